Context: an optimization exercise on an open-source flow, tuned for small area, a short achievable clock period and few clock cycles per item. The choices shown serve that exercise and are no tape-out recipe. At most, simulation tests tie the RTL to the original design; equivalence was not proved. Order is by start time. A run may have started before the one above it ended, and the first run may already hold edits. The series may have gaps, and a smaller design here may also do less where the tests do not look. Only the layout flow was run in runs 3 to 6, 8, 12 and 15; the RTL was not checked for function there. Power figures rest on the tool's default switching activity, not on a simulated workload.

===== design/flow/run.sh =====
#!/bin/bash
# synth_recipe.tcl (not shown) runs the flow's synth.tcl, then flattens the netlist and writes it again
# the make line also repeats each setting of config.mk as NAME=value (left out here)
make -C /OpenROAD-flow-scripts/flow DESIGN_CONFIG=/design/flow/config.mk WORK_HOME=/design/flow/orfs CLKGATE_MAP_FILE= SYNTH_SCRIPT=/design/flow/synth_recipe.tcl finish

===== design/flow/config.mk =====
export PLATFORM = sky130hd
export DESIGN_NAME = ook_dec
export DESIGN_NICKNAME = ook_dec
export VERILOG_FILES = /design/flow/design.v
export SDC_FILE = /design/flow/constraint.sdc
export NUM_CORES = 4
export LEC_CHECK = 0
export CAP_MARGIN = 20
export CORE_MARGIN = 2
export CORE_UTILIZATION = 40
export SLEW_MARGIN = 20

===== design/flow/constraint.sdc =====
create_clock -name core_clock -period 36.0 [get_ports {clk}]
set_input_delay 7.2000 -clock core_clock [delete_from_list [all_inputs] [get_ports {clk}]]
set_output_delay 7.2000 -clock core_clock [all_outputs]
set_load 0.01 [all_outputs]

===== design/flow/design.v =====
module ook_dec (
    input  wire        clk,
    input  wire        rst,
    input  wire        dw_en,
    input  wire [3:0]  dw_idx,
    input  wire        dw_valid,
    input  wire [5:0]  dw_klen,
    input  wire [31:0] dw_key,
    input  wire [2:0]  dw_vlen,
    input  wire [31:0] dw_val,
    input  wire        in_valid,
    output wire        in_ready,
    input  wire        in_bit,
    input  wire        in_last,
    output wire        out_valid,
    input  wire        out_ready,
    output wire [1:0]  out_kind,
    output wire [7:0]  out_byte
);
    localparam integer NE = 16;
    localparam [2:0] S_FILL  = 3'd0,
                     S_MATCH = 3'd1,
                     S_EMIT  = 3'd2,
                     S_CLOSE = 3'd3,
                     S_DONE  = 3'd4;
    localparam [1:0] K_BYTE = 2'd0, K_CLOSE = 2'd1, K_DONE = 2'd2;
    reg        d_valid [0:NE-1];
    reg [5:0]  d_klen  [0:NE-1];
    reg [31:0] d_key   [0:NE-1];
    reg [2:0]  d_vlen  [0:NE-1];
    reg [31:0] d_val   [0:NE-1];
    reg [2:0]  state;
    reg [31:0] win;        
    reg [5:0]  cnt;        
    reg        ended;      
    reg        tok_open;   
    reg [31:0] val_r;
    reg [2:0]  vlen_r;
    reg [2:0]  bcnt;
    assign in_ready  = (state == S_FILL) && !ended && (cnt != 6'd32);
    assign out_valid = (state == S_EMIT) || (state == S_CLOSE) || (state == S_DONE);
    assign out_kind  = (state == S_CLOSE) ? K_CLOSE : (state == S_DONE) ? K_DONE : K_BYTE;
    assign out_byte  = val_r[8*bcnt[1:0] +: 8];
    reg        hit;
    reg [3:0]  best;
    reg [5:0]  best_len;
    reg [31:0] mask;
    integer k;
    always @(*) begin
        hit      = 1'b0;
        best     = 4'd0;
        best_len = 6'd0;
        for (k = 0; k < NE; k = k + 1) begin
            mask = (d_klen[k] >= 6'd32) ? 32'hffffffff : ((32'd1 << d_klen[k]) - 32'd1);
            if (d_valid[k] && d_klen[k] <= cnt && ((win ^ d_key[k]) & mask) == 32'd0 &&
                d_klen[k] > best_len) begin
                hit      = 1'b1;
                best     = k[3:0];
                best_len = d_klen[k];
            end
        end
    end
    always @(posedge clk) begin
        if (rst) begin
            for (k = 0; k < NE; k = k + 1) d_valid[k] <= 1'b0;
        end else if (dw_en) begin
            d_valid[dw_idx] <= dw_valid;
            d_klen[dw_idx]  <= dw_klen;
            d_key[dw_idx]   <= dw_key;
            d_vlen[dw_idx]  <= dw_vlen;
            d_val[dw_idx]   <= dw_val;
        end
    end
    always @(posedge clk) begin
        if (rst) begin
            state    <= S_FILL;
            cnt      <= 6'd0;
            ended    <= 1'b0;
            tok_open <= 1'b0;
        end else begin
            case (state)
                S_FILL: begin
                    if (ended && cnt == 6'd0)
                        state <= S_DONE;
                    else if (ended || cnt == 6'd32)
                        state <= S_MATCH;
                    else if (in_valid) begin
                        win[cnt[4:0]] <= in_bit;
                        cnt           <= cnt + 6'd1;
                        ended         <= in_last;
                    end
                end
                S_MATCH: begin
                    if (hit) begin
                        win    <= win >> best_len;
                        cnt    <= cnt - best_len;
                        val_r  <= d_val[best];
                        vlen_r <= d_vlen[best];
                        bcnt   <= 3'd0;
                        if (d_vlen[best] != 3'd0) begin
                            tok_open <= 1'b1;
                            state    <= S_EMIT;
                        end else
                            state <= S_FILL;
                    end else begin
                        win <= win >> 1;
                        cnt <= cnt - 6'd1;
                        if (tok_open) begin
                            tok_open <= 1'b0;
                            state    <= S_CLOSE;
                        end else
                            state <= S_FILL;
                    end
                end
                S_EMIT: if (out_ready) begin
                    bcnt <= bcnt + 3'd1;
                    if (bcnt + 3'd1 == vlen_r) state <= S_FILL;
                end
                S_CLOSE: if (out_ready) state <= S_FILL;
                S_DONE: if (out_ready) begin
                    ended    <= 1'b0;
                    tok_open <= 1'b0;
                    state    <= S_FILL;
                end
                default: state <= S_FILL;
            endcase
        end
    end
endmodule

==> results of run 1 <==
-- registers in the layout (all words and copies together) (netlist names) --
signal	flops
bcnt	3
d_valid	16
cnt	6
d_vlen	48
val_r	32
state	3
ended	1
vlen_r	3
tok_open	1
d_val	512
d_key	512
win	32
d_klen	96
-- cell usage in the layout (no fill, tap or decap), types with 26 or more instances in the layout --
cell / count
mux2_2: 26
or3_1: 26
a21oi_1: 380
edfxtp_1: 1254
ha_1: 195
o22ai_1: 183
xor2_1: 241
nand2_1: 660
nand2b_1: 55
buf_4: 338
mux2i_1: 89
nor2b_1: 62
a31oi_1: 219
a211oi_1: 126
a21o_1: 49
o21a_1: 50
clkinv_1: 28
and3_1: 49
and2_1: 56
o221ai_1: 29
o21ai_0: 363
a22oi_1: 36
o211ai_1: 58
nor3b_1: 26
inv_1: 163
nor3_1: 132
nand3_1: 161
clkbuf_16: 144
o31ai_1: 37
nor4_1: 51
nor2_1: 355
nand4_1: 86
or2_2: 43
xnor2_1: 328
clkdlybuf4s50_1: 89
a221oi_1: 28
clkinv_2: 26
-- Yosys cell counts, drive strengths merged, types with 164 or more instances --
library cell	count	area [sq um]
nand3	164	826
o21ai	390	1960
nor2	380	1450
inv	166	623
edfxtp	1254	37700
a31oi	221	1390
ha	198	2480
xor2	241	2110
clkbuf	332	1250
xnor2	328	2870
a21oi	392	1970
o22ai	183	1140
nand2	670	2540
-- cell type report --
class | instances | share of cell area [%]
tap | 2355 | 3.59
clock buffer | 168 | 4.50
clock inverter | 93 | 1.58
timing repair buffer | 449 | 4.56
inverter | 175 | 0.800
antenna | 13 | 0.0396
sequential | 1265 | 46.1
multi-input combinational | 4759 | 38.8
-- logic make-up after synthesis --
family | share of synthesized area (%)
flip-flops | 52.8
adder cells (fa/ha/maj) | 3.55
XOR/XNOR | 6.94
AND/OR/NAND/NOR | 13.4
multiplexers | 2.20
AO/OA/AOI/OAI | 17.5
buffers and inverters | 3.69
-- power by group through the flow --
| stage | combinational (W) | clock [W] | sequential [W] |
|---|---|---|---|
| 2_1_floorplan | 0.000580 | 0 | 0.00171 |
| 3_3_place_gp | 0.00106 | 0 | 0.00173 |
| 3_5_place_dp | 0.00107 | 0 | 0.00173 |
| 4_1_cts | 0.00107 | 0.00156 | 0.00170 |
| 5_1_grt | 0.00115 | 0.00162 | 0.00170 |
| 6_report | 0.00111 | 0.00155 | 0.00170 |
-- layer usage --
metal,vias to the layer above,wire [um],track usage (%)
met3,853,30700,6.75
met2,3738,129000,47.2
met1,29600,114000,41.0
met4,20,19300,18.1
met5,-,122,0
li1,25600,-,-
-- through the flow --
stage / power, W / TNS, ns / cell area, sq um
2_1_floorplan: 0.00229 / 0 / 71800
3_3_place_gp: 0.00279 / 0 / 76200
3_5_place_dp: 0.00280 / -5.82 / 76200
4_1_cts: 0.00434 / 0 / 81300
5_1_grt: 0.00447 / -1.05 / 82100
6_report: 0.00437 / 0 / 82100
-- path summary, 6_finish.rpt --
path	startpoint	end	slack (ns)
worst max-delay path	d_klen[0][5]	win[5]	1.66
worst min-delay path	tok_open	tok_open	0.51
worst max register to register	d_klen[0][5]	win[5]	1.66
worst min register to register	tok_open	tok_open	0.51
-- worst min-delay path, cell delays in order (launching register included) --
cell	delay, ns
dfxtp_1	0.32
nand2_1	0.06
a211oi_1	0.07
-- timing repair --
item,4_1_cts,5_1_grt
setup buffers,4,45
gates cloned,1,5
resized for setup,11,79
setup endpoints to repair,46,116
hold endpoints to repair,0,0
pin swaps,1,26
hold buffers,0,0
==> qor.yml, run 1 <==
status:
  run_status: "finished clean"
worst_setup_path:
  critPathRequiredTime_ns: 36.66
  crit_type: "reg2reg"
  cp.arrival_ns: 35.00
  depth_of_the_worst_register_to_register_path: 158
  critical_path.top_delay_family: "simple AND/OR/NAND/NOR gates"
  critical_path_peak_fanout: 17
  worst_path_max_delay_cell: "or4b_4"
  critical_path_cell_count: 158
  crit_top_cell: "buf_4"
  crit_buf_inv: 25
  startpoint_type: "register"
  critPathCaptureType: "register"
  max_incr_delay_on_cp_ns: 0.60
final_layout:
  layout.filler_cells: 16500
  final_net_count: 7077
  multi_input_area_sq_um: 31800
  seq_area_sq_um: 37900
  final_util_pct: 46.0
  finish.cell_count_without_fillers: 9277
  areaGrowthSynthToFinish_pct: 14.4
  layout_cell_share_with_drive_strength_beyond_1_pct: 12.1
timing:
  max_slew_margin_pct: 17.8
  timing.final.hold_violations: 0
  final_min_period_over_clock_period_pct: 95.4
  grt_setup_unrepaired: "true"
  timing.final.setup_violations: 0
  timing.final.ws_setup_ns: 1.66
  final.min_clock_period_ns: 34.34
  slew_viol_final: 0
  tightest_pin_transition_ns: 1.23
  fmax_ghz: 0.0291
  worst_clock_skew_ns: 0.0379
  hold_slack_ns: 0.510
floorplan:
  design.core.area_sq_um: 178000
  chipWidth_um: 428
  fp.dieArea_sq_um: 183000
  ioPinCount: 97
  num_rows: 155
  die_height_um: 428
  initial_core_util_pct: 40.2
global_routing:
  global_route.overflow_total: 0
  grt_pass1_vias: 55400
  grt_max_degree: 129
  grt_antenna_before_repair: 37
  grt_first_pass_wirelength_mm: 409
  grt.total_usage_pct: 31.1
clock_tree:
  root_buffer: "clkbuf_16"
  clock_sinks: 1265
  cts-root-to-sink-buffers: 3
  tritoncts: "built"
  numCtsBuffers: 143
  clk-insertion-delay-late_ns: 0.82
  clock_pin_slew_of_the_registers_on_the_worst_case_setup_and_hold_paths_ns: 0.06
  cts-htree-levels: 4
min_path:
  timing.hold.worst_path_depth: 2
  worst_hold_path_type: "reg2reg"
run:
  max_cap_violations: 0
place:
  numPlacedInstances: 8945
  place.port_buffers: 96
  place_worst_setup_slack_ns: -0.657
  routabilityCongestion: 0.995
  dp_hpwl_mm: 178
synth:
  synth_seq_area_share_pct: 52.8
  mapped_cells: 6682
  synth_area_sq_um: 71800
  synth.avg_cell_area_sq_um: 10.7
  synth.distinct_cells: 130
  synth_top_flop_cell: "edfxtp_1"
  postSynth.asyncResetShare_pct: 0
  synth_enable_flop_cells: 1254
  synth_seq_cells: 1265
  synth_nets: 6966
  ys_warn_count: 1
power_and_ir_drop:
  powerDensity_nw_per_um2: 53.2
  comb_power_share_pct: 25.5
  power.internal_w: 0.00289
  sequentialPowerShare_pct: 39.0
  leakagePower_nw: 27.8
  ir_worst_vdd_uv: 51.0
  power.clock.fraction_pct: 35.5
  switchingPower_w: 0.00148
  power.share.switching_pct: 33.8
detailed_routing:
  detail_route.first_pass.iterations: 6
  totalWireLength_mm: 293
  avgRoutedWirePerCell_um: 31.6
  routed_via_count: 59900
  initialDrtViolationCount: 8976
  drt.antenna.violating_nets: 0
  vias_per_cell: 6.46
  drcViolationCount: 0
Testbench counts, summed over its fixed seeds: cycles 64,142, bits 32,818.
==> run 2: changes to the inputs <==
==> design/flow/design.v (replaced) <==
module ook_dec (
    input  wire        clk,
    input  wire        rst,
    input  wire        dw_en,
    input  wire [3:0]  dw_idx,
    input  wire        dw_valid,
    input  wire [5:0]  dw_klen,
    input  wire [31:0] dw_key,
    input  wire [2:0]  dw_vlen,
    input  wire [31:0] dw_val,
    input  wire        in_valid,
    output wire        in_ready,
    input  wire        in_bit,
    input  wire        in_last,
    output wire        out_valid,
    input  wire        out_ready,
    output wire [1:0]  out_kind,
    output wire [7:0]  out_byte
);
    localparam integer NE = 16;
    localparam [1:0] K_BYTE = 2'd0, K_CLOSE = 2'd1, K_DONE = 2'd2;
    integer k;
    reg        d_valid [0:NE-1];
    reg [4:0]  d_klen  [0:NE-1];    
    reg [31:0] d_key   [0:NE-1];
    reg [2:0]  d_vlen  [0:NE-1];
    reg [31:0] d_val   [0:NE-1];
    always @(posedge clk) begin
        if (rst) begin
            for (k = 0; k < NE; k = k + 1) d_valid[k] <= 1'b0;
        end else if (dw_en) begin
            d_valid[dw_idx] <= dw_valid;
            d_klen[dw_idx]  <= dw_klen[4:0];
            d_key[dw_idx]   <= dw_key;
            d_vlen[dw_idx]  <= dw_vlen;
            d_val[dw_idx]   <= dw_val;
        end
    end
    reg        acc_r;      
    reg        bit_r, last_r;
    reg        rdy_r;
    assign in_ready = rdy_r;
    reg [31:0] bbuf;       
    reg [4:0]  wp;         
    reg [4:0]  sp;         
    reg [4:0]  rp;         
    reg [5:0]  n;          
    reg [5:0]  a;          
    reg [31:0] oh;         
    reg [5:0]  wp1;        
    reg [NE-1:0] alv;      
    reg        bhit;       
    reg [3:0]  bidx;
    reg [5:0]  blen;
    reg        ended;      
    localparam integer QD = 2;
    reg [4:0]  q [0:QD-1];    
    reg        qh, qt;
    reg [1:0]  qc;
    wire       qfull  = (qc == QD);
    wire       qempty = (qc == 2'd0);
    wire a0    = (a == 6'd0);
    wire avail = !a0 || acc_r;
    wire sbit  = a0 ? bit_r : bbuf[rp];
    wire fin   = ended ? (a == 6'd1) : (a0 && acc_r && last_r);
    reg [NE-1:0] m, comp, cont;
    always @(*) begin
        for (k = 0; k < NE; k = k + 1) begin
            m[k]    = d_valid[k] && alv[k] && ((|(d_key[k] & oh)) == sbit);
            comp[k] = m[k] && (d_klen[k] == wp1[4:0]);
            cont[k] = m[k] && (d_klen[k] != wp1[4:0]);
        end
    end
    reg [3:0] cidx;
    always @(*) begin
        cidx = 4'd0;
        for (k = NE - 1; k >= 0; k = k - 1)
            if (comp[k]) cidx = k[3:0];
    end
    wire chit = |comp;
    wire decide = avail && ((cont == {NE{1'b0}}) || fin);
    wire go     = avail && !(decide && qfull);
    wire       dhit = chit || bhit;
    wire [3:0] didx = chit ? cidx : bidx;
    wire [5:0] dlen = chit ? wp1 : bhit ? blen : 6'd1;
    wire [5:0] n_in = n + {5'd0, acc_r};
    always @(posedge clk) begin
        bit_r  <= in_bit;
        last_r <= in_last;
        if (acc_r) bbuf[wp] <= bit_r;
        if (rst) begin
            acc_r <= 1'b0;
            rdy_r <= 1'b1;
            wp    <= 5'd0;
            sp    <= 5'd0;
            rp    <= 5'd0;
            n     <= 6'd0;
            a     <= 6'd0;
            oh    <= 32'd1;
            wp1   <= 6'd1;
            alv   <= {NE{1'b1}};
            bhit  <= 1'b0;
            ended <= 1'b0;
        end else begin
            acc_r <= in_valid && rdy_r;
            rdy_r <= (n_in <= 6'd30) || (n_in == 6'd31 && !(in_valid && rdy_r));
            if (acc_r) wp <= wp + 5'd1;
            if (acc_r && last_r) ended <= 1'b1;
            if (out_valid && out_ready && out_kind == K_DONE) ended <= 1'b0;
            if (go && decide) begin
                sp   <= sp + dlen[4:0];
                rp   <= sp + dlen[4:0];
                n    <= n_in - dlen;
                a    <= n_in - dlen;
                oh   <= 32'd1;
                wp1  <= 6'd1;
                alv  <= {NE{1'b1}};
                bhit <= 1'b0;
            end else if (go) begin
                rp   <= rp + 5'd1;
                n    <= n_in;
                a    <= a + {5'd0, acc_r} - 6'd1;
                oh   <= {oh[30:0], 1'b0};
                wp1  <= wp1 + 6'd1;
                alv  <= cont;
                if (chit) begin
                    bhit <= 1'b1;
                    bidx <= cidx;
                    blen <= wp1;
                end
            end else begin
                n    <= n_in;
                a    <= a + {5'd0, acc_r};
            end
        end
    end
    reg        ov;
    reg [1:0]  okind;
    reg [7:0]  obyte;
    reg [1:0]  bcnt;
    reg        topen;
    assign out_valid = ov;
    assign out_kind  = okind;
    assign out_byte  = obyte;
    wire [4:0]  head = q[qh];
    wire        hhit = head[4];
    wire [3:0]  hidx = head[3:0];
    wire [2:0]  hvl  = d_vlen[hidx];
    wire [31:0] hval = d_val[hidx];
    wire        adv  = !ov || out_ready;
    wire        push = go && decide;
    wire        pop  = adv && !qempty && (!hhit || hvl == 3'd0 || {1'b0, bcnt} + 3'd1 == hvl);
    wire        dcond = ended && (n == 6'd0) && qempty && !(ov && okind == K_DONE);
    always @(posedge clk) begin
        if (push) q[qt] <= {dhit, didx};
        if (rst) begin
            qh    <= 1'b0;
            qt    <= 1'b0;
            qc    <= 2'd0;
            ov    <= 1'b0;
            bcnt  <= 2'd0;
            topen <= 1'b0;
        end else begin
            if (push) qt <= ~qt;
            if (pop)  qh <= ~qh;
            qc <= qc + {1'b0, push} - {1'b0, pop};
            if (adv) begin
                if (!qempty) begin
                    if (hhit) begin
                        if (hvl != 3'd0) begin
                            ov    <= 1'b1;
                            okind <= K_BYTE;
                            obyte <= hval[8*bcnt +: 8];
                            topen <= 1'b1;
                            bcnt  <= pop ? 2'd0 : bcnt + 2'd1;
                        end else
                            ov <= 1'b0;
                    end else begin
                        ov    <= topen;
                        okind <= K_CLOSE;
                        topen <= 1'b0;
                    end
                end else if (dcond) begin
                    ov    <= 1'b1;
                    okind <= K_DONE;
                end else
                    ov <= 1'b0;
            end
            if (ov && out_ready && okind == K_DONE) topen <= 1'b0;
        end
    end
endmodule
==> run 2 against run 1 <==
  * Sequential share of layout area is 19 points higher
  * Core utilization increased by 0.28 points
  * Final area shrank 27%
  * Combinational power is essentially flat
  * Sequential power grew 6%
  * Via count down 51%
  * Maximum frequency grew to 3.5 times the previous value
  * First-iteration DRC count fell by 61%
  * Critical path type is now in2reg
==> qor.yml, run 2 <==
status:
  run_status: "finished clean"
run:
  max_cap_violations: 0  # unchanged
worst_setup_path:
  critical_path_peak_fanout: 55  # +38
  critical_path.top_delay_family: "buffers and inverters"
  crit_buf_inv: 2  # -92%
  cp.arrival_ns: 10.19  # -24.81 ns
  critPathCaptureType: "register"
  critPathRequiredTime_ns: 36.47  # -0.19 ns
  startpoint_type: "input pin"
  critical_path.cell_chain: "clkdlybuf4s50_1 > nand2_1 > nor2_4 > buf_4 > or2_2"
  worst_path_max_delay_cell: "buf_4"
  crit_type: "in2reg"
  max_incr_delay_on_cp_ns: 0.87  # +0.27 ns
synth:
  synth_enable_flop_cells: 1230  # -1.9%
  synth.avg_cell_area_sq_um: 17.3  # +61%
  synthDominantAreaCellType: "edfxtp_1"
  synth_top_flop_cell: "edfxtp_1"
  mapped_cells: 3017  # -55%
  yosys.cell_count.top_type: "edfxtp_1"
  synth_nets: 3127  # -55%
  synth.top_cells.by_area: "edfxtp_1 (71%), mux4_2 (6.5%), a22oi_1 (3.8%)"
  synth.distinct_cells: 83  # -36%
  synth_seq_cells: 1326  # +4.8%
  synth_area_sq_um: 52300  # -27%
  ys_warn_count: 1  # unchanged
  synth_seq_area_share_pct: 74.3  # +22 points
  synth_top_area_share_pct: 70.6  # +18 points
  most_instantiated_cells_after_synthesis: "edfxtp_1 (1230), a22oi_1 (264), mux4_2 (150), nor2_1 (128), nand2_1 (119)"
  postSynth.asyncResetShare_pct: 0  # unchanged
final_layout:
  biggestRegsByFlops: "d_key x512, d_val x512, d_klen x80"
  final_util_pct: 46.3  # +0.28 points
  final_net_count: 3297  # -53%
  layout.filler_cells: 11000  # -33%
  areaGrowthSynthToFinish_pct: 14.8
  antenna_cells_inserted: 0  # -13
  layout_cell_share_with_drive_strength_beyond_1_pct: 16.2  # +4.1 points
  most-common-layout-cells: "edfxtp_1 (1230), a22oi_1 (264), mux4_2 (150)"
  finish.cell_count_without_fillers: 5037  # -46%
  layout.cells.most_common: "edfxtp_1"
  seq_area_sq_um: 38900  # +2.6%
  multi_input_area_sq_um: 12700  # -60%
clock_tree:
  root_buffer: "clkbuf_16"
  cts_hold_buf: 0  # unchanged
  cts-root-to-sink-buffers: 3  # unchanged
  clock_sinks: 1326  # +4.8%
  clk-insertion-delay-late_ns: 0.76  # -0.06 ns
  numCtsBuffers: 142  # -0.70%
  cts.repair.resized: 0  # -11
  post-cts-setup-buffer-count: 0  # -4
  tritoncts: "built"
  cts-htree-levels: 4  # unchanged
  clock_pin_slew_of_the_registers_on_the_worst_case_setup_and_hold_paths_ns: 0.06  # about the same
timing:
  max_slew_margin_pct: 19.4  # +1.6 points
  slew_viol_final: 0  # unchanged
  grt_setup_unrepaired: "false"
  final_min_period_over_clock_period_pct: 27.0  # -68 points
  final.min_clock_period_ns: 9.71  # -24.63 ns
  tightest_pin_transition_ns: 1.20  # -0.0246 ns
  timing.final.ws_setup_ns: 26.29  # +24.63 ns
  timing.final.hold_violations: 0  # unchanged
  fmax_ghz: 0.103  # +250%
  timing.final.setup_violations: 0  # unchanged
  final.setup.tns_ns: 0  # unchanged
  worst_clock_skew_ns: 0.0262  # -0.0117 ns
global_routing:
  grt_pass1_vias: 28800  # -48%
  grt_max_degree: 124  # -3.9%
  global_route.overflow_total: 0  # unchanged
  grt.total_usage_pct: 20.9  # -10 points
  grt_antenna_before_repair: 7  # -81%
  grt_first_pass_wirelength_mm: 201  # -51%
floorplan:
  design.core.area_sq_um: 130000  # -27%
  die_height_um: 366  # -15%
  chipWidth_um: 366  # -15%
  num_rows: 132  # -15%
  ioPinCount: 97  # unchanged
  fp.dieArea_sq_um: 134000  # -27%
  initial_core_util_pct: 40.3  # +0.091 points
power_and_ir_drop:
  powerDensity_nw_per_um2: 72.3  # +36%
  ir_worst_vdd_uv: 74.2  # +45%
  design_power_total_w: 0.00434  # -0.61%
  leakagePower_nw: 19.0  # -31%
place:
  place.port_buffers: 95  # -1.0%
  dp_hpwl_mm: 77.4  # -57%
  routabilityCongestion: 0.821  # -17%
  place_worst_setup_slack_ns: 25.45  # +26.11 ns
  numPlacedInstances: 4785  # -47%
detailed_routing:
  detail_route.first_pass.iterations: 5  # -1
  drcViolationCount: 0  # unchanged
  vias_per_cell: 5.79  # -10%
  totalWireLength_mm: 139  # -52%
  initialDrtViolationCount: 3494  # -61%
  drt.antenna.violating_nets: 0  # unchanged
  routed_via_count: 29200  # -51%
  avgRoutedWirePerCell_um: 27.6  # -12%
min_path:
  worst_hold_path_type: "reg2reg"
-- run 2: cell types whose count changed after synthesis, moves of 249 or more --
cell and change:
a21oi_1 -329, clkbuf_1 -253, nand2_1 -546, nor2_1 -249
o21ai_0 -302, xnor2_1 -262
-- run 2: cell families after synthesis --
group,Yosys count,synth area share [%]
DFF,1326,74.3
and+or+nand+nor,564,5.52
AOI/OAI and AO/OA,538,7.34
muxes,249,8.48
buffers and inverters,194,1.68
xor gates and xnor gates,121,2.03
adders and majority gates,25,0.627
-- run 2: where the power goes --
part           internal [W]  leakage, nW  switching, W  total, W
clock              0.000805         2.17      0.000599   0.00140
sequential          0.00176         11.9     0.0000378   0.00180
combinational      0.000468         4.95      0.000671   0.00114
-- run 2: path summary, 6_finish.rpt --
path              slack, ns  startpoint  cells after the start           to
setup reg to reg      29.91       rp[1]                     13      blen[2]
hold / removal         0.46     alv[14]                      1      alv[14]
hold reg to reg        0.46     alv[14]                      1      alv[14]
setup / recovery      26.29   dw_idx[0]                      5  d_valid[11]
-- run 2: layout make-up --
type                       count  area share (%)
clock buffer                 185            6.38
clock inverter                67            1.02
inverter                      22           0.138
multi-input combinational   1497            21.2
sequential                  1326            64.8
tap                         1742            3.63
timing repair buffer         198            2.84
-- run 2: routing by layer --
| metal | routed length, um | vias up | track usage, % |
|---|---|---|---|
| li1 | - | 12500 | - |
| met1 | 58200 | 15200 | 29.1 |
| met2 | 66600 | 1233 | 33.8 |
| met3 | 11500 | 210 | 3.92 |
| met4 | 2910 | 10 | 5.38 |
| met5 | 60 | - | 0 |
-- run 2: worst register-to-register path: stages (launching register included) --
cell and delay [ns]:
dfxtp_1 0.81, mux4_1 0.69, nand2_1 0.09, a21oi_1 0.08
or4_1 0.79, nand2_2 0.43, mux2i_1 0.26, a211oi_2 0.41
a31oi_2 0.28, nor2_2 0.60, inv_2 0.32, nand2b_2 0.19
buf_4 0.54, nor2_1 0.30
-- run 2: per-stage QoR --
step | area [sq um] | hold WS, ns
4_1_cts | 60000 | 0.463
2_1_floorplan | 52300 | 0.429
3_5_place_dp | 55600 | 0.450
5_1_grt | 60000 | 0.488
6_report | 60000 | 0.464
3_3_place_gp | 55600 | 0.444
Testbench counts for the RTL of run 2, summed over its fixed seeds: cycles 33,215, bits 32,818.
==> run 3: changes to the inputs <==
--- a/design/flow/design.v
+++ b/design/flow/design.v
@@ -1,2 +1,23 @@
+module ook_dec_ohdec (
+    input  wire [4:0]  wp1,
+    output reg  [31:0] oh
+);
+    integer t;
+    always @(*)
+        for (t = 0; t < 32; t = t + 1)
+            oh[t] = (wp1 == ((t + 1) % 32));
+endmodule
+module ook_dec_seldec (
+    input  wire [3:0]  idx,
+    input  wire [1:0]  b,
+    output reg  [15:0] es,
+    output reg  [3:0]  bs
+);
+    integer t;
+    always @(*) begin
+        for (t = 0; t < 16; t = t + 1) es[t] = (idx == t);
+        for (t = 0; t < 4; t = t + 1)  bs[t] = (b == t);
+    end
+endmodule
 module ook_dec (
     input  wire        clk,
@@ -21,20 +42,38 @@
     localparam [1:0] K_BYTE = 2'd0, K_CLOSE = 2'd1, K_DONE = 2'd2;
     integer k;
-    reg        d_valid [0:NE-1];
+    reg        rst_r;
+    reg        dwr_en;
+    reg [3:0]  dwr_idx;
+    reg [2:0]  dwr_vlc;
+    reg [4:0]  dwr_klen;
+    reg [31:0] dwr_key;
+    reg [31:0] dwr_val;
+    always @(posedge clk) begin
+        rst_r    <= rst;
+        dwr_en   <= dw_en && !rst;
+        dwr_idx  <= dw_idx;
+        dwr_vlc  <= dw_valid ? dw_vlen : 3'b111;
+        dwr_klen <= dw_klen[4:0];
+        dwr_key  <= dw_key;
+        dwr_val  <= dw_val;
+    end
+    reg [2:0]  d_vlc   [0:NE-1];
     reg [4:0]  d_klen  [0:NE-1];    
     reg [31:0] d_key   [0:NE-1];
-    reg [2:0]  d_vlen  [0:NE-1];
     reg [31:0] d_val   [0:NE-1];
     always @(posedge clk) begin
-        if (rst) begin
-            for (k = 0; k < NE; k = k + 1) d_valid[k] <= 1'b0;
-        end else if (dw_en) begin
-            d_valid[dw_idx] <= dw_valid;
-            d_klen[dw_idx]  <= dw_klen[4:0];
-            d_key[dw_idx]   <= dw_key;
-            d_vlen[dw_idx]  <= dw_vlen;
-            d_val[dw_idx]   <= dw_val;
-        end
-    end
+        for (k = 0; k < NE; k = k + 1)
+            if (dwr_en && dwr_idx == k) d_vlc[k] <= dwr_vlc;
+            else if (rst_r)             d_vlc[k] <= 3'b111;
+        if (dwr_en) begin
+            d_klen[dwr_idx] <= dwr_klen;
+            d_key[dwr_idx]  <= dwr_key;
+            d_val[dwr_idx]  <= dwr_val;
+        end
+    end
+    reg [NE-1:0] d_valid;
+    always @(*)
+        for (k = 0; k < NE; k = k + 1)
+            d_valid[k] = !(d_vlc[k][2] && d_vlc[k][1:0] != 2'd0);
     reg        acc_r;      
     reg        bit_r, last_r;
@@ -47,5 +86,4 @@
     reg [5:0]  n;          
     reg [5:0]  a;          
-    reg [31:0] oh;         
     reg [5:0]  wp1;        
     reg [NE-1:0] alv;      
@@ -54,9 +92,10 @@
     reg [5:0]  blen;
     reg        ended;      
-    localparam integer QD = 2;
-    reg [4:0]  q [0:QD-1];    
+    wire [31:0] oh;        
+    ook_dec_ohdec u_oh (.wp1(wp1[4:0]), .oh(oh));
+    reg [4:0]  q0, q1;     
     reg        qh, qt;
     reg [1:0]  qc;
-    wire       qfull  = (qc == QD);
+    wire       qfull  = qc[1];
     wire       qempty = (qc == 2'd0);
     wire a0    = (a == 6'd0);
@@ -81,4 +120,5 @@
     wire decide = avail && ((cont == {NE{1'b0}}) || fin);
     wire go     = avail && !(decide && qfull);
+    wire push   = go && decide;
     wire       dhit = chit || bhit;
     wire [3:0] didx = chit ? cidx : bidx;
@@ -89,6 +129,6 @@
         last_r <= in_last;
         if (acc_r) bbuf[wp] <= bit_r;
-        if (rst) begin
-            acc_r <= 1'b0;
+        acc_r <= in_valid && rdy_r && !rst;
+        if (rst_r) begin
             rdy_r <= 1'b1;
             wp    <= 5'd0;
@@ -97,5 +137,4 @@
             n     <= 6'd0;
             a     <= 6'd0;
-            oh    <= 32'd1;
             wp1   <= 6'd1;
             alv   <= {NE{1'b1}};
@@ -103,15 +142,13 @@
             ended <= 1'b0;
         end else begin
-            acc_r <= in_valid && rdy_r;
             rdy_r <= (n_in <= 6'd30) || (n_in == 6'd31 && !(in_valid && rdy_r));
             if (acc_r) wp <= wp + 5'd1;
             if (acc_r && last_r) ended <= 1'b1;
             if (out_valid && out_ready && out_kind == K_DONE) ended <= 1'b0;
-            if (go && decide) begin
+            if (push) begin
                 sp   <= sp + dlen[4:0];
                 rp   <= sp + dlen[4:0];
                 n    <= n_in - dlen;
                 a    <= n_in - dlen;
-                oh   <= 32'd1;
                 wp1  <= 6'd1;
                 alv  <= {NE{1'b1}};
@@ -121,5 +158,4 @@
                 n    <= n_in;
                 a    <= a + {5'd0, acc_r} - 6'd1;
-                oh   <= {oh[30:0], 1'b0};
                 wp1  <= wp1 + 6'd1;
                 alv  <= cont;
@@ -143,16 +179,28 @@
     assign out_kind  = okind;
     assign out_byte  = obyte;
-    wire [4:0]  head = q[qh];
+    wire [4:0]  head = qh ? q1 : q0;
     wire        hhit = head[4];
     wire [3:0]  hidx = head[3:0];
-    wire [2:0]  hvl  = d_vlen[hidx];
-    wire [31:0] hval = d_val[hidx];
-    wire        adv  = !ov || out_ready;
-    wire        push = go && decide;
-    wire        pop  = adv && !qempty && (!hhit || hvl == 3'd0 || {1'b0, bcnt} + 3'd1 == hvl);
-    wire        dcond = ended && (n == 6'd0) && qempty && !(ov && okind == K_DONE);
-    always @(posedge clk) begin
-        if (push) q[qt] <= {dhit, didx};
-        if (rst) begin
+    wire [2:0]  hvl  = d_vlc[hidx];
+    wire [15:0] es;
+    wire [3:0]  bs;
+    ook_dec_seldec u_sel (.idx(hidx), .b(bcnt), .es(es), .bs(bs));
+    reg [31:0] hval;
+    reg [7:0]  hbyte;
+    always @(*) begin
+        hval = 32'd0;
+        for (k = 0; k < NE; k = k + 1)
+            hval = hval | (d_val[k] & {32{es[k]}});
+        hbyte = (hval[7:0]   & {8{bs[0]}}) | (hval[15:8]  & {8{bs[1]}}) |
+                (hval[23:16] & {8{bs[2]}}) | (hval[31:24] & {8{bs[3]}});
+    end
+    wire adv   = !ov || out_ready;
+    wire hlast = !hhit || hvl == 3'd0 || {1'b0, bcnt} + 3'd1 == hvl;
+    wire pop   = adv && !qempty && hlast;
+    wire dcond = ended && (n == 6'd0) && qempty && !(ov && okind == K_DONE);
+    always @(posedge clk) begin
+        if (push && !qt) q0 <= {dhit, didx};
+        if (push &&  qt) q1 <= {dhit, didx};
+        if (rst || rst_r) begin
             qh    <= 1'b0;
             qt    <= 1'b0;
@@ -171,7 +219,7 @@
                             ov    <= 1'b1;
                             okind <= K_BYTE;
-                            obyte <= hval[8*bcnt +: 8];
+                            obyte <= hbyte;
                             topen <= 1'b1;
-                            bcnt  <= pop ? 2'd0 : bcnt + 2'd1;
+                            bcnt  <= hlast ? 2'd0 : bcnt + 2'd1;
                         end else
                             ov <= 1'b0;
--- a/design/flow/config.mk
+++ b/design/flow/config.mk
@@ -8,4 +8,5 @@
 export CAP_MARGIN = 20
 export CORE_MARGIN = 2
-export CORE_UTILIZATION = 40
+export CORE_UTILIZATION = 60
 export SLEW_MARGIN = 20
+export SYNTH_HIERARCHICAL = 1
==> run 3 against run 2 <==
  * Register-to-register slack worse by 1.2 ns
  * Clock skew is 0.017 ns higher
  * Power decreased by 2.3%
  * Non-clock buffer count fell by 5
==> qor.yml, run 3 <==
status:
  run_status: "finished clean"
place:
  routabilityCongestion: 0.887  # +8.1%
  dp_hpwl_mm: 81.4  # +5.1%
  place_worst_setup_slack_ns: 26.72  # +1.27 ns
  place.port_buffers: 95  # unchanged
worst_setup_path:
  critical_path.cell_chain: "clkdlybuf4s50_1"
  cp.arrival_ns: 1.65  # -8.54 ns
  worst_path_max_delay_cell: "clkdlybuf4s50_1"
  critical_path_peak_fanout: 2  # -96%
  max_incr_delay_on_cp_ns: 0.54  # -0.33 ns
  startpoint_type: "register"
  critical_path.top_delay_family: "buffers and inverters"
  crit_type: "reg2out"
  crit_buf_inv: 1  # -1
  critPathCaptureType: "output port"
  critPathRequiredTime_ns: 28.80  # -7.67 ns
synth:
  synth.top_cells.by_area: "edfxtp_1 (70%), a22oi_1 (5.7%), dfxtp_1 (5.5%)"
  synth_seq_area_share_pct: 75.9  # +1.6 points
  synthDominantAreaCellType: "edfxtp_1"
  postSynth.asyncResetShare_pct: 0  # unchanged
  most_instantiated_cells_after_synthesis: "edfxtp_1 (1214), a22oi_1 (394), clkbuf_1 (147), dfxtp_1 (141), nor2_1 (124)"
  ys_warn_count: 10  # +9
  mapped_cells: 3241  # +7.4%
  yosys.cell_count.top_type: "edfxtp_1"
  synth_top_area_share_pct: 70.5  # -0.17 points
  synth.avg_cell_area_sq_um: 16.0  # -7.9%
  synth_nets: 3351  # +7.2%
  synth_area_sq_um: 51700  # -1.1%
  synth.distinct_cells: 91  # +9.6%
  synth_top_flop_cell: "edfxtp_1"
  synth_seq_cells: 1355  # +2.2%
  synth_enable_flop_cells: 1214  # -1.3%
timing:
  slew_viol_final: 0  # unchanged
  timing.final.setup_violations: 0  # unchanged
  final.setup.tns_ns: 0  # unchanged
  timing.final.hold_violations: 0  # unchanged
  fmax_ghz: 0.113  # +9.7%
  timing.final.ws_setup_ns: 27.15  # +0.862 ns
  grt_setup_unrepaired: "false"
  final.min_clock_period_ns: 8.85  # -0.862 ns
  worst_clock_skew_ns: 0.0430  # +0.0168 ns
  tightest_pin_transition_ns: 1.32  # +0.111 ns
  max_slew_margin_pct: 12.2  # -7.3 points
  final_min_period_over_clock_period_pct: 24.6  # -2.4 points
floorplan:
  ioPinCount: 97  # unchanged
  num_rows: 107  # -19%
  die_height_um: 298  # -19%
  fp.dieArea_sq_um: 88600  # -34%
  chipWidth_um: 298  # -19%
  design.core.area_sq_um: 85300  # -34%
  initial_core_util_pct: 60.6  # +20 points
clock_tree:
  clk-insertion-delay-late_ns: 0.77  # about the same
  clock_sinks: 1355  # +2.2%
  post-cts-setup-buffer-count: 0  # unchanged
  cts.repair.resized: 0  # unchanged
  cts-root-to-sink-buffers: 3  # unchanged
  cts-htree-levels: 4  # unchanged
  cts_hold_buf: 0  # unchanged
  tritoncts: "built"
  clock_pin_slew_of_the_registers_on_the_worst_case_setup_and_hold_paths_ns: 0.06  # about the same
  numCtsBuffers: 138  # -2.8%
  root_buffer: "clkbuf_16"
detailed_routing:
  drt.antenna.violating_nets: 0  # unchanged
  drcViolationCount: 0  # unchanged
  topRoutingLayerUsed: "met4"
  metal1_wirelength_mm: 56.5  # -3.0%
  dr_wl_met3_mm: 16.7  # +45%
  dr_wl_met2_mm: 68.0  # +2.1%
  initialDrtViolationCount: 4546  # +30%
  routed_via_count: 31700  # +8.6%
  detail_route.first_pass.iterations: 6  # +1
  totalWireLength_mm: 146  # +4.5%
  avgRoutedWirePerCell_um: 31.3  # +13%
  vias_per_cell: 6.81  # +18%
final_layout:
  layout.cells.most_common: "edfxtp_1"
  layout.filler_cells: 5694  # -48%
  areaGrowthSynthToFinish_pct: 13.9
  layout_cell_share_with_drive_strength_beyond_1_pct: 11.8  # -4.4 points
  most-common-layout-cells: "edfxtp_1 (1214), a22oi_1 (394), clkbuf_16 (141)"
  biggestRegsByFlops: "d_key x512, d_val x512, d_klen x80"
  final_net_count: 3502  # +6.2%
global_routing:
  grt_max_degree: 60  # -52%
  grt_pass1_vias: 30700  # +6.4%
  grt.total_usage_pct: 32.9  # +12 points
  global_route.overflow_total: 0  # unchanged
  grt_first_pass_wirelength_mm: 208  # +3.7%
  grt_antenna_before_repair: 4  # -3
power_and_ir_drop:
  design_power_total_w: 0.00424  # -2.3%
  ir_worst_vdd_uv: 62.8  # -15%
  powerDensity_nw_per_um2: 72.0  # -0.47%
  leakagePower_nw: 19.0  # -0.28%
run:
  max_cap_violations: 0  # unchanged
min_path:
  worst_hold_path_type: "reg2reg"
run 3: cell types whose count changed after synthesis, moves of 59 or more:
cell / previous run / this run
a221oi_1: 3 / 76
a22o_1: 0 / 73
a22oi_1: 264 / 394
clkbuf_1: 79 / 147
mux2i_1: 82 / 23
mux4_2: 150 / 5
run 3: path summary, 6_finish.rpt:
check	start	to	cells past startpoint	slack (ns)
worst min register to register	sp[0]	sp[0]	2	0.47
worst max register to register	wp1[4]	sp[4]	20	28.69
worst min-delay path	sp[0]	sp[0]	2	0.47
worst max-delay path	okind[0]	out_kind[0]	1	27.15
run 3: per-stage QoR:
step	utilization, %	hold slack [ns]	instance area [sq um]	cells
global placement	63.6	0.451	54200	4396
CTS	69.1	0.474	58900	4651
global route	69.1	0.510	58900	4651
finish	69.1	0.475	58900	4652
detailed placement	63.6	0.466	54300	4396
floorplan	-	0.436	51700	3241
run 3: cell type report:
class | instances | area [sq um] | share of cell area (%)
antenna | 1 | 2.50 | 0.00425
clock buffer | 187 | 3810 | 6.47
clock inverter | 68 | 843 | 1.43
inverter | 41 | 169 | 0.287
multi-input combinational | 1663 | 11700 | 19.8
sequential | 1355 | 39300 | 66.7
tap | 1144 | 1430 | 2.43
timing repair buffer | 193 | 1690 | 2.86
run 3: logic make-up after synthesis:
family | after synthesis | synth area share [%]
compound gates | 808 | 11.5
xor+xnor | 128 | 2.20
buf+inv | 223 | 1.73
fa+ha+maj | 25 | 0.634
flops | 1355 | 75.9
mux | 42 | 0.997
simple gates | 660 | 7.03
run 3: per-module statistics from Yosys (local to each module, per instance):
module	cells inside	times used	flops+latches	cell area [sq um]
ook_dec	3170	1	1355	51200
ook_dec_seldec	24	1	0	299
ook_dec_ohdec	47	1	0	221
run 3: layer usage:
metal  vias to the layer above  global-route usage, %
met5                         -                      0
met4                         0                   10.8
met3                       282                   6.56
met2                      1999                   51.1
met1                     16000                   47.3
li1                      13400                      -
run 3: report_power, final:
part | internal (W) | switching [W]
registers | 0.00179 | 0.0000624
logic | 0.000340 | 0.000594
clock network | 0.000863 | 0.000593
==> run 4: changes to the inputs <==
--- a/design/flow/config.mk
+++ b/design/flow/config.mk
@@ -9,4 +9,5 @@
 export CORE_MARGIN = 2
 export CORE_UTILIZATION = 60
+export CTS_BUF_LIST = sky130_fd_sc_hd__clkbuf_4 sky130_fd_sc_hd__clkbuf_8
 export SLEW_MARGIN = 20
 export SYNTH_HIERARCHICAL = 1
==> run 4 against run 3 <==
  * Still clean
  * Final area fell by 0.47%
  * Power fell by 3.4%
  * Die area did not move
  * Worst hold slack barely moved
  * Non-clock buffer count did not move
  * Worst setup slack got worse by 0.14 ns
  * Sequential cell count did not move
  * Register-to-register slack barely moved
  * Clock skew fell by 0.0041 ns
  * Via count rose by 0.62%
  * Core utilization fell by 0.33 points
  * Critical endpoint unchanged
  * Largest power group unchanged
==> qor.yml, run 4 <==
synth:
  dominant_combinational_cell_family_by_area_after_synthesis: "compound AO/OA/AOI/OAI gates"
  ys_warn_count: 10  # unchanged
  synth.avg_cell_area_sq_um: 16.0  # unchanged
  most_instantiated_cells_after_synthesis: "edfxtp_1 (1214), a22oi_1 (394), clkbuf_1 (147), dfxtp_1 (141), nor2_1 (124)"
  synth_enable_flop_cells: 1214  # unchanged
  synth_nets: 3351  # unchanged
  synthDominantAreaCellType: "edfxtp_1"
  fraction_of_synthesized_area_in_multiplexers_pct: 0.997  # unchanged
  synth.top_cells.by_area: "edfxtp_1 (70%), a22oi_1 (5.7%), dfxtp_1 (5.5%)"
  yosys.cell_count.top_type: "edfxtp_1"
  compound_gate_portion_of_the_synthesized_area_pct: 11.5  # unchanged
  synth.distinct_cells: 91  # unchanged
  synth_top_flop_cell: "edfxtp_1"
  post_synth_xor_area_fraction_pct: 2.20  # unchanged
  synth_seq_cells: 1355  # unchanged
  synth_area_sq_um: 51700  # unchanged
  postSynth.asyncResetShare_pct: 0  # unchanged
  synth_simple_gate_area_share_pct: 7.03  # unchanged
  yosys.area_share.adder_pct: 0.634  # unchanged
  mapped_cells: 3241  # unchanged
  synth_top_area_share_pct: 70.5  # unchanged
  synth_seq_area_share_pct: 75.9  # unchanged
detailed_routing:
  totalWireLength_mm: 146  # +0.22%
  vias_per_cell: 6.66  # -2.2%
  dr_wl_met3_mm: 17.0  # +1.6%
  drcViolationCount: 0  # unchanged
  metal1_wirelength_mm: 56.8  # +0.64%
  initialDrtViolationCount: 4402  # -3.2%
  topRoutingLayerUsed: "met4"
  detail_route.first_pass.iterations: 8  # +2
  avgRoutedWirePerCell_um: 30.5  # -2.6%
  drt.antenna.violating_nets: 0  # unchanged
  dr_wl_met2_mm: 67.8  # -0.25%
  routed_via_count: 31900  # +0.62%
floorplan:
  num_rows: 107  # unchanged
  design.core.area_sq_um: 85300  # unchanged
  die_height_um: 298  # unchanged
  ioPinCount: 97  # unchanged
  fp.dieArea_sq_um: 88600  # unchanged
  chipWidth_um: 298  # unchanged
  initial_core_util_pct: 60.6  # unchanged
worst_setup_path:
  worst_path_max_delay_cell: "clkdlybuf4s50_1"
  cp.arrival_ns: 1.79  # +0.14 ns
  critical_path.cell_chain: "clkdlybuf4s50_1"
  depth_of_the_worst_register_to_register_path: 20  # unchanged
  critPathCaptureType: "output port"
  crit_type: "reg2out"
  critical_path_cell_count: 1  # unchanged
  regToRegSetupSlack_ns: 28.69  # about the same
  critPathRequiredTime_ns: 28.80  # about the same
  startpoint_type: "register"
  crit_buf_inv: 1  # unchanged
  max_incr_delay_on_cp_ns: 0.54  # about the same
  critical_path.top_delay_family: "buffers and inverters"
  r2r-end: "sp[4]"
  critical_path_peak_fanout: 2  # unchanged
  crit-reg2reg-launch: "wp1[4]"
place:
  dp_hpwl_mm: 81.4  # unchanged
  place.port_buffers: 95  # unchanged
  place_worst_setup_slack_ns: 26.72  # unchanged
  routabilityCongestion: 0.887  # unchanged
  postPlaceCellArea_sq_um: 54300  # unchanged
final_layout:
  most-common-layout-cells: "edfxtp_1 (1214), a22oi_1 (394), clkbuf_8 (232)"
  design_area_sq_um: 58600  # -0.47%
  layout_cell_share_with_drive_strength_beyond_1_pct: 15.7  # +3.9 points
  biggestRegsByFlops: "d_key x512, d_val x512, d_klen x80"
  layout.cells.most_common: "edfxtp_1"
  final_net_count: 3570  # +1.9%
  layout.filler_cells: 5751  # +1.0%
  multi_input_area_sq_um: 11700  # unchanged
  areaGrowthSynthToFinish_pct: 13.4
  seq_area_sq_um: 39300  # unchanged
power_and_ir_drop:
  powerDensity_nw_per_um2: 69.8  # -2.9%
  leakagePower_nw: 19.0  # +0.32%
  ir_worst_vdd_uv: 43.3  # -31%
min_path:
  hold_end: "sp[0]"
  timing.hold.worst_path_depth: 2  # unchanged
  worstHoldStart: "sp[0]"
  worst_hold_path_type: "reg2reg"
run:
  max_cap_violations: 0  # unchanged
timing:
  timing.final.ws_setup_ns: 27.01  # -0.139 ns
  grt_setup_unrepaired: "false"
  final.setup.tns_ns: 0  # unchanged
  slew_viol_final: 0  # unchanged
  max_slew_margin_pct: 17.9  # +5.8 points
  tightest_pin_transition_ns: 1.23  # -0.0863 ns
  final.min_clock_period_ns: 8.99  # +0.139 ns
  timing.final.setup_violations: 0  # unchanged
  hold_slack_ns: 0.475  # -0.000405 ns
  timing.final.hold_violations: 0  # unchanged
  fmax_ghz: 0.111  # -1.5%
  worst_clock_skew_ns: 0.0390  # -0.00406 ns
  final_min_period_over_clock_period_pct: 25.0  # +0.39 points
clock_tree:
  cts.repair.resized: 0  # unchanged
  post-cts-setup-buffer-count: 0  # unchanged
  tritoncts: "built"
  cts_hold_buf: 0  # unchanged
  cts-htree-levels: 4  # unchanged
  numCtsBuffers: 206  # +49%
  root_buffer: "clkbuf_8"
  clk-insertion-delay-late_ns: 0.89  # +0.12 ns
  clock_pin_slew_of_the_registers_on_the_worst_case_setup_and_hold_paths_ns: 0.07  # about the same
  clock_sinks: 1355  # unchanged
  cts-root-to-sink-buffers: 3  # unchanged
global_routing:
  grt_antenna_before_repair: 5  # +1
  grt.total_usage_pct: 33.0  # +0.084 points
  grt_max_degree: 60  # unchanged
  grt_first_pass_wirelength_mm: 209  # +0.43%
  global_route.overflow_total: 0  # unchanged
  grt_pass1_vias: 31200  # +1.6%
status:
  run_status: "finished clean"
run 4: cell type report:
cell class | instances | area share, %
Antenna cell | 4 | 0.0171
Clock buffer | 315 | 6.51
Clock inverter | 70 | 0.943
Inverter | 41 | 0.288
Multi-Input combinational cell | 1663 | 19.9
Sequential cell | 1355 | 67.0
Tap cell | 1144 | 2.44
Timing Repair Buffer | 193 | 2.88
run 4: per-layer routing:
metal / GRT usage (%) / vias to the layer above
met3: 7.64 / 259
met2: 51.0 / 1987
li1: - / 13500
met1: 46.6 / 16100
met5: 0 / -
met4: 11.3 / 0
run 4: Yosys stat by module (local to each module, per instance):
module	times used	flops+latches
ook_dec	1	1355
ook_dec_seldec	1	0
ook_dec_ohdec	1	0
run 4: where the power goes:
part | switching (W) | internal, W | leakage, nW
registers | 0.0000625 | 0.00179 | 12.2
clock network | 0.000586 | 0.000728 | 2.32
logic | 0.000592 | 0.000340 | 4.52
total | 0.00124 | 0.00286 | 19.0
run 4: worst max-delay path by stage:
stage | end | startpoint | slack, ns
finish | out_kind[0] | okind[0] | 27.01
floorplan | qc[1] | out_ready | 27.38
global placement | qc[1] | out_ready | 26.72
detailed placement | obyte[1] | out_ready | 26.72
CTS | out_kind[0] | okind[0] | 26.94
global route | out_kind[0] | okind[0] | 26.94
run 4: cells by family after synthesis:
| family | after synthesis |
|---|---|
| AOI/OAI and AO/OA | 808 |
| adders and majority gates | 25 |
| muxes | 42 |
| DFF | 1355 |
| xor gates and xnor gates | 128 |
| buffers and inverters | 223 |
| and+or+nand+nor | 660 |
run 4: stage by stage:
| stage | utilization [%] | power, W | instances |
|---|---|---|---|
| 2_1_floorplan | - | 0.00247 | 3241 |
| 3_3_place_gp | 63.6 | 0.00277 | 4396 |
| 3_5_place_dp | 63.6 | 0.00279 | 4396 |
| 4_1_cts | 68.7 | 0.00409 | 4781 |
| 5_1_grt | 68.8 | 0.00425 | 4783 |
| 6_report | 68.8 | 0.00410 | 4785 |
==> run 5: changes to the inputs <==
==> design/flow/flow/run.sh (new file) <==
#!/bin/bash
set -euo pipefail
export BUFFER_PORTS_ARGS="-buffer_cell sky130_fd_sc_hd__buf_2"
bash standard.sh > run_standard.log 2>&1
==> design/flow/standard.sh (new file) <==
#!/bin/bash
# synth_recipe.tcl (not shown) runs the flow's synth.tcl, then flattens the netlist and writes it again
# the make line also repeats each setting of config.mk as NAME=value (left out here)
make -C /OpenROAD-flow-scripts/flow DESIGN_CONFIG=/design/flow/config.mk WORK_HOME=/design/flow/orfs CLKGATE_MAP_FILE= SYNTH_SCRIPT=/design/flow/synth_recipe.tcl "${@:-finish}"
--- a/design/flow/config.mk
+++ b/design/flow/config.mk
@@ -9,5 +9,4 @@
 export CORE_MARGIN = 2
 export CORE_UTILIZATION = 60
-export CTS_BUF_LIST = sky130_fd_sc_hd__clkbuf_4 sky130_fd_sc_hd__clkbuf_8
 export SLEW_MARGIN = 20
 export SYNTH_HIERARCHICAL = 1
removed: design/flow/run.sh
==> run 5 against run 4 <==
  * Still clean on timing, DRC and antenna
  * Maximum frequency grew 6.0%
  * Die area is the same
  * Sequential power is essentially flat
  * Worst setup slack gained 0.51 ns
  * Critical path type unchanged
  * Critical endpoint unchanged
  * Largest cell class unchanged
==> qor.yml, run 5 <==
power_and_ir_drop:
  power.share.switching_pct: 29.9  # -0.38 points
  switchingPower_w: 0.00124  # -0.33%
  power.internal_w: 0.00290  # +1.5%
  powerDensity_nw_per_um2: 71.1  # +1.9%
  power.clock.fraction_pct: 33.0  # +0.9 points
  leakagePower_nw: 18.8  # -1.0%
  ir_worst_vdd_uv: 53.8  # +24%
  design_power_total_w: 0.00413  # +0.95%
  comb_power_share_pct: 22.3  # -0.4 points
  sequentialPowerShare_pct: 44.8  # -0.4 points
detailed_routing:
  detail_route.first_pass.iterations: 6  # -2
  routed_via_count: 31300  # -1.7%
  avgRoutedWirePerCell_um: 31.2  # +2.4%
  initialDrtViolationCount: 3930  # -11%
  drcViolationCount: 0  # unchanged
  totalWireLength_mm: 145  # -0.55%
  vias_per_cell: 6.74  # +1.2%
  drt.antenna.violating_nets: 0  # unchanged
clock_tree:
  clk-insertion-delay-late_ns: 0.75  # -0.14 ns
  cts-htree-levels: 4  # unchanged
  tritoncts: "built"
  cts.repair.resized: 0  # unchanged
  clock_sinks: 1355  # unchanged
  numCtsBuffers: 135  # -34%
  cts-root-to-sink-buffers: 3  # unchanged
  post-cts-setup-buffer-count: 0  # unchanged
  clock_pin_slew_of_the_registers_on_the_worst_case_setup_and_hold_paths_ns: 0.06  # about the same
  root_buffer: "clkbuf_16"
  cts_hold_buf: 0  # unchanged
timing:
  slew_viol_final: 0  # unchanged
  final_min_period_over_clock_period_pct: 23.6  # -1.4 points
  max_slew_margin_pct: 17.7  # -0.28 points
  hold_slack_ns: 0.462  # -0.0121 ns
  fmax_ghz: 0.118  # +6.0%
  grt_setup_unrepaired: "false"
  worst_clock_skew_ns: 0.0284  # -0.0105 ns
  tightest_pin_transition_ns: 1.23  # +0.00416 ns
  final.setup.tns_ns: 0  # unchanged
  final.min_clock_period_ns: 8.48  # -0.510 ns
  timing.final.hold_violations: 0  # unchanged
  timing.final.setup_violations: 0  # unchanged
synth:
  synth_top_area_share_pct: 70.5  # unchanged
  synth_area_sq_um: 51700  # unchanged
  synth_enable_flop_cells: 1214  # unchanged
  synthDominantAreaCellType: "edfxtp_1"
  yosys.cell_count.top_type: "edfxtp_1"
  synth_seq_cells: 1355  # unchanged
  most_instantiated_cells_after_synthesis: "edfxtp_1 (1214), a22oi_1 (394), clkbuf_1 (147), dfxtp_1 (141), nor2_1 (124)"
  synth.top_cells.by_area: "edfxtp_1 (70%), a22oi_1 (5.7%), dfxtp_1 (5.5%)"
  ys_warn_count: 10  # unchanged
  synth.avg_cell_area_sq_um: 16.0  # unchanged
  synth_nets: 3351  # unchanged
  synth.distinct_cells: 91  # unchanged
  synth_top_flop_cell: "edfxtp_1"
  postSynth.asyncResetShare_pct: 0  # unchanged
  synth_seq_area_share_pct: 75.9  # unchanged
  mapped_cells: 3241  # unchanged
worst_setup_path:
  critPathCaptureType: "output port"
  critical_path_peak_fanout: 2  # unchanged
  cp.arrival_ns: 1.28  # -0.51 ns
  worst_path_max_delay_cell: "edfxtp_1"
  critPathRequiredTime_ns: 28.80  # about the same
  crit_type: "reg2out"
  critical_path.top_delay_family: "flip-flops"
  startpoint_type: "register"
  crit_buf_inv: 1  # unchanged
  max_incr_delay_on_cp_ns: 0.39  # -0.15 ns
  critical_path.cell_chain: "buf_2"
final_layout:
  finish.cell_count_without_fillers: 4645  # -2.9%
  layout.filler_cells: 5788  # +0.64%
  layout.cells.most_common: "edfxtp_1"
  areaGrowthSynthToFinish_pct: 12.4
  layout_cell_share_with_drive_strength_beyond_1_pct: 14.2  # -1.5 points
  most-common-layout-cells: "edfxtp_1 (1214), a22oi_1 (394), dfxtp_1 (137), clkbuf_16 (137), nand2_1 (121)"
  biggestRegsByFlops: "d_key x512, d_val x512, d_klen x80"
  final_net_count: 3502  # -1.9%
floorplan:
  ioPinCount: 97  # unchanged
  initial_core_util_pct: 60.6  # unchanged
  fp.dieArea_sq_um: 88600  # unchanged
  chipWidth_um: 298  # unchanged
  num_rows: 107  # unchanged
  design.core.area_sq_um: 85300  # unchanged
  die_height_um: 298  # unchanged
status:
  run_status: "finished clean"
global_routing:
  grt_util_met2_pct: 50.1  # -0.93 points
  grt_max_degree: 62  # +3.3%
  groute.layer.met3.usage_pct: 7.98  # +0.34 points
  grt_antenna_before_repair: 1  # -4
  top_usage_layer: "met2"
  grt.total_usage_pct: 32.6  # -0.37 points
  met1_usage_pct: 46.1  # -0.45 points
  global_route.overflow_total: 0  # unchanged
  grt_first_pass_wirelength_mm: 206  # -1.5%
  grt_pass1_vias: 30200  # -3.1%
min_path:
  worst_hold_path_type: "reg2reg"
place:
  routabilityCongestion: 0.872  # -1.7%
  dp_hpwl_mm: 81.6  # +0.31%
  place.port_buffers: 95  # unchanged
  numPlacedInstances: 4399  # +0.068%
run:
  max_cap_violations: 0  # unchanged
run 5: final timing paths:
kind	endpoint	cells past startpoint	slack [ns]	from
max	out_kind[0]	1	27.52	okind[0]
min	sp[0]	2	0.46	sp[0]
max reg2reg	sp[4]	20	28.70	wp1[4]
min reg2reg	sp[0]	2	0.46	sp[0]
run 5: cells by family (layout without fill, tap and decap cells):
group | Yosys count | count (layout) | share of synthesized area (%)
AND/OR/NAND/NOR | 660 | 660 | 7.03
other | 0 | 1 | 0
XOR/XNOR | 128 | 128 | 2.20
flip-flops | 1355 | 1355 | 75.9
multiplexers | 42 | 42 | 0.997
buffers and inverters | 223 | 482 | 1.73
AO/OA/AOI/OAI | 808 | 808 | 11.5
adder cells (fa/ha/maj) | 25 | 25 | 0.634
run 5: per-module statistics from Yosys (local to each module, per instance):
module / cell area (sq um) / cells
ook_dec_ohdec: 221 / 47
ook_dec_seldec: 299 / 24
ook_dec: 51200 / 3170
run 5: routing by layer:
layer,share of wire [%],vias to the layer above
met5,0,-
li1,-,13400
met2,46,1899
met3,12,271
met1,39,15800
met4,3.1,0
run 5: power by group through the flow:
stage                     logic, W  registers, W  clock network (W)
final                     0.000920       0.00185            0.00136
after global placement    0.000897       0.00188                  0
after floorplan           0.000619       0.00185                  0
after detailed placement  0.000908       0.00188                  0
after global routing      0.000997       0.00186            0.00144
after CTS                 0.000912       0.00185            0.00138
run 5: final cells by class:
| cell class | count | area [sq um] | area share (%) |
|---|---|---|---|
| diodes | 1 | 2.50 | 0.00431 |
| clock buffers | 186 | 3740 | 6.44 |
| clock inverters | 59 | 557 | 0.958 |
| inverters | 41 | 169 | 0.291 |
| multi-input cells | 1663 | 11700 | 20.1 |
| flip-flops and latches | 1355 | 39300 | 67.6 |
| well taps | 1144 | 1430 | 2.46 |
| repair buffers | 196 | 1250 | 2.16 |
run 5: worst reg2reg max path, stage by stage (launching register included):
cell and delay [ns]:
dfxtp_1 0.30, buf_4 0.38, nand2b_1 0.44, nor2_1 0.28, buf_4 0.31, a22oi_1 0.27, nand4_1 0.32, nor4_1 0.83
nor3_1 0.14, o211a_1 0.30, or3_4 0.39, nor4b_4 0.85, a31oi_1 0.32, ha_1 0.30, fa_1 0.43, a21o_1 0.18
a21oi_1 0.30, nand2b_1 0.16, mux2i_1 0.09, or4_1 0.51, a21oi_1 0.15
run 5: per-stage QoR:
step | instance area, sq um | util, % | worst slack, ns
2_1_floorplan | 51700 | - | 27.38
3_3_place_gp | 53800 | 63.1 | 27.13
3_5_place_dp | 53800 | 63.1 | 27.08
4_1_cts | 58100 | 68.1 | 27.47
5_1_grt | 58100 | 68.1 | 27.45
6_report | 58100 | 68.1 | 27.52
==> run 6: changes to the inputs <==
--- a/design/flow/config.mk
+++ b/design/flow/config.mk
@@ -9,4 +9,7 @@
 export CORE_MARGIN = 2
 export CORE_UTILIZATION = 60
+export CTS_CLUSTER_DIAMETER = 100
+export CTS_CLUSTER_SIZE = 24
+export GPL_TIMING_DRIVEN = 0
 export SLEW_MARGIN = 20
 export SYNTH_HIERARCHICAL = 1
==> run 6 against run 5 <==
  * Non-clock buffer count up 135
  * Maximum frequency is essentially flat
  * Critical endpoint is now out_byte[0]
  * Clock skew up 0.025 ns
==> qor.yml, run 6 <==
status:
  run_status: "finished clean"
global_routing:
  grt_first_pass_wirelength_mm: 218  # +5.7%
  grt.total_usage_pct: 34.4  # +1.8 points
  global_route.overflow_total: 0  # unchanged
  grt_pass1_vias: 30900  # +2.2%
  grt_antenna_before_repair: 8  # +7
  grt_max_degree: 62  # unchanged
place:
  place.port_buffers: 95  # unchanged
  routabilityCongestion: 0.938  # +7.6%
  postPlaceCellArea_sq_um: 55000  # +2.2%
  dp_hpwl_mm: 99.4  # +22%
synth:
  postSynth.asyncResetShare_pct: 0  # unchanged
  synth_area_sq_um: 51700  # unchanged
  mapped_cells: 3241  # unchanged
  synth.top_cells.by_area: "edfxtp_1 (70%), a22oi_1 (5.7%), dfxtp_1 (5.5%)"
  synth.distinct_cells: 91  # unchanged
  ys_warn_count: 10  # unchanged
  synth_nets: 3351  # unchanged
  synth_seq_area_share_pct: 75.9  # unchanged
  synth_seq_cells: 1355  # unchanged
  synthDominantAreaCellType: "edfxtp_1"
  most_instantiated_cells_after_synthesis: "edfxtp_1 (1214), a22oi_1 (394), clkbuf_1 (147), dfxtp_1 (141), nor2_1 (124)"
  yosys.cell_count.top_type: "edfxtp_1"
  synth_enable_flop_cells: 1214  # unchanged
  synth.avg_cell_area_sq_um: 16.0  # unchanged
  synth_top_area_share_pct: 70.5  # unchanged
  synth_top_flop_cell: "edfxtp_1"
power_and_ir_drop:
  power.clock.fraction_pct: 23.1  # -9.9 points
  sequentialPowerShare_pct: 50.1  # +5.3 points
  leakagePower_nw: 18.0  # -4.6%
  power.internal_w: 0.00249  # -14%
  comb_power_share_pct: 26.8  # +4.5 points
  ir_worst_vdd_uv: 51.6  # -4.1%
  powerDensity_nw_per_um2: 64.6  # -9.1%
  power.share.switching_pct: 32.4  # +2.5 points
  switchingPower_w: 0.00120  # -3.3%
timing:
  hold_slack_ns: 0.484  # +0.0214 ns
  grt_setup_unrepaired: "false"
  max_slew_margin_pct: 16.7  # -0.98 points
  timing.final.hold_violations: 0  # unchanged
  slew_viol_final: 0  # unchanged
  fmax_ghz: 0.118  # about the same
  final.min_clock_period_ns: 8.47  # -0.00810 ns
  final.setup.tns_ns: 0  # unchanged
  final_min_period_over_clock_period_pct: 23.5  # about the same
  timing.final.setup_violations: 0  # unchanged
  tightest_pin_transition_ns: 1.25  # +0.0148 ns
  worst_clock_skew_ns: 0.0530  # +0.0246 ns
worst_setup_path:
  crit_buf_inv: 1  # unchanged
  critical_path_cell_count: 1  # unchanged
  critical_path_peak_fanout: 1  # -1
  max_incr_delay_on_cp_ns: 0.44  # +0.05 ns
  startpoint_type: "register"
  depth_of_the_worst_register_to_register_path: 22  # +10%
  critPathCaptureType: "output port"
  critPathRequiredTime_ns: 28.80  # about the same
  worst_path_max_delay_cell: "edfxtp_1"
  r2r-end: "sp[4]"
  crit_type: "reg2out"
  crit-reg2reg-launch: "wp1[4]"
  cp.arrival_ns: 1.27  # about the same
  worst_setup_path_endpoint: "out_byte[0]"
  critical_path.cell_chain: "buf_2"
  cp-startpoint: "obyte[0]"
  critical_path.top_delay_family: "flip-flops"
  regToRegSetupSlack_ns: 28.23  # -0.47 ns
detailed_routing:
  drcViolationCount: 0  # unchanged
  initialDrtViolationCount: 5301  # +35%
  detail_route.first_pass.iterations: 8  # +2
  totalWireLength_mm: 154  # +6.3%
  drt.antenna.violating_nets: 0  # unchanged
  avgRoutedWirePerCell_um: 33.1  # +6.1%
  routed_via_count: 32300  # +3.2%
  vias_per_cell: 6.95  # +3.1%
final_layout:
  layout.cells.most_common: "edfxtp_1"
  design_area_sq_um: 57000  # -1.9%
  layout_cell_share_with_drive_strength_beyond_1_pct: 10.1  # -4.1 points
  final_net_count: 3569  # +1.9%
  most-common-layout-cells: "edfxtp_1 (1214), a22oi_1 (394), clkbuf_1 (185)"
  biggestRegsByFlops: "d_key x512, d_val x512, d_klen x80"
  areaGrowthSynthToFinish_pct: 10.2
floorplan:
  initial_core_util_pct: 60.6  # unchanged
  die_height_um: 298  # unchanged
  num_rows: 107  # unchanged
  design.core.area_sq_um: 85300  # unchanged
  chipWidth_um: 298  # unchanged
  ioPinCount: 97  # unchanged
  fp.dieArea_sq_um: 88600  # unchanged
clock_tree:
  clock_sinks: 1355  # unchanged
  numCtsBuffers: 67  # -50%
  cts.repair.resized: 0  # unchanged
  root_buffer: "clkbuf_16"
  cts-htree-levels: 3  # -1
  post-cts-setup-buffer-count: 0  # unchanged
  cts-root-to-sink-buffers: 3  # unchanged
  clk-insertion-delay-late_ns: 0.67  # -0.08 ns
  tritoncts: "built"
  clock_pin_slew_of_the_registers_on_the_worst_case_setup_and_hold_paths_ns: 0.10  # +0.04 ns
  cts_hold_buf: 0  # unchanged
run:
  max_cap_violations: 0  # unchanged
min_path:
  worst_hold_path_type: "reg2reg"
  timing.hold.worst_path_depth: 2  # unchanged
run 6: layout make-up:
cell class,count,area [sq um]
multi-input combinational,1663,11700
tap,1144,1430
clock inverter,10,155
timing repair buffer,149,1660
buffer,182,744
sequential,1355,39300
antenna,2,5.00
clock buffer,106,1820
inverter,41,179
fill,5994,28300
run 6: cells by family after synthesis:
| family | Yosys count | synth area share, % |
|---|---|---|
| XOR/XNOR | 128 | 2.20 |
| flip-flops | 1355 | 75.9 |
| AO/OA/AOI/OAI | 808 | 11.5 |
| multiplexers | 42 | 0.997 |
| buffers and inverters | 223 | 1.73 |
| adder cells (fa/ha/maj) | 25 | 0.634 |
| AND/OR/NAND/NOR | 660 | 7.03 |
run 6: worst min path at each step:
stage            start      end  slack, ns
3_3_place_gp    alv[1]   alv[1]       0.45
5_1_grt        alv[11]  alv[11]       0.51
6_report         rdy_r    acc_r       0.48
2_1_floorplan   alv[1]   alv[1]       0.44
4_1_cts         alv[1]   alv[1]       0.48
3_5_place_dp    alv[1]   alv[1]       0.45
run 6: Yosys stat by module, one instance, submodules excluded:
| module | flops+latches | times used | area, sq um |
|---|---|---|---|
| ook_dec | 1355 | 1 | 51200 |
| ook_dec_seldec | 0 | 1 | 299 |
| ook_dec_ohdec | 0 | 1 | 221 |
run 6: power groups by stage:
stage / combinational, W / sequential (W) / clock [W]
2_1_floorplan: 0.000619 / 0.00185 / 0
3_3_place_gp: 0.000927 / 0.00188 / 0
3_5_place_dp: 0.000962 / 0.00188 / 0
4_1_cts: 0.000967 / 0.00184 / 0.000855
5_1_grt: 0.00105 / 0.00185 / 0.000904
6_report: 0.000987 / 0.00185 / 0.000852
run 6: stage by stage:
step / utilization [%] / cells / worst slack (ns) / power, W
after global routing: 66.8 / 4650 / 27.52 / 0.00381
after CTS: 66.8 / 4650 / 27.50 / 0.00367
after floorplan: - / 3241 / 27.38 / 0.00247
after global placement: 62.9 / 4480 / 26.38 / 0.00281
final: 66.9 / 4652 / 27.53 / 0.00369
after detailed placement: 64.5 / 4534 / 27.13 / 0.00284
run 6: layer usage:
metal	vias to the layer above	GRT usage, %	share of wire (%)
met3	290	6.93	13
met2	2282	53.3	46
met5	-	0	0.0084
met1	16300	50.4	38
met4	2	9.44	2.8
li1	13500	-	-
==> run 7: changes to the inputs <==
--- a/design/flow/design.v
+++ b/design/flow/design.v
@@ -80,8 +80,5 @@
     reg        rdy_r;
     assign in_ready = rdy_r;
-    reg [31:0] bbuf;       
-    reg [4:0]  wp;         
-    reg [4:0]  sp;         
-    reg [4:0]  rp;         
+    reg [31:0] sr;         
     reg [5:0]  n;          
     reg [5:0]  a;          
@@ -101,5 +98,6 @@
     wire a0    = (a == 6'd0);
     wire avail = !a0 || acc_r;
-    wire sbit  = a0 ? bit_r : bbuf[rp];
+    wire [32:0] sr_x = {sr, bit_r};
+    wire sbit  = sr_x[a];    
     wire fin   = ended ? (a == 6'd1) : (a0 && acc_r && last_r);
     reg [NE-1:0] m, comp, cont;
@@ -128,11 +126,8 @@
         bit_r  <= in_bit;
         last_r <= in_last;
-        if (acc_r) bbuf[wp] <= bit_r;
+        if (acc_r) sr <= {sr[30:0], bit_r};
         acc_r <= in_valid && rdy_r && !rst;
         if (rst_r) begin
             rdy_r <= 1'b1;
-            wp    <= 5'd0;
-            sp    <= 5'd0;
-            rp    <= 5'd0;
             n     <= 6'd0;
             a     <= 6'd0;
@@ -143,10 +138,7 @@
         end else begin
             rdy_r <= (n_in <= 6'd30) || (n_in == 6'd31 && !(in_valid && rdy_r));
-            if (acc_r) wp <= wp + 5'd1;
             if (acc_r && last_r) ended <= 1'b1;
             if (out_valid && out_ready && out_kind == K_DONE) ended <= 1'b0;
             if (push) begin
-                sp   <= sp + dlen[4:0];
-                rp   <= sp + dlen[4:0];
                 n    <= n_in - dlen;
                 a    <= n_in - dlen;
@@ -155,5 +147,4 @@
                 bhit <= 1'b0;
             end else if (go) begin
-                rp   <= rp + 5'd1;
                 n    <= n_in;
                 a    <= a + {5'd0, acc_r} - 6'd1;
==> run 7 against run 6 <==
  * Final area fell by 3.2%
  * Synthesized cell count fell by 6.8%
  * Cell count fell by 6.3%
  * Clock power fell by 2%
  * Routed wire length fell by 3.2%
  * Maximum frequency fell by 1.4%
  * Highest routed layer is now met4
  * Die area fell by 3.3%
  * Register-to-register slack improved by 0.76 ns
  * Worst hold slack got worse by 0.042 ns
  * Non-clock buffer count fell by 11
  * Area after synthesis fell by 3.4%
  * Worst setup slack got worse by 0.12 ns
==> qor.yml, run 7 <==
status:
  run_status: "finished clean"
worst_setup_path:
  critical_path.cell_chain: "buf_2 > nand2b_1 > o21ai_0 > or3b_1 > nor2_2"
  critPathCaptureType: "register"
  max_incr_delay_on_cp_ns: 0.75  # +0.31 ns
  critPathRequiredTime_ns: 36.27  # +7.47 ns
  worst_path_max_delay_cell: "nor2_2"
  crit_type: "in2reg"
  startpoint_type: "input pin"
  regToRegSetupSlack_ns: 28.99  # +0.76 ns
  cp.arrival_ns: 8.87  # +7.60 ns
  critical_path_peak_fanout: 8  # +7
floorplan:
  num_rows: 105  # -1.9%
  ioPinCount: 97  # unchanged
  initial_core_util_pct: 60.8  # +0.13 points
  chipWidth_um: 293  # -1.7%
  design.core.area_sq_um: 82200  # -3.6%
  fp.dieArea_sq_um: 85600  # -3.3%
  die_height_um: 293  # -1.7%
min_path:
  worst_hold_path_type: "reg2reg"
clock_tree:
  cts-root-to-sink-buffers: 3  # unchanged
  cts_hold_buf: 0  # unchanged
  root_buffer: "clkbuf_16"
  clock_pin_slew_of_the_registers_on_the_worst_case_setup_and_hold_paths_ns: 0.09  # about the same
  clk-insertion-delay-late_ns: 0.67  # about the same
  numCtsBuffers: 66  # -1.5%
  cts-htree-levels: 3  # unchanged
  post-cts-setup-buffer-count: 0  # unchanged
  cts.repair.resized: 0  # unchanged
  tritoncts: "built"
  clock_sinks: 1340  # -1.1%
power_and_ir_drop:
  power.internal_w: 0.00242  # -2.8%
  powerDensity_nw_per_um2: 63.7  # -1.5%
  power.clock.fraction_pct: 23.9  # +0.8 points
  leakagePower_nw: 17.5  # -2.8%
  sequentialPowerShare_pct: 51.8  # +1.7 points
  power.share.switching_pct: 31.1  # -1.3 points
  switchingPower_w: 0.00109  # -8.6%
  comb_power_share_pct: 24.3  # -2.5 points
  ir_worst_vdd_uv: 55.1  # +6.8%
synth:
  post_synth_xor_area_fraction_pct: 2.10  # -0.094 points
  synth_seq_area_share_pct: 78.0  # +2.0 points
  mapped_cells: 3019  # -6.8%
  synthDominantAreaCellType: "edfxtp_1"
  synth_enable_flop_cells: 1214  # unchanged
  synth_top_area_share_pct: 72.9  # +2.5 points
  fraction_of_synthesized_area_in_multiplexers_pct: 0.603  # -0.39 points
  compound_gate_portion_of_the_synthesized_area_pct: 10.6  # -0.89 points
  yosys.cell_count.top_type: "edfxtp_1"
  synth_area_sq_um: 50000  # -3.4%
  dominant_combinational_cell_family_by_area_after_synthesis: "compound AO/OA/AOI/OAI gates"
  synth_top_flop_cell: "edfxtp_1"
  synth.distinct_cells: 83  # -8.8%
  synth_nets: 3119  # -6.9%
  most_instantiated_cells_after_synthesis: "edfxtp_1 (1214), a22oi_1 (428), clkbuf_1 (132), dfxtp_1 (126), nor2_1 (118)"
  yosys.area_share.adder_pct: 0.390  # -0.24 points
  ys_warn_count: 10  # unchanged
  synth_simple_gate_area_share_pct: 6.73  # -0.30 points
  synth_seq_cells: 1340  # -1.1%
  synth.top_cells.by_area: "edfxtp_1 (73%), a22oi_1 (6.4%), dfxtp_1 (5.0%)"
  synth.avg_cell_area_sq_um: 16.6  # +3.7%
  postSynth.asyncResetShare_pct: 0  # unchanged
final_layout:
  final_net_count: 3338  # -6.5%
  most-common-layout-cells: "edfxtp_1 (1214), a22oi_1 (428), clkbuf_1 (160)"
  areaGrowthSynthToFinish_pct: 10.4
  layout_cell_share_with_drive_strength_beyond_1_pct: 10.7  # +0.59 points
  layout.cells.most_common: "edfxtp_1"
  biggestRegsByFlops: "d_key x512, d_val x512, d_klen x80"
  design_area_sq_um: 55200  # -3.2%
global_routing:
  global_route.overflow_total: 0  # unchanged
  grt_max_degree: 54  # -13%
  grt_pass1_vias: 28900  # -6.3%
  grt.total_usage_pct: 34.8  # +0.33 points
  grt_antenna_before_repair: 4  # -4
  grt_first_pass_wirelength_mm: 209  # -4.2%
detailed_routing:
  drt.antenna.violating_nets: 0  # unchanged
  drcViolationCount: 0  # unchanged
  avgRoutedWirePerCell_um: 34.2  # +3.3%
  initialDrtViolationCount: 4834  # -8.8%
  vias_per_cell: 7.00  # +0.71%
  totalWireLength_mm: 149  # -3.2%
  routed_via_count: 30500  # -5.6%
  detail_route.first_pass.iterations: 6  # -2
timing:
  slew_viol_final: 0  # unchanged
  worst_clock_skew_ns: 0.0471  # -0.00585 ns
  timing.final.ws_setup_ns: 27.41  # -0.123 ns
  grt_setup_unrepaired: "false"
  final.setup.tns_ns: 0  # unchanged
  tightest_pin_transition_ns: 1.28  # +0.0288 ns
  timing.final.setup_violations: 0  # unchanged
  fmax_ghz: 0.116  # -1.4%
  timing.final.hold_violations: 0  # unchanged
  final.min_clock_period_ns: 8.59  # +0.123 ns
  final_min_period_over_clock_period_pct: 23.9  # +0.34 points
  max_slew_margin_pct: 14.9  # -1.8 points
place:
  place.port_buffers: 95  # unchanged
  routabilityCongestion: 0.883  # -5.9%
  place_worst_setup_slack_ns: 26.75  # -0.381 ns
  dp_hpwl_mm: 95.8  # -3.6%
  postPlaceCellArea_sq_um: 53100  # -3.4%
run:
  max_cap_violations: 0  # unchanged
run 7: critical path: cells and delay by family:
kind	cells	cell delay, ns
and+or+nand+nor	3	1.39
AOI/OAI and AO/OA	1	0.17
buffers and inverters	1	0.08
run 7: path summary, 6_finish.rpt:
kind	startpoint	to	cells past startpoint
worst max-delay path	out_ready	obyte[0]	5
worst min-delay path	bit_r	sr[0]	0
worst max register to register	wp1[3]	n[5]	26
worst min register to register	bit_r	sr[0]	0
run 7: modules after synthesis (local to each module, per instance):
module	flops+latches	cell area, sq um	copies in the design	cells inside
ook_dec_seldec	0	299	1	24
ook_dec_ohdec	0	221	1	47
ook_dec	1340	49500	1	2948
run 7: area by class of cell:
| type | instances | area, sq um |
|---|---|---|
| Tap cell | 1070 | 1340 |
| Sequential cell | 1340 | 39000 |
| Fill cell | 5614 | 27100 |
| Clock buffer | 104 | 1820 |
| Antenna cell | 6 | 15.0 |
| Multi-Input combinational cell | 1482 | 10400 |
| Inverter | 28 | 135 |
| Timing Repair Buffer | 151 | 1640 |
| Clock inverter | 9 | 148 |
| Buffer | 169 | 714 |
run 7: kinds of logic (layout without fill, tap and decap cells):
family	after synthesis	in the layout
other	0	6
flip-flops	1340	1340
multiplexers	26	26
adder cells (fa/ha/maj)	15	15
XOR/XNOR	120	120
AND/OR/NAND/NOR	604	604
AO/OA/AOI/OAI	717	717
buffers and inverters	197	461
run 7: per-stage QoR:
| stage | hold slack [ns] | total power [W] | utilization (%) | std cells |
|---|---|---|---|---|
| 6_report | 0.442 | 0.00351 | 67.1 | 4359 |
| 5_1_grt | 0.462 | 0.00363 | 67.1 | 4353 |
| 4_1_cts | 0.447 | 0.00350 | 67.0 | 4351 |
| 3_5_place_dp | 0.425 | 0.00268 | 64.6 | 4238 |
| 3_3_place_gp | 0.423 | 0.00265 | 63.0 | 4184 |
| 2_1_floorplan | 0.408 | 0.00235 | - | 3019 |
run 7: routing by layer:
layer | wire, um | GRT usage (%) | share of wire, % | up-vias
met5 | 0 | 0 | 0 | -
met4 | 4480 | 10.1 | 3.0 | 0
met3 | 18300 | 7.04 | 12 | 276
met2 | 68600 | 54.0 | 46 | 2100
met1 | 57800 | 50.6 | 39 | 15600
li1 | - | - | - | 12600
run 7: power by group through the flow:
stage	registers (W)	clock network, W	logic (W)
6_report	0.00182	0.000839	0.000855
5_1_grt	0.00183	0.000894	0.000911
4_1_cts	0.00182	0.000845	0.000835
2_1_floorplan	0.00183	0	0.000526
3_3_place_gp	0.00185	0	0.000796
3_5_place_dp	0.00185	0	0.000831
Testbench counts for the RTL of run 7, summed over its fixed seeds: cycles 33,215, bits 32,818.
==> run 8: changes to the inputs <==
--- a/design/flow/design.v
+++ b/design/flow/design.v
@@ -96,4 +96,11 @@
     wire       qfull  = qc[1];
     wire       qempty = (qc == 2'd0);
+    reg        ov;
+    reg [1:0]  okind;
+    reg [7:0]  obyte;
+    reg [1:0]  bcnt;
+    reg        topen;
+    wire       adv   = !ov || out_ready;       
+    wire       dshow = ov && okind == K_DONE;    
     wire a0    = (a == 6'd0);
     wire avail = !a0 || acc_r;
@@ -139,5 +146,5 @@
             rdy_r <= (n_in <= 6'd30) || (n_in == 6'd31 && !(in_valid && rdy_r));
             if (acc_r && last_r) ended <= 1'b1;
-            if (out_valid && out_ready && out_kind == K_DONE) ended <= 1'b0;
+            if (adv && dshow) ended <= 1'b0;
             if (push) begin
                 n    <= n_in - dlen;
@@ -162,9 +169,4 @@
         end
     end
-    reg        ov;
-    reg [1:0]  okind;
-    reg [7:0]  obyte;
-    reg [1:0]  bcnt;
-    reg        topen;
     assign out_valid = ov;
     assign out_kind  = okind;
@@ -186,11 +188,40 @@
                 (hval[23:16] & {8{bs[2]}}) | (hval[31:24] & {8{bs[3]}});
     end
-    wire adv   = !ov || out_ready;
     wire hlast = !hhit || hvl == 3'd0 || {1'b0, bcnt} + 3'd1 == hvl;
-    wire pop   = adv && !qempty && hlast;
-    wire dcond = ended && (n == 6'd0) && qempty && !(ov && okind == K_DONE);
+    wire dcond = ended && (n == 6'd0) && qempty && !dshow;
+    reg        nv, npop, ntopen;
+    reg [1:0]  nk, nb;
+    always @(*) begin
+        nv     = 1'b0;
+        nk     = K_BYTE;
+        nb     = bcnt;
+        npop   = 1'b0;
+        ntopen = topen && !dshow;
+        if (!qempty) begin
+            npop = hlast;
+            if (hhit) begin
+                if (hvl != 3'd0) begin
+                    nv     = 1'b1;
+                    ntopen = 1'b1;
+                    nb     = hlast ? 2'd0 : bcnt + 2'd1;
+                end
+            end else begin
+                nv     = topen;
+                nk     = K_CLOSE;
+                ntopen = 1'b0;
+            end
+        end else if (dcond) begin
+            nv = 1'b1;
+            nk = K_DONE;
+        end
+    end
+    wire pop = adv && npop;
     always @(posedge clk) begin
         if (push && !qt) q0 <= {dhit, didx};
         if (push &&  qt) q1 <= {dhit, didx};
+        if (adv) begin
+            okind <= nk;
+            obyte <= hbyte;
+        end
         if (rst || rst_r) begin
             qh    <= 1'b0;
@@ -205,26 +236,8 @@
             qc <= qc + {1'b0, push} - {1'b0, pop};
             if (adv) begin
-                if (!qempty) begin
-                    if (hhit) begin
-                        if (hvl != 3'd0) begin
-                            ov    <= 1'b1;
-                            okind <= K_BYTE;
-                            obyte <= hbyte;
-                            topen <= 1'b1;
-                            bcnt  <= hlast ? 2'd0 : bcnt + 2'd1;
-                        end else
-                            ov <= 1'b0;
-                    end else begin
-                        ov    <= topen;
-                        okind <= K_CLOSE;
-                        topen <= 1'b0;
-                    end
-                end else if (dcond) begin
-                    ov    <= 1'b1;
-                    okind <= K_DONE;
-                end else
-                    ov <= 1'b0;
+                ov    <= nv;
+                bcnt  <= nb;
+                topen <= ntopen;
             end
-            if (ov && out_ready && okind == K_DONE) topen <= 1'b0;
         end
     end
--- a/design/flow/config.mk
+++ b/design/flow/config.mk
@@ -11,5 +11,4 @@
 export CTS_CLUSTER_DIAMETER = 100
 export CTS_CLUSTER_SIZE = 24
-export GPL_TIMING_DRIVEN = 0
 export SLEW_MARGIN = 20
 export SYNTH_HIERARCHICAL = 1
==> run 8 against run 7 <==
  * Global-route usage decreased by 2.1 points
  * Clock skew increased by 0.0093 ns
  * Sequential power about the same
  * Clock-buffer cell count increased by 6
  * Final area decreased by 1.5%
  * Still clean
  * Routed wire length decreased by 5.1%
  * Maximum frequency decreased by 1.9%
  * Largest cell class unchanged
  * First-iteration DRC count decreased by 13%
  * Core utilization decreased by 2.1 points
  * Synthesized cell count increased by 1.5%
  * Cell count decreased by 1.8%
  * Sequential cell count unchanged
==> qor.yml, run 8 <==
worst_setup_path:
  startpoint_type: "input pin"
  cp.arrival_ns: 9.32  # +0.45 ns
  crit_type: "in2reg"
  regToRegSetupSlack_ns: 29.81  # +0.82 ns
  critPathCaptureType: "register"
  critical_path_peak_fanout: 11  # +3
  critPathRequiredTime_ns: 36.56  # +0.29 ns
timing:
  final.setup.tns_ns: 0  # unchanged
  fmax_ghz: 0.114  # -1.9%
  tightest_pin_transition_ns: 1.26  # -0.0128 ns
  max_slew_margin_pct: 15.6  # +0.74 points
  final_min_period_over_clock_period_pct: 24.3  # +0.45 points
  timing.final.setup_violations: 0  # unchanged
  final.min_clock_period_ns: 8.76  # +0.163 ns
  grt_setup_unrepaired: "false"
  slew_viol_final: 0  # unchanged
  worst_clock_skew_ns: 0.0564  # +0.00930 ns
  timing.final.hold_violations: 0  # unchanged
min_path:
  worst_hold_path_type: "reg2reg"
synth:
  synth.distinct_cells: 93  # +12%
  synth_enable_flop_cells: 1214  # unchanged
  synth_seq_area_share_pct: 77.0  # -0.99 points
  synth_area_sq_um: 50600  # +1.3%
  synth_top_flop_cell: "edfxtp_1"
  fraction_of_synthesized_area_in_multiplexers_pct: 0.813  # +0.21 points
  synth_nets: 3164  # +1.4%
  compound_gate_portion_of_the_synthesized_area_pct: 11.0  # +0.38 points
  synth.top_cells.by_area: "edfxtp_1 (72%), a22oi_1 (6.1%), dfxtp_1 (5.0%)"
  synthDominantAreaCellType: "edfxtp_1"
  yosys.cell_count.top_type: "edfxtp_1"
  postSynth.asyncResetShare_pct: 0  # unchanged
  yosys.area_share.adder_pct: 0.386  # -0.0050 points
  synth.avg_cell_area_sq_um: 16.5  # -0.20%
  synth_top_area_share_pct: 72.0  # -0.93 points
  dominant_combinational_cell_family_by_area_after_synthesis: "compound AO/OA/AOI/OAI gates"
  post_synth_xor_area_fraction_pct: 1.99  # -0.11 points
  mapped_cells: 3064  # +1.5%
  ys_warn_count: 10  # unchanged
  synth_simple_gate_area_share_pct: 6.93  # +0.20 points
  most_instantiated_cells_after_synthesis: "edfxtp_1 (1214), a22oi_1 (409), dfxtp_1 (126), nor2_1 (117), nand4_1 (100)"
  synth_seq_cells: 1340  # unchanged
detailed_routing:
  detail_route.first_pass.iterations: 6  # unchanged
  routed_via_count: 29600  # -3.0%
  avgRoutedWirePerCell_um: 33.1  # -3.4%
  drt.antenna.violating_nets: 0  # unchanged
  vias_per_cell: 6.91  # -1.2%
  initialDrtViolationCount: 4193  # -13%
  totalWireLength_mm: 142  # -5.1%
  drcViolationCount: 0  # unchanged
global_routing:
  grt_util_met2_pct: 51.2  # -2.9 points
  top_usage_layer: "met2"
  grt_pass1_vias: 28300  # -2.3%
  global_route.overflow_total: 0  # unchanged
  grt_antenna_before_repair: 7  # +3
  groute.layer.met3.usage_pct: 5.71  # -1.3 points
  grt_first_pass_wirelength_mm: 200  # -4.5%
  met1_usage_pct: 48.4  # -2.1 points
  grt_max_degree: 71  # +31%
  grt.total_usage_pct: 32.7  # -2.1 points
clock_tree:
  clock_sinks: 1340  # unchanged
  cts-htree-levels: 2  # -1
  clk-insertion-delay-late_ns: 0.71  # +0.04 ns
  post-cts-setup-buffer-count: 0  # unchanged
  numCtsBuffers: 61  # -7.6%
  root_buffer: "clkbuf_16"
  tritoncts: "built"
  cts-root-to-sink-buffers: 3  # unchanged
  cts.repair.resized: 0  # unchanged
  clock_pin_slew_of_the_registers_on_the_worst_case_setup_and_hold_paths_ns: 0.09  # about the same
  cts_hold_buf: 0  # unchanged
run:
  max_cap_violations: 0  # unchanged
place:
  place.port_buffers: 95  # unchanged
  dp_hpwl_mm: 78.2  # -18%
  routabilityCongestion: 0.898  # +1.6%
power_and_ir_drop:
  ir_worst_vdd_uv: 56.1  # +2.0%
  powerDensity_nw_per_um2: 63.5  # -0.35%
  design_power_total_w: 0.00345  # -1.9%
  leakagePower_nw: 17.0  # -2.3%
final_layout:
  seq_area_sq_um: 39000  # about the same
  most-common-layout-cells: "edfxtp_1 (1214), a22oi_1 (409), dfxtp_1 (119)"
  layout.filler_cells: 5889  # +4.9%
  layout.cells.most_common: "edfxtp_1"
  layout_cell_share_with_drive_strength_beyond_1_pct: 12.2  # +1.6 points
  final_net_count: 3249  # -2.7%
  areaGrowthSynthToFinish_pct: 7.29
  biggestRegsByFlops: "d_key x512, d_val x512, d_klen x80"
  multi_input_area_sq_um: 10800  # +3.9%
floorplan:
  chipWidth_um: 294  # +0.63%
  design.core.area_sq_um: 83600  # +1.6%
  initial_core_util_pct: 60.6  # -0.18 points
  die_height_um: 294  # +0.63%
  num_rows: 106  # +0.95%
  fp.dieArea_sq_um: 86700  # +1.3%
  ioPinCount: 97  # unchanged
status:
  run_status: "finished clean"
run 8: cell count changes in the layout (fill, tap and decap cells not counted), sizes merged, moves of 7 or more:
cell / previous run / this run
nand3: 78 / 91
a22oi: 428 / 417
nand2: 76 / 97
xor2: 67 / 27
o211ai: 1 / 15
xnor2: 53 / 88
nor3b: 8 / 1
o21ai: 79 / 69
nor3: 36 / 27
clkbuf: 236 / 110
mux2: 3 / 12
run 8: power by group:
group / leakage, nW / internal, W / switching [W]
sequential: 12.1 / 0.00177 / 0.0000614
clock: 0.856 / 0.000336 / 0.000462
combinational: 4.11 / 0.000296 / 0.000524
total: 17.0 / 0.00240 / 0.00105
run 8: per-stage QoR:
stage / setup slack (ns) / cells / instance area [sq um] / hold slack [ns] / utilization (%)
2_1_floorplan: 27.27 / 3064 / 50600 / 0.401 / -
3_3_place_gp: 26.56 / 4164 / 52400 / 0.419 / 62.7
3_5_place_dp: 26.54 / 4164 / 52400 / 0.417 / 62.8
4_1_cts: 27.26 / 4277 / 54200 / 0.440 / 64.9
5_1_grt: 27.09 / 4279 / 54300 / 0.452 / 65.0
6_report: 27.24 / 4282 / 54300 / 0.433 / 65.0
run 8: per-layer routing:
metal	routed length, um	vias to the layer above
li1	-	12500
met1	56000	15100
met2	66000	1815
met3	16300	202
met4	3400	2
met5	13	-
run 8: worst paths after layout:
kind,cells after the start,startpoint,endpoint
worst min-delay path,0,bit_r,sr[0]
worst max-delay path,11,out_ready,qc[1]
worst min register to register,0,bit_r,sr[0]
worst max register to register,23,wp1[4],n[5]
run 8: final cells by class:
class,count,area share (%)
clock buffers,110,3.19
flip-flops and latches,1340,71.8
repair buffers,194,2.29
clock inverters,3,0.147
diodes,3,0.0138
well taps,1080,2.49
inverters,31,0.242
multi-input cells,1521,19.9
run 8: cells by family (layout without fill, tap and decap cells):
| group | Yosys count | in the layout |
|---|---|---|
| DFF | 1340 | 1340 |
| AOI/OAI and AO/OA | 736 | 736 |
| and+or+nand+nor | 622 | 622 |
| buffers and inverters | 203 | 338 |
| xor gates and xnor gates | 115 | 115 |
| muxes | 33 | 33 |
| adders and majority gates | 15 | 15 |
| other | 0 | 3 |
run 8: Yosys stat by module, one instance, submodules excluded:
module          cells inside  flip-flops and latches  copies in the design  cell area (sq um)
ook_dec                 2993                    1340                     1              50100
ook_dec_seldec            24                       0                     1                299
ook_dec_ohdec             47                       0                     1                221
run 8: worst max-delay path: stages:
cell     delay, ns
buf_2         0.09
nor2b_1       0.06
inv_1         0.58
o21ai_0       0.29
a21oi_1       0.29
ha_1          0.28
inv_1         0.05
ha_1          0.16
xnor2_1       0.14
xnor2_1       0.13
nor2_1        0.05
==> run 9: changes to the inputs <==
--- a/design/flow/design.v
+++ b/design/flow/design.v
@@ -19,4 +19,19 @@
         for (t = 0; t < 4; t = t + 1)  bs[t] = (b == t);
     end
+endmodule
+module ook_dec_adv (
+    input  wire ov,
+    input  wire out_ready,
+    output wire adv
+);
+    assign adv = !ov || out_ready;
+endmodule
+module ook_dec_advsel #(parameter integer W = 1) (
+    input  wire         adv,
+    input  wire [W-1:0] s1,
+    input  wire [W-1:0] s0,
+    output wire [W-1:0] y
+);
+    assign y = adv ? s1 : s0;
 endmodule
 module ook_dec (
@@ -101,5 +116,7 @@
     reg [1:0]  bcnt;
     reg        topen;
-    wire       adv   = !ov || out_ready;       
+    wire       adv_o, adv_s;                       
+    ook_dec_adv u_adv_o (.ov(ov), .out_ready(out_ready), .adv(adv_o));
+    ook_dec_adv u_adv_s (.ov(ov), .out_ready(out_ready), .adv(adv_s));
     wire       dshow = ov && okind == K_DONE;    
     wire a0    = (a == 6'd0);
@@ -142,9 +159,6 @@
             alv   <= {NE{1'b1}};
             bhit  <= 1'b0;
-            ended <= 1'b0;
         end else begin
             rdy_r <= (n_in <= 6'd30) || (n_in == 6'd31 && !(in_valid && rdy_r));
-            if (acc_r && last_r) ended <= 1'b1;
-            if (adv && dshow) ended <= 1'b0;
             if (push) begin
                 n    <= n_in - dlen;
@@ -216,29 +230,25 @@
         end
     end
-    wire pop = adv && npop;
+    wire [1:0] qc_a = qc + {1'b0, push};
+    wire [8:0] st1 = {nv, nb, ntopen, qh ^ npop, qc_a - {1'b0, npop},
+                      (acc_r && last_r) || (ended && !dshow)};
+    wire [8:0] st0 = {ov, bcnt, topen, qh, qc_a,
+                      (acc_r && last_r) || ended};
+    wire [8:0] stn;
+    ook_dec_advsel #(.W(9)) u_st (.adv(adv_s), .s1(st1), .s0(st0), .y(stn));
     always @(posedge clk) begin
         if (push && !qt) q0 <= {dhit, didx};
         if (push &&  qt) q1 <= {dhit, didx};
-        if (adv) begin
+        if (adv_o) begin
             okind <= nk;
             obyte <= hbyte;
         end
         if (rst || rst_r) begin
-            qh    <= 1'b0;
             qt    <= 1'b0;
-            qc    <= 2'd0;
-            ov    <= 1'b0;
-            bcnt  <= 2'd0;
-            topen <= 1'b0;
+            {ov, bcnt, topen, qh, qc, ended} <= 9'd0;
         end else begin
             if (push) qt <= ~qt;
-            if (pop)  qh <= ~qh;
-            qc <= qc + {1'b0, push} - {1'b0, pop};
-            if (adv) begin
-                ov    <= nv;
-                bcnt  <= nb;
-                topen <= ntopen;
-            end
-        end
-    end
-endmodule
+            {ov, bcnt, topen, qh, qc, ended} <= stn;
+        end
+    end
+endmodule
--- a/design/flow/config.mk
+++ b/design/flow/config.mk
@@ -6,9 +6,9 @@
 export NUM_CORES = 4
 export LEC_CHECK = 0
-export CAP_MARGIN = 20
+export CAP_MARGIN = 5
 export CORE_MARGIN = 2
 export CORE_UTILIZATION = 60
 export CTS_CLUSTER_DIAMETER = 100
 export CTS_CLUSTER_SIZE = 24
-export SLEW_MARGIN = 20
+export SLEW_MARGIN = 5
 export SYNTH_HIERARCHICAL = 1
==> run 9 against run 8 <==
  * First-iteration DRC count fell by 8.4%
  * Worst setup slack better by 0.29 ns
  * Cell count up 1.2%
  * Register-to-register slack worse by 0.45 ns
  * Core utilization shrank 0.055 points
  * Clock power down 0.5%
  * Combinational power up 5.1%
  * Area after synthesis grew 0.21%
  * Non-clock buffer count decreased by 5
  * Sequential share of layout area decreased by 0.069 points
  * Maximum frequency grew 3.5%
  * Clock skew is 0.012 ns lower
==> qor.yml, run 9 <==
status:
  run_status: "finished clean"
floorplan:
  num_rows: 106  # unchanged
  initial_core_util_pct: 60.6  # about the same
  design.core.area_sq_um: 83700  # +0.16%
  fp.dieArea_sq_um: 86900  # +0.21%
  die_height_um: 295  # +0.10%
  chipWidth_um: 295  # +0.10%
  ioPinCount: 97  # unchanged
timing:
  timing.final.hold_violations: 0  # unchanged
  final.min_clock_period_ns: 8.46  # -0.292 ns
  tightest_pin_transition_ns: 1.40  # +0.138 ns
  fmax_ghz: 0.118  # +3.5%
  grt_setup_unrepaired: "false"
  final.setup.tns_ns: 0  # unchanged
  max_slew_margin_pct: 6.16  # -9.4 points
  slew_viol_final: 0  # unchanged
  final_min_period_over_clock_period_pct: 23.5  # -0.81 points
  worst_clock_skew_ns: 0.0445  # -0.0120 ns
  timing.final.setup_violations: 0  # unchanged
  hold_slack_ns: 0.450  # +0.0170 ns
clock_tree:
  tritoncts: "built"
  numCtsBuffers: 61  # unchanged
  cts_hold_buf: 0  # unchanged
  cts-htree-levels: 2  # unchanged
  clock_sinks: 1340  # unchanged
  clock_pin_slew_of_the_registers_on_the_worst_case_setup_and_hold_paths_ns: 0.10  # about the same
  cts.repair.resized: 0  # unchanged
  clk-insertion-delay-late_ns: 0.71  # about the same
  cts-root-to-sink-buffers: 3  # unchanged
  post-cts-setup-buffer-count: 0  # unchanged
  root_buffer: "clkbuf_16"
global_routing:
  grt_pass1_vias: 28500  # +0.82%
  grt_max_degree: 65  # -8.5%
  grt_first_pass_wirelength_mm: 201  # +0.56%
  global_route.overflow_total: 0  # unchanged
  grt.total_usage_pct: 32.6  # about the same
  grt_antenna_before_repair: 2  # -5
final_layout:
  final_net_count: 3247  # -0.062%
  biggestRegsByFlops: "d_key x512, d_val x512, d_klen x80"
  most-common-layout-cells: "edfxtp_1 (1214), a22oi_1 (402), dfxtp_1 (126)"
  layout_cell_share_with_drive_strength_beyond_1_pct: 11.3  # -0.94 points
  antenna_cells_inserted: 0  # -3
  layout.filler_cells: 5861  # -0.48%
  areaGrowthSynthToFinish_pct: 7.14
  layout.cells.most_common: "edfxtp_1"
place:
  place.port_buffers: 95  # unchanged
  dp_hpwl_mm: 79.2  # +1.3%
  routabilityCongestion: 0.872  # -2.8%
detailed_routing:
  totalWireLength_mm: 141  # -0.24%
  drt.antenna.violating_nets: 0  # unchanged
  routed_via_count: 29700  # +0.42%
  drcViolationCount: 0  # unchanged
  detail_route.first_pass.iterations: 6  # unchanged
  vias_per_cell: 6.86  # -0.78%
  avgRoutedWirePerCell_um: 32.6  # -1.4%
  initialDrtViolationCount: 3839  # -8.4%
synth:
  synth.avg_cell_area_sq_um: 16.6  # +0.18%
  mapped_cells: 3065  # +0.033%
  synth_area_sq_um: 50700  # +0.21%
  ys_warn_count: 10  # unchanged
  synth_nets: 3165  # +0.032%
worst_setup_path:
  worst_path_max_delay_cell: "dfxtp_1"
  max_incr_delay_on_cp_ns: 0.41  # -0.17 ns
  crit_buf_inv: 1  # -2
  critical_path.cell_chain: "buf_2"
  critPathRequiredTime_ns: 28.80  # -7.76 ns
  critical_path_peak_fanout: 5  # -6
  crit_type: "reg2out"
  critPathCaptureType: "output port"
  startpoint_type: "register"
  critical_path.top_delay_family: "flip-flops"
  cp.arrival_ns: 1.26  # -8.06 ns
power_and_ir_drop:
  powerDensity_nw_per_um2: 64.0  # +0.82%
  ir_worst_vdd_uv: 74.8  # +33%
  leakagePower_nw: 17.2  # +1.0%
run:
  max_cap_violations: 0  # unchanged
min_path:
  worst_hold_path_type: "reg2reg"
[run 9: per-layer routing]
layer / GRT usage [%] / vias to the layer above / part of all wire [%]
li1: - / 12500 / -
met1: 47.2 / 15200 / 39
met2: 51.6 / 1805 / 47
met3: 6.01 / 244 / 12
met4: 8.89 / 2 / 2.9
met5: 0 / - / 0.0092
[run 9: layout make-up]
cell class	instances	area, sq um	share of cell area (%)
sequential	1340	39000	71.7
multi-input combinational	1530	10900	20.0
clock buffer	113	1740	3.21
tap	1134	1420	2.61
timing repair buffer	189	1180	2.17
inverter	25	109	0.200
clock inverter	3	58.8	0.108
[run 9: power by group]
part | switching, W | total (W) | leakage (nW) | internal, W
registers | 0.0000552 | 0.00182 | 12.1 | 0.00177
logic | 0.000553 | 0.000862 | 4.29 | 0.000309
clock network | 0.000464 | 0.000795 | 0.850 | 0.000331
[run 9: stage by stage]
step	setup slack [ns]	power (W)	util (%)	cell area (sq um)	cells
4_1_cts	27.50	0.00348	65.0	54400	4334
2_1_floorplan	28.00	0.00242	-	50700	3065
6_report	27.54	0.00348	65.0	54400	4334
5_1_grt	27.46	0.00361	65.0	54400	4334
3_5_place_dp	27.56	0.00270	62.8	52600	4218
3_3_place_gp	27.61	0.00269	62.8	52600	4218
[run 9: worst paths after layout]
kind	endpoint	depth (start not counted)	slack, ns	from
worst min-delay path	sr[6]	0	0.45	sr[5]
worst max-delay path	out_valid	1	27.54	ov
worst max register to register	blen[0]	14	29.36	wp1[4]
worst min register to register	sr[6]	0	0.45	sr[5]
Testbench counts for the RTL of run 9, summed over its fixed seeds: cycles 33,215, bits 32,818.
==> run 10: changes to the inputs <==
--- a/design/flow/config.mk
+++ b/design/flow/config.mk
@@ -6,9 +6,9 @@
 export NUM_CORES = 4
 export LEC_CHECK = 0
-export CAP_MARGIN = 5
+export CAP_MARGIN = 20
 export CORE_MARGIN = 2
 export CORE_UTILIZATION = 60
 export CTS_CLUSTER_DIAMETER = 100
 export CTS_CLUSTER_SIZE = 24
-export SLEW_MARGIN = 5
+export SLEW_MARGIN = 20
 export SYNTH_HIERARCHICAL = 1
==> run 10 against run 9 <==
  * Synthesized cell count unchanged
  * Combinational power about the same
  * Sequential power about the same
  * Via count up 0.32%
  * Critical endpoint unchanged
  * Critical path depth unchanged
  * Cell count up 0.12%
==> qor.yml, run 10 <==
min_path:
  worstHoldStart: "sr[5]"
  worst_hold_path_type: "reg2reg"
  timing.hold.worst_path_depth: 0  # unchanged
  hold_end: "sr[6]"
final_layout:
  final_util_pct: 65.3  # +0.36 points
  layout.filler_cells: 5823  # -0.65%
  layout.cells.most_common: "edfxtp_1"
  layout_cell_share_with_drive_strength_beyond_1_pct: 12.0  # +0.71 points
  multi_input_area_sq_um: 10900  # +0.15%
  areaGrowthSynthToFinish_pct: 7.73
  biggestRegsByFlops: "d_key x512, d_val x512, d_klen x80"
  design_area_sq_um: 54700  # +0.55%
  final_net_count: 3256  # +0.28%
  most-common-layout-cells: "edfxtp_1 (1214), a22oi_1 (402), dfxtp_1 (121)"
  seq_area_sq_um: 39000  # about the same
  finish.cell_count_without_fillers: 4339  # +0.12%
worst_setup_path:
  depth_of_the_worst_register_to_register_path: 14  # unchanged
  r2r-end: "blen[3]"
  crit_buf_inv: 1  # unchanged
  worst_path_max_delay_cell: "dfxtp_1"
  critPathCaptureType: "output port"
  max_incr_delay_on_cp_ns: 0.41  # about the same
  crit-reg2reg-launch: "wp1[4]"
  critical_path_peak_fanout: 5  # unchanged
  critPathRequiredTime_ns: 28.80  # about the same
  cp.arrival_ns: 1.22  # -0.04 ns
  regToRegSetupSlack_ns: 29.40  # +0.04 ns
  startpoint_type: "register"
  critical_path.cell_chain: "buf_2"
  critical_path.top_delay_family: "flip-flops"
  crit_type: "reg2out"
detailed_routing:
  vias_per_cell: 6.87  # +0.20%
  totalWireLength_mm: 142  # +0.50%
  initialDrtViolationCount: 4245  # +11%
  avgRoutedWirePerCell_um: 32.7  # +0.39%
  drcViolationCount: 0  # unchanged
  detail_route.first_pass.iterations: 6  # unchanged
  drt.antenna.violating_nets: 0  # unchanged
  routed_via_count: 29800  # +0.32%
synth:
  ys_warn_count: 10  # unchanged
  mapped_cells: 3065  # unchanged
  synth.avg_cell_area_sq_um: 16.6  # unchanged
  synth_nets: 3165  # unchanged
  synth_area_sq_um: 50700  # unchanged
place:
  numPlacedInstances: 4220  # +0.047%
  place_worst_setup_slack_ns: 27.56  # +0.00130 ns
  routabilityCongestion: 0.872  # unchanged
  postPlaceCellArea_sq_um: 52600  # +0.10%
  dp_hpwl_mm: 79.5  # +0.41%
  place.port_buffers: 95  # unchanged
timing:
  timing.final.ws_setup_ns: 27.58  # +0.0444 ns
  tightest_pin_transition_ns: 1.24  # -0.159 ns
  timing.final.hold_violations: 0  # unchanged
  worst_clock_skew_ns: 0.0269  # -0.0176 ns
  grt_setup_unrepaired: "false"
  final.min_clock_period_ns: 8.42  # -0.0444 ns
  fmax_ghz: 0.119  # +0.53%
  max_slew_margin_pct: 17.0  # +11 points
  timing.final.setup_violations: 0  # unchanged
  slew_viol_final: 0  # unchanged
  final.setup.tns_ns: 0  # unchanged
  final_min_period_over_clock_period_pct: 23.4  # -0.12 points
floorplan:
  design.core.area_sq_um: 83700  # unchanged
  die_height_um: 295  # unchanged
  fp.dieArea_sq_um: 86900  # unchanged
  ioPinCount: 97  # unchanged
  chipWidth_um: 295  # unchanged
  num_rows: 106  # unchanged
  initial_core_util_pct: 60.6  # unchanged
global_routing:
  groute.layer.met3.usage_pct: 6.09  # +0.075 points
  grt_first_pass_wirelength_mm: 201  # +0.18%
  top_usage_layer: "met2"
  grt_util_met2_pct: 50.8  # -0.78 points
  global_route.overflow_total: 0  # unchanged
  met1_usage_pct: 47.6  # +0.40 points
  grt_antenna_before_repair: 1  # -1
  grt_max_degree: 65  # unchanged
  grt_pass1_vias: 28500  # +0.0070%
  grt.total_usage_pct: 32.8  # +0.19 points
clock_tree:
  cts-root-to-sink-buffers: 3  # unchanged
  clk-insertion-delay-late_ns: 0.66  # -0.05 ns
  tritoncts: "built"
  post-cts-setup-buffer-count: 0  # unchanged
  clock_sinks: 1340  # unchanged
  cts-htree-levels: 3  # +1
  clock_pin_slew_of_the_registers_on_the_worst_case_setup_and_hold_paths_ns: 0.09  # about the same
  cts.repair.resized: 0  # unchanged
  cts_hold_buf: 0  # unchanged
  root_buffer: "clkbuf_16"
  numCtsBuffers: 66  # +8.2%
status:
  run_status: "finished clean"
power_and_ir_drop:
  ir_worst_vdd_uv: 48.5  # -35%
  powerDensity_nw_per_um2: 64.4  # +0.65%
  leakagePower_nw: 17.3  # +0.74%
run:
  max_cap_violations: 0  # unchanged
==> run 10: worst max path at each step <==
| stage | start | end | cells after the start | slack, ns |
|---|---|---|---|---|
| finish | ov | out_valid | 1 | 27.58 |
| global placement | out_ready | obyte[3] | 2 | 27.61 |
| global route | ov | out_valid | 1 | 27.50 |
| floorplan | out_ready | bcnt[0] | 4 | 28.00 |
| detailed placement | out_ready | obyte[5] | 2 | 27.56 |
| CTS | ov | out_valid | 1 | 27.54 |
==> run 10: area by class of cell <==
class                   instances  area share (%)
clock inverters                 9           0.295
multi-input cells            1530            19.9
clock buffers                 106            3.34
inverters                      25           0.199
well taps                    1134            2.60
diodes                          2         0.00916
flip-flops and latches       1340            71.3
repair buffers                193            2.33
==> run 10: where the power goes <==
| part | switching, W | internal [W] | total, W |
|---|---|---|---|
| registers | 0.0000549 | 0.00177 | 0.00182 |
| clock network | 0.000476 | 0.000360 | 0.000836 |
| logic | 0.000553 | 0.000310 | 0.000863 |
==> run 10: metrics by stage <==
stage               power (W)  hold slack (ns)
floorplan             0.00242            0.404
global placement      0.00269            0.425
detailed placement    0.00270            0.423
CTS                   0.00352            0.445
global route          0.00366            0.465
finish                0.00352            0.451
==> run 10: layer usage <==
metal  routed length (um)  vias up  part of all wire (%)
met2                65600     1815                    46
met3                16100      265                    11
met5                    0        -                     0
met1                55400    15200                    39
li1                     -    12500                     -
met4                 4920        0                   3.5
==> run 11: changes to the inputs <==
--- a/design/flow/config.mk
+++ b/design/flow/config.mk
@@ -6,9 +6,9 @@
 export NUM_CORES = 4
 export LEC_CHECK = 0
-export CAP_MARGIN = 20
+export CAP_MARGIN = 5
 export CORE_MARGIN = 2
 export CORE_UTILIZATION = 60
 export CTS_CLUSTER_DIAMETER = 100
-export CTS_CLUSTER_SIZE = 24
-export SLEW_MARGIN = 20
+export CTS_CLUSTER_SIZE = 30
+export SLEW_MARGIN = 5
 export SYNTH_HIERARCHICAL = 1
==> run 11 against run 10 <==
  * Critical endpoint unchanged
  * Area after synthesis unchanged
  * Sequential power about the same
  * Synthesized cell count unchanged
  * Still clean
  * Die area unchanged
==> qor.yml, run 11 <==
status:
  run_status: "finished clean"
synth:
  mapped_cells: 3065  # unchanged
  synth_nets: 3165  # unchanged
  synth.avg_cell_area_sq_um: 16.6  # unchanged
  synth_area_sq_um: 50700  # unchanged
  ys_warn_count: 10  # unchanged
final_layout:
  most-common-layout-cells: "edfxtp_1 (1214), a22oi_1 (402), dfxtp_1 (126)"
  areaGrowthSynthToFinish_pct: 6.64
  biggestRegsByFlops: "d_key x512, d_val x512, d_klen x80"
  final_net_count: 3237  # -0.58%
  layout_cell_share_with_drive_strength_beyond_1_pct: 11.2  # -0.82 points
  layout.filler_cells: 5877  # +0.93%
  layout.cells.most_common: "edfxtp_1"
  design_area_sq_um: 54100  # -1.0%
  final_util_pct: 64.6  # -0.67 points
timing:
  grt_setup_unrepaired: "false"
  hold_slack_ns: 0.451  # -0.000326 ns
  slew_viol_final: 0  # unchanged
  max_slew_margin_pct: 6.66  # -10 points
  tightest_pin_transition_ns: 1.39  # +0.152 ns
  final_min_period_over_clock_period_pct: 23.4  # +0.045 points
  timing.final.hold_violations: 0  # unchanged
  final.setup.tns_ns: 0  # unchanged
  worst_clock_skew_ns: 0.0225  # -0.00437 ns
  timing.final.setup_violations: 0  # unchanged
  final.min_clock_period_ns: 8.44  # +0.0163 ns
  fmax_ghz: 0.119  # -0.19%
clock_tree:
  numCtsBuffers: 51  # -23%
  cts-htree-levels: 2  # -1
  cts_hold_buf: 0  # unchanged
  root_buffer: "clkbuf_16"
  clock_pin_slew_of_the_registers_on_the_worst_case_setup_and_hold_paths_ns: 0.10  # about the same
  clock_sinks: 1340  # unchanged
  tritoncts: "built"
  cts.repair.resized: 0  # unchanged
  cts-root-to-sink-buffers: 3  # unchanged
  post-cts-setup-buffer-count: 0  # unchanged
  clk-insertion-delay-late_ns: 0.67  # about the same
floorplan:
  num_rows: 106  # unchanged
  chipWidth_um: 295  # unchanged
  ioPinCount: 97  # unchanged
  die_height_um: 295  # unchanged
  fp.dieArea_sq_um: 86900  # unchanged
  initial_core_util_pct: 60.6  # unchanged
  design.core.area_sq_um: 83700  # unchanged
place:
  routabilityCongestion: 0.872  # unchanged
  postPlaceCellArea_sq_um: 52600  # -0.10%
  place.port_buffers: 95  # unchanged
  dp_hpwl_mm: 79.2  # -0.41%
global_routing:
  grt_util_met2_pct: 51.7  # +0.84 points
  met1_usage_pct: 47.0  # -0.61 points
  top_usage_layer: "met2"
  grt.total_usage_pct: 32.5  # -0.28 points
  groute.layer.met3.usage_pct: 6.06  # -0.030 points
  grt_pass1_vias: 28300  # -0.82%
  grt_antenna_before_repair: 2  # +1
  grt_max_degree: 65  # unchanged
  global_route.overflow_total: 0  # unchanged
  grt_first_pass_wirelength_mm: 200  # -0.54%
power_and_ir_drop:
  leakagePower_nw: 17.1  # -1.4%
  powerDensity_nw_per_um2: 63.3  # -1.8%
  design_power_total_w: 0.00342  # -2.8%
  ir_worst_vdd_uv: 52.6  # +8.5%
detailed_routing:
  routed_via_count: 29700  # -0.44%
  totalWireLength_mm: 141  # -0.64%
  drcViolationCount: 0  # unchanged
  detail_route.first_pass.iterations: 5  # -1
  avgRoutedWirePerCell_um: 32.7  # -0.11%
  vias_per_cell: 6.88  # about the same
  initialDrtViolationCount: 4099  # -3.4%
  drt.antenna.violating_nets: 0  # unchanged
run:
  max_cap_violations: 0  # unchanged
worst_setup_path:
  max_incr_delay_on_cp_ns: 0.41  # about the same
  critical_path_peak_fanout: 5  # unchanged
  startpoint_type: "register"
  critical_path.top_delay_family: "flip-flops"
  worst_path_max_delay_cell: "dfxtp_1"
  crit_type: "reg2out"
  critPathRequiredTime_ns: 28.80  # about the same
  critical_path.cell_chain: "buf_2"
  cp.arrival_ns: 1.24  # +0.02 ns
  crit_buf_inv: 1  # unchanged
  critPathCaptureType: "output port"
  regToRegSetupSlack_ns: 29.37  # -0.03 ns
min_path:
  worst_hold_path_type: "reg2reg"
-- run 11: cell count changes in the layout (fill, tap and decap cells not counted), moves of 2 or more --
cell / before / now
nor2_2: 9 / 6
dfxtp_2: 5 / 0
inv_8: 0 / 2
clkbuf_1: 39 / 36
nor2_1: 90 / 93
clkinv_16: 3 / 0
buf_12: 3 / 0
dfxtp_1: 121 / 126
clkbuf_16: 67 / 53
-- run 11: layout make-up --
type	instances	area, sq um	area share, %
Tap cell	1134	1420	2.62
Antenna cell	3	7.51	0.0139
Inverter	25	109	0.201
Multi-Input combinational cell	1530	10900	20.1
Sequential cell	1340	39000	72.0
Clock buffer	90	1480	2.73
Clock inverter	5	63.8	0.118
Timing Repair Buffer	189	1180	2.18
-- run 11: worst paths after layout --
path           from  cells after the start   endpoint
max reg2reg  wp1[4]                     14    blen[0]
min           sr[4]                      0      sr[5]
max              ov                      1  out_valid
min reg2reg   sr[4]                      0      sr[5]
-- run 11: metal layers --
layer  share of wire [%]  wire [um]
met5                   0          0
met4                 2.7       3840
met3                  11      15600
met2                  47      66500
met1                  39      55200
-- run 11: per-stage QoR --
step,worst slack (ns),cells
floorplan,28.00,3065
global placement,27.61,4218
CTS,27.53,4313
detailed placement,27.56,4218
finish,27.56,4316
global route,27.48,4313
-- run 11: power by group --
group | switching (W) | internal, W | leakage, nW
clock | 0.000452 | 0.000287 | 0.732
combinational | 0.000552 | 0.000309 | 4.29
sequential | 0.0000555 | 0.00177 | 12.1
total | 0.00106 | 0.00236 | 17.1
==> run 12: changes to the inputs <==
--- a/design/flow/design.v
+++ b/design/flow/design.v
@@ -34,4 +34,29 @@
 );
     assign y = adv ? s1 : s0;
+endmodule
+module ook_dec_prio (
+    input  wire [15:0] comp,
+    output reg         chit,
+    output reg  [3:0]  cidx
+);
+    integer t;
+    always @(*) begin
+        chit = |comp;
+        cidx = 4'd0;
+        for (t = 15; t >= 0; t = t - 1)
+            if (comp[t]) cidx = t[3:0];
+    end
+endmodule
+module ook_dec_vlmux (
+    input  wire [47:0] vlcs,
+    input  wire [15:0] es,
+    output reg  [2:0]  vlc_o
+);
+    integer e;
+    always @(*) begin
+        vlc_o = 3'd0;
+        for (e = 0; e < 16; e = e + 1)
+            vlc_o = vlc_o | (vlcs[3*e +: 3] & {3{es[e]}});
+    end
 endmodule
 module ook_dec (
@@ -133,11 +158,7 @@
         end
     end
-    reg [3:0] cidx;
-    always @(*) begin
-        cidx = 4'd0;
-        for (k = NE - 1; k >= 0; k = k - 1)
-            if (comp[k]) cidx = k[3:0];
-    end
-    wire chit = |comp;
+    wire       chit;
+    wire [3:0] cidx;
+    ook_dec_prio u_pr (.comp(comp), .chit(chit), .cidx(cidx));
     wire decide = avail && ((cont == {NE{1'b0}}) || fin);
     wire go     = avail && !(decide && qfull);
@@ -145,6 +166,8 @@
     wire       dhit = chit || bhit;
     wire [3:0] didx = chit ? cidx : bidx;
-    wire [5:0] dlen = chit ? wp1 : bhit ? blen : 6'd1;
     wire [5:0] n_in = n + {5'd0, acc_r};
+    wire [5:0] a_dec = a + {5'd0, acc_r} - 6'd1;
+    wire [5:0] n_fb  = n_in - (bhit ? blen : 6'd1);
+    wire [5:0] n_dec = chit ? a_dec : n_fb;
     always @(posedge clk) begin
         bit_r  <= in_bit;
@@ -162,6 +185,6 @@
             rdy_r <= (n_in <= 6'd30) || (n_in == 6'd31 && !(in_valid && rdy_r));
             if (push) begin
-                n    <= n_in - dlen;
-                a    <= n_in - dlen;
+                n    <= n_dec;
+                a    <= n_dec;
                 wp1  <= 6'd1;
                 alv  <= {NE{1'b1}};
@@ -169,5 +192,5 @@
             end else if (go) begin
                 n    <= n_in;
-                a    <= a + {5'd0, acc_r} - 6'd1;
+                a    <= a_dec;
                 wp1  <= wp1 + 6'd1;
                 alv  <= cont;
@@ -189,8 +212,12 @@
     wire        hhit = head[4];
     wire [3:0]  hidx = head[3:0];
-    wire [2:0]  hvl  = d_vlc[hidx];
     wire [15:0] es;
     wire [3:0]  bs;
     ook_dec_seldec u_sel (.idx(hidx), .b(bcnt), .es(es), .bs(bs));
+    reg [47:0]  vlcs_f;
+    always @(*)
+        for (k = 0; k < NE; k = k + 1) vlcs_f[3*k +: 3] = d_vlc[k];
+    wire [2:0]  hvl;
+    ook_dec_vlmux u_vl (.vlcs(vlcs_f), .es(es), .vlc_o(hvl));
     reg [31:0] hval;
     reg [7:0]  hbyte;
--- a/design/flow/config.mk
+++ b/design/flow/config.mk
@@ -10,5 +10,5 @@
 export CORE_UTILIZATION = 60
 export CTS_CLUSTER_DIAMETER = 100
-export CTS_CLUSTER_SIZE = 30
+export CTS_CLUSTER_SIZE = 24
 export SLEW_MARGIN = 5
 export SYNTH_HIERARCHICAL = 1
==> run 12 against run 11 <==
  * Worst hold slack got worse by 0.0046 ns
  * Routed wire length shrank 1.5%
  * Sequential cell count unchanged
  * Sequential power about the same
  * Power shrank 4.0%
  * Core utilization grew 0.69 points
  * Sequential share of layout area is 0.60 points higher
==> qor.yml, run 12 <==
detailed_routing:
  totalWireLength_mm: 139  # -1.5%
  detail_route.first_pass.iterations: 5  # unchanged
  vias_per_cell: 6.96  # +1.2%
  avgRoutedWirePerCell_um: 33.4  # +2.3%
  drt.antenna.violating_nets: 0  # unchanged
  drcViolationCount: 0  # unchanged
  initialDrtViolationCount: 3645  # -11%
  routed_via_count: 28900  # -2.6%
clock_tree:
  clock_pin_slew_of_the_registers_on_the_worst_case_setup_and_hold_paths_ns: 0.10  # about the same
  cts_hold_buf: 0  # unchanged
  cts.repair.resized: 0  # unchanged
  numCtsBuffers: 61  # +20%
  root_buffer: "clkbuf_16"
  cts-root-to-sink-buffers: 3  # unchanged
  post-cts-setup-buffer-count: 0  # unchanged
  cts-htree-levels: 2  # unchanged
  tritoncts: "built"
  clock_sinks: 1340  # unchanged
  clk-insertion-delay-late_ns: 0.72  # +0.05 ns
timing:
  max_slew_margin_pct: 10.6  # +4.0 points
  worst_clock_skew_ns: 0.0676  # +0.0451 ns
  grt_setup_unrepaired: "false"
  timing.final.setup_violations: 0  # unchanged
  final.setup.tns_ns: 0  # unchanged
  tightest_pin_transition_ns: 1.33  # -0.0665 ns
  slew_viol_final: 0  # unchanged
  final.min_clock_period_ns: 8.46  # +0.0249 ns
  final_min_period_over_clock_period_pct: 23.5  # +0.069 points
  timing.final.hold_violations: 0  # unchanged
  fmax_ghz: 0.118  # -0.30%
power_and_ir_drop:
  power.internal_w: 0.00233  # -1.2%
  design_power_total_w: 0.00329  # -4.0%
  power.share.switching_pct: 29.0  # -2.0 points
  ir_worst_vdd_uv: 55.4  # +5.3%
  leakagePower_nw: 17.0  # -0.72%
  sequentialPowerShare_pct: 55.2  # +2.0 points
  comb_power_share_pct: 20.5  # -4.7 points
  power.clock.fraction_pct: 24.3  # +2.7 points
  switchingPower_w: 0.000952  # -10%
  powerDensity_nw_per_um2: 61.2  # -3.2%
final_layout:
  most-common-layout-cells: "edfxtp_1 (1214), a22oi_1 (418), dfxtp_1 (126)"
  areaGrowthSynthToFinish_pct: 7.62
  final_net_count: 3130  # -3.3%
  layout.cells.most_common: "edfxtp_1"
  layout_cell_share_with_drive_strength_beyond_1_pct: 12.1  # +0.93 points
  layout.filler_cells: 5678  # -3.4%
  biggestRegsByFlops: "d_key x512, d_val x512, d_klen x80"
worst_setup_path:
  critPathCaptureType: "output port"
  critical_path.top_delay_family: "flip-flops"
  worst_path_max_delay_cell: "dfxtp_1"
  cp.arrival_ns: 1.26  # +0.02 ns
  regToRegSetupSlack_ns: 29.81  # +0.44 ns
  critical_path.cell_chain: "buf_2"
  crit_type: "reg2out"
  critical_path_peak_fanout: 5  # unchanged
  critPathRequiredTime_ns: 28.80  # about the same
  max_incr_delay_on_cp_ns: 0.41  # about the same
  crit_buf_inv: 1  # unchanged
  startpoint_type: "register"
floorplan:
  ioPinCount: 97  # unchanged
  fp.dieArea_sq_um: 85400  # -1.7%
  chipWidth_um: 292  # -0.86%
  num_rows: 105  # -0.94%
  design.core.area_sq_um: 82100  # -1.9%
  initial_core_util_pct: 60.7  # +0.092 points
  die_height_um: 292  # -0.86%
synth:
  synth_nets: 3043  # -3.9%
  ys_warn_count: 12  # +2
  mapped_cells: 2944  # -3.9%
  synth_area_sq_um: 49900  # -1.7%
  synth.avg_cell_area_sq_um: 16.9  # +2.3%
global_routing:
  grt_max_degree: 60  # -7.7%
  grt_pass1_vias: 27700  # -1.8%
  global_route.overflow_total: 0  # unchanged
  grt_first_pass_wirelength_mm: 196  # -1.7%
  grt_antenna_before_repair: 2  # unchanged
  grt.total_usage_pct: 32.3  # -0.20 points
status:
  run_status: "finished clean"
place:
  routabilityCongestion: 0.862  # -1.1%
  place.port_buffers: 95  # unchanged
  dp_hpwl_mm: 76.7  # -3.1%
run:
  max_cap_violations: 0  # unchanged
min_path:
  worst_hold_path_type: "reg2reg"
-- run 12: through the flow --
step	instance area, sq um	instances	setup WS, ns	hold slack (ns)	util [%]
2_1_floorplan	49900	2944	28.00	0.404	-
3_3_place_gp	51800	4038	27.65	0.419	63.1
3_5_place_dp	51800	4038	27.61	0.429	63.1
4_1_cts	53600	4153	27.52	0.454	65.3
5_1_grt	53600	4154	27.48	0.472	65.3
6_report	53700	4156	27.54	0.446	65.3
-- run 12: final timing paths --
| path | cells past startpoint | to | startpoint |
|---|---|---|---|
| worst max register to register | 17 | qc[1] | wp1[4] |
| worst max-delay path | 1 | out_valid | ov |
| worst min-delay path | 0 | sr[28] | sr[27] |
| worst min register to register | 0 | sr[28] | sr[27] |
-- run 12: layer usage --
metal	vias to the layer above	wire length (um)	GRT usage, %
met3	229	14700	5.26
met5	-	0	0
met4	0	4400	9.74
li1	12100	-	-
met2	1707	65100	51.4
met1	14900	54700	46.9
-- run 12: power groups by stage --
stage / sequential [W] / clock (W) / combinational [W]
global route: 0.00182 / 0.000858 / 0.000719
global placement: 0.00185 / 0 / 0.000649
finish: 0.00181 / 0.000797 / 0.000673
CTS: 0.00181 / 0.000803 / 0.000664
detailed placement: 0.00185 / 0 / 0.000663
floorplan: 0.00182 / 0 / 0.000442
-- run 12: layout make-up --
| cell class | instances | area [sq um] | area share, % |
|---|---|---|---|
| antenna | 3 | 7.51 | 0.0140 |
| inverter | 22 | 97.6 | 0.182 |
| timing repair buffer | 187 | 1170 | 2.17 |
| clock inverter | 2 | 50.0 | 0.0933 |
| clock buffer | 113 | 1750 | 3.27 |
| multi-input combinational | 1419 | 10300 | 19.1 |
| sequential | 1340 | 39000 | 72.6 |
| tap | 1070 | 1340 | 2.50 |
==> run 13: changes to the inputs <==
--- a/design/flow/design.v
+++ b/design/flow/design.v
@@ -87,5 +87,4 @@
     reg [2:0]  dwr_vlc;
     reg [4:0]  dwr_klen;
-    reg [31:0] dwr_key;
     reg [31:0] dwr_val;
     always @(posedge clk) begin
@@ -93,7 +92,6 @@
         dwr_en   <= dw_en && !rst;
         dwr_idx  <= dw_idx;
-        dwr_vlc  <= dw_valid ? dw_vlen : 3'b111;
+        dwr_vlc  <= dw_valid ? dw_vlen : 3'b110;
         dwr_klen <= dw_klen[4:0];
-        dwr_key  <= dw_key;
         dwr_val  <= dw_val;
     end
@@ -105,8 +103,8 @@
         for (k = 0; k < NE; k = k + 1)
             if (dwr_en && dwr_idx == k) d_vlc[k] <= dwr_vlc;
-            else if (rst_r)             d_vlc[k] <= 3'b111;
+            else if (rst_r)             d_vlc[k][2:1] <= 2'b11;
         if (dwr_en) begin
             d_klen[dwr_idx] <= dwr_klen;
-            d_key[dwr_idx]  <= dwr_key;
+            d_key[dwr_idx]  <= sr;      
             d_val[dwr_idx]  <= dwr_val;
         end
@@ -115,10 +113,10 @@
     always @(*)
         for (k = 0; k < NE; k = k + 1)
-            d_valid[k] = !(d_vlc[k][2] && d_vlc[k][1:0] != 2'd0);
+            d_valid[k] = !(d_vlc[k][2] && d_vlc[k][1]);
     reg        acc_r;      
     reg        bit_r, last_r;
     reg        rdy_r;
     assign in_ready = rdy_r;
-    reg [31:0] sr;         
+    reg [31:0] sr;
     reg [5:0]  n;          
     reg [5:0]  a;          
@@ -173,5 +171,6 @@
         bit_r  <= in_bit;
         last_r <= in_last;
-        if (acc_r) sr <= {sr[30:0], bit_r};
+        if (dw_en)      sr <= dw_key;
+        else if (acc_r) sr <= {sr[30:0], bit_r};
         acc_r <= in_valid && rdy_r && !rst;
         if (rst_r) begin
--- a/design/flow/config.mk
+++ b/design/flow/config.mk
@@ -8,7 +8,7 @@
 export CAP_MARGIN = 5
 export CORE_MARGIN = 2
-export CORE_UTILIZATION = 60
+export CORE_UTILIZATION = 70
 export CTS_CLUSTER_DIAMETER = 100
-export CTS_CLUSTER_SIZE = 24
+export CTS_CLUSTER_SIZE = 28
 export SLEW_MARGIN = 5
 export SYNTH_HIERARCHICAL = 1
==> run 13 against run 12 <==
  * Largest cell class unchanged
  * Power shrank 5.9%
  * Cell count shrank 4.9%
  * Clock-buffer cell count shrank 33
  * Largest power group unchanged
  * Area after synthesis shrank 0.99%
  * Critical endpoint unchanged
  * Routed wire length shrank 3.1%
==> qor.yml, run 13 <==
worst_setup_path:
  startpoint_type: "register"
  max_incr_delay_on_cp_ns: 0.42  # about the same
  critPathRequiredTime_ns: 28.80  # about the same
  critical_path_peak_fanout: 5  # unchanged
  critical_path_cell_count: 1  # unchanged
  cp-startpoint: "ov"
  worst_setup_path_endpoint: "out_valid"
  crit_type: "reg2out"
  critical_path.top_delay_family: "flip-flops"
  crit-reg2reg-launch: "wp1[3]"
  crit_buf_inv: 1  # unchanged
  cp.arrival_ns: 1.25  # about the same
  regToRegSetupSlack_ns: 29.95  # +0.14 ns
  worst_path_max_delay_cell: "dfxtp_1"
  critical_path.cell_chain: "buf_2"
  depth_of_the_worst_register_to_register_path: 14  # -3
  critPathCaptureType: "output port"
  r2r-end: "blen[0]"
global_routing:
  top_usage_layer: "met2"
  met1_usage_pct: 51.5  # +4.6 points
  grt_first_pass_wirelength_mm: 192  # -2.3%
  grt_util_met2_pct: 59.3  # +7.9 points
  grt_pass1_vias: 27900  # +0.56%
  grt_antenna_before_repair: 0  # -2
  groute.layer.met3.usage_pct: 6.13  # +0.87 points
  grt_max_degree: 67  # +12%
  grt.total_usage_pct: 37.0  # +4.6 points
  global_route.overflow_total: 0  # unchanged
power_and_ir_drop:
  power.share.switching_pct: 28.2  # -0.75 points
  switchingPower_w: 0.000872  # -8.4%
  ir_worst_vdd_uv: 48.8  # -12%
  power.clock.fraction_pct: 22.9  # -1.4 points
  leakagePower_nw: 16.8  # -1.3%
  power.internal_w: 0.00222  # -4.9%
  sequentialPowerShare_pct: 57.8  # +2.6 points
  comb_power_share_pct: 19.3  # -1.2 points
  powerDensity_nw_per_um2: 58.7  # -4.2%
detailed_routing:
  detail_route.first_pass.iterations: 6  # +1
  vias_per_cell: 7.33  # +5.3%
  avgRoutedWirePerCell_um: 34.0  # +1.8%
  drt.antenna.violating_nets: 0  # unchanged
  initialDrtViolationCount: 4258  # +17%
  totalWireLength_mm: 135  # -3.1%
  drcViolationCount: 0  # unchanged
  routed_via_count: 29000  # +0.20%
final_layout:
  most-common-layout-cells: "edfxtp_1 (1214), a22oi_1 (348), buf_4 (102)"
  areaGrowthSynthToFinish_pct: 6.77
  layout_cell_share_with_drive_strength_beyond_1_pct: 12.9  # +0.85 points
  seq_area_sq_um: 38300  # -1.6%
  biggestRegsByFlops: "d_key x512, d_val x512, d_klen x80"
  final_util_pct: 75.4  # +10 points
  final_net_count: 3083  # -1.5%
  layout.cells.most_common: "edfxtp_1"
  layout.filler_cells: 4171  # -27%
  multi_input_area_sq_um: 10400  # +1.3%
synth:
  mapped_cells: 2893  # -1.7%
  ys_warn_count: 12  # unchanged
  synth_nets: 2992  # -1.7%
  synth_area_sq_um: 49400  # -0.99%
  synth.avg_cell_area_sq_um: 17.1  # +0.75%
clock_tree:
  clk-insertion-delay-late_ns: 0.67  # -0.05 ns
  clock_sinks: 1308  # -2.4%
  cts-root-to-sink-buffers: 3  # unchanged
  cts-htree-levels: 2  # unchanged
  cts_hold_buf: 0  # unchanged
  root_buffer: "clkbuf_16"
  numCtsBuffers: 52  # -15%
  tritoncts: "built"
  cts.repair.resized: 0  # unchanged
  post-cts-setup-buffer-count: 0  # unchanged
  clock_pin_slew_of_the_registers_on_the_worst_case_setup_and_hold_paths_ns: 0.12  # +0.02 ns
timing:
  final.min_clock_period_ns: 8.45  # -0.0127 ns
  max_slew_margin_pct: 11.0  # +0.40 points
  fmax_ghz: 0.118  # +0.15%
  final_min_period_over_clock_period_pct: 23.5  # -0.035 points
  grt_setup_unrepaired: "false"
  worst_clock_skew_ns: 0.0290  # -0.0386 ns
  timing.final.setup_violations: 0  # unchanged
  tightest_pin_transition_ns: 1.33  # +0.00632 ns
  timing.final.hold_violations: 0  # unchanged
  final.setup.tns_ns: 0  # unchanged
  slew_viol_final: 0  # unchanged
floorplan:
  initial_core_util_pct: 70.6  # +9.9 points
  design.core.area_sq_um: 69900  # -15%
  num_rows: 97  # -7.6%
  die_height_um: 270  # -7.8%
  ioPinCount: 97  # unchanged
  chipWidth_um: 270  # -7.8%
  fp.dieArea_sq_um: 72700  # -15%
place:
  routabilityCongestion: 0.932  # +8.1%
  dp_hpwl_mm: 75.5  # -1.6%
  place.port_buffers: 95  # unchanged
status:
  run_status: "finished clean"
run:
  max_cap_violations: 0  # unchanged
min_path:
  worst_hold_path_type: "reg2reg"
-- run 13: final cells by class --
class	instances	share of cell area, %
sequential	1308	72.7
multi-input combinational	1403	19.7
clock buffer	80	2.71
timing repair buffer	197	2.36
tap	940	2.23
inverter	22	0.176
clock inverter	2	0.0546
antenna	1	0.00475
-- run 13: stage by stage --
stage | hold slack (ns) | instances | instance area [sq um] | total power (W) | setup WS [ns]
after floorplan | 0.417 | 2893 | 49400 | 0.00218 | 27.34
after global placement | 0.431 | 3870 | 51200 | 0.00239 | 27.11
after detailed placement | 0.443 | 3870 | 51200 | 0.00240 | 27.07
after CTS | 0.467 | 3952 | 52700 | 0.00308 | 27.53
after global routing | 0.485 | 3952 | 52700 | 0.00318 | 27.52
final | 0.468 | 3953 | 52700 | 0.00309 | 27.55
-- run 13: worst min path at each step --
stage / to / cells past startpoint / startpoint
final: blen[5] / 0 / wp1[5]
after detailed placement: blen[5] / 0 / wp1[5]
after floorplan: blen[5] / 0 / wp1[5]
after CTS: blen[5] / 0 / wp1[5]
after global placement: blen[5] / 0 / wp1[5]
after global routing: blen[5] / 0 / wp1[5]
-- run 13: power groups by stage --
stage | clock network, W | logic (W) | registers, W
after global routing | 0.000756 | 0.000631 | 0.00179
final | 0.000707 | 0.000597 | 0.00179
after global placement | 0 | 0.000572 | 0.00182
after detailed placement | 0 | 0.000582 | 0.00182
after floorplan | 0 | 0.000390 | 0.00179
after CTS | 0.000706 | 0.000585 | 0.00179
-- run 13: metal layers --
layer,up-vias,routed length (um)
li1,11900,-
met1,14600,48000
met2,2168,63500
met3,381,16300
met4,0,6770
met5,-,0
Testbench counts for the RTL of run 13, summed over its fixed seeds: cycles 33,215, bits 32,818.
==> run 14: changes to the inputs <==
--- a/design/flow/config.mk
+++ b/design/flow/config.mk
@@ -8,5 +8,5 @@
 export CAP_MARGIN = 5
 export CORE_MARGIN = 2
-export CORE_UTILIZATION = 70
+export CORE_UTILIZATION = 60
 export CTS_CLUSTER_DIAMETER = 100
 export CTS_CLUSTER_SIZE = 28
==> run 14 against run 13 <==
  * Still clean
  * Sequential share of layout area decreased by 0.36 points
  * Synthesized cell count stayed put
  * Non-clock buffer count increased by 7
  * Critical endpoint unchanged
  * Largest cell class unchanged
==> qor.yml, run 14 <==
worst_setup_path:
  startpoint_type: "register"
  critPathRequiredTime_ns: 28.80  # about the same
  critical_path.cell_chain: "buf_2"
  max_incr_delay_on_cp_ns: 0.42  # about the same
  r2r-end: "blen[0]"
  depth_of_the_worst_register_to_register_path: 11  # -3
  crit_buf_inv: 1  # unchanged
  cp.arrival_ns: 1.24  # about the same
  regToRegSetupSlack_ns: 29.71  # -0.24 ns
  crit_type: "reg2out"
  critPathCaptureType: "output port"
  worst_path_max_delay_cell: "dfxtp_1"
  critical_path_peak_fanout: 5  # unchanged
  crit-reg2reg-launch: "sr[10]"
  critical_path.top_delay_family: "flip-flops"
clock_tree:
  numCtsBuffers: 52  # unchanged
  cts-htree-levels: 2  # unchanged
  clock_sinks: 1308  # unchanged
  root_buffer: "clkbuf_16"
  clock_pin_slew_of_the_registers_on_the_worst_case_setup_and_hold_paths_ns: 0.11  # about the same
  clk-insertion-delay-late_ns: 0.67  # about the same
  cts.repair.resized: 0  # unchanged
  post-cts-setup-buffer-count: 0  # unchanged
  cts_hold_buf: 0  # unchanged
  cts-root-to-sink-buffers: 3  # unchanged
  tritoncts: "built"
synth:
  synth_area_sq_um: 49400  # unchanged
  ys_warn_count: 12  # unchanged
  mapped_cells: 2893  # unchanged
  synth.avg_cell_area_sq_um: 17.1  # unchanged
  synth_nets: 2992  # unchanged
detailed_routing:
  routed_via_count: 28700  # -1.1%
  avgRoutedWirePerCell_um: 34.3  # +0.68%
  totalWireLength_mm: 141  # +4.5%
  detail_route.first_pass.iterations: 6  # unchanged
  initialDrtViolationCount: 3662  # -14%
  vias_per_cell: 6.98  # -4.8%
  drcViolationCount: 0  # unchanged
  drt.antenna.violating_nets: 0  # unchanged
final_layout:
  areaGrowthSynthToFinish_pct: 7.31
  layout_cell_share_with_drive_strength_beyond_1_pct: 13.0  # +0.084 points
  final_net_count: 3090  # +0.23%
  biggestRegsByFlops: "d_key x512, d_val x512, d_klen x80"
  most-common-layout-cells: "edfxtp_1 (1214), a22oi_1 (348), buf_4 (109)"
  layout.cells.most_common: "edfxtp_1"
  layout.filler_cells: 5730  # +37%
timing:
  grt_setup_unrepaired: "false"
  hold_slack_ns: 0.434  # -0.0346 ns
  timing.final.hold_violations: 0  # unchanged
  worst_clock_skew_ns: 0.0243  # -0.00471 ns
  final_min_period_over_clock_period_pct: 23.4  # about the same
  max_slew_margin_pct: 7.77  # -3.2 points
  tightest_pin_transition_ns: 1.38  # +0.0436 ns
  fmax_ghz: 0.118  # about the same
  final.setup.tns_ns: 0  # unchanged
  slew_viol_final: 0  # unchanged
  timing.final.setup_violations: 0  # unchanged
  final.min_clock_period_ns: 8.44  # -0.00820 ns
min_path:
  worst_hold_path_type: "reg2reg"
  hold_end: "blen[2]"
  timing.hold.worst_path_depth: 0  # unchanged
  worstHoldStart: "wp1[2]"
floorplan:
  chipWidth_um: 291  # +7.9%
  design.core.area_sq_um: 81700  # +17%
  initial_core_util_pct: 60.4  # -10 points
  fp.dieArea_sq_um: 84600  # +16%
  die_height_um: 291  # +7.9%
  ioPinCount: 97  # unchanged
  num_rows: 105  # +8.2%
power_and_ir_drop:
  ir_worst_vdd_uv: 38.1  # -22%
  powerDensity_nw_per_um2: 58.9  # +0.43%
  leakagePower_nw: 16.8  # +0.29%
global_routing:
  grt_max_degree: 61  # -9.0%
  grt_first_pass_wirelength_mm: 198  # +3.0%
  grt.total_usage_pct: 32.9  # -4.0 points
  grt_pass1_vias: 27300  # -2.2%
  grt_antenna_before_repair: 4  # +4
  global_route.overflow_total: 0  # unchanged
run:
  max_cap_violations: 0  # unchanged
place:
  routabilityCongestion: 0.874  # -6.2%
  dp_hpwl_mm: 78.7  # +4.3%
  place.port_buffers: 95  # unchanged
status:
  run_status: "finished clean"
-- run 14: power by group --
part | internal [W] | switching, W | total (W)
clock | 0.000283 | 0.000439 | 0.000722
combinational | 0.000218 | 0.000402 | 0.000620
sequential | 0.00172 | 0.0000540 | 0.00178
total | 0.00222 | 0.000895 | 0.00312
-- run 14: area by class of cell --
class / count / area, sq um / share of cell area (%)
diodes: 2 / 5.00 / 0.00945
clock buffers: 91 / 1470 / 2.77
clock inverters: 3 / 32.5 / 0.0614
inverters: 22 / 92.6 / 0.175
multi-input cells: 1403 / 10400 / 19.6
flip-flops and latches: 1308 / 38300 / 72.4
well taps: 1070 / 1340 / 2.53
repair buffers: 204 / 1290 / 2.44
-- run 14: worst max-delay path by stage --
| stage | from | to | slack, ns | cells past startpoint |
|---|---|---|---|---|
| after global placement | dw_en | sr[16] | 27.09 | 3 |
| final | ov | out_valid | 27.56 | 1 |
| after floorplan | dw_en | sr[0] | 27.34 | 3 |
| after CTS | ov | out_valid | 27.53 | 1 |
| after detailed placement | dw_en | sr[16] | 27.07 | 3 |
| after global routing | ov | out_valid | 27.49 | 1 |
-- run 14: metrics by stage --
step / area, sq um / setup slack (ns) / utilization, % / cells / total power [W]
6_report: 53000 / 27.56 / 64.8 / 4103 / 0.00312
5_1_grt: 53000 / 27.49 / 64.8 / 4101 / 0.00322
4_1_cts: 53000 / 27.53 / 64.8 / 4101 / 0.00312
3_5_place_dp: 51500 / 27.07 / 63.0 / 4007 / 0.00242
3_3_place_gp: 51500 / 27.09 / 63.0 / 4007 / 0.00241
2_1_floorplan: 49400 / 27.34 / - / 2893 / 0.00218
-- run 14: layer usage --
metal,wire (um),part of all wire (%),GRT usage (%)
met5,0,0,0
met4,4450,3.2,9.24
met3,13000,9.3,3.96
met2,68700,49,55.0
met1,54400,39,46.4
==> run 15: changes to the inputs <==
--- a/design/flow/design.v
+++ b/design/flow/design.v
@@ -135,4 +135,5 @@
     wire       qempty = (qc == 2'd0);
     reg        ov;
+    reg        ov_o;       
     reg [1:0]  okind;
     reg [7:0]  obyte;
@@ -205,5 +206,5 @@
         end
     end
-    assign out_valid = ov;
+    assign out_valid = ov_o;
     assign out_kind  = okind;
     assign out_byte  = obyte;
@@ -263,4 +264,6 @@
     wire [8:0] stn;
     ook_dec_advsel #(.W(9)) u_st (.adv(adv_s), .s1(st1), .s0(st0), .y(stn));
+    wire ovn_o;
+    ook_dec_advsel #(.W(1)) u_so (.adv(adv_o), .s1(nv), .s0(ov_o), .y(ovn_o));
     always @(posedge clk) begin
         if (push && !qt) q0 <= {dhit, didx};
@@ -273,8 +276,10 @@
             qt    <= 1'b0;
             {ov, bcnt, topen, qh, qc, ended} <= 9'd0;
+            ov_o <= 1'b0;
         end else begin
             if (push) qt <= ~qt;
             {ov, bcnt, topen, qh, qc, ended} <= stn;
-        end
-    end
-endmodule
+            ov_o <= ovn_o;
+        end
+    end
+endmodule
--- a/design/flow/config.mk
+++ b/design/flow/config.mk
@@ -10,5 +10,5 @@
 export CORE_UTILIZATION = 60
 export CTS_CLUSTER_DIAMETER = 100
-export CTS_CLUSTER_SIZE = 28
+export CTS_CLUSTER_SIZE = 30
 export SLEW_MARGIN = 5
 export SYNTH_HIERARCHICAL = 1
==> run 15 against run 14 <==
  * Still clean on timing, DRC and antenna
  * Sequential share of layout area decreased by 0.36 points
  * Worst hold slack better by 0.037 ns
  * Cell count rose by 1.8%
  * Clock power decreased by 0.7%
  * Clock skew is 0.020 ns higher
  * Sequential cell count increased by 1
  * Clock-buffer cell count fell by 7
  * Non-clock buffer count unchanged
  * Combinational power increased by 8.1%
  * Via count increased by 3.5%
  * First-iteration DRC count up 11%
  * Largest cell class unchanged
  * Largest power group unchanged
==> qor.yml, run 15 <==
status:
  run_status: "finished clean"
power_and_ir_drop:
  leakagePower_nw: 16.8  # -0.28%
  ir_worst_vdd_uv: 38.1  # about the same
  powerDensity_nw_per_um2: 59.7  # +1.4%
clock_tree:
  post-cts-setup-buffer-count: 0  # unchanged
  cts_hold_buf: 0  # unchanged
  clk-insertion-delay-late_ns: 0.69  # +0.02 ns
  numCtsBuffers: 50  # -3.8%
  root_buffer: "clkbuf_16"
  tritoncts: "built"
  cts-root-to-sink-buffers: 3  # unchanged
  cts.repair.resized: 0  # unchanged
  cts-htree-levels: 2  # unchanged
  clock_pin_slew_of_the_registers_on_the_worst_case_setup_and_hold_paths_ns: 0.11  # about the same
  clock_sinks: 1309  # +0.076%
place:
  place.port_buffers: 95  # unchanged
  routabilityCongestion: 0.933  # +6.8%
  dp_hpwl_mm: 81.1  # +3.0%
  place_worst_setup_slack_ns: 27.14  # +0.0673 ns
synth:
  synth_nets: 3082  # +3.0%
  synth.avg_cell_area_sq_um: 16.7  # -2.3%
  mapped_cells: 2983  # +3.1%
  ys_warn_count: 12  # unchanged
  synth_area_sq_um: 49700  # +0.77%
detailed_routing:
  drcViolationCount: 0  # unchanged
  vias_per_cell: 7.10  # +1.6%
  drt.antenna.violating_nets: 0  # unchanged
  avgRoutedWirePerCell_um: 34.4  # +0.36%
  routed_via_count: 29600  # +3.5%
  detail_route.first_pass.iterations: 7  # +1
  initialDrtViolationCount: 4083  # +11%
  totalWireLength_mm: 144  # +2.1%
floorplan:
  die_height_um: 292  # +0.38%
  num_rows: 105  # unchanged
  fp.dieArea_sq_um: 85200  # +0.76%
  chipWidth_um: 292  # +0.38%
  ioPinCount: 97  # unchanged
  initial_core_util_pct: 60.6  # +0.17 points
  design.core.area_sq_um: 82100  # +0.48%
worst_setup_path:
  critical_path_cell_count: 1  # unchanged
  crit_buf_inv: 1  # unchanged
  critPathCaptureType: "output port"
  critical_path.cell_chain: "buf_2"
  startpoint_type: "register"
  depth_of_the_worst_register_to_register_path: 13  # +2
  critical_path_peak_fanout: 2  # -3
  cp.arrival_ns: 1.23  # about the same
  critPathRequiredTime_ns: 28.80  # about the same
  max_incr_delay_on_cp_ns: 0.41  # about the same
  worst_path_max_delay_cell: "edfxtp_1"
  critical_path.top_delay_family: "flip-flops"
  crit_type: "reg2out"
global_routing:
  global_route.overflow_total: 0  # unchanged
  grt_pass1_vias: 28500  # +4.5%
  grt.total_usage_pct: 33.5  # +0.58 points
  grt_first_pass_wirelength_mm: 203  # +2.8%
  grt_max_degree: 75  # +23%
  grt_antenna_before_repair: 5  # +1
final_layout:
  biggestRegsByFlops: "d_key x512, d_val x512, d_klen x80"
  most-common-layout-cells: "edfxtp_1 (1214), a22oi_1 (405), buf_4 (109)"
  areaGrowthSynthToFinish_pct: 7.07
  final_net_count: 3165  # +2.4%
  layout.cells.most_common: "edfxtp_1"
  antenna_cells_inserted: 0  # -2
  layout_cell_share_with_drive_strength_beyond_1_pct: 12.3  # -0.70 points
min_path:
  timing.hold.worst_path_depth: 2  # +2
  worst_hold_path_type: "reg2reg"
timing:
  tightest_pin_transition_ns: 1.35  # -0.0280 ns
  fmax_ghz: 0.119  # +0.16%
  max_slew_margin_pct: 9.15  # +1.4 points
  worst_clock_skew_ns: 0.0441  # +0.0198 ns
  final.setup.tns_ns: 0  # unchanged
  slew_viol_final: 0  # unchanged
  final.min_clock_period_ns: 8.43  # -0.0132 ns
  timing.final.ws_setup_ns: 27.57  # +0.0132 ns
  timing.final.hold_violations: 0  # unchanged
  timing.final.setup_violations: 0  # unchanged
  final_min_period_over_clock_period_pct: 23.4  # -0.037 points
  grt_setup_unrepaired: "false"
run:
  max_cap_violations: 0  # unchanged
run 15: worst paths after layout:
| kind | from | endpoint | slack, ns |
|---|---|---|---|
| hold reg to reg | rdy_r | acc_r | 0.47 |
| hold / removal | rdy_r | acc_r | 0.47 |
| setup / recovery | okind[1] | out_kind[1] | 27.57 |
| setup reg to reg | wp1[2] | blen[1] | 29.65 |
run 15: per-stage QoR:
stage          std cells  area (sq um)  utilization, %  total power, W  hold WS (ns)
2_1_floorplan       2983         49700               -         0.00222         0.432
3_3_place_gp        4084         51800            63.1         0.00246         0.450
3_5_place_dp        4084         51800            63.1         0.00248         0.458
4_1_cts             4176         53300            64.9         0.00317         0.476
5_1_grt             4176         53300            64.9         0.00328         0.505
6_report            4176         53300            64.9         0.00318         0.470
run 15: where the power goes:
part	total [W]	internal (W)	switching [W]
Combinational	0.000670	0.000232	0.000438
Clock	0.000717	0.000271	0.000446
Sequential	0.00179	0.00173	0.0000676
Total	0.00318	0.00223	0.000952
run 15: routing by layer:
metal	track usage, %	share of wire [%]	vias up
met5	0	0	-
met4	11.0	3.7	0
met3	6.71	12	306
met2	52.4	46	1981
met1	47.9	38	15100
li1	-	-	12200
run 15: area by class of cell:
class / instances / area, sq um
clock buffer: 84 / 1380
clock inverter: 8 / 90.1
fill: 5743 / 28900
inverter: 24 / 103
multi-input combinational: 1477 / 10700
sequential: 1309 / 38400
tap: 1070 / 1340
timing repair buffer: 204 / 1290
==> run 16: changes to the inputs <==
--- a/design/flow/design.v
+++ b/design/flow/design.v
@@ -135,5 +135,4 @@
     wire       qempty = (qc == 2'd0);
     reg        ov;
-    reg        ov_o;       
     reg [1:0]  okind;
     reg [7:0]  obyte;
@@ -206,5 +205,5 @@
         end
     end
-    assign out_valid = ov_o;
+    assign out_valid = ov;
     assign out_kind  = okind;
     assign out_byte  = obyte;
@@ -264,6 +263,4 @@
     wire [8:0] stn;
     ook_dec_advsel #(.W(9)) u_st (.adv(adv_s), .s1(st1), .s0(st0), .y(stn));
-    wire ovn_o;
-    ook_dec_advsel #(.W(1)) u_so (.adv(adv_o), .s1(nv), .s0(ov_o), .y(ovn_o));
     always @(posedge clk) begin
         if (push && !qt) q0 <= {dhit, didx};
@@ -276,10 +273,8 @@
             qt    <= 1'b0;
             {ov, bcnt, topen, qh, qc, ended} <= 9'd0;
-            ov_o <= 1'b0;
         end else begin
             if (push) qt <= ~qt;
             {ov, bcnt, topen, qh, qc, ended} <= stn;
-            ov_o <= ovn_o;
-        end
-    end
-endmodule
+        end
+    end
+endmodule
==> run 16 against run 15 <==
  * Combinational power shrank 8.1%
  * Largest cell class unchanged
  * Final area shrank 0.68%
  * Maximum frequency shrank 0.14%
  * Still clean on timing, DRC and antenna
  * Sequential power is essentially flat
  * Largest power group unchanged
  * Critical path type unchanged
==> qor.yml, run 16 <==
detailed_routing:
  routed_via_count: 28400  # -4.1%
  drt.antenna.violating_nets: 0  # unchanged
  initialDrtViolationCount: 3564  # -13%
  avgRoutedWirePerCell_um: 34.2  # -0.69%
  dr_wl_met2_mm: 68.4  # +3.5%
  metal1_wirelength_mm: 54.1  # -0.99%
  vias_per_cell: 6.93  # -2.3%
  totalWireLength_mm: 140  # -2.5%
  detail_route.first_pass.iterations: 6  # -1
  topRoutingLayerUsed: "met4"
  dr_wl_met3_mm: 12.9  # -26%
  drcViolationCount: 0  # unchanged
worst_setup_path:
  critical_path.top_delay_family: "flip-flops"
  crit_type: "reg2out"
  critical_path.cell_chain: "buf_2"
  critPathCaptureType: "output port"
  crit_buf_inv: 1  # unchanged
  critical_path_peak_fanout: 5  # +3
  startpoint_type: "register"
  depth_of_the_worst_register_to_register_path: 11  # -2
  worst_path_max_delay_cell: "dfxtp_1"
  critical_path_cell_count: 1  # unchanged
  critPathRequiredTime_ns: 28.80  # about the same
  max_incr_delay_on_cp_ns: 0.42  # about the same
  cp.arrival_ns: 1.24  # about the same
timing:
  grt_setup_unrepaired: "false"
  final.setup.tns_ns: 0  # unchanged
  slew_viol_final: 0  # unchanged
  fmax_ghz: 0.119  # -0.14%
  timing.final.hold_violations: 0  # unchanged
  max_slew_margin_pct: 7.68  # -1.5 points
  final_min_period_over_clock_period_pct: 23.4  # +0.033 points
  timing.final.setup_violations: 0  # unchanged
  timing.final.ws_setup_ns: 27.56  # -0.0118 ns
  tightest_pin_transition_ns: 1.38  # +0.0294 ns
  final.min_clock_period_ns: 8.44  # +0.0118 ns
  worst_clock_skew_ns: 0.0269  # -0.0172 ns
final_layout:
  areaGrowthSynthToFinish_pct: 7.16  # about the same
  biggestRegsByFlops: "d_key x512, d_val x512, d_klen x80"
  final_util_pct: 64.7  # -0.13 points
  final_net_count: 3087  # -2.5%
  most-common-layout-cells: "edfxtp_1 (1214), a22oi_1 (348), buf_4 (109)"
  layout_cell_share_with_drive_strength_beyond_1_pct: 13.0  # +0.65 points
  layout.cells.most_common: "edfxtp_1"
clock_tree:
  cts.repair.resized: 0  # unchanged
  root_buffer: "clkbuf_16"
  cts_hold_buf: 0  # unchanged
  tritoncts: "built"
  cts-root-to-sink-buffers: 3  # unchanged
  clock_pin_slew_of_the_registers_on_the_worst_case_setup_and_hold_paths_ns: 0.11  # about the same
  cts-htree-levels: 2  # unchanged
  post-cts-setup-buffer-count: 0  # unchanged
  clock_sinks: 1308  # -0.076%
  clk-insertion-delay-late_ns: 0.66  # -0.03 ns
  numCtsBuffers: 49  # -2.0%
floorplan:
  design.core.area_sq_um: 81700  # -0.48%
  initial_core_util_pct: 60.4  # -0.17 points
  fp.dieArea_sq_um: 84600  # -0.75%
  ioPinCount: 97  # unchanged
  num_rows: 105  # unchanged
  die_height_um: 291  # -0.38%
  chipWidth_um: 291  # -0.38%
synth:
  synth.avg_cell_area_sq_um: 17.1  # +2.3%
  ys_warn_count: 12  # unchanged
  mapped_cells: 2893  # -3.0%
  synth_area_sq_um: 49400  # -0.76%
  synth_nets: 2992  # -2.9%
power_and_ir_drop:
  ir_worst_vdd_uv: 61.1  # +60%
  powerDensity_nw_per_um2: 58.5  # -2.0%
  leakagePower_nw: 16.8  # about the same
place:
  routabilityCongestion: 0.874  # -6.3%
  place.port_buffers: 95  # unchanged
  dp_hpwl_mm: 78.7  # -2.9%
  place_worst_setup_slack_ns: 27.07  # -0.0673 ns
status:
  run_status: "finished clean"
min_path:
  timing.hold.worst_path_depth: 0  # -2
  worst_hold_path_type: "reg2reg"
global_routing:
  grt_max_degree: 61  # -19%
  grt_pass1_vias: 27300  # -4.2%
  grt.total_usage_pct: 32.8  # -0.69 points
  grt_antenna_before_repair: 3  # -2
  grt_first_pass_wirelength_mm: 197  # -3.0%
  global_route.overflow_total: 0  # unchanged
run:
  max_cap_violations: 0  # unchanged
[run 16: area by class of cell]
type                            count  area, sq um
Clock buffer                       86         1400
Antenna cell                        2         5.00
Multi-Input combinational cell   1403        10400
Tap cell                         1070         1340
Inverter                           22         92.6
Sequential cell                  1308        38300
Clock inverter                      4         32.5
Fill cell                        5762        28800
Timing Repair Buffer              204         1290
[run 16: through the flow]
stage	cells	instance area (sq um)	power (W)	hold WS [ns]
2_1_floorplan	2893	49400	0.00218	0.417
3_3_place_gp	4007	51500	0.00241	0.421
3_5_place_dp	4007	51500	0.00242	0.423
4_1_cts	4097	52900	0.00310	0.450
5_1_grt	4097	52900	0.00320	0.461
6_report	4099	52900	0.00310	0.448
[run 16: worst paths after layout]
kind / start / to / slack, ns
worst max-delay path: ov / out_valid / 27.56
worst min-delay path: wp1[2] / blen[2] / 0.45
worst max register to register: sr[14] / blen[5] / 29.69
worst min register to register: wp1[2] / blen[2] / 0.45
[run 16: power by group]
group          switching [W]  internal, W  leakage, nW  total (W)
registers          0.0000540      0.00172         11.8    0.00178
logic               0.000398     0.000218         4.31   0.000616
clock network       0.000432     0.000269        0.677   0.000701
[run 16: metal layers]
metal,GRT usage (%),vias up
li1,-,11900
met1,46.3,14700
met2,55.0,1641
met3,3.66,242
met4,9.31,0
met5,0,-
Testbench counts for the RTL of run 16, summed over its fixed seeds: cycles 33,215, bits 32,818.

## port drivers added, routing unchanged
The flow's constraints put no driver on any port. The routed layouts listed below were extracted and timed again, unchanged, in two steps. Step 1 sets driving cells, clkbuf_16 on the clock port and buf_2 on the other inputs (assumed; they add their load-dependent delay and slew). Step 2 times the ports against the registers' clock, not the clock port: input delays grow and output delays shrink by t, the midpoint of the rising clock arrivals with the driver on. Three values: no drivers, after step 1, after step 2; two values: the first two.
run | t (ns) | setup slack, ns | latest minus earliest clock arrival (ns) | pins driven straight from the clock port
run 1 | 0.893 | 1.663 / 1.663 / 1.663 | 0.043 / 0.043 | 1
run 2 | 0.824 | 26.288 / 26.308 / 25.484 | 0.027 / 0.026 | 1
run 3 | 0.809 | 27.150 / 27.085 / 26.703 | 0.043 / 0.043 | 1
run 4 | 0.938 | 27.011 / 26.946 / 26.713 | 0.044 / 0.044 | 1
run 5 | 0.802 | 27.521 / 27.448 / 27.019 | 0.032 / 0.032 | 1
run 6 | 0.720 | 27.529 / 27.456 / 27.107 | 0.053 / 0.053 | 1
run 7 | 0.715 | 27.406 / 27.451 / 26.737 | 0.055 / 0.055 | 1
run 8 | 0.754 | 27.243 / 27.292 / 26.538 | 0.057 / 0.057 | 1
run 9 | 0.750 | 27.536 / 27.468 / 27.558 | 0.049 / 0.049 | 1
run 10 | 0.718 | 27.580 / 27.509 / 27.528 | 0.029 / 0.028 | 1
run 11 | 0.730 | 27.564 / 27.495 / 27.566 | 0.025 / 0.025 | 1
run 12 | 0.753 | 27.539 / 27.470 / 27.550 | 0.068 / 0.068 | 1
run 13 | 0.728 | 27.552 / 27.480 / 27.081 | 0.029 / 0.029 | 1
run 14 | 0.727 | 27.560 / 27.485 / 27.097 | 0.026 / 0.026 | 1
run 15 | 0.738 | 27.573 / 27.503 / 27.135 | 0.045 / 0.045 | 1
run 16 | 0.718 | 27.561 / 27.491 / 27.087 | 0.030 / 0.029 | 1
After both steps setup and hold are still met in every run listed. The setup slack of run 2, which loses most, moves by +0.020 ns with the drivers and by -0.804 ns with both steps.
